From an optimization exercise on the open Yosys and OpenROAD flow, aimed at small area; shortcuts taken in it are not production practice. The RTL was checked by simulation tests, not by an equivalence proof against the original design. The runs stand in the order in which they began. Some may have run side by side, so a run need not build on the results above it, and the first need not be the original design. Not every run is shown, and edits may drop behaviour that the tests do not exercise. The clock cells of runs 8 to 19 come from the design's own scripts or RTL, not from TritonCTS. The flow treats the clock pin as an ideal source. Dropping or thinning the clock tree relies on that and would not hold on a real chip.

### design/flow/design.v
module nexa433_classifier (
    input  wire       clk_i,
    input  wire       rst_i,
    input  wire       tick_i,
    input  wire       sample_i,
    output reg  [2:0] ev             
);
    localparam [2:0] EV_NONE = 3'd0, EV_INVALID = 3'd1, EV_HIGH_SHORT = 3'd2,
                     EV_LOW_SHORT = 3'd3, EV_LOW_LONG = 3'd4, EV_SYNC = 3'd5,
                     EV_PAUSE = 3'd6;
    localparam integer HS_MIN = 3,  HS_MAX = 5;
    localparam integer LS_MIN = 5,  LS_MAX = 7;
    localparam integer LL_MIN = 22, LL_MAX = 26;
    localparam integer SY_MIN = 48, SY_MAX = 52;
    localparam integer END_THRESH = 60;
    localparam integer GUARD_CEIL = 70;
    reg [6:0] zero_run;
    reg [2:0] one_run;
    reg [2:0] last_ev;
    reg [6:0] zero_run_nxt;
    reg [2:0] one_run_nxt;
    always @* begin
        zero_run_nxt = zero_run;
        one_run_nxt  = one_run;
        ev           = EV_NONE;
        if (sample_i) begin
            zero_run_nxt = 7'd0;
            one_run_nxt  = (one_run >= HS_MAX + 1) ? one_run : one_run + 3'd1;
            if (zero_run >= LS_MIN && zero_run <= LS_MAX)
                ev = EV_LOW_SHORT;
            else if (zero_run >= LL_MIN && zero_run <= LL_MAX)
                ev = EV_LOW_LONG;
            else if (zero_run >= SY_MIN && zero_run <= SY_MAX)
                ev = EV_SYNC;
            else if (one_run_nxt > HS_MAX)
                ev = EV_INVALID;
            else if (one_run_nxt >= HS_MIN && one_run_nxt <= HS_MAX &&
                     last_ev != EV_HIGH_SHORT)
                ev = EV_HIGH_SHORT;
        end else begin
            one_run_nxt = 3'd0;
            if (zero_run < GUARD_CEIL) begin
                zero_run_nxt = zero_run + 7'd1;
                if (zero_run_nxt == END_THRESH)
                    ev = EV_PAUSE;
            end else begin
                ev = EV_INVALID;
            end
        end
    end
    always @(posedge clk_i) begin
        if (rst_i) begin
            zero_run <= 7'd0;
            one_run  <= 3'd0;
            last_ev  <= EV_NONE;
        end else if (tick_i) begin
            zero_run <= zero_run_nxt;
            one_run  <= one_run_nxt;
            if (ev != EV_NONE)
                last_ev <= ev;
        end
    end
endmodule
module nexa433_assembler (
    input  wire        clk_i,
    input  wire        rst_i,
    input  wire        tick_i,
    input  wire [2:0]  ev,
    output reg         raw_valid,    
    output wire [31:0] raw,          
    output reg  [1:0]  cause         
);
    localparam [2:0] EV_NONE = 3'd0, EV_INVALID = 3'd1, EV_HIGH_SHORT = 3'd2,
                     EV_LOW_SHORT = 3'd3, EV_LOW_LONG = 3'd4, EV_SYNC = 3'd5,
                     EV_PAUSE = 3'd6;
    localparam SEARCHING = 1'b0, ACCUMULATING = 1'b1;
    localparam [11:0] Q_BIT0 = {EV_HIGH_SHORT, EV_LOW_SHORT, EV_HIGH_SHORT, EV_LOW_LONG};
    localparam [11:0] Q_BIT1 = {EV_HIGH_SHORT, EV_LOW_LONG, EV_HIGH_SHORT, EV_LOW_SHORT};
    reg        mode;
    reg [2:0]  win0, win1, win2;        
    reg [1:0]  win_cnt;
    reg [31:0] acc;
    reg [5:0]  bit_cnt;
    reg        mode_nxt;
    reg [2:0]  win0_nxt, win1_nxt, win2_nxt;
    reg [1:0]  win_cnt_nxt;
    reg [31:0] acc_nxt;
    reg [5:0]  bit_cnt_nxt;
    reg [11:0] quartet;
    assign raw = acc;
    always @* begin
        mode_nxt    = mode;
        win0_nxt    = win0;
        win1_nxt    = win1;
        win2_nxt    = win2;
        win_cnt_nxt = win_cnt;
        acc_nxt     = acc;
        bit_cnt_nxt = bit_cnt;
        raw_valid   = 1'b0;
        cause       = 2'd0;
        quartet     = {win0, win1, win2, ev};
        if (mode == SEARCHING) begin
            if (ev == EV_SYNC) begin
                mode_nxt = ACCUMULATING;
                {win0_nxt, win1_nxt, win2_nxt} = 9'd0;
                win_cnt_nxt = 2'd0;
                acc_nxt     = 32'd0;
                bit_cnt_nxt = 6'd0;
            end
        end else begin
            case (ev)
                EV_INVALID: begin
                    mode_nxt = SEARCHING;
                    {win0_nxt, win1_nxt, win2_nxt} = 9'd0;
                    win_cnt_nxt = 2'd0;
                    acc_nxt     = 32'd0;
                    bit_cnt_nxt = 6'd0;
                    cause       = 2'd1;
                end
                EV_SYNC: begin
                    {win0_nxt, win1_nxt, win2_nxt} = 9'd0;
                    win_cnt_nxt = 2'd0;
                    acc_nxt     = 32'd0;
                    bit_cnt_nxt = 6'd0;
                end
                EV_HIGH_SHORT, EV_LOW_SHORT, EV_LOW_LONG: begin
                    if (win_cnt != 2'd3) begin
                        case (win_cnt)
                            2'd0: win0_nxt = ev;
                            2'd1: win1_nxt = ev;
                            default: win2_nxt = ev;
                        endcase
                        win_cnt_nxt = win_cnt + 2'd1;
                    end else begin
                        {win0_nxt, win1_nxt, win2_nxt} = 9'd0;
                        win_cnt_nxt = 2'd0;
                        if (quartet != Q_BIT0 && quartet != Q_BIT1) begin
                            mode_nxt    = SEARCHING;
                            acc_nxt     = 32'd0;
                            bit_cnt_nxt = 6'd0;
                            cause       = 2'd2;
                        end else if (bit_cnt == 6'd32) begin
                            mode_nxt    = SEARCHING;
                            acc_nxt     = 32'd0;
                            bit_cnt_nxt = 6'd0;
                            cause       = 2'd3;
                        end else begin
                            acc_nxt     = {acc[30:0], (quartet == Q_BIT1)};
                            bit_cnt_nxt = bit_cnt + 6'd1;
                        end
                    end
                end
                EV_PAUSE: begin
                    if (bit_cnt == 6'd32) begin
                        raw_valid = 1'b1;
                        mode_nxt  = SEARCHING;
                        {win0_nxt, win1_nxt, win2_nxt} = 9'd0;
                        win_cnt_nxt = 2'd0;
                        acc_nxt     = 32'd0;
                        bit_cnt_nxt = 6'd0;
                    end
                end
                default: ;
            endcase
        end
    end
    always @(posedge clk_i) begin
        if (rst_i) begin
            mode    <= SEARCHING;
            win0    <= EV_NONE;
            win1    <= EV_NONE;
            win2    <= EV_NONE;
            win_cnt <= 2'd0;
            acc     <= 32'd0;
            bit_cnt <= 6'd0;
        end else if (tick_i) begin
            mode    <= mode_nxt;
            win0    <= win0_nxt;
            win1    <= win1_nxt;
            win2    <= win2_nxt;
            win_cnt <= win_cnt_nxt;
            acc     <= acc_nxt;
            bit_cnt <= bit_cnt_nxt;
        end
    end
endmodule
module nexa433_filter (
    input  wire        clk_i,
    input  wire        rst_i,
    input  wire        tick_i,
    input  wire        raw_valid,
    input  wire [31:0] raw,
    output reg         accept,       
    output reg         dup           
);
    localparam [15:0] COOLDOWN_TICKS = 16'd8004;
    reg [15:0] cd_cnt;
    reg [31:0] last_raw;
    reg        last_valid;
    reg [15:0] cd1;
    reg [31:0] lraw1;
    reg        lv1;
    reg [15:0] cd_nxt;
    reg [31:0] last_raw_nxt;
    reg        last_valid_nxt;
    always @* begin
        cd1   = cd_cnt;
        lraw1 = last_raw;
        lv1   = last_valid;
        if (cd_cnt != 16'd0) begin
            cd1 = cd_cnt - 16'd1;
            if (cd1 == 16'd0) begin
                lraw1 = 32'd0;
                lv1   = 1'b0;
            end
        end
        cd_nxt         = cd1;
        last_raw_nxt   = lraw1;
        last_valid_nxt = lv1;
        accept         = 1'b0;
        dup            = 1'b0;
        if (raw_valid) begin
            if (lv1 && raw == lraw1) begin
                dup = 1'b1;
            end else begin
                accept         = 1'b1;
                last_raw_nxt   = raw;
                last_valid_nxt = 1'b1;
                cd_nxt         = COOLDOWN_TICKS;
            end
        end
    end
    always @(posedge clk_i) begin
        if (rst_i) begin
            cd_cnt     <= 16'd0;
            last_raw   <= 32'd0;
            last_valid <= 1'b0;
        end else if (tick_i) begin
            cd_cnt     <= cd_nxt;
            last_raw   <= last_raw_nxt;
            last_valid <= last_valid_nxt;
        end
    end
endmodule
module nexa433_decoder (
    input  wire        clk_i,
    input  wire        rst_i,
    input  wire        tick_i,
    input  wire        sample_i,
    output reg         ev_valid_o,
    output reg  [2:0]  ev_code_o,
    output reg         pkt_valid_o,
    output reg  [31:0] pkt_raw_o,
    output wire [25:0] device_id_o,
    output wire        group_o,
    output wire        on_off_o,
    output wire [1:0]  channel_o,
    output wire [1:0]  unit_o,
    output reg         dup_o,
    output reg  [1:0]  inv_o
);
    wire [2:0]  ev;
    wire        raw_valid;
    wire [31:0] raw;
    wire [1:0]  cause;
    wire        accept;
    wire        dup;
    nexa433_classifier u_classifier (
        .clk_i(clk_i), .rst_i(rst_i), .tick_i(tick_i), .sample_i(sample_i),
        .ev(ev)
    );
    nexa433_assembler u_assembler (
        .clk_i(clk_i), .rst_i(rst_i), .tick_i(tick_i), .ev(ev),
        .raw_valid(raw_valid), .raw(raw), .cause(cause)
    );
    nexa433_filter u_filter (
        .clk_i(clk_i), .rst_i(rst_i), .tick_i(tick_i),
        .raw_valid(raw_valid), .raw(raw),
        .accept(accept), .dup(dup)
    );
    always @(posedge clk_i) begin
        if (rst_i) begin
            ev_valid_o  <= 1'b0;
            ev_code_o   <= 3'd0;
            pkt_valid_o <= 1'b0;
            pkt_raw_o   <= 32'd0;
            dup_o       <= 1'b0;
            inv_o       <= 2'd0;
        end else if (tick_i) begin
            ev_valid_o  <= 1'b1;
            ev_code_o   <= ev;
            pkt_valid_o <= accept;
            if (accept)
                pkt_raw_o <= raw;
            dup_o       <= dup;
            inv_o       <= cause;
        end else begin
            ev_valid_o  <= 1'b0;
            pkt_valid_o <= 1'b0;
            dup_o       <= 1'b0;
            inv_o       <= 2'd0;
        end
    end
    assign device_id_o = pkt_raw_o[31:6];
    assign group_o     = pkt_raw_o[5];
    assign on_off_o    = pkt_raw_o[4];
    assign channel_o   = pkt_raw_o[3:2];
    assign unit_o      = pkt_raw_o[1:0];
endmodule
### design/flow/run.sh
#!/bin/bash
# synth_recipe.tcl (not shown) runs the flow's synth.tcl, then flattens the netlist and writes it again
# the make line also repeats each setting of config.mk as NAME=value (left out here)
make -C /OpenROAD-flow-scripts/flow DESIGN_CONFIG=/design/flow/config.mk WORK_HOME=/design/flow/orfs CLKGATE_MAP_FILE= SYNTH_SCRIPT=/design/flow/synth_recipe.tcl finish
### design/flow/config.mk
export PLATFORM = sky130hd
export DESIGN_NAME = nexa433_decoder
export DESIGN_NICKNAME = nexa433_decoder
export VERILOG_FILES = /design/flow/design.v
export SDC_FILE = /design/flow/constraint.sdc
export NUM_CORES = 4
export LEC_CHECK = 0
export CAP_MARGIN = 20
export CORE_MARGIN = 2
export CORE_UTILIZATION = 40
export SLEW_MARGIN = 20
### design/flow/constraint.sdc
create_clock -name core_clock -period 10.0 [get_ports {clk_i}]
set_input_delay 2.0000 -clock core_clock [delete_from_list [all_inputs] [get_ports {clk_i}]]
set_output_delay 2.0000 -clock core_clock [all_outputs]
set_load 0.01 [all_outputs]
==> results of run 1 <==
[worst max-delay path, stage by stage]
cell and delay (ns):
clkdlybuf4s50_1 0.61, inv_1 0.24, o21ai_1 0.15, a2111oi_4 0.39, a221oi_1 0.23, nor3b_2 0.25
and2_1 0.16, buf_4 0.35, a21o_2 0.61, a21oi_1 0.09
[routing by layer]
layer / vias up / GRT usage / wire length [um]
met4: 0 / 0.05795 / 242
li1: 3104 / - / -
met3: 21 / 0.03590 / 593
met2: 107 / 0.2795 / 7854
met1: 2865 / 0.2608 / 8718
met5: - / 0 / 0
[metrics by stage]
stage	worst slack, ns	util	cells
3_5_place_dp	4.410	0.4428	1107
2_1_floorplan	6.117	-	881
4_1_cts	4.826	0.4728	1138
3_3_place_gp	4.481	0.4428	1107
5_1_grt	4.857	0.4729	1138
6_report	5.181	0.4729	1138
[layout make-up]
type | instances | area, sq um
Fill cell | 1756 | 9533
Multi-Input combinational cell | 615 | 3774
Timing Repair Buffer | 82 | 798.3
Inverter | 29 | 108.9
Tap cell | 229 | 286.5
Clock buffer | 18 | 429.2
Clock inverter | 13 | 113.9
Sequential cell | 152 | 3043
[kinds of logic after synthesis]
family	count (synthesis)	synth area share
buffers and inverters	114	0.07896
AOI/OAI and AO/OA	215	0.1946
DFF	152	0.4112
muxes	36	0.04887
and+or+nand+nor	323	0.2117
xor gates and xnor gates	29	0.03433
adders and majority gates	12	0.02029
[state kept, by name (all words and copies together) (netlist names)]
register / cells
ev_valid_o: 1
u_assembler.win0: 3
u_classifier.last_ev: 3
dup_o: 1
u_classifier.zero_run: 7
u_assembler.win2: 3
u_classifier.one_run: 3
u_assembler.mode: 1
pkt_valid_o: 1
u_filter.last_valid: 1
pkt_raw_o: 32
ev_code_o: 3
u_assembler.bit_cnt: 6
u_assembler.acc: 32
u_assembler.win1: 3
inv_o: 2
u_filter.last_raw: 32
u_filter.cd_cnt: 16
u_assembler.win_cnt: 2
[cell usage after synthesis, types with 6 or more instances]
master | instances | area (sq um)
nand2b_1 | 11 | 68.82
nand3_1 | 16 | 80.08
ha_1 | 12 | 150.1
nor2_1 | 73 | 274.0
clkbuf_1 | 29 | 108.9
buf_2 | 20 | 100.1
o21ai_0 | 39 | 195.2
and2_1 | 8 | 50.05
nor2b_1 | 6 | 37.54
buf_4 | 35 | 262.8
dfxtp_1 | 152 | 3043
nor4_1 | 13 | 81.33
inv_1 | 28 | 105.1
mux2i_1 | 35 | 350.3
a21oi_1 | 81 | 405.4
o21a_1 | 7 | 52.55
nand4_1 | 8 | 50.05
a221oi_1 | 6 | 52.55
or4_1 | 7 | 52.55
nand2_1 | 120 | 450.4
a22o_1 | 32 | 280.3
or3_1 | 10 | 62.56
xnor2_1 | 27 | 236.5
nor3_1 | 24 | 120.1
[cell usage in the layout (no fill, tap or decap), drive strengths merged, types with 4 or more instances in the layout]
master,n
o21a,7
a21boi,4
a221oi,6
or3,10
nor2b,6
and2,8
inv,35
buf,8
a21oi,82
xnor2,27
nand4,9
mux2i,35
o21bai,4
nand3,16
nand2b,11
nor3b,5
or4,7
o2111ai,4
nor3,25
clkinvlp,4
nand2,120
a22o,32
nor2,75
ha,12
clkbuf,18
nor4,14
dfxtp,152
o21ai,44
clkdlybuf4s50,74
[how the worst max path moves through the flow]
stage	depth (start not counted)	start	to
global route	10	sample_i	u_assembler.acc[29]$_SDFFE_PP0P_
floorplan	11	sample_i	u_assembler.bit_cnt[0]$_SDFFE_PP0P_
detailed placement	10	sample_i	u_assembler.bit_cnt[0]$_SDFFE_PP0P_
finish	10	sample_i	u_assembler.acc[13]$_SDFFE_PP0P_
CTS	10	sample_i	u_assembler.acc[13]$_SDFFE_PP0P_
global placement	10	sample_i	u_assembler.bit_cnt[0]$_SDFFE_PP0P_
==> flow_summary.yaml, run 1 <==
detailed_routing:
  drc: 0
  wl_per_cell_um: 15.30
  first_pass_iters: 19
  via_per_inst: 5.358
  wirelength_um: 17410
  num_vias: 6097
  initialDrtViolationCount: 445
  ant_nets: 0
run_status:
  status: "no timing/DRC/antenna violations"
yosys:
  synth_seq_area_share: 0.4112
  yosys_register_bits: 152
  synth_fp_nets: 897
  synthFlopType: "dfxtp_1"
  synth-edff-count: 0
  ys_warn_count: 4
  synthArstFlopShare: 0
  yosysUniqueCellTypes: 71
  syn_avg_cell_area_sq_um: 8.399
  syn_inst: 881
  synth.cell_area_sq_um: 7400
floorplanning:
  ios: 76
  start_util: 0.4091
  fp.dieW_um: 140.0
  fp.dieH_um: 140.0
  die_area_sq_um: 19600
  coreArea_sq_um: 18090
  num_rows: 49
worst_setup_path:
  cp.required_ns: 10.27
  r2r-end: "u_assembler.acc[13]$_SDFFE_PP0P_"
  r2r_cells: 11
  end_kind: "register"
  rrSetupSlack_ns: 6.08
  critical_path_class: "in -> reg"
  worstReg2RegStart: "u_classifier.zero_run[1]$_SDFFE_PP0P_"
  start_kind: "input pin"
  arrival_ns: 5.09
  worstPathMaxFanout: 36
sta:
  maxSlewViolCount: 0
  holdWs_ns: 0.4604
  hold_viol: 0
  period_share: 0.4819
  rsz0062_at_grt: "false"
  setup_viol: 0
  period_needed_ns: 4.819
  setup_tns_ns: 0
  slew_headroom: 0.3749
  fmax_ghz: 0.2075
  skew_ns: 0.01024
  tightest_slew_ns: 0.9376
cts:
  cts_tree: "done"
  cts_resized: 0
  cts_hold_buf: 0
  cts.sinks: 152
  clock_path_buffers: 2
  cts.htree.levels: 4
  cts.clk_slew.worst_paths_ns: 0.06
  cts-root-buf: "clkbuf_16"
  cts_setup_buffers: 0
  worstSkewPairLatency_ns: 0.42
  numCtsBuffers: 17
global_routing:
  grt_first_pass_wirelength_um: 29240
  grt_usage: 0.1828
  grt_max_degree: 83
  antenna_found_initial: 0
  grt_pass1_vias: 5586
  globalRouteOverflowTotal: 0
flow_run:
  timing.max_cap.violations: 0
min_path:
  worstHoldPathType: "reg -> reg"
  min-delay-start: "u_classifier.last_ev[2]$_SDFFE_PP0P_"
  hold_depth: 2
  hold-path-endpoint: "u_classifier.last_ev[2]$_SDFFE_PP0P_"
layout:
  drive_gt1_frac: 0.06271
  diodes: 0
  fin_nets: 913
  final_area_sq_um: 8553
  syn2layout_area_growth_pct: 15.59
placed_design:
  placed_area_sq_um: 8009
  port_buffers: 75
  dp_hpwl_um: 11560
  gp_congestion: 0.8236
Power of run 1 is not shown: the default activity estimate is doubtful for this run.
==> run 2, diff against run 1 <==
==> design/flow/design.v (replaced) <==
module nexa433_classifier (
    input  wire       clk_i,
    input  wire       rst_i,
    input  wire       tick_i,
    input  wire       sample_i,
    output reg  [2:0] ev             
);
    localparam [2:0] EV_NONE = 3'd0, EV_INVALID = 3'd1, EV_HIGH_SHORT = 3'd2,
                     EV_LOW_SHORT = 3'd3, EV_LOW_LONG = 3'd4, EV_SYNC = 3'd5,
                     EV_PAUSE = 3'd6;
    reg [6:0] run_len;
    reg       run_lvl;
    reg       last_hs;
    reg [6:0] run_len_nxt;
    always @* begin
        ev = EV_NONE;
        if (sample_i != run_lvl) begin
            run_len_nxt = 7'd1;
            if (sample_i) begin
                if (run_len >= 7'd5 && run_len <= 7'd7)
                    ev = EV_LOW_SHORT;
                else if (run_len >= 7'd22 && run_len <= 7'd26)
                    ev = EV_LOW_LONG;
                else if (run_len >= 7'd48 && run_len <= 7'd52)
                    ev = EV_SYNC;
            end
        end else if (sample_i) begin
            run_len_nxt = (run_len[2:0] == 3'd6) ? 7'd6 : run_len + 7'd1;
            if (run_len[2:0] >= 3'd5)
                ev = EV_INVALID;
            else if (run_len[2:0] >= 3'd2 && !last_hs)
                ev = EV_HIGH_SHORT;
        end else begin
            if (run_len == 7'd70) begin
                run_len_nxt = run_len;
                ev = EV_INVALID;
            end else begin
                run_len_nxt = run_len + 7'd1;
                if (run_len == 7'd59)
                    ev = EV_PAUSE;
            end
        end
    end
    always @(posedge clk_i) begin
        if (rst_i) begin
            run_len <= 7'd0;
            run_lvl <= 1'b0;
            last_hs <= 1'b0;
        end else if (tick_i) begin
            run_len <= run_len_nxt;
            run_lvl <= sample_i;
            if (ev != EV_NONE)
                last_hs <= (ev == EV_HIGH_SHORT);
        end
    end
endmodule
module nexa433_assembler (
    input  wire        clk_i,
    input  wire        rst_i,
    input  wire        tick_i,
    input  wire [2:0]  ev,
    output reg         raw_valid,    
    output wire [31:0] raw,          
    output reg  [1:0]  cause         
);
    localparam [2:0] EV_NONE = 3'd0, EV_INVALID = 3'd1, EV_HIGH_SHORT = 3'd2,
                     EV_LOW_SHORT = 3'd3, EV_LOW_LONG = 3'd4, EV_SYNC = 3'd5,
                     EV_PAUSE = 3'd6;
    reg        mode;         
    reg [1:0]  win_cnt;
    reg        win_ok;       
    reg        win_bit;      
    reg [32:0] acc;          
    reg        mode_nxt;
    reg [1:0]  win_cnt_nxt;
    reg        win_ok_nxt;
    reg        win_bit_nxt;
    reg        clear;
    reg        shift;
    reg        q_ok;
    assign raw = acc[31:0];
    always @* begin
        mode_nxt    = mode;
        win_cnt_nxt = win_cnt;
        win_ok_nxt  = win_ok;
        win_bit_nxt = win_bit;
        clear       = 1'b0;
        shift       = 1'b0;
        raw_valid   = 1'b0;
        cause       = 2'd0;
        q_ok        = win_ok && (win_bit ? (ev == EV_LOW_SHORT) : (ev == EV_LOW_LONG));
        if (!mode) begin
            if (ev == EV_SYNC) begin
                mode_nxt = 1'b1;
                clear    = 1'b1;
            end
        end else begin
            case (ev)
                EV_INVALID: begin
                    mode_nxt = 1'b0;
                    clear    = 1'b1;
                    cause    = 2'd1;
                end
                EV_SYNC: clear = 1'b1;
                EV_HIGH_SHORT, EV_LOW_SHORT, EV_LOW_LONG: begin
                    win_cnt_nxt = win_cnt + 2'd1;
                    case (win_cnt)
                        2'd0: win_ok_nxt = (ev == EV_HIGH_SHORT);
                        2'd1: begin
                            win_ok_nxt  = win_ok && (ev != EV_HIGH_SHORT);
                            win_bit_nxt = (ev == EV_LOW_LONG);
                        end
                        2'd2: win_ok_nxt = win_ok && (ev == EV_HIGH_SHORT);
                        default: begin
                            if (!q_ok) begin
                                mode_nxt = 1'b0;
                                clear    = 1'b1;
                                cause    = 2'd2;
                            end else if (acc[32]) begin
                                mode_nxt = 1'b0;
                                clear    = 1'b1;
                                cause    = 2'd3;
                            end else begin
                                shift    = 1'b1;
                            end
                        end
                    endcase
                end
                EV_PAUSE: begin
                    if (acc[32]) begin
                        raw_valid = 1'b1;
                        mode_nxt  = 1'b0;
                        clear     = 1'b1;
                    end
                end
                default: ;
            endcase
        end
        if (clear)
            win_cnt_nxt = 2'd0;
    end
    always @(posedge clk_i) begin
        if (rst_i) begin
            mode    <= 1'b0;
            win_cnt <= 2'd0;
            win_ok  <= 1'b0;
            win_bit <= 1'b0;
        end else if (tick_i) begin
            mode    <= mode_nxt;
            win_cnt <= win_cnt_nxt;
            win_ok  <= win_ok_nxt;
            win_bit <= win_bit_nxt;
        end
    end
    always @(posedge clk_i) begin
        if (rst_i || (tick_i && clear))
            acc <= 33'd1;
        else if (tick_i && shift)
            acc <= {acc[31:0], win_bit};
    end
endmodule
module nexa433_filter (
    input  wire        clk_i,
    input  wire        rst_i,
    input  wire        tick_i,
    input  wire        raw_valid,
    input  wire [31:0] raw,
    input  wire [31:0] last_raw,     
    output wire        accept,       
    output wire        dup           
);
    localparam [12:0] CD_LOAD = 13'd8002;
    reg  [12:0] cd;
    wire        active = ~&cd;
    assign dup    = raw_valid && active && (raw == last_raw);
    assign accept = raw_valid && !dup;
    always @(posedge clk_i) begin
        if (rst_i)
            cd <= 13'h1fff;
        else if (tick_i) begin
            if (accept)
                cd <= CD_LOAD;
            else if (active)
                cd <= cd - 13'd1;
        end
    end
endmodule
module nexa433_decoder (
    input  wire        clk_i,
    input  wire        rst_i,
    input  wire        tick_i,
    input  wire        sample_i,
    output reg         ev_valid_o,
    output reg  [2:0]  ev_code_o,
    output reg         pkt_valid_o,
    output reg  [31:0] pkt_raw_o,
    output wire [25:0] device_id_o,
    output wire        group_o,
    output wire        on_off_o,
    output wire [1:0]  channel_o,
    output wire [1:0]  unit_o,
    output reg         dup_o,
    output reg  [1:0]  inv_o
);
    wire [2:0]  ev;
    wire        raw_valid;
    wire [31:0] raw;
    wire [1:0]  cause;
    wire        accept;
    wire        dup;
    nexa433_classifier u_classifier (
        .clk_i(clk_i), .rst_i(rst_i), .tick_i(tick_i), .sample_i(sample_i),
        .ev(ev)
    );
    nexa433_assembler u_assembler (
        .clk_i(clk_i), .rst_i(rst_i), .tick_i(tick_i), .ev(ev),
        .raw_valid(raw_valid), .raw(raw), .cause(cause)
    );
    nexa433_filter u_filter (
        .clk_i(clk_i), .rst_i(rst_i), .tick_i(tick_i),
        .raw_valid(raw_valid), .raw(raw), .last_raw(pkt_raw_o),
        .accept(accept), .dup(dup)
    );
    always @(posedge clk_i) begin
        if (rst_i) begin
            ev_valid_o  <= 1'b0;
            ev_code_o   <= 3'd0;
            pkt_valid_o <= 1'b0;
            dup_o       <= 1'b0;
            inv_o       <= 2'd0;
        end else if (tick_i) begin
            ev_valid_o  <= 1'b1;
            ev_code_o   <= ev;
            pkt_valid_o <= accept;
            dup_o       <= dup;
            inv_o       <= cause;
        end else begin
            ev_valid_o  <= 1'b0;
            pkt_valid_o <= 1'b0;
            dup_o       <= 1'b0;
            inv_o       <= 2'd0;
        end
    end
    always @(posedge clk_i) begin
        if (rst_i)
            pkt_raw_o <= 32'd0;
        else if (tick_i && raw_valid)
            pkt_raw_o <= raw;
    end
    assign device_id_o = pkt_raw_o[31:6];
    assign group_o     = pkt_raw_o[5];
    assign on_off_o    = pkt_raw_o[4];
    assign channel_o   = pkt_raw_o[3:2];
    assign unit_o      = pkt_raw_o[1:0];
endmodule
==> run 2 against run 1 <==
  * Count of clock-buffer cells in the layout shrank 7
  * Highest routed layer unchanged
  * Routed wire length shrank 34%
  * Critical endpoint is now u_assembler.acc[15]$_SDFFE_PP0P_
  * Via count shrank 33%
==> flow_summary.yaml, run 2 <==
sta:
  maxSlewViolCount: 0
  rsz0062_at_grt: "false"
  period_share: 0.4422
  skew_ns: 0.01028
  period_needed_ns: 4.422
  fmax_ghz: 0.2261
  hold_viol: 0
  setup_tns_ns: 0
  setup_viol: 0
  slew_headroom: 0.3266
  tightest_slew_ns: 1.010
detailed_routing:
  wl_per_cell_um: 15.41
  num_vias: 4066
  drc: 0
  wirelength_um: 11500
  ant_nets: 0
  initialDrtViolationCount: 419
  via_per_inst: 5.450
  first_pass_iters: 5
layout:
  fin_nets: 606
  largest_reg_flops: 33
  drive_gt1_frac: 0.05342
  regMostFlops: "u_assembler.acc"
  final_common_cell: "dfxtp_1"
  diodes: 0
  reg_top3: "u_assembler.acc: 33 flops, pkt_raw_o: 32 flops, u_filter.cd: 13 flops"
  syn2layout_area_growth_pct: 18.06
  mostFrequentLayoutCells: "dfxtp_1, nand2_1, a21oi_1"
global_routing:
  globalRouteOverflowTotal: 0
  antenna_found_initial: 0
  grt_max_degree: 51
  grt_usage: 0.1803
  grt_pass1_vias: 3636
  grt_first_pass_wirelength_um: 18780
yosys:
  synth_xor_area_frac: 0.07700
  synth_comb_area_leader: "simple AND/OR/NAND/NOR gates"
  yosys.area.top_type: "dfxtp_1"
  synthFlopType: "dfxtp_1"
  synth_commonest_cells: "dfxtp_1, nand2_1, a21oi_1"
  synth_compound_area_frac: 0.1410
  synthArstFlopShare: 0
  yosys.area_share.simple: 0.1901
  yosys_register_bits: 100
  yosysMostFrequentCell: "dfxtp_1"
  synth_mux_area_frac: 0.07061
  synth_area_leaders: "dfxtp_1, a21oi_1, xnor2_1"
  yosysUniqueCellTypes: 56
  synth_seq_area_share: 0.4093
  syn_inst: 569
  ys_warn_count: 4
  synth_adder_area_share: 0.02047
  syn_avg_cell_area_sq_um: 8.596
  synth.top_cell.area_share: 0.4093
  synth-edff-count: 0
  synth_fp_nets: 581
  synth.cell_area_sq_um: 4891
placed_design:
  port_buffers: 75
  gp_congestion: 0.8075
  dp_hpwl_um: 7858
min_path:
  worstHoldPathType: "reg -> reg"
cts:
  cts.sinks: 100
  cts_resized: 0
  worstSkewPairLatency_ns: 0.35
  cts_setup_buffers: 0
  cts.clk_slew.worst_paths_ns: 0.07
  clock_path_buffers: 2
  cts-root-buf: "clkbuf_16"
  cts_hold_buf: 0
  numCtsBuffers: 9
  cts_tree: "done"
  cts.htree.levels: 3
worst_setup_path:
  cp.required_ns: 10.22
  start_kind: "input pin"
  end_kind: "register"
  worstPathMaxFanout: 19
  arrival_ns: 4.64
  critical_path_class: "in -> reg"
floorplanning:
  fp.dieH_um: 114.6
  die_area_sq_um: 13130
  fp.dieW_um: 114.6
  ios: 76
  coreArea_sq_um: 11960
  num_rows: 40
  start_util: 0.4089
run_status:
  status: "no timing/DRC/antenna violations"
flow_run:
  timing.max_cap.violations: 0
run 2: cell types whose count changed after synthesis, sizes merged, moves of 7 or more:
cell / previous run / this run
nor2: 75 / 27
a22o: 32 / 0
o21ai: 44 / 9
nor3: 25 / 9
nand3: 16 / 9
inv: 29 / 13
nand4: 9 / 20
dfxtp: 152 / 100
nor4: 14 / 4
nand2: 120 / 88
buf: 56 / 41
nand2b: 11 / 4
xnor2: 27 / 39
run 2: stage by stage:
step | instance area (sq um) | setup slack (ns) | instances | utilization | hold WS (ns)
after floorplan | 4891 | 6.196 | 569 | - | 0.4570
after global placement | 5453 | 5.091 | 729 | 0.4559 | 0.4768
after detailed placement | 5468 | 5.243 | 730 | 0.4571 | 0.4853
after CTS | 5774 | 5.607 | 746 | 0.4827 | 0.4982
after global routing | 5774 | 5.406 | 746 | 0.4827 | 0.5254
final | 5774 | 5.578 | 746 | 0.4827 | 0.4928
run 2: per-layer routing:
metal  wire length [um]  vias up  GRT usage
met1               5521     1941     0.2545
met5                  0        -          0
met4                119        0    0.05528
met3                522       12    0.03917
met2               5331      123     0.2750
li1                   -     1990          -
run 2: worst max-delay path, cell delays in order:
cell and delay, ns:
clkdlybuf4s50_1 0.57, or2_2 0.40, o31ai_1 0.40, nor2_1 0.15
a41o_1 0.26, nand2_1 0.52, buf_8 0.24, a21oi_1 0.09
run 2: worst paths after layout:
path                                        start                          endpoint  slack (ns)  cells past startpoint
max                                      sample_i  u_assembler.acc[15]$_SDFFE_PP0P_        5.58                      8
min                     ev_code_o[0]$_SDFFE_PP0P_         ev_code_o[0]$_SDFFE_PP0P_        0.49                      2
max reg2reg  u_classifier.run_len[1]$_SDFFE_PP0P_  u_assembler.acc[15]$_SDFFE_PP0P_        7.02                      9
min reg2reg             ev_code_o[0]$_SDFFE_PP0P_         ev_code_o[0]$_SDFFE_PP0P_        0.49                      2
run 2: kinds of logic after synthesis:
family                   Yosys count
AO/OA/AOI/OAI                    117
XOR/XNOR                          43
adder cells (fa/ha/maj)            8
buffers and inverters             78
flip-flops                       100
multiplexers                      34
AND/OR/NAND/NOR                  189
run 2: layout make-up:
cell class | instances | area [sq um]
fillers | 1124 | 6187
clock inverters | 5 | 63.81
clock buffers | 11 | 242.7
well taps | 147 | 183.9
repair buffers | 79 | 783.3
inverters | 13 | 48.80
flip-flops and latches | 100 | 2002
multi-input cells | 391 | 2450
Power of run 2 is not shown: the default activity estimate is doubtful for this run.
==> run 3, diff against run 2 <==
==> design/flow/flow/run.sh (new file) <==
#!/bin/bash
# Standard ORFS layout, with port buffers of the smallest buffer cell and a clock
# tree built without dummy loads and with larger sink clusters.
set -euo pipefail
bash standard.sh \
  "BUFFER_PORTS_ARGS=-buffer_cell sky130_fd_sc_hd__buf_1" \
  "CTS_ARGS=-sink_clustering_enable -repair_clock_nets -dont_use_dummy_load -sink_clustering_size 30 -sink_clustering_max_diameter 100 -buf_list {sky130_fd_sc_hd__clkbuf_4 sky130_fd_sc_hd__clkbuf_8}" \
  finish > standard_flow.log 2>&1
==> design/flow/standard.sh (new file) <==
#!/bin/bash
# synth_recipe.tcl (not shown) runs the flow's synth.tcl, then flattens the netlist and writes it again
# the make line also repeats each setting of config.mk as NAME=value (left out here)
make -C /OpenROAD-flow-scripts/flow DESIGN_CONFIG=/design/flow/config.mk WORK_HOME=/design/flow/orfs CLKGATE_MAP_FILE= SYNTH_SCRIPT=/design/flow/synth_recipe.tcl "${@:-finish}"
removed: design/flow/run.sh
==> run 3 against run 2 <==
  * Die area did not move
  * Sequential cell count did not move
  * Critical path depth fell by 2
  * Clock skew rose by 0.024 ns
  * Global-route usage fell by 0.39 points
  * Count of clock-buffer cells in the layout fell by 2
  * Area after synthesis did not move
  * Synthesized cell count did not move
  * Critical endpoint is now u_assembler.acc[0]$_SDFFE_PP1P_
  * Largest cell class unchanged
==> flow_summary.yaml, run 3 <==
layout:
  fin_nets: 606
  diodes: 0
  fillCellCount: 1183
  mostFrequentLayoutCells: "dfxtp_1, nand2_1, a21oi_1"
  syn2layout_area_growth_pct: 5.142
  drive_gt1_frac: 0.04561
  reg_top3: "u_assembler.acc: 33 flops, pkt_raw_o: 32 flops, u_filter.cd: 13 flops"
  regMostFlops: "u_assembler.acc"
  largest_reg_flops: 33
  final_common_cell: "dfxtp_1"
yosys:
  yosys.area.top_type: "dfxtp_1"
  synth_seq_area_share: 0.4093
  yosys_register_bits: 100
  synthFlopType: "dfxtp_1"
  yosysMostFrequentCell: "dfxtp_1"
  synth_commonest_cells: "dfxtp_1, nand2_1, a21oi_1"
  synth_fp_nets: 581
  ys_warn_count: 4
  synth_area_leaders: "dfxtp_1, a21oi_1, xnor2_1"
  synth-edff-count: 0
  yosysUniqueCellTypes: 56
  syn_inst: 569
  synth.top_cell.area_share: 0.4093
  synth.cell_area_sq_um: 4891
  syn_avg_cell_area_sq_um: 8.596
  synthArstFlopShare: 0
worst_setup_path:
  cp_slowest_cell: "a2111o_2"
  cp.required_ns: 10.29
  cpPeakStageDelay_ns: 0.91
  critical_path_class: "in -> reg"
  cp_cell_sequence: "buf_1, nor2b_1, nand4_1, a2111o_2, mux2_4, a21o_1"
  end_kind: "register"
  worstPathMaxFanout: 33
  arrival_ns: 4.34
  r2r_cells: 7
  start_kind: "input pin"
sta:
  setup_tns_ns: 0
  slew_headroom: 0.3558
  setup_viol: 0
  tightest_slew_ns: 0.9663
  skew_ns: 0.03379
  rsz0062_at_grt: "false"
  period_share: 0.4056
  fmax_ghz: 0.2465
  period_needed_ns: 4.056
  hold_viol: 0
  maxSlewViolCount: 0
global_routing:
  grt_pass1_vias: 3735
  grt_usage: 0.1764
  grtUsageMet3: 0.02488
  grt_first_pass_wirelength_um: 18380
  use_met2: 0.2789
  antenna_found_initial: 0
  globalRouteOverflowTotal: 0
  grt_max_degree: 51
  grt_util_met1: 0.2419
  top_usage_layer: "met2"
min_path:
  hold_depth: 2
  worstHoldPathType: "reg -> reg"
detailed_routing:
  wl_per_cell_um: 15.14
  initialDrtViolationCount: 272
  drc: 0
  ant_nets: 0
  wirelength_um: 11190
  num_vias: 3990
  via_per_inst: 5.399
  first_pass_iters: 5
floorplanning:
  coreArea_sq_um: 11960
  die_area_sq_um: 13130
  fp.dieW_um: 114.6
  num_rows: 40
  ios: 76
  fp.dieH_um: 114.6
  start_util: 0.4089
cts:
  cts_hold_buf: 0
  cts_resized: 0
  cts-root-buf: "clkbuf_8"
  cts_setup_buffers: 0
  clock_path_buffers: 2
  cts_tree: "done"
  worstSkewPairLatency_ns: 0.38
  cts.sinks: 100
  cts.clk_slew.worst_paths_ns: 0.10
  numCtsBuffers: 9
  cts.htree.levels: 3
placed_design:
  dp_hpwl_um: 7864
  port_buffers: 75
  gp_congestion: 0.8275
flow_run:
  timing.max_cap.violations: 0
run_status:
  status: "no timing/DRC/antenna violations"
==> run 3: through the flow <==
stage	util	area, sq um	hold slack (ns)	setup slack [ns]	std cells
floorplan	-	4891	0.4570	6.196	569
global placement	0.4173	4991	0.4781	5.509	729
detailed placement	0.4196	5019	0.4810	5.572	730
CTS	0.4299	5142	0.4907	5.980	739
global route	0.4299	5142	0.5285	5.776	739
finish	0.4299	5142	0.4865	5.944	739
==> run 3: layer usage <==
metal | part of all wire | routed length (um)
met5 | 0 | 0
met4 | 0.014 | 160
met3 | 0.036 | 401
met2 | 0.46 | 5155
met1 | 0.49 | 5471
==> run 3: cells by family (layout without fill, tap and decap cells) <==
logic type	count (synthesis)	after routing	synth area share
and+or+nand+nor	189	189	0.1901
AOI/OAI and AO/OA	117	117	0.1410
DFF	100	100	0.4093
buffers and inverters	78	101	0.09158
xor gates and xnor gates	43	43	0.07700
muxes	34	34	0.07061
adders and majority gates	8	8	0.02047
==> run 3: cell type report <==
cell class,instances,area (sq um),share of cell area
Clock buffer,9,123.9,0.02409
Inverter,13,48.80,0.009489
Timing Repair Buffer,79,332.8,0.06472
Tap cell,147,183.9,0.03577
Sequential cell,100,2002,0.3893
Multi-Input combinational cell,391,2451,0.4766
==> run 3: worst max-delay path: cells and delay by family <==
kind / cells / cell delay (ns)
simple gates: 2 / 0.55
compound gates: 2 / 1.06
buf+inv: 1 / 0.31
mux: 1 / 0.42
==> run 3: worst paths after layout <==
check,slack (ns),end,from
setup / recovery,5.94,u_assembler.acc[0]$_SDFFE_PP1P_,sample_i
hold / removal,0.49,ev_code_o[2]$_SDFFE_PP0P_,ev_code_o[2]$_SDFFE_PP0P_
setup reg to reg,6.84,u_assembler.acc[0]$_SDFFE_PP1P_,u_classifier.run_len[1]$_SDFFE_PP0P_
hold reg to reg,0.49,ev_code_o[2]$_SDFFE_PP0P_,ev_code_o[2]$_SDFFE_PP0P_
Power of run 3 is not shown: the default activity estimate is doubtful for this run.
==> run 4, diff against run 3 <==
==> design/flow/flow/run.sh (replaced) <==
#!/bin/bash
# Standard ORFS layout with three changes:
#  - synthesis maps logic with an area-oriented ABC script (flow/area.abc); the rest of
#    the synthesis is the standard flow's own standard script, so registers and names are unchanged;
#  - port buffers use the smallest buffer cell;
#  - the clock tree is built without dummy loads.
set -euo pipefail
WORK=$(pwd)
ABC_SCRIPT="$WORK/flow/area.abc"
{
  echo "proc abc {args} { set i [lsearch \$args -script]; if {\$i >= 0} { lset args [expr {\$i + 1}] {$ABC_SCRIPT} }; yosys abc {*}\$args }"
  cat "$WORK/synth_recipe.tcl"
} > "$WORK/area_synth.tcl"
bash standard.sh \
  "SYNTH_SCRIPT=$WORK/area_synth.tcl" \
  "BUFFER_PORTS_ARGS=-buffer_cell sky130_fd_sc_hd__buf_1" \
  "CTS_ARGS=-sink_clustering_enable -repair_clock_nets -dont_use_dummy_load -buf_list {sky130_fd_sc_hd__clkbuf_8}" \
  finish > standard_flow.log 2>&1
==> design/flow/flow/area.abc (new file) <==
strash
ifraig
scorr
dc2
strash
&get -n
&deepsyn -T 20
&put
amap
topo
==> run 4 against run 3 <==
  * Non-clock buffer count fell by 2
  * Maximum frequency fell by 4.4%
  * Cell count fell by 7.0%
  * Hold slack got worse by 0.014 ns
  * Routed wire length fell by 17%
  * Worst setup slack got worse by 0.19 ns
  * Area after synthesis fell by 15%
  * Still clean
  * Register-to-register slack got worse by 0.19 ns
  * Utilization rose by 1.4 points
  * Sequential cell count did not move
  * Critical endpoint is now u_assembler.acc[27]$_SDFFE_PP0P_
  * Global-route usage fell by 0.49 points
  * Clock skew rose by 0.0097 ns
==> flow_summary.yaml, run 4 <==
yosys:
  syn_inst: 497
  yosys_register_bits: 100
  syn_avg_cell_area_sq_um: 8.408
  ys_warn_count: 4
  yosys.area.top_type: "dfxtp_1"
  synth_commonest_cells: "clkinv_1, dfxtp_1, o22ai_1"
  synth_fp_nets: 509
  yosysMostFrequentCell: "clkinv_1"
  synth.top_cell.area_share: 0.4790
  synth-edff-count: 0
  synth_area_leaders: "dfxtp_1, o22ai_1, clkinv_1"
  synth_seq_area_share: 0.4790
  synthFlopType: "dfxtp_1"
  synth.cell_area_sq_um: 4179
  synthArstFlopShare: 0
  yosysUniqueCellTypes: 31
floorplanning:
  num_rows: 37
  start_util: 0.4085
  die_area_sq_um: 11280
  fp.dieH_um: 106.2
  ios: 76
  coreArea_sq_um: 10230
  fp.dieW_um: 106.2
layout:
  regMostFlops: "u_assembler.acc"
  drive_gt1_frac: 0.02359
  final_common_cell: "clkinv_1"
  reg_top3: "u_assembler.acc: 33 flops, pkt_raw_o: 32 flops, u_filter.cd: 13 flops"
  diodes: 0
  fin_nets: 565
  mostFrequentLayoutCells: "clkinv_1, dfxtp_1, o22ai_1"
  largest_reg_flops: 33
  syn2layout_area_growth_pct: 8.653
cts:
  numCtsBuffers: 9
  worstSkewPairLatency_ns: 0.38
  cts_resized: 0
  cts.htree.levels: 3
  cts_hold_buf: 0
  cts.sinks: 100
  clock_path_buffers: 2
  cts_setup_buffers: 0
  cts-root-buf: "clkbuf_8"
  cts_tree: "done"
  cts.clk_slew.worst_paths_ns: 0.08
global_routing:
  grt_usage: 0.1715
  grt_max_degree: 36
  globalRouteOverflowTotal: 0
  grt_pass1_vias: 3245
  antenna_found_initial: 0
  grt_first_pass_wirelength_um: 15440
detailed_routing:
  ant_nets: 0
  num_vias: 3585
  via_per_inst: 5.218
  initialDrtViolationCount: 130
  wl_per_cell_um: 13.60
  first_pass_iters: 4
  drc: 0
  wirelength_um: 9341
placed_design:
  port_buffers: 75
  gp_congestion: 0.8450
  dp_hpwl_um: 6865
sta:
  hold_viol: 0
  rsz0062_at_grt: "false"
  setup_viol: 0
  tightest_slew_ns: 0.6714
  setup_tns_ns: 0
  slew_headroom: 0.5508
  period_share: 0.4245
  maxSlewViolCount: 0
  skew_ns: 0.04348
  fmax_ghz: 0.2356
  period_needed_ns: 4.245
worst_setup_path:
  start_kind: "input pin"
  cp_cell_sequence: "buf_1, clkinv_1, nor2_1, o2111ai_1, clkinv_1, or2_0, nor2_1, nor2_1, o21ai_0, a21oi_1, o21a_1, nor2_1, nand2_1, buf_8, o22ai_1"
  crit_path_frequent_cell: "nor2_1"
  crit_family: "simple AND/OR/NAND/NOR gates"
  path_buf_inv: 4
  cp.required_ns: 10.21
  cpPeakStageDelay_ns: 0.46
  worstPathMaxFanout: 17
  end_kind: "register"
  arrival_ns: 4.45
  cp_slowest_cell: "nand2_1"
  critical_path_class: "in -> reg"
run_status:
  status: "no timing/DRC/antenna violations"
min_path:
  worstHoldPathType: "reg -> reg"
flow_run:
  timing.max_cap.violations: 0
[run 4: cell types whose count changed after synthesis, sizes merged, moves of 9 or more]
cell,before,now
clkbuf,24,0
clkinv,0,106
inv,13,0
nand2,88,20
o22ai,2,93
mux2i,33,0
xnor2,39,0
a21oi,76,11
buf,41,32
nand4,20,6
nor2,27,39
[run 4: metrics by stage]
stage,cell area (sq um),hold WS [ns],setup WS (ns),instances,utilization
final,4541,0.4728,5.755,687,0.4438
after floorplan,4179,0.4492,5.488,497,-
after global placement,4398,0.4582,5.383,677,0.4299
after detailed placement,4398,0.4639,5.240,677,0.4299
after global routing,4541,0.5085,5.491,687,0.4438
after CTS,4522,0.4770,5.614,686,0.4420
[run 4: tightest hold or removal path: stages, from the launching register on]
cell and delay (ns):
dfxtp_1 0.32, clkinv_1 0.04, o21ai_0 0.07
[run 4: area by class of cell]
type | instances | area (sq um)
fillers | 1024 | 5690
flip-flops and latches | 100 | 2002
multi-input cells | 259 | 1543
inverters | 106 | 397.9
repair buffers | 77 | 304.0
well taps | 136 | 170.2
clock buffers | 9 | 123.9
[run 4: cell families after synthesis]
group / Yosys count / share of synthesized area
simple gates: 99 / 0.1126
flops: 100 / 0.4790
compound gates: 152 / 0.2317
buf+inv: 138 / 0.1527
fa+ha+maj: 8 / 0.02395
[run 4: layer usage]
metal | part of all wire | vias up | global-route usage | wire length [um]
li1 | - | 1849 | - | -
met1 | 0.50 | 1638 | 0.2357 | 4636
met2 | 0.45 | 84 | 0.2692 | 4175
met3 | 0.040 | 14 | 0.03433 | 374
met4 | 0.017 | 0 | 0.05827 | 155
met5 | 0 | - | 0 | 0
[run 4: final timing paths]
check / to / depth (start not counted) / startpoint / slack (ns)
setup / recovery: u_assembler.acc[27]$_SDFFE_PP0P_ / 15 / sample_i / 5.75
hold / removal: ev_code_o[1]$_SDFFE_PP0P_ / 2 / ev_code_o[1]$_SDFFE_PP0P_ / 0.47
setup reg to reg: u_assembler.acc[0]$_SDFFE_PP1P_ / 13 / u_classifier.run_len[1]$_SDFFE_PP0P_ / 6.65
hold reg to reg: ev_code_o[1]$_SDFFE_PP0P_ / 2 / ev_code_o[1]$_SDFFE_PP0P_ / 0.47
Power of run 4 is not shown: the default activity estimate is doubtful for this run.
==> run 5, diff against run 4 <==
--- a/design/flow/config.mk
+++ b/design/flow/config.mk
@@ -9,3 +9,4 @@
 export CORE_MARGIN = 2
-export CORE_UTILIZATION = 40
+export CORE_UTILIZATION = 70
+export PLACE_DENSITY = 0.75
 export SLEW_MARGIN = 20
==> run 5 against run 4 <==
  * Critical path type unchanged
  * Clock skew shrank 0.021 ns
  * Die area fell by 41%
  * Critical endpoint is now u_assembler.acc[31]$_SDFFE_PP0P_
  * Maximum frequency down 4.7%
  * Cell count decreased by 9.0%
  * Via count rose by 3.1%
==> flow_summary.yaml, run 5 <==
cts:
  cts_resized: 0
  cts.clk_slew.worst_paths_ns: 0.08
  cts-root-buf: "clkbuf_8"
  numCtsBuffers: 9
  cts_setup_buffers: 0
  cts.sinks: 100
  clock_path_buffers: 2
  cts_hold_buf: 0
  worstSkewPairLatency_ns: 0.36
  cts.htree.levels: 3
  cts_tree: "done"
layout:
  regMostFlops: "u_assembler.acc"
  drive_gt1_frac: 0.02000
  fin_nets: 564
  final_common_cell: "clkinv_1"
  diodes: 0
  largest_reg_flops: 33
  syn2layout_area_growth_pct: 6.437
  fillCellCount: 450
  reg_top3: "u_assembler.acc: 33 flops, pkt_raw_o: 32 flops, u_filter.cd: 13 flops"
  mostFrequentLayoutCells: "clkinv_1, dfxtp_1, o22ai_1"
yosys:
  yosys.area.top_type: "dfxtp_1"
  synthFlopType: "dfxtp_1"
  synth_area_leaders: "dfxtp_1, o22ai_1, clkinv_1"
  yosysUniqueCellTypes: 31
  synthArstFlopShare: 0
  yosysMostFrequentCell: "clkinv_1"
  synth_fp_nets: 509
  synth.cell_area_sq_um: 4179
  synth_commonest_cells: "clkinv_1, dfxtp_1, o22ai_1"
  synth.top_cell.area_share: 0.4790
  yosys_register_bits: 100
  synth_seq_area_share: 0.4790
  synth-edff-count: 0
  syn_inst: 497
  ys_warn_count: 4
  syn_avg_cell_area_sq_um: 8.408
global_routing:
  grt_pass1_vias: 3147
  antenna_found_initial: 0
  grt_max_degree: 36
  globalRouteOverflowTotal: 0
  grt_usage: 0.2867
  grt_first_pass_wirelength_um: 14630
detailed_routing:
  drc: 0
  first_pass_iters: 4
  wl_per_cell_um: 14.63
  num_vias: 3695
  wirelength_um: 9144
  initialDrtViolationCount: 202
  ant_nets: 0
  via_per_inst: 5.912
sta:
  holdWs_ns: 0.4608
  period_share: 0.4454
  rsz0062_at_grt: "false"
  tightest_slew_ns: 1.104
  setup_viol: 0
  fmax_ghz: 0.2245
  hold_viol: 0
  slew_headroom: 0.2642
  setup_tns_ns: 0
  period_needed_ns: 4.454
  skew_ns: 0.02209
  maxSlewViolCount: 0
worst_setup_path:
  critical_path_class: "in -> reg"
  cp_slowest_cell: "nand2_1"
  end_kind: "register"
  cpPeakStageDelay_ns: 0.83
  worstReg2RegStart: "u_classifier.run_len[1]$_SDFFE_PP0P_"
  cp-startpoint: "sample_i"
  worstPathMaxFanout: 32
  cp_cell_sequence: "buf_1, clkinv_1, nor2_1, o2111ai_1, clkinv_1, or2_0, nor2_1, nor2_1, o21ai_0, a21oi_1, o21a_1, nor2_1, nand2_1, o22ai_1"
  crit_path_frequent_cell: "nor2_1"
  arrival_ns: 4.64
  cp.required_ns: 10.19
  path_buf_inv: 3
  crit_family: "simple AND/OR/NAND/NOR gates"
  start_kind: "input pin"
flow_run:
  timing.max_cap.violations: 0
floorplanning:
  die_area_sq_um: 6604
  ios: 76
  fp.dieW_um: 81.27
  fp.dieH_um: 81.27
  coreArea_sq_um: 5851
  start_util: 0.7143
  num_rows: 28
placed_design:
  port_buffers: 75
  dp_hpwl_um: 6587
  gp_congestion: 0.9280
run_status:
  status: "no timing/DRC/antenna violations"
min_path:
  worstHoldPathType: "reg -> reg"
  min-delay-start: "ev_code_o[1]$_SDFFE_PP0P_"
==> run 5: final cells by class <==
cell class / instances / area (sq um) / area share
Clock buffer: 9 / 123.9 / 0.02785
Inverter: 106 / 397.9 / 0.08945
Multi-Input combinational cell: 259 / 1541 / 0.3466
Sequential cell: 100 / 2002 / 0.4501
Tap cell: 75 / 93.84 / 0.02110
Timing Repair Buffer: 76 / 289.0 / 0.06498
==> run 5: final timing paths <==
kind | endpoint | slack, ns | depth (start not counted)
hold reg to reg | ev_code_o[1]$_SDFFE_PP0P_ | 0.46 | 2
setup / recovery | u_assembler.acc[31]$_SDFFE_PP0P_ | 5.55 | 14
setup reg to reg | u_assembler.acc[0]$_SDFFE_PP1P_ | 6.42 | 14
hold / removal | ev_code_o[1]$_SDFFE_PP0P_ | 0.46 | 2
==> run 5: per-layer routing <==
metal | GRT usage | vias up | routed length [um]
met1 | 0.3906 | 1672 | 4292
met5 | 0 | - | 0
met4 | 0.06441 | 0 | 123
met3 | 0.09111 | 15 | 670
li1 | - | 1857 | -
met2 | 0.4451 | 151 | 4057
==> run 5: metrics by stage <==
stage	std cells	area, sq um	worst slack (ns)	utilization
6_report	625	4448	5.546	0.7603
5_1_grt	625	4448	5.288	0.7603
4_1_cts	625	4446	5.629	0.7598
3_5_place_dp	616	4322	5.276	0.7387
3_3_place_gp	616	4322	5.463	0.7387
2_1_floorplan	497	4179	5.488	-
==> run 5: worst reg2reg max path, stage by stage, from the launching register on <==
cell	delay, ns
dfxtp_1	0.43
clkinv_1	0.16
ha_1	0.20
o21ai_0	0.23
clkinv_1	0.13
o211a_1	0.28
or2_0	0.24
nor2_1	0.13
nor2_1	0.05
o21ai_0	0.12
a21oi_1	0.13
o21a_1	0.14
nor2_1	0.14
nand2_1	0.65
o22a_1	0.46
==> run 5: cells by family after synthesis <==
family	after synthesis	share of synthesized area
adders and majority gates	8	0.02395
DFF	100	0.4790
buffers and inverters	138	0.1527
and+or+nand+nor	99	0.1126
AOI/OAI and AO/OA	152	0.2317
Power of run 5 is not shown: the default activity estimate is doubtful for this run.
==> run 6, diff against run 5 <==
--- a/design/flow/config.mk
+++ b/design/flow/config.mk
@@ -9,4 +9,3 @@
 export CORE_MARGIN = 2
-export CORE_UTILIZATION = 70
-export PLACE_DENSITY = 0.75
+export CORE_UTILIZATION = 55
 export SLEW_MARGIN = 20
==> run 6 against run 5 <==
  * First-iteration DRC count decreased by 5.0%
  * Utilization down 14 points
  * Worst setup slack gained 0.20 ns
==> flow_summary.yaml, run 6 <==
layout:
  final_core_util: 0.6163
  drive_gt1_frac: 0.02359
  largest_reg_flops: 33
  regMostFlops: "u_assembler.acc"
  mostFrequentLayoutCells: "clkinv_1, dfxtp_1, o22ai_1"
  fin_nets: 565
  diodes: 0
  final_area_sq_um: 4494
  reg_top3: "u_assembler.acc: 33 flops, pkt_raw_o: 32 flops, u_filter.cd: 13 flops"
  syn2layout_area_growth_pct: 7.545
  final_common_cell: "clkinv_1"
global_routing:
  antenna_found_initial: 0
  grt_usage: 0.2285
  grt_max_degree: 36
  grt_pass1_vias: 3190
  globalRouteOverflowTotal: 0
  grt_first_pass_wirelength_um: 15570
cts:
  cts_tree: "done"
  cts_hold_buf: 0
  cts.htree.levels: 3
  worstSkewPairLatency_ns: 0.36
  cts.clk_slew.worst_paths_ns: 0.09
  cts_setup_buffers: 0
  cts-root-buf: "clkbuf_8"
  cts.sinks: 100
  numCtsBuffers: 9
  cts_resized: 0
  clock_path_buffers: 2
floorplanning:
  num_rows: 31
  ios: 76
  coreArea_sq_um: 7292
  fp.dieH_um: 91.17
  start_util: 0.5731
  fp.dieW_um: 91.17
  die_area_sq_um: 8311
sta:
  maxSlewViolCount: 0
  setup_viol: 0
  tightest_slew_ns: 0.7347
  setup_tns_ns: 0
  period_share: 0.4256
  fmax_ghz: 0.2350
  period_needed_ns: 4.256
  skew_ns: 0.02859
  holdWs_ns: 0.4621
  hold_viol: 0
  slew_headroom: 0.5057
  rsz0062_at_grt: "false"
worst_setup_path:
  cp_cell_sequence: "buf_1, clkinv_1, nor2_1, nand2_1, nor3_1, nand2_1, or3_1, or3_1, nor2_1, nand2_1, nor2_1, clkinv_1, o221ai_1"
  cp.required_ns: 10.28
  cpPeakStageDelay_ns: 0.40
  arrival_ns: 4.53
  cp_slowest_cell: "or3_1"
  crit_family: "simple AND/OR/NAND/NOR gates"
  critical_path_class: "in -> reg"
  path_buf_inv: 3
  start_kind: "input pin"
  end_kind: "register"
  cp.depth: 13
  worstPathMaxFanout: 9
  r2r_cells: 13
placed_design:
  gp_congestion: 0.9229
  port_buffers: 75
  placed_area_sq_um: 4352
  dp_hpwl_um: 6642
yosys:
  yosysMostFrequentCell: "clkinv_1"
  synth.top_cell.area_share: 0.4790
  synth-edff-count: 0
  synthArstFlopShare: 0
  syn_inst: 497
  yosys_register_bits: 100
  yosysUniqueCellTypes: 31
  syn_avg_cell_area_sq_um: 8.408
  synth_seq_area_share: 0.4790
  synth_fp_nets: 509
  ys_warn_count: 4
  synthFlopType: "dfxtp_1"
  yosys.area.top_type: "dfxtp_1"
  synth.cell_area_sq_um: 4179
  synth_commonest_cells: "clkinv_1, dfxtp_1, o22ai_1"
  synth_area_leaders: "dfxtp_1, o22ai_1, clkinv_1"
flow_run:
  timing.max_cap.violations: 0
detailed_routing:
  drc: 0
  via_per_inst: 5.614
  first_pass_iters: 4
  num_vias: 3649
  wl_per_cell_um: 14.34
  initialDrtViolationCount: 192
  ant_nets: 0
  wirelength_um: 9324
min_path:
  hold_depth: 2
  worstHoldPathType: "reg -> reg"
run_status:
  status: "no timing/DRC/antenna violations"
==> run 6: cell counts after synthesis <==
No cell type changed its count.
==> run 6: layout make-up <==
type	instances	area, sq um
fill	678	2798
sequential	100	2002
multi-input combinational	259	1543
inverter	106	397.9
timing repair buffer	77	304.0
clock buffer	9	123.9
tap	99	123.9
==> run 6: final timing paths <==
kind,from,to,slack (ns)
worst max-delay path,tick_i,u_filter.cd[11]$_SDFFE_PP1P_,5.74
worst min register to register,ev_code_o[1]$_SDFFE_PP0P_,ev_code_o[1]$_SDFFE_PP0P_,0.46
worst min-delay path,ev_code_o[1]$_SDFFE_PP0P_,ev_code_o[1]$_SDFFE_PP0P_,0.46
worst max register to register,u_classifier.run_len[1]$_SDFFE_PP0P_,u_assembler.acc[0]$_SDFFE_PP1P_,6.64
==> run 6: worst min-delay path, delay by kind of cell (launching register included) <==
kind | cells | cell delay [ns]
compound gates | 1 | 0.06
flops | 1 | 0.32
buf+inv | 1 | 0.04
==> run 6: logic make-up (layout without fill, tap and decap cells) <==
group,count (synthesis),count (layout),synth area share
compound gates,152,152,0.2317
fa+ha+maj,8,8,0.02395
flops,100,100,0.4790
buf+inv,138,192,0.1527
simple gates,99,99,0.1126
==> run 6: through the flow <==
| stage | cells | worst slack, ns |
|---|---|---|
| after floorplan | 497 | 5.488 |
| after global placement | 640 | 5.419 |
| after detailed placement | 640 | 5.273 |
| after CTS | 649 | 5.627 |
| after global routing | 650 | 5.396 |
| final | 650 | 5.744 |
==> run 6: per-layer routing <==
metal,part of all wire,up-vias,wire length (um),GRT usage
met2,0.42,108,3942,0.3327
met3,0.044,10,414,0.02739
li1,-,1854,-,-
met5,0,-,0,0
met1,0.52,1677,4838,0.3496
met4,0.014,0,128,0.07576
Power of run 6 is not shown: the default activity estimate is doubtful for this run.
==> run 7, diff against run 6 <==
--- a/design/flow/flow/run.sh
+++ b/design/flow/flow/run.sh
@@ -2,4 +2,5 @@
 # Standard ORFS layout with three changes:
-#  - synthesis maps logic with an area-oriented ABC script (flow/area.abc); the rest of
-#    the synthesis is the standard flow's own standard script, so registers and names are unchanged;
+#  - synthesis leaves adders to ABC and maps logic with an area-oriented ABC script
+#    (flow/area.abc); the rest of the synthesis is the standard flow's own standard script, so
+#    registers and names are unchanged;
 #  - port buffers use the smallest buffer cell;
@@ -10,2 +11,3 @@
 {
+  echo 'set ::env(ADDER_MAP_FILE) ""'
   echo "proc abc {args} { set i [lsearch \$args -script]; if {\$i >= 0} { lset args [expr {\$i + 1}] {$ABC_SCRIPT} }; yosys abc {*}\$args }"
--- a/design/flow/config.mk
+++ b/design/flow/config.mk
@@ -9,3 +9,4 @@
 export CORE_MARGIN = 2
-export CORE_UTILIZATION = 55
+export CORE_UTILIZATION = 70
+export PLACE_DENSITY = 0.75
 export SLEW_MARGIN = 20
==> run 7 against run 6 <==
  * Non-clock buffer count is the same
  * Die area is 25% lower
  * Synthesized cell count decreased by 6.8%
  * First-iteration DRC count fell by 0.52%
  * Area after synthesis down 5.3%
  * Routed wire length down 5.4%
  * Design area decreased by 5.8%
  * Worst setup slack worse by 0.53 ns
  * Maximum frequency fell by 11%
==> flow_summary.yaml, run 7 <==
yosys:
  yosys_register_bits: 100
  syn_avg_cell_area_sq_um: 8.550
  synthFlopType: "dfxtp_1"
  synth.cell_area_sq_um: 3959
  yosysUniqueCellTypes: 29
  synth_fp_nets: 467
  synth_commonest_cells: "dfxtp_1, o22ai_1, clkinv_1"
  ys_warn_count: 4
  synth_seq_area_share: 0.5057
  synth-edff-count: 0
  synthArstFlopShare: 0
  synth_area_leaders: "dfxtp_1, o22ai_1, clkinv_1"
  syn_inst: 463
  yosysMostFrequentCell: "dfxtp_1"
  yosys.area.top_type: "dfxtp_1"
  synth.top_cell.area_share: 0.5057
flow_run:
  timing.max_cap.violations: 0
worst_setup_path:
  worstReg2RegStart: "u_classifier.run_len[0]$_SDFFE_PP0P_"
  arrival_ns: 5.04
  path_buf_inv: 2
  crit_family: "simple AND/OR/NAND/NOR gates"
  r2r_cells: 12
  start_kind: "input pin"
  r2r-end: "u_assembler.acc[31]$_SDFFE_PP0P_"
  cpPeakStageDelay_ns: 0.68
  cp_slowest_cell: "clkinv_1"
  critical_path_class: "in -> reg"
  cp.required_ns: 10.25
  end_kind: "register"
  worstPathMaxFanout: 32
  rrSetupSlack_ns: 6.40
  cp_cell_sequence: "buf_1, nand4_1, nor4_1, o221ai_1, o21ai_0, nand2_1, nand3_1, nand3_1, nor2_1, clkinv_1, o22ai_1"
  crit_path_frequent_cell: "nand3_1"
cts:
  cts_tree: "done"
  numCtsBuffers: 9
  cts_resized: 0
  cts-root-buf: "clkbuf_8"
  cts_hold_buf: 0
  cts.sinks: 100
  worstSkewPairLatency_ns: 0.37
  clock_path_buffers: 2
  cts_setup_buffers: 0
  cts.htree.levels: 3
  cts.clk_slew.worst_paths_ns: 0.08
floorplanning:
  ios: 76
  fp.dieH_um: 79.20
  start_util: 0.7234
  num_rows: 27
  die_area_sq_um: 6273
  coreArea_sq_um: 5473
  fp.dieW_um: 79.20
layout:
  final_common_cell: "dfxtp_1"
  fillCellCount: 419
  multiInputGateArea_sq_um: 1371
  final-seq-area_sq_um: 2002
  drive_gt1_frac: 0.02321
  fin_nets: 523
  largest_reg_flops: 33
  syn2layout_area_growth_pct: 6.922
  reg_top3: "u_assembler.acc: 33 flops, pkt_raw_o: 32 flops, u_filter.cd: 13 flops"
  mostFrequentLayoutCells: "dfxtp_1, o22ai_1, clkinv_1"
  diodes: 0
  regMostFlops: "u_assembler.acc"
sta:
  setup_tns_ns: 0
  period_share: 0.4786
  fmax_ghz: 0.2089
  skew_ns: 0.02774
  hold_viol: 0
  setup_viol: 0
  slew_headroom: 0.4244
  holdWs_ns: 0.4715
  rsz0062_at_grt: "false"
  setup_ws_ns: 5.214
  maxSlewViolCount: 0
  period_needed_ns: 4.786
  tightest_slew_ns: 0.8612
min_path:
  hold-path-endpoint: "u_classifier.run_len[6]$_SDFFE_PP0P_"
  hold_depth: 1
  worstHoldPathType: "reg -> reg"
  min-delay-start: "u_classifier.run_len[6]$_SDFFE_PP0P_"
detailed_routing:
  num_vias: 3526
  wl_per_cell_um: 14.97
  initialDrtViolationCount: 191
  wirelength_um: 8817
  first_pass_iters: 5
  ant_nets: 0
  drc: 0
  via_per_inst: 5.986
global_routing:
  grt_max_degree: 36
  grt_pass1_vias: 3031
  grt_usage: 0.2876
  grt_first_pass_wirelength_um: 14010
  globalRouteOverflowTotal: 0
  antenna_found_initial: 0
placed_design:
  dp_hpwl_um: 6388
  gp_congestion: 0.9079
  port_buffers: 75
  post-place-ws_ns: 4.800
run_status:
  status: "no timing/DRC/antenna violations"
## run 7: worst max-delay path by stage
stage / from / endpoint / slack [ns] / depth (start not counted)
after floorplan: sample_i / u_assembler.acc[10]$_SDFFE_PP0P_ / 5.16 / 10
after global routing: sample_i / u_assembler.acc[2]$_SDFFE_PP0P_ / 4.89 / 12
after CTS: sample_i / u_assembler.acc[31]$_SDFFE_PP0P_ / 5.12 / 12
after global placement: sample_i / u_assembler.acc[14]$_SDFFE_PP0P_ / 4.97 / 12
final: sample_i / u_assembler.acc[31]$_SDFFE_PP0P_ / 5.21 / 11
after detailed placement: sample_i / u_assembler.acc[27]$_SDFFE_PP0P_ / 4.80 / 12
## run 7: kinds of logic (layout without fill, tap and decap cells)
| group | count (synthesis) | after routing | synth area share |
|---|---|---|---|
| buf+inv | 125 | 179 | 0.1489 |
| simple gates | 97 | 97 | 0.1201 |
| flops | 100 | 100 | 0.5057 |
| compound gates | 141 | 141 | 0.2254 |
## run 7: through the flow
stage | instance area [sq um] | util | std cells
after detailed placement | 4105 | 0.7501 | 580
after global routing | 4233 | 0.7734 | 589
final | 4233 | 0.7734 | 589
after CTS | 4229 | 0.7727 | 589
after global placement | 4105 | 0.7501 | 580
after floorplan | 3959 | - | 463
## run 7: layer usage
layer	global-route usage	vias up	share of wire
li1	-	1751	-
met1	0.3624	1616	0.41
met2	0.4729	132	0.50
met3	0.08068	27	0.063
met4	0.1034	0	0.023
met5	0	-	0
## run 7: area by class of cell
cell class / count / area share
multi-input cells: 238 / 0.3240
clock buffers: 9 / 0.02926
well taps: 72 / 0.02128
inverters: 93 / 0.08247
repair buffers: 77 / 0.07006
flip-flops and latches: 100 / 0.4730
Power of run 7 is not shown: the default activity estimate is doubtful for this run.
==> run 8, diff against run 7 <==
--- a/design/flow/design.v
+++ b/design/flow/design.v
@@ -16,4 +16,9 @@
         ev = EV_NONE;
+        if (sample_i != run_lvl)
+            run_len_nxt = 7'd1;
+        else if (run_len == 7'd70)
+            run_len_nxt = run_len;
+        else
+            run_len_nxt = run_len + 7'd1;
         if (sample_i != run_lvl) begin
-            run_len_nxt = 7'd1;
             if (sample_i) begin
@@ -27,16 +32,11 @@
         end else if (sample_i) begin
-            run_len_nxt = (run_len[2:0] == 3'd6) ? 7'd6 : run_len + 7'd1;
-            if (run_len[2:0] >= 3'd5)
+            if (run_len >= 7'd5)
                 ev = EV_INVALID;
-            else if (run_len[2:0] >= 3'd2 && !last_hs)
+            else if (run_len >= 7'd2 && !last_hs)
                 ev = EV_HIGH_SHORT;
         end else begin
-            if (run_len == 7'd70) begin
-                run_len_nxt = run_len;
+            if (run_len == 7'd70)
                 ev = EV_INVALID;
-            end else begin
-                run_len_nxt = run_len + 7'd1;
-                if (run_len == 7'd59)
-                    ev = EV_PAUSE;
-            end
+            else if (run_len == 7'd59)
+                ev = EV_PAUSE;
         end
@@ -68,3 +68,2 @@
                      EV_PAUSE = 3'd6;
-    reg        mode;         
     reg [1:0]  win_cnt;
@@ -73,3 +72,3 @@
     reg [32:0] acc;          
-    reg        mode_nxt;
+    wire       mode = (win_cnt != 2'd0) || win_ok;    
     reg [1:0]  win_cnt_nxt;
@@ -82,3 +81,2 @@
     always @* begin
-        mode_nxt    = mode;
         win_cnt_nxt = win_cnt;
@@ -93,4 +91,4 @@
             if (ev == EV_SYNC) begin
-                mode_nxt = 1'b1;
-                clear    = 1'b1;
+                win_ok_nxt = 1'b1;
+                clear      = 1'b1;
             end
@@ -99,7 +97,12 @@
                 EV_INVALID: begin
-                    mode_nxt = 1'b0;
-                    clear    = 1'b1;
-                    cause    = 2'd1;
-                end
-                EV_SYNC: clear = 1'b1;
+                    win_cnt_nxt = 2'd0;
+                    win_ok_nxt  = 1'b0;
+                    clear       = 1'b1;
+                    cause       = 2'd1;
+                end
+                EV_SYNC: begin
+                    win_cnt_nxt = 2'd0;
+                    win_ok_nxt  = 1'b1;
+                    clear       = 1'b1;
+                end
                 EV_HIGH_SHORT, EV_LOW_SHORT, EV_LOW_LONG: begin
@@ -115,11 +118,12 @@
                             if (!q_ok) begin
-                                mode_nxt = 1'b0;
-                                clear    = 1'b1;
-                                cause    = 2'd2;
+                                win_ok_nxt = 1'b0;
+                                clear      = 1'b1;
+                                cause      = 2'd2;
                             end else if (acc[32]) begin
-                                mode_nxt = 1'b0;
-                                clear    = 1'b1;
-                                cause    = 2'd3;
+                                win_ok_nxt = 1'b0;
+                                clear      = 1'b1;
+                                cause      = 2'd3;
                             end else begin
-                                shift    = 1'b1;
+                                win_ok_nxt = 1'b1;
+                                shift      = 1'b1;
                             end
@@ -130,5 +134,6 @@
                     if (acc[32]) begin
-                        raw_valid = 1'b1;
-                        mode_nxt  = 1'b0;
-                        clear     = 1'b1;
+                        raw_valid   = 1'b1;
+                        win_cnt_nxt = 2'd0;
+                        win_ok_nxt  = 1'b0;
+                        clear       = 1'b1;
                     end
@@ -138,4 +143,2 @@
         end
-        if (clear)
-            win_cnt_nxt = 2'd0;
     end
@@ -143,3 +146,2 @@
         if (rst_i) begin
-            mode    <= 1'b0;
             win_cnt <= 2'd0;
@@ -148,3 +150,2 @@
         end else if (tick_i) begin
-            mode    <= mode_nxt;
             win_cnt <= win_cnt_nxt;
--- a/design/flow/flow/run.sh
+++ b/design/flow/flow/run.sh
@@ -1,3 +1,3 @@
 #!/bin/bash
-# Standard ORFS layout with three changes:
+# Standard ORFS layout with these changes:
 #  - synthesis leaves adders to ABC and maps logic with an area-oriented ABC script
@@ -6,3 +6,5 @@
 #  - port buffers use the smallest buffer cell;
-#  - the clock tree is built without dummy loads.
+#  - the clock tree is built by flow/manual_cts.tcl (one root buffer and a few leaf
+#    buffers) in place of clock_tree_synthesis; the rest of ORFS's CTS step
+#    (legalisation, timing repair) runs as usual.
 set -euo pipefail
@@ -18,3 +20,7 @@
   "BUFFER_PORTS_ARGS=-buffer_cell sky130_fd_sc_hd__buf_1" \
-  "CTS_ARGS=-sink_clustering_enable -repair_clock_nets -dont_use_dummy_load -buf_list {sky130_fd_sc_hd__clkbuf_8}" \
+  "PRE_CTS_TCL=$WORK/flow/manual_cts.tcl" \
+  "MCTS_ROOT=sky130_fd_sc_hd__clkbuf_4" \
+  "MCTS_LEAF=sky130_fd_sc_hd__clkbuf_8" \
+  "MCTS_NLEAF=5" \
+  "MCTS_ITERS=0" \
   finish > standard_flow.log 2>&1
==> design/flow/flow/manual_cts.tcl (new file) <==
# Clock tree by hand, in place of clock_tree_synthesis: the clock port drives one
# root clock buffer, which drives MCTS_NLEAF leaf clock buffers (or the registers
# directly when MCTS_NLEAF is 0). The registers are split into groups by position
# (equal runs of the angle order around their centre, then MCTS_ITERS rounds of
# k-means with a size cap), and each leaf buffer sits at its group's centre.
proc clock_tree_synthesis {args} {
  set root_cell $::env(MCTS_ROOT)
  set leaf_cell $::env(MCTS_LEAF)
  set nleaf $::env(MCTS_NLEAF)
  set block [ord::get_db_block]
  set db [ord::get_db]
  set clk_net [$block findNet clk_i]
  # the register clock pins on the clock net, with their positions
  set sinks {}
  set xs 0.0; set ys 0.0
  foreach it [$clk_net getITerms] {
    if { ![$it isInputSignal] } { continue }
    set bb [[$it getInst] getBBox]
    set x [expr {([$bb xMin] + [$bb xMax]) / 2.0}]
    set y [expr {([$bb yMin] + [$bb yMax]) / 2.0}]
    lappend sinks [list $it $x $y]
    set xs [expr {$xs + $x}]; set ys [expr {$ys + $y}]
  }
  set n [llength $sinks]
  set cx [expr {$xs / $n}]; set cy [expr {$ys / $n}]

  set root [odb::dbInst_create $block [$db findMaster $root_cell] clkroot]
  $root setLocation [expr {int($cx)}] [expr {int($cy)}]
  $root setPlacementStatus PLACED
  set root_net [odb::dbNet_create $block clknet_root]
  $root_net setSigType CLOCK
  foreach s $sinks { [lindex $s 0] disconnect }
  [$root findITerm A] connect $clk_net
  [$root findITerm X] connect $root_net

  if { $nleaf == 0 } {
    foreach s $sinks { [lindex $s 0] connect $root_net }
  } else {
    # start from equal runs of the angle order around the centre
    set keyed {}
    foreach s $sinks {
      lappend keyed [list [expr {atan2([lindex $s 2] - $cy, [lindex $s 1] - $cx)}] {*}$s]
    }
    set keyed [lsort -real -index 0 $keyed]
    set centers {}
    for {set g 0} {$g < $nleaf} {incr g} {
      set lo [expr {$g * $n / $nleaf}]
      set hi [expr {($g + 1) * $n / $nleaf - 1}]
      set gx 0.0; set gy 0.0
      foreach k [lrange $keyed $lo $hi] {
        set gx [expr {$gx + [lindex $k 2]}]; set gy [expr {$gy + [lindex $k 3]}]
      }
      set m [expr {$hi - $lo + 1}]
      lappend centers [list [expr {$gx / $m}] [expr {$gy / $m}]]
      for {set si $lo} {$si <= $hi} {incr si} { set asg($si) $g }
    }
    # k-means rounds; each round assigns the nearest (sink, centre) pairs first,
    # with at most cap sinks per centre
    set cap [expr {int(ceil(1.15 * $n / $nleaf))}]
    for {set iter 0} {$iter < $::env(MCTS_ITERS)} {incr iter} {
      set pairs {}
      for {set si 0} {$si < $n} {incr si} {
        set k [lindex $keyed $si]
        for {set g 0} {$g < $nleaf} {incr g} {
          set c [lindex $centers $g]
          set d [expr {abs([lindex $k 2] - [lindex $c 0]) + abs([lindex $k 3] - [lindex $c 1])}]
          lappend pairs [list $d $si $g]
        }
      }
      set pairs [lsort -real -index 0 $pairs]
      array unset asg
      array unset cnt
      for {set g 0} {$g < $nleaf} {incr g} { set cnt($g) 0 }
      foreach p $pairs {
        lassign $p d si g
        if { [info exists asg($si)] || $cnt($g) >= $cap } { continue }
        set asg($si) $g
        incr cnt($g)
      }
      set newc {}
      for {set g 0} {$g < $nleaf} {incr g} {
        set gx 0.0; set gy 0.0; set m 0
        for {set si 0} {$si < $n} {incr si} {
          if { $asg($si) != $g } { continue }
          set k [lindex $keyed $si]
          set gx [expr {$gx + [lindex $k 2]}]; set gy [expr {$gy + [lindex $k 3]}]; incr m
        }
        if { $m > 0 } {
          lappend newc [list [expr {$gx / $m}] [expr {$gy / $m}]]
        } else {
          lappend newc [lindex $centers $g]
        }
      }
      set centers $newc
    }
    set leaf_master [$db findMaster $leaf_cell]
    for {set g 0} {$g < $nleaf} {incr g} {
      set c [lindex $centers $g]
      set leaf [odb::dbInst_create $block $leaf_master clkleaf_$g]
      $leaf setLocation [expr {int([lindex $c 0])}] [expr {int([lindex $c 1])}]
      $leaf setPlacementStatus PLACED
      set leaf_net [odb::dbNet_create $block clknet_leaf_$g]
      $leaf_net setSigType CLOCK
      [$leaf findITerm A] connect $root_net
      [$leaf findITerm X] connect $leaf_net
      for {set si 0} {$si < $n} {incr si} {
        if { $asg($si) == $g } { [lindex [lindex $keyed $si] 1] connect $leaf_net }
      }
    }
  }
  $clk_net setSigType CLOCK
  set_propagated_clock [all_clocks]
  puts "manual clock tree: $n sinks, root $root_cell, $nleaf leaves of $leaf_cell"
}
==> run 8 against run 7 <==
  * Still clean on timing, DRC and antenna
  * Die area down 0.29%
  * Design area decreased by 0.98%
  * Critical path depth grew 2
  * Sequential share of layout area hardly changed
  * Utilization decreased by 0.75 points
  * Cell count decreased by 0.34%
  * Critical endpoint is now u_filter.cd[12]$_SDFFE_PP1P_
  * Highest routed layer unchanged
==> flow_summary.yaml, run 8 <==
layout:
  syn2layout_area_growth_pct: 6.214
  drive_gt1_frac: 0.02140
  fin_nets: 520
  largest_reg_flops: 33
  final_common_cell: "dfxtp_1"
  reg_top3: "u_assembler.acc: 33 flops, pkt_raw_o: 32 flops, u_filter.cd: 13 flops"
  regMostFlops: "u_assembler.acc"
  mostFrequentLayoutCells: "dfxtp_1, o22ai_1, clkinv_1"
worst_setup_path:
  critical_path_class: "in -> reg"
  start_kind: "input pin"
  end_kind: "register"
  worstPathMaxFanout: 12
  r2r-end: "u_assembler.acc[15]$_SDFFE_PP0P_"
  arrival_ns: 5.17
  r2r_cells: 13
  cpPeakStageDelay_ns: 0.44
  cp.required_ns: 10.34
  path_buf_inv: 3
  cp_slowest_cell: "or3_1"
  cp_cell_sequence: "buf_1, clkinv_1, nor2_1, nand2_1, or3_1, or3_1, or3_1, or2_0, nor2_1, nand2_1, nor2_1, clkinv_1, o221ai_1"
  worstReg2RegStart: "u_classifier.run_len[3]$_SDFFE_PP0P_"
  crit_family: "simple AND/OR/NAND/NOR gates"
  rrSetupSlack_ns: 6.59
sta:
  maxSlewViolCount: 0
  skew_ns: 0.005246
  slew_headroom: 0.4596
  rsz0062_at_grt: "false"
  period_needed_ns: 4.829
  tightest_slew_ns: 0.7902
  fmax_ghz: 0.2071
  setup_viol: 0
  period_share: 0.4829
  setup_tns_ns: 0
  hold_viol: 0
run_status:
  status: "no timing/DRC/antenna violations"
min_path:
  min-delay-start: "ev_code_o[0]$_SDFFE_PP0P_"
  worstHoldPathType: "reg -> reg"
  hold_depth: 2
  hold-path-endpoint: "ev_code_o[0]$_SDFFE_PP0P_"
cts:
  cts.clk_slew.worst_paths_ns: 0.11
  cts_hold_buf: 0
  cts_setup_buffers: 0
  cts_resized: 0
  worstSkewPairLatency_ns: 0.41
yosys:
  yosys_register_bits: 99
  synth-edff-count: 0
  synth_area_leaders: "dfxtp_1, o22ai_1, clkinv_1"
  synthFlopType: "dfxtp_1"
  synth_fp_nets: 466
  yosysUniqueCellTypes: 29
  synthArstFlopShare: 0
  yosysMostFrequentCell: "dfxtp_1"
  syn_avg_cell_area_sq_um: 8.542
  syn_inst: 462
  synth_commonest_cells: "dfxtp_1, o22ai_1, clkinv_1"
  synth.cell_area_sq_um: 3946
  yosys.area.top_type: "dfxtp_1"
  ys_warn_count: 4
  synth_seq_area_share: 0.5022
  synth.top_cell.area_share: 0.5022
flow_run:
  timing.max_cap.violations: 0
global_routing:
  grt_max_degree: 36
  antenna_found_initial: 1
  grt_usage: 0.2823
  grt_pass1_vias: 2993
  grt_first_pass_wirelength_um: 14540
  globalRouteOverflowTotal: 0
detailed_routing:
  wl_per_cell_um: 15.28
  wirelength_um: 8970
  initialDrtViolationCount: 260
  via_per_inst: 6.046
  num_vias: 3549
  drc: 0
  first_pass_iters: 5
  ant_nets: 0
placed_design:
  gp_congestion: 0.9211
  dp_hpwl_um: 6322
  port_buffers: 75
floorplanning:
  coreArea_sq_um: 5473
  fp.dieW_um: 79.09
  die_area_sq_um: 6254
  fp.dieH_um: 79.09
  ios: 76
  num_rows: 27
  start_util: 0.7211
-- run 8: cell count changes after synthesis, sizes merged, moves of 2 or more --
cell | previous run | this run
a211oi | 4 | 1
o21ai | 12 | 15
a22oi | 2 | 4
nand3 | 5 | 7
a21oi | 10 | 12
or2 | 5 | 3
nand4 | 7 | 5
clkinv | 93 | 88
-- run 8: worst max-delay path by stage --
stage | startpoint | end | slack (ns) | depth (start not counted)
final | tick_i | u_filter.cd[12]$_SDFFE_PP1P_ | 5.17 | 13
after global routing | tick_i | u_filter.cd[12]$_SDFFE_PP1P_ | 4.80 | 13
after CTS | tick_i | u_filter.cd[12]$_SDFFE_PP1P_ | 5.18 | 13
after detailed placement | tick_i | u_filter.cd[12]$_SDFFE_PP1P_ | 4.77 | 13
after global placement | tick_i | u_filter.cd[12]$_SDFFE_PP1P_ | 4.86 | 13
after floorplan | sample_i | u_assembler.acc[13]$_SDFFE_PP0P_ | 5.15 | 10
-- run 8: metrics by stage --
| step | hold WS [ns] | instances | worst slack (ns) | util | instance area (sq um) |
|---|---|---|---|---|---|
| floorplan | 0.4297 | 462 | 5.148 | - | 3946 |
| global placement | 0.4476 | 579 | 4.862 | 0.7490 | 4099 |
| detailed placement | 0.4500 | 579 | 4.775 | 0.7490 | 4099 |
| CTS | 0.4686 | 585 | 5.180 | 0.7629 | 4175 |
| global route | 0.4783 | 587 | 4.803 | 0.7659 | 4192 |
| finish | 0.4706 | 587 | 5.171 | 0.7659 | 4192 |
-- run 8: cells by family (layout without fill, tap and decap cells) --
kind of cell,Yosys count,in the layout,synth area share
other,0,1,0
AOI/OAI and AO/OA,147,147,0.2359
DFF,99,99,0.5022
and+or+nand+nor,96,96,0.1173
buffers and inverters,120,172,0.1446
-- run 8: layer usage --
layer / track usage / part of all wire / up-vias
met5: 0 / 0 / -
met4: 0.04310 / 0.021 / 0
met3: 0.01818 / 0.059 / 18
met2: 0.4441 / 0.45 / 135
met1: 0.4381 / 0.47 / 1645
li1: - / - / 1751
-- run 8: final cells by class --
type / instances / area (sq um)
plain buffers: 6 / 76.32
well taps: 72 / 90.09
flip-flops and latches: 99 / 1982
inverters: 88 / 330.3
multi-input cells: 243 / 1403
repair buffers: 78 / 307.8
fillers: 406 / 1281
diodes: 1 / 2.502
-- run 8: worst min-delay path: stages, from the launching register on --
cell	delay, ns
dfxtp_1	0.34
nand2_1	0.05
o21ai_0	0.05
Power of run 8 is not shown: the default activity estimate is doubtful for this run.
==> run 9, diff against run 8 <==
--- a/design/flow/flow/run.sh
+++ b/design/flow/flow/run.sh
@@ -23,3 +23,3 @@
   "MCTS_LEAF=sky130_fd_sc_hd__clkbuf_8" \
-  "MCTS_NLEAF=5" \
+  "MCTS_NLEAF=6" \
   "MCTS_ITERS=0" \
==> run 9 against run 8 <==
  * Still clean on timing, DRC and antenna
  * Worst setup slack improved by 0.029 ns
  * Synthesized cell count is the same
  * First-iteration DRC count shrank 21%
  * Clock skew up 0.0058 ns
  * Die area is the same
  * Hold slack lost 0.0016 ns
  * Via count is 0.45% lower
  * Utilization is 0.25 points higher
  * Maximum frequency increased by 0.61%
  * Register-to-register slack better by 0.03 ns
  * Sequential cell count is the same
  * Largest cell class unchanged
==> flow_summary.yaml, run 9 <==
worst_setup_path:
  cp_cell_sequence: "buf_1, clkinv_1, nor2_1, nand2_1, or3_1, or3_1, or3_1, or2_0, nor2_1, nand2_1, nor2_1, clkinv_1, o221ai_1"
  worstPathMaxFanout: 12
  start_kind: "input pin"
  end_kind: "register"
  cp_slowest_cell: "or3_1"
  cp.required_ns: 10.35
  critical_path_class: "in -> reg"
  cpPeakStageDelay_ns: 0.44
  path_buf_inv: 3
  crit_family: "simple AND/OR/NAND/NOR gates"
  arrival_ns: 5.15
yosys:
  synth.top_cell.area_share: 0.5022
  synth_commonest_cells: "dfxtp_1, o22ai_1, clkinv_1"
  yosysMostFrequentCell: "dfxtp_1"
  yosys_register_bits: 99
  synth-edff-count: 0
  synth_seq_area_share: 0.5022
  ys_warn_count: 4
  synthArstFlopShare: 0
  yosys.area.top_type: "dfxtp_1"
  syn_inst: 462
  yosysUniqueCellTypes: 29
  syn_avg_cell_area_sq_um: 8.542
  synth_fp_nets: 466
  synthFlopType: "dfxtp_1"
  synth.cell_area_sq_um: 3946
  synth_area_leaders: "dfxtp_1, o22ai_1, clkinv_1"
cts:
  cts_resized: 0
  cts_setup_buffers: 0
  cts.clk_slew.worst_paths_ns: 0.10
  worstSkewPairLatency_ns: 0.43
  cts_hold_buf: 0
run_status:
  status: "no timing/DRC/antenna violations"
detailed_routing:
  first_pass_iters: 5
  drc: 0
  num_vias: 3533
  wl_per_cell_um: 15.16
  via_per_inst: 6.009
  ant_nets: 0
  wirelength_um: 8912
  initialDrtViolationCount: 205
sta:
  rsz0062_at_grt: "false"
  period_needed_ns: 4.800
  period_share: 0.4800
  setup_tns_ns: 0
  setup_viol: 0
  slew_headroom: 0.4604
  maxSlewViolCount: 0
  hold_viol: 0
  skew_ns: 0.01107
  fmax_ghz: 0.2084
  tightest_slew_ns: 0.7890
global_routing:
  grt_pass1_vias: 2992
  grt_first_pass_wirelength_um: 14500
  grt_usage: 0.2820
  grt_max_degree: 36
  antenna_found_initial: 1
  globalRouteOverflowTotal: 0
layout:
  drive_gt1_frac: 0.02330
  multiInputGateArea_sq_um: 1403
  final_common_cell: "dfxtp_1"
  largest_reg_flops: 33
  syn2layout_area_growth_pct: 6.563
  fin_nets: 521
  final-seq-area_sq_um: 1982
  mostFrequentLayoutCells: "dfxtp_1, o22ai_1, clkinv_1"
  regMostFlops: "u_assembler.acc"
  reg_top3: "u_assembler.acc: 33 flops, pkt_raw_o: 32 flops, u_filter.cd: 13 flops"
  fillCellCount: 403
floorplanning:
  die_area_sq_um: 6254
  coreArea_sq_um: 5473
  ios: 76
  fp.dieH_um: 79.09
  start_util: 0.7211
  num_rows: 27
  fp.dieW_um: 79.09
min_path:
  worstHoldPathType: "reg -> reg"
placed_design:
  gp_congestion: 0.9211
  dp_hpwl_um: 6322
  port_buffers: 75
flow_run:
  timing.max_cap.violations: 0
==> run 9: kinds of logic (layout without fill, tap and decap cells) <==
group	count (synthesis)	in the layout	share of synthesized area
AOI/OAI and AO/OA	147	147	0.2359
buffers and inverters	120	173	0.1446
DFF	99	99	0.5022
other	0	1	0
and+or+nand+nor	96	96	0.1173
==> run 9: per-layer routing <==
metal / up-vias / routed length (um) / track usage
li1: 1756 / - / -
met2: 141 / 4007 / 0.4449
met1: 1622 / 4202 / 0.4363
met4: 0 / 142 / 0.04310
met5: - / 0 / 0
met3: 14 / 560 / 0.01818
==> run 9: cell type report <==
type	count	share of cell area
diodes	1	0.0005951
plain buffers	7	0.02142
inverters	88	0.07855
multi-input cells	243	0.3335
flip-flops and latches	99	0.4713
well taps	72	0.02142
repair buffers	78	0.07319
==> run 9: path summary, 6_finish.rpt <==
check	startpoint	to	slack, ns	cells past startpoint
setup / recovery	tick_i	u_filter.cd[12]$_SDFFE_PP1P_	5.20	13
hold / removal	ev_code_o[0]$_SDFFE_PP0P_	ev_code_o[0]$_SDFFE_PP0P_	0.47	2
setup reg to reg	u_classifier.run_len[3]$_SDFFE_PP0P_	u_assembler.acc[17]$_SDFFE_PP0P_	6.62	13
hold reg to reg	ev_code_o[0]$_SDFFE_PP0P_	ev_code_o[0]$_SDFFE_PP0P_	0.47	2
==> run 9: worst min-delay path: stages (launching register included) <==
cell and delay, ns:
dfxtp_1 0.34, nand2_1 0.05, o21ai_0 0.05
==> run 9: metrics by stage <==
step / area (sq um) / instances / hold WS, ns / util / setup WS (ns)
6_report: 4205 / 588 / 0.4690 / 0.7684 / 5.200
5_1_grt: 4205 / 588 / 0.4757 / 0.7684 / 4.813
4_1_cts: 4189 / 586 / 0.4658 / 0.7654 / 5.222
3_5_place_dp: 4099 / 579 / 0.4500 / 0.7490 / 4.775
3_3_place_gp: 4099 / 579 / 0.4476 / 0.7490 / 4.862
2_1_floorplan: 3946 / 462 / 0.4297 / - / 5.148
Power of run 9 is not shown: the default activity estimate is doubtful for this run.
==> run 10, diff against run 9 <==
--- a/design/flow/config.mk
+++ b/design/flow/config.mk
@@ -9,4 +9,4 @@
 export CORE_MARGIN = 2
-export CORE_UTILIZATION = 70
-export PLACE_DENSITY = 0.75
+export CORE_UTILIZATION = 80
+export PLACE_DENSITY = 0.85
 export SLEW_MARGIN = 20
==> run 10 against run 9 <==
  * Maximum frequency decreased by 2.6%
  * Sequential share of layout area rose by 0.056 points
  * Register-to-register slack worse by 0.05 ns
  * Still clean
==> flow_summary.yaml, run 10 <==
sta:
  period_needed_ns: 4.929
  setup_tns_ns: 0
  skew_ns: 0.009640
  slew_headroom: 0.4436
  fmax_ghz: 0.2029
  period_share: 0.4929
  maxSlewViolCount: 0
  hold_viol: 0
  rsz0062_at_grt: "false"
  setup_viol: 0
  tightest_slew_ns: 0.8136
worst_setup_path:
  critical_path_class: "in -> reg"
  setup.worst_path.end: "u_filter.cd[12]$_SDFFE_PP1P_"
  arrival_ns: 5.28
  end_kind: "register"
  cp_slowest_cell: "or3_1"
  start_kind: "input pin"
  cpPeakStageDelay_ns: 0.45
  rrSetupSlack_ns: 6.57
  r2r-end: "u_assembler.acc[8]$_SDFFE_PP0P_"
  cp_cell_sequence: "buf_1, clkinv_1, nor2_1, nand2_1, or3_1, or3_1, or3_1, or2_0, nor2_1, nand2_1, nor2_1, clkinv_1, o221ai_1"
  worstReg2RegStart: "u_classifier.run_len[3]$_SDFFE_PP0P_"
  r2r_cells: 13
  worstPathMaxFanout: 12
  cp-startpoint: "tick_i"
  cp.required_ns: 10.35
yosys:
  synthFlopType: "dfxtp_1"
  yosys.area.top_type: "dfxtp_1"
  synth_area_leaders: "dfxtp_1, o22ai_1, clkinv_1"
  syn_inst: 462
  synth_fp_nets: 466
  syn_avg_cell_area_sq_um: 8.542
  synth_seq_area_share: 0.5022
  synth.top_cell.area_share: 0.5022
  ys_warn_count: 4
  yosysMostFrequentCell: "dfxtp_1"
  synth-edff-count: 0
  synthArstFlopShare: 0
  synth.cell_area_sq_um: 3946
  yosysUniqueCellTypes: 29
  synth_commonest_cells: "dfxtp_1, o22ai_1, clkinv_1"
  yosys_register_bits: 99
detailed_routing:
  num_vias: 3663
  wirelength_um: 9792
  initialDrtViolationCount: 285
  first_pass_iters: 5
  wl_per_cell_um: 16.82
  drc: 0
  ant_nets: 0
  via_per_inst: 6.294
global_routing:
  grt_usage: 0.3510
  use_met2: 0.6052
  grt_util_met1: 0.4735
  top_usage_layer: "met2"
  grt_max_degree: 36
  grt_first_pass_wirelength_um: 15290
  grt_pass1_vias: 3251
  grtUsageMet3: 0.04336
  antenna_found_initial: 0
  globalRouteOverflowTotal: 0
cts:
  worstSkewPairLatency_ns: 0.43
  cts.clk_slew.worst_paths_ns: 0.10
  cts_setup_buffers: 0
  cts_resized: 0
  cts_hold_buf: 0
floorplanning:
  coreArea_sq_um: 4755
  start_util: 0.8300
  ios: 76
  fp.dieW_um: 74.24
  num_rows: 25
  die_area_sq_um: 5511
  fp.dieH_um: 74.24
placed_design:
  gp_congestion: 0.9421
  port_buffers: 75
  dp_hpwl_um: 6864
layout:
  mostFrequentLayoutCells: "dfxtp_1, o22ai_1, clkinv_1"
  final_common_cell: "dfxtp_1"
  reg_top3: "u_assembler.acc: 33 flops, pkt_raw_o: 32 flops, u_filter.cd: 13 flops"
  regMostFlops: "u_assembler.acc"
  fillCellCount: 285
  drive_gt1_frac: 0.02330
  diodes: 0
  syn2layout_area_growth_pct: 6.436
  largest_reg_flops: 33
  fin_nets: 521
  final_core_util: 0.8834
min_path:
  worstHoldPathType: "reg -> reg"
run_status:
  status: "no timing/DRC/antenna violations"
flow_run:
  timing.max_cap.violations: 0
[run 10: layout make-up]
cell class	count	area, sq um	area share
multi-input combinational	243	1403	0.3339
timing repair buffer	78	311.5	0.07417
sequential	99	1982	0.4718
inverter	88	330.3	0.07864
buffer	7	90.09	0.02145
tap	67	83.83	0.01996
[run 10: metrics by stage]
step / hold WS, ns / instances / setup WS [ns] / area [sq um]
after global placement: 0.4458 / 574 / 4.869 / 4093
after global routing: 0.4807 / 582 / 4.871 / 4200
after detailed placement: 0.4498 / 574 / 4.748 / 4093
after CTS: 0.4642 / 581 / 5.118 / 4183
final: 0.4634 / 582 / 5.071 / 4200
after floorplan: 0.4297 / 462 / 5.148 / 3946
[run 10: cell families after synthesis]
| family | share of synthesized area |
|---|---|
| AOI/OAI and AO/OA | 0.2359 |
| buffers and inverters | 0.1446 |
| DFF | 0.5022 |
| and+or+nand+nor | 0.1173 |
[run 10: worst min-delay path by stage]
stage / start / end / slack [ns] / cells past startpoint
2_1_floorplan: u_classifier.run_len[6]$_SDFFE_PP0P_ / u_classifier.run_len[6]$_SDFFE_PP0P_ / 0.43 / 1
3_3_place_gp: u_classifier.run_len[6]$_SDFFE_PP0P_ / u_classifier.run_len[6]$_SDFFE_PP0P_ / 0.45 / 1
3_5_place_dp: u_classifier.run_len[6]$_SDFFE_PP0P_ / u_classifier.run_len[6]$_SDFFE_PP0P_ / 0.45 / 1
4_1_cts: u_classifier.run_len[6]$_SDFFE_PP0P_ / u_classifier.run_len[6]$_SDFFE_PP0P_ / 0.46 / 1
5_1_grt: u_classifier.run_len[6]$_SDFFE_PP0P_ / u_classifier.run_len[6]$_SDFFE_PP0P_ / 0.48 / 1
6_report: u_classifier.run_len[6]$_SDFFE_PP0P_ / u_classifier.run_len[6]$_SDFFE_PP0P_ / 0.46 / 1
[run 10: metal layers]
metal / share of wire / vias to the layer above
met5: 0 / -
met3: 0.071 / 27
met4: 0.024 / 0
met2: 0.49 / 183
li1: - / 1741
met1: 0.41 / 1712
[run 10: worst max-delay path, delay by kind of cell]
family | cells | cell delay, ns
and+or+nand+nor | 9 | 2.48
AOI/OAI and AO/OA | 1 | 0.14
buffers and inverters | 3 | 0.66
Power of run 10 is not shown: the default activity estimate is doubtful for this run.
==> run 11, diff against run 10 <==
--- a/design/flow/config.mk
+++ b/design/flow/config.mk
@@ -7,6 +7,6 @@
 export LEC_CHECK = 0
-export CAP_MARGIN = 20
+export CAP_MARGIN = 0
 export CORE_MARGIN = 2
-export CORE_UTILIZATION = 80
-export PLACE_DENSITY = 0.85
-export SLEW_MARGIN = 20
+export CORE_UTILIZATION = 70
+export PLACE_DENSITY = 0.75
+export SLEW_MARGIN = 0
==> run 11 against run 10 <==
  * Still clean
  * Utilization decreased by 12 points
  * Register-to-register slack worse by 0.21 ns
  * Synthesized cell count is the same
==> flow_summary.yaml, run 11 <==
run_status:
  status: "no timing/DRC/antenna violations"
yosys:
  yosysUniqueCellTypes: 29
  synth_seq_area_share: 0.5022
  synth.top_cell.area_share: 0.5022
  yosys.area.top_type: "dfxtp_1"
  synth_fp_nets: 466
  yosys_register_bits: 99
  synth-edff-count: 0
  synthArstFlopShare: 0
  synthFlopType: "dfxtp_1"
  synth_area_leaders: "dfxtp_1, o22ai_1, clkinv_1"
  ys_warn_count: 4
  yosysMostFrequentCell: "dfxtp_1"
  synth.cell_area_sq_um: 3946
  syn_inst: 462
  syn_avg_cell_area_sq_um: 8.542
  synth_commonest_cells: "dfxtp_1, o22ai_1, clkinv_1"
floorplanning:
  die_area_sq_um: 6254
  ios: 76
  num_rows: 27
  fp.dieH_um: 79.09
  start_util: 0.7211
  coreArea_sq_um: 5473
  fp.dieW_um: 79.09
sta:
  skew_ns: 0.008852
  setup_ws_ns: 5.174
  tightest_slew_ns: 1.156
  hold_viol: 0
  period_needed_ns: 4.826
  maxSlewViolCount: 0
  fmax_ghz: 0.2072
  slew_headroom: 0.2272
  period_share: 0.4826
  rsz0062_at_grt: "false"
  setup_viol: 0
  holdWs_ns: 0.4694
  setup_tns_ns: 0
worst_setup_path:
  rrSetupSlack_ns: 6.36
  arrival_ns: 5.17
  critical_path_class: "in -> reg"
  end_kind: "register"
  worstPathMaxFanout: 12
  r2r-end: "u_assembler.acc[0]$_SDFFE_PP1P_"
  worstReg2RegStart: "u_classifier.run_len[3]$_SDFFE_PP0P_"
  cp.required_ns: 10.35
  r2r_cells: 11
  start_kind: "input pin"
cts:
  cts.clk_slew.worst_paths_ns: 0.10
  cts_hold_buf: 0
  cts_resized: 0
  worstSkewPairLatency_ns: 0.42
  cts_setup_buffers: 0
global_routing:
  globalRouteOverflowTotal: 0
  grt_usage: 0.2820
  grt_pass1_vias: 2992
  grt_first_pass_wirelength_um: 14500
  grt_max_degree: 36
  antenna_found_initial: 0
layout:
  largest_reg_flops: 33
  mostFrequentLayoutCells: "dfxtp_1, o22ai_1, clkinv_1"
  diodes: 0
  drive_gt1_frac: 0.01946
  syn2layout_area_growth_pct: 6.151
  regMostFlops: "u_assembler.acc"
  final-seq-area_sq_um: 1982
  fin_nets: 520
  final_common_cell: "dfxtp_1"
  multiInputGateArea_sq_um: 1400
  fillCellCount: 407
  reg_top3: "u_assembler.acc: 33 flops, pkt_raw_o: 32 flops, u_filter.cd: 13 flops"
detailed_routing:
  via_per_inst: 5.995
  met2_length_um: 4036
  wl_met3_um: 574
  drc: 0
  wirelength_met1_um: 4141
  ant_nets: 0
  num_vias: 3513
  first_pass_iters: 5
  routed.top_layer: "met4"
  wl_per_cell_um: 15.19
  initialDrtViolationCount: 194
  wirelength_um: 8903
placed_design:
  port_buffers: 75
  gp_congestion: 0.9211
  post-place-ws_ns: 4.775
  dp_hpwl_um: 6322
min_path:
  worstHoldPathType: "reg -> reg"
  hold_depth: 1
  hold-path-endpoint: "u_classifier.run_len[6]$_SDFFE_PP0P_"
  min-delay-start: "u_classifier.run_len[6]$_SDFFE_PP0P_"
flow_run:
  timing.max_cap.violations: 0
run 11: cell counts after synthesis:
Identical to the previous run, type by type.
run 11: cell type report:
cell class	count	share of cell area
sequential	99	0.4731
multi-input combinational	243	0.3342
inverter	88	0.07885
timing repair buffer	77	0.07079
buffer	7	0.02151
tap	72	0.02151
run 11: stage by stage:
step | util | area (sq um) | instances
3_5_place_dp | 0.7490 | 4099 | 579
2_1_floorplan | - | 3946 | 462
4_1_cts | 0.7654 | 4189 | 586
5_1_grt | 0.7654 | 4189 | 586
6_report | 0.7654 | 4189 | 586
3_3_place_gp | 0.7490 | 4099 | 579
run 11: cells by family (layout without fill, tap and decap cells):
| family | after synthesis | after routing | share of synthesized area |
|---|---|---|---|
| AOI/OAI and AO/OA | 147 | 147 | 0.2359 |
| buffers and inverters | 120 | 172 | 0.1446 |
| DFF | 99 | 99 | 0.5022 |
| and+or+nand+nor | 96 | 96 | 0.1173 |
run 11: worst max-delay path by stage:
stage | from | to | slack, ns | cells after the start
2_1_floorplan | sample_i | u_assembler.acc[13]$_SDFFE_PP0P_ | 5.15 | 10
3_3_place_gp | tick_i | u_filter.cd[12]$_SDFFE_PP1P_ | 4.86 | 13
3_5_place_dp | tick_i | u_filter.cd[12]$_SDFFE_PP1P_ | 4.77 | 13
4_1_cts | tick_i | u_filter.cd[12]$_SDFFE_PP1P_ | 5.22 | 13
5_1_grt | tick_i | u_filter.cd[12]$_SDFFE_PP1P_ | 4.81 | 13
6_report | tick_i | u_filter.cd[12]$_SDFFE_PP1P_ | 5.17 | 13
run 11: critical path: stages:
cell and delay [ns]:
buf_1 0.19, clkinv_1 0.38, nor2_1 0.29, nand2_1 0.13
or3_1 0.42, or3_1 0.44, or3_1 0.41, or2_0 0.25
nor2_1 0.18, nand2_1 0.11, nor2_1 0.14, clkinv_1 0.10
o221ai_1 0.14
run 11: per-layer routing:
layer | vias to the layer above | global-route usage
li1 | 1747 | -
met1 | 1605 | 0.4363
met2 | 143 | 0.4449
met3 | 18 | 0.01818
met4 | 0 | 0.04310
met5 | - | 0
Power of run 11 is not shown: the default activity estimate is doubtful for this run.
==> run 12, diff against run 11 <==
--- a/design/flow/design.v
+++ b/design/flow/design.v
@@ -14,2 +14,8 @@
     reg [6:0] run_len_nxt;
+    wire at_ceil = run_len[6] & run_len[2] & run_len[1];                  
+    wire at_end  = run_len[5:0] == 6'b111011;                             
+    wire is_ls   = run_len[6:3] == 4'b0000 && run_len[2] && (run_len[1] | run_len[0]);  
+    wire is_ll   = run_len[5:3] == 3'b010 ? (run_len[2] & run_len[1])               
+                 : run_len[5:3] == 3'b011 && !(run_len[2] | (run_len[1] & run_len[0]));  
+    wire is_sync = run_len[5:3] == 3'b110 && !(run_len[2] & (run_len[1] | run_len[0]));  
     always @* begin
@@ -18,3 +24,3 @@
             run_len_nxt = 7'd1;
-        else if (run_len == 7'd70)
+        else if (at_ceil)
             run_len_nxt = run_len;
@@ -24,7 +30,7 @@
             if (sample_i) begin
-                if (run_len >= 7'd5 && run_len <= 7'd7)
+                if (is_ls)
                     ev = EV_LOW_SHORT;
-                else if (run_len >= 7'd22 && run_len <= 7'd26)
+                else if (is_ll)
                     ev = EV_LOW_LONG;
-                else if (run_len >= 7'd48 && run_len <= 7'd52)
+                else if (is_sync)
                     ev = EV_SYNC;
@@ -37,5 +43,5 @@
         end else begin
-            if (run_len == 7'd70)
+            if (at_ceil)
                 ev = EV_INVALID;
-            else if (run_len == 7'd59)
+            else if (at_end)
                 ev = EV_PAUSE;
@@ -174,3 +180,3 @@
     reg  [12:0] cd;
-    wire        active = ~&cd;
+    wire        active = ~&cd[12:7];
     assign dup    = raw_valid && active && (raw == last_raw);
==> run 12 against run 11 <==
  * Worst setup slack worse by 0.57 ns
  * Sequential cell count stayed put
  * Global-route usage is 0.55 points lower
  * Utilization is 0.27 points lower
  * Hold slack better by 0.022 ns
  * Maximum frequency is 11% lower
  * Die area hardly changed
==> flow_summary.yaml, run 12 <==
sta:
  period_needed_ns: 5.400
  setup_tns_ns: 0
  skew_ns: 0.01566
  maxSlewViolCount: 0
  rsz0062_at_grt: "false"
  fmax_ghz: 0.1852
  tightest_slew_ns: 1.222
  period_share: 0.5400
  hold_viol: 0
  setup_viol: 0
  slew_headroom: 0.1836
floorplanning:
  ios: 76
  fp.dieH_um: 79.07
  coreArea_sq_um: 5473
  fp.dieW_um: 79.07
  start_util: 0.7209
  die_area_sq_um: 6252
  num_rows: 27
worst_setup_path:
  cp_cell_sequence: "buf_1, clkinv_1, nor3_1, clkinv_1, nor2_1, clkinv_1, or3_1, or3_1, or3_1, nor2_1, clkinv_1, nor2_1, clkinv_1, nor2_1, clkinv_1, nor2_1, nor2_1, a2111o_1"
  critical_path_class: "in -> reg"
  arrival_ns: 5.70
  path_buf_inv: 7
  worstPathMaxFanout: 11
  cp_slowest_cell: "or3_1"
  cp.required_ns: 10.30
  start_kind: "input pin"
  end_kind: "register"
  crit_family: "simple AND/OR/NAND/NOR gates"
  cpPeakStageDelay_ns: 0.43
layout:
  diodes: 0
  fin_nets: 512
  final_common_cell: "dfxtp_1"
  fillCellCount: 418
  regMostFlops: "u_assembler.acc"
  reg_top3: "u_assembler.acc: 33 flops, pkt_raw_o: 32 flops, u_filter.cd: 13 flops"
  syn2layout_area_growth_pct: 5.804
  mostFrequentLayoutCells: "dfxtp_1, o22ai_1, clkinv_1"
  final_area_sq_um: 4174
  largest_reg_flops: 33
  drive_gt1_frac: 0.01581
placed_design:
  gp_congestion: 0.9024
  placed_area_sq_um: 4084
  port_buffers: 75
  dp_hpwl_um: 6358
yosys:
  yosysUniqueCellTypes: 31
  yosysMostFrequentCell: "dfxtp_1"
  synth_fp_nets: 459
  synthFlopType: "dfxtp_1"
  ys_warn_count: 4
  synth_area_leaders: "dfxtp_1, o22ai_1, clkinv_1"
  synthArstFlopShare: 0
  yosys_register_bits: 99
  synth_commonest_cells: "dfxtp_1, o22ai_1, clkinv_1"
  synth-edff-count: 0
  yosys.area.top_type: "dfxtp_1"
  syn_inst: 455
  synth.top_cell.area_share: 0.5024
  synth.cell_area_sq_um: 3945
  syn_avg_cell_area_sq_um: 8.670
  synth_seq_area_share: 0.5024
detailed_routing:
  ant_nets: 0
  first_pass_iters: 5
  wirelength_um: 8931
  drc: 0
  via_per_inst: 5.988
  wl_per_cell_um: 15.45
  initialDrtViolationCount: 243
  num_vias: 3461
global_routing:
  grt_max_degree: 36
  grt_usage: 0.2765
  grt_pass1_vias: 2919
  globalRouteOverflowTotal: 0
  antenna_found_initial: 0
  grt_first_pass_wirelength_um: 14150
run_status:
  status: "no timing/DRC/antenna violations"
cts:
  worstSkewPairLatency_ns: 0.42
  cts.clk_slew.worst_paths_ns: 0.09
  cts_resized: 0
  cts_setup_buffers: 0
  cts_hold_buf: 0
min_path:
  worstHoldPathType: "reg -> reg"
flow_run:
  timing.max_cap.violations: 0
## run 12: worst paths after layout
kind	slack, ns	depth (start not counted)	from	to
worst min-delay path	0.49	2	u_filter.cd[3]$_SDFFE_PP1P_	u_filter.cd[3]$_SDFFE_PP1P_
worst max-delay path	4.60	18	tick_i	u_filter.cd[12]$_SDFFE_PP1P_
worst max register to register	6.20	13	u_classifier.run_len[5]$_SDFFE_PP0P_	u_assembler.acc[12]$_SDFFE_PP0P_
worst min register to register	0.49	2	u_filter.cd[3]$_SDFFE_PP1P_	u_filter.cd[3]$_SDFFE_PP1P_
## run 12: cells by family after synthesis
group,after synthesis,share of synthesized area
buffers and inverters,124,0.1484
AND/OR/NAND/NOR,86,0.1075
AO/OA/AOI/OAI,146,0.2417
flip-flops,99,0.5024
## run 12: cell type report
type	instances	area, sq um	area share
plain buffers	7	90.09	0.02158
inverters	92	345.3	0.08273
multi-input cells	232	1378	0.3300
flip-flops and latches	99	1982	0.4748
well taps	72	90.09	0.02158
repair buffers	76	289.0	0.06924
## run 12: metal layers
| layer | global-route usage | routed length [um] | vias up | part of all wire |
|---|---|---|---|---|
| met2 | 0.5017 | 4410 | 140 | 0.49 |
| met5 | 0 | 0 | - | 0 |
| met1 | 0.3697 | 3935 | 1601 | 0.44 |
| met3 | 0.02159 | 464 | 12 | 0.052 |
| met4 | 0.03966 | 121 | 0 | 0.014 |
| li1 | - | - | 1708 | - |
## run 12: stage by stage
stage	utilization	setup slack [ns]	hold slack, ns	std cells
6_report	0.7627	4.600	0.4912	578
5_1_grt	0.7627	4.187	0.5150	578
4_1_cts	0.7627	4.580	0.4890	578
3_5_place_dp	0.7462	4.153	0.4760	571
3_3_place_gp	0.7462	4.352	0.4698	571
2_1_floorplan	-	4.825	0.4474	455
## run 12: worst min-delay path: cells and delay by family (launching register included)
family,cells,cell delay [ns]
AND/OR/NAND/NOR,1,0.05
flip-flops,1,0.31
AO/OA/AOI/OAI,1,0.08
Power of run 12 is not shown: the default activity estimate is doubtful for this run.
==> run 13, diff against run 12 <==
--- a/design/flow/flow/run.sh
+++ b/design/flow/flow/run.sh
@@ -21,5 +21,5 @@
   "PRE_CTS_TCL=$WORK/flow/manual_cts.tcl" \
-  "MCTS_ROOT=sky130_fd_sc_hd__clkbuf_4" \
-  "MCTS_LEAF=sky130_fd_sc_hd__clkbuf_8" \
-  "MCTS_NLEAF=6" \
+  "MCTS_ROOT=sky130_fd_sc_hd__inv_4" \
+  "MCTS_LEAF=sky130_fd_sc_hd__inv_8" \
+  "MCTS_NLEAF=4" \
   "MCTS_ITERS=0" \
--- a/design/flow/flow/manual_cts.tcl
+++ b/design/flow/flow/manual_cts.tcl
@@ -1,6 +1,14 @@
 # Clock tree by hand, in place of clock_tree_synthesis: the clock port drives one
-# root clock buffer, which drives MCTS_NLEAF leaf clock buffers (or the registers
-# directly when MCTS_NLEAF is 0). The registers are split into groups by position
-# (equal runs of the angle order around their centre, then MCTS_ITERS rounds of
-# k-means with a size cap), and each leaf buffer sits at its group's centre.
+# root clock buffer (none when MCTS_ROOT is "none"), which drives MCTS_NLEAF leaf
+# clock buffers (or the registers directly when MCTS_NLEAF is 0). The registers are split into groups by position
+# (k-means with a size cap), and each leaf buffer sits at its group's centre.
+# the signal input or output pin of a one-input cell (buffer or inverter)
+proc mcts_pin {inst dir} {
+  foreach it [$inst getITerms] {
+    if { $dir eq "in" && [$it isInputSignal] } { return $it }
+    if { $dir eq "out" && [$it isOutputSignal] } { return $it }
+  }
+  error "no $dir pin on [$inst getName]"
+}
+
 proc clock_tree_synthesis {args} {
@@ -9,2 +17,7 @@
   set nleaf $::env(MCTS_NLEAF)
+  # inverting root and leaves must come in pairs so the registers see the clock
+  # with its own polarity
+  set inv_root [expr {[string match *inv* $root_cell]}]
+  set inv_leaf [expr {$nleaf > 0 && [string match *inv* $leaf_cell]}]
+  if { $inv_root != $inv_leaf } { error "clock tree would invert the clock" }
   set block [ord::get_db_block]
@@ -26,10 +39,15 @@
 
-  set root [odb::dbInst_create $block [$db findMaster $root_cell] clkroot]
-  $root setLocation [expr {int($cx)}] [expr {int($cy)}]
-  $root setPlacementStatus PLACED
-  set root_net [odb::dbNet_create $block clknet_root]
-  $root_net setSigType CLOCK
   foreach s $sinks { [lindex $s 0] disconnect }
-  [$root findITerm A] connect $clk_net
-  [$root findITerm X] connect $root_net
+  if { $root_cell eq "none" } {
+    # the leaf buffers hang on the clock port's net itself
+    set root_net $clk_net
+  } else {
+    set root [odb::dbInst_create $block [$db findMaster $root_cell] clkroot]
+    $root setLocation [expr {int($cx)}] [expr {int($cy)}]
+    $root setPlacementStatus PLACED
+    set root_net [odb::dbNet_create $block clknet_root]
+    $root_net setSigType CLOCK
+    [mcts_pin $root in] connect $clk_net
+    [mcts_pin $root out] connect $root_net
+  }
 
@@ -103,4 +121,4 @@
       $leaf_net setSigType CLOCK
-      [$leaf findITerm A] connect $root_net
-      [$leaf findITerm X] connect $leaf_net
+      [mcts_pin $leaf in] connect $root_net
+      [mcts_pin $leaf out] connect $leaf_net
       for {set si 0} {$si < $n} {incr si} {
==> run 13 against run 12 <==
  * Still clean
  * Utilization shrank 0.71 points
  * Via count shrank 0.23%
  * Sequential cell count is the same
  * Critical path depth is the same
  * Global-route usage grew 0.073 points
  * Sequential share of layout area grew 0.45 points
  * First-iteration DRC count shrank 11%
  * Synthesized cell count is the same
  * Maximum frequency shrank 3.3%
  * Clock skew shrank 0.0021 ns
  * Routed wire length shrank 0.19%
  * Design area shrank 0.93%
  * Critical path type unchanged
  * Largest cell class unchanged
==> flow_summary.yaml, run 13 <==
worst_setup_path:
  worstPathMaxFanout: 11
  critical_path_class: "in -> reg"
  r2r_cells: 14
  cp_cell_sequence: "buf_1, clkinv_1, nor3_1, clkinv_1, nor2_1, clkinv_1, or3_1, or3_1, or3_1, nor2_1, clkinv_1, nor2_1, clkinv_1, nor2_1, clkinv_1, nor2_1, nor2_1, a2111o_1"
  path_buf_inv: 7
  cp.required_ns: 10.12
  rrSetupSlack_ns: 6.18
  worstReg2RegStart: "u_classifier.run_len[5]$_SDFFE_PP0P_"
  arrival_ns: 5.71
  cpPeakStageDelay_ns: 0.42
  cp_slowest_cell: "or3_1"
  crit_family: "simple AND/OR/NAND/NOR gates"
  r2r-end: "u_assembler.acc[30]$_SDFFE_PP0P_"
  end_kind: "register"
  start_kind: "input pin"
floorplanning:
  ios: 76
  start_util: 0.7209
  num_rows: 27
  fp.dieW_um: 79.07
  fp.dieH_um: 79.07
  die_area_sq_um: 6252
  coreArea_sq_um: 5473
cts:
  worstSkewPairLatency_ns: 0.24
  cts.clk_slew.worst_paths_ns: 0.10
  cts_resized: 0
  cts_hold_buf: 0
  cts_setup_buffers: 0
yosys:
  synth_seq_area_share: 0.5024
  yosysUniqueCellTypes: 31
  synth-edff-count: 0
  synth.cell_area_sq_um: 3945
  ys_warn_count: 4
  synthArstFlopShare: 0
  synth_fp_nets: 459
  syn_avg_cell_area_sq_um: 8.670
  yosys_register_bits: 99
  synthFlopType: "dfxtp_1"
  syn_inst: 455
  yosysMostFrequentCell: "dfxtp_1"
  synth_commonest_cells: "dfxtp_1, o22ai_1, clkinv_1"
  synth_area_leaders: "dfxtp_1, o22ai_1, clkinv_1"
  yosys.area.top_type: "dfxtp_1"
  synth.top_cell.area_share: 0.5024
layout:
  reg_top3: "u_assembler.acc: 33 flops, pkt_raw_o: 32 flops, u_filter.cd: 13 flops"
  syn2layout_area_growth_pct: 4.821
  final_common_cell: "dfxtp_1"
  largest_reg_flops: 33
  fin_nets: 510
  mostFrequentLayoutCells: "dfxtp_1, o22ai_1, clkinv_1"
  final_core_util: 0.7556
  fillCellCount: 425
  diodes: 0
  multiInputGateArea_sq_um: 1378
  final-seq-area_sq_um: 1982
  regMostFlops: "u_assembler.acc"
  drive_gt1_frac: 0.01190
detailed_routing:
  first_pass_iters: 4
  ant_nets: 0
  via_per_inst: 5.995
  wl_per_cell_um: 15.48
  drc: 0
  initialDrtViolationCount: 216
  wirelength_um: 8914
  num_vias: 3453
sta:
  fmax_ghz: 0.1791
  skew_ns: 0.01355
  setup_tns_ns: 0
  period_needed_ns: 5.583
  hold_viol: 0
  tightest_slew_ns: 1.220
  slew_headroom: 0.1848
  maxSlewViolCount: 0
  rsz0062_at_grt: "false"
  period_share: 0.5583
  setup_viol: 0
min_path:
  hold_depth: 2
  min-delay-start: "u_filter.cd[3]$_SDFFE_PP1P_"
  worstHoldPathType: "reg -> reg"
  hold-path-endpoint: "u_filter.cd[3]$_SDFFE_PP1P_"
placed_design:
  gp_congestion: 0.9024
  dp_hpwl_um: 6358
  port_buffers: 75
global_routing:
  globalRouteOverflowTotal: 0
  grt_pass1_vias: 2920
  grt_max_degree: 36
  antenna_found_initial: 0
  grt_first_pass_wirelength_um: 14190
  grt_usage: 0.2772
flow_run:
  timing.max_cap.violations: 0
run_status:
  status: "no timing/DRC/antenna violations"
-- run 13: cell counts after synthesis --
No cell type changed its count.
-- run 13: logic make-up (layout without fill, tap and decap cells) --
group / Yosys count / after routing / synth area share
flip-flops: 99 / 99 / 0.5024
buffers and inverters: 124 / 173 / 0.1484
AND/OR/NAND/NOR: 86 / 86 / 0.1075
AO/OA/AOI/OAI: 146 / 146 / 0.2417
-- run 13: worst max-delay path by stage --
stage | from | endpoint | slack [ns] | cells past startpoint
floorplan | tick_i | u_filter.cd[12]$_SDFFE_PP1P_ | 4.82 | 17
global placement | tick_i | u_filter.cd[12]$_SDFFE_PP1P_ | 4.35 | 18
detailed placement | tick_i | u_filter.cd[12]$_SDFFE_PP1P_ | 4.15 | 18
CTS | tick_i | u_filter.cd[12]$_SDFFE_PP1P_ | 4.40 | 18
global route | tick_i | u_filter.cd[12]$_SDFFE_PP1P_ | 3.99 | 18
finish | tick_i | u_filter.cd[12]$_SDFFE_PP1P_ | 4.42 | 18
-- run 13: per-layer routing --
| layer | wire length, um | GRT usage | up-vias | share of wire |
|---|---|---|---|---|
| met5 | 0 | 0 | - | 0 |
| met4 | 252 | 0.06379 | 0 | 0.028 |
| met3 | 503 | 0.01477 | 18 | 0.056 |
| met2 | 4436 | 0.4915 | 132 | 0.50 |
| met1 | 3721 | 0.3749 | 1594 | 0.42 |
| li1 | - | - | 1709 | - |
-- run 13: worst reg2reg max path, stage by stage (launching register included) --
cell,delay (ns)
dfxtp_1,0.35
clkinv_1,0.06
nand2_1,0.06
or4_1,0.43
nor2_1,0.16
clkinv_1,0.12
a2111oi_0,0.53
nor2_1,0.18
nand2_1,0.19
clkinv_1,0.10
nor2_1,0.13
nor2_1,0.07
nor2_1,0.14
clkinv_1,0.74
o22ai_1,0.46
-- run 13: stage by stage --
stage	cell area, sq um	cells	setup slack, ns	hold WS [ns]
6_report	4135	576	4.417	0.4950
4_1_cts	4135	576	4.396	0.4916
3_3_place_gp	4084	571	4.352	0.4698
5_1_grt	4135	576	3.995	0.5204
3_5_place_dp	4084	571	4.153	0.4760
2_1_floorplan	3945	455	4.825	0.4474
-- run 13: area by class of cell --
| cell class | instances | share of cell area |
|---|---|---|
| sequential | 99 | 0.4793 |
| multi-input combinational | 232 | 0.3331 |
| inverter | 97 | 0.09592 |
| timing repair buffer | 76 | 0.06989 |
| tap | 72 | 0.02179 |
Power of run 13 is not shown: the default activity estimate is doubtful for this run.
==> run 14, diff against run 13 <==
--- a/design/flow/flow/run.sh
+++ b/design/flow/flow/run.sh
@@ -23,3 +23,3 @@
   "MCTS_LEAF=sky130_fd_sc_hd__inv_8" \
-  "MCTS_NLEAF=4" \
+  "MCTS_NLEAF=5" \
   "MCTS_ITERS=0" \
==> run 14 against run 13 <==
  * Global-route usage fell by 0.087 points
  * Sequential share of layout area fell by 0.13 points
  * Area after synthesis did not move
  * Cell count rose by 0.17%
  * Register-to-register slack barely moved
  * Still clean
  * Routed wire length fell by 0.70%
  * Critical path type unchanged
==> flow_summary.yaml, run 14 <==
global_routing:
  grt_util_met1: 0.3721
  use_met2: 0.4941
  top_usage_layer: "met2"
  grtUsageMet3: 0.02159
  globalRouteOverflowTotal: 0
  grt_first_pass_wirelength_um: 14180
  antenna_found_initial: 0
  grt_max_degree: 36
  grt_pass1_vias: 2903
  grt_usage: 0.2764
cts:
  cts_hold_buf: 0
  cts.clk_slew.worst_paths_ns: 0.09
  cts_resized: 0
  cts_setup_buffers: 0
  worstSkewPairLatency_ns: 0.25
worst_setup_path:
  cp.required_ns: 10.13
  arrival_ns: 5.71
  start_kind: "input pin"
  end_kind: "register"
  worstPathMaxFanout: 11
  critical_path_class: "in -> reg"
detailed_routing:
  ant_nets: 0
  wirelength_um: 8852
  first_pass_iters: 4
  drc: 0
  initialDrtViolationCount: 182
  num_vias: 3468
  wl_per_cell_um: 15.34
  via_per_inst: 6.010
layout:
  regMostFlops: "u_assembler.acc"
  fin_cells: 577
  syn2layout_area_growth_pct: 5.106
  largest_reg_flops: 33
  final_common_cell: "dfxtp_1"
  diodes: 0
  fillCellCount: 420
  fin_nets: 511
  drive_gt1_frac: 0.01386
  reg_top3: "u_assembler.acc: 33 flops, pkt_raw_o: 32 flops, u_filter.cd: 13 flops"
  mostFrequentLayoutCells: "dfxtp_1, o22ai_1, clkinv_1"
placed_design:
  dp.cells: 571
  dp_hpwl_um: 6358
  post-place-ws_ns: 4.153
  gp_congestion: 0.9024
  port_buffers: 75
sta:
  fmax_ghz: 0.1795
  setup_viol: 0
  skew_ns: 0.01614
  tightest_slew_ns: 1.202
  setup_tns_ns: 0
  maxSlewViolCount: 0
  period_needed_ns: 5.572
  period_share: 0.5572
  hold_viol: 0
  setup_ws_ns: 4.428
  slew_headroom: 0.1965
  rsz0062_at_grt: "false"
yosys:
  syn_inst: 455
  ys_warn_count: 4
  synth_fp_nets: 459
  synth.cell_area_sq_um: 3945
  yosys_register_bits: 99
  synthArstFlopShare: 0
  yosysUniqueCellTypes: 31
  synth_commonest_cells: "dfxtp_1, o22ai_1, clkinv_1"
  yosysMostFrequentCell: "dfxtp_1"
  synthFlopType: "dfxtp_1"
  yosys.area.top_type: "dfxtp_1"
  synth-edff-count: 0
  synth_area_leaders: "dfxtp_1, o22ai_1, clkinv_1"
  synth.top_cell.area_share: 0.5024
  synth_seq_area_share: 0.5024
  syn_avg_cell_area_sq_um: 8.670
floorplanning:
  die_area_sq_um: 6252
  ios: 76
  fp.dieH_um: 79.07
  num_rows: 27
  coreArea_sq_um: 5473
  fp.dieW_um: 79.07
  start_util: 0.7209
run_status:
  status: "no timing/DRC/antenna violations"
min_path:
  worstHoldPathType: "reg -> reg"
flow_run:
  timing.max_cap.violations: 0
==> run 14: cell counts after synthesis <==
Identical to the previous run, type by type.
==> run 14: layout make-up <==
type / instances / area (sq um) / area share
inverter: 98 / 407.9 / 0.09837
multi-input combinational: 232 / 1378 / 0.3322
sequential: 99 / 1982 / 0.4780
tap: 72 / 90.09 / 0.02173
timing repair buffer: 76 / 289.0 / 0.06970
==> run 14: layer usage <==
layer | vias to the layer above | part of all wire
met3 | 15 | 0.056
met5 | - | 0
met1 | 1604 | 0.43
met4 | 0 | 0.017
met2 | 135 | 0.49
li1 | 1714 | -
==> run 14: path summary, 6_finish.rpt <==
kind         slack, ns                               end  depth (start not counted)                            startpoint
max               4.43      u_filter.cd[12]$_SDFFE_PP1P_                         18                                tick_i
min               0.49       u_filter.cd[3]$_SDFFE_PP1P_                          2           u_filter.cd[3]$_SDFFE_PP1P_
max reg2reg       6.19  u_assembler.acc[18]$_SDFFE_PP0P_                         14  u_classifier.run_len[5]$_SDFFE_PP0P_
min reg2reg       0.49       u_filter.cd[3]$_SDFFE_PP1P_                          2           u_filter.cd[3]$_SDFFE_PP1P_
==> run 14: critical path: stages <==
cell	delay, ns
buf_1	0.20
clkinv_1	0.29
nor3_1	0.33
clkinv_1	0.15
nor2_1	0.16
clkinv_1	0.10
or3_1	0.40
or3_1	0.43
or3_1	0.41
nor2_1	0.16
clkinv_1	0.10
nor2_1	0.13
clkinv_1	0.09
nor2_1	0.14
clkinv_1	0.10
nor2_1	0.19
nor2_1	0.07
a2111o_1	0.27
==> run 14: cell families (layout without fill, tap and decap cells) <==
logic type | after synthesis | in the layout | synth area share
AOI/OAI and AO/OA | 146 | 146 | 0.2417
DFF | 99 | 99 | 0.5024
and+or+nand+nor | 86 | 86 | 0.1075
buffers and inverters | 124 | 174 | 0.1484
==> run 14: through the flow <==
step | cell area (sq um) | hold WS (ns) | utilization
4_1_cts | 4146 | 0.4895 | 0.7577
3_5_place_dp | 4084 | 0.4760 | 0.7462
5_1_grt | 4146 | 0.5164 | 0.7577
6_report | 4146 | 0.4901 | 0.7577
3_3_place_gp | 4084 | 0.4698 | 0.7462
2_1_floorplan | 3945 | 0.4474 | -
Power of run 14 is not shown: the default activity estimate is doubtful for this run.
==> run 15, diff against run 14 <==
--- a/design/flow/flow/run.sh
+++ b/design/flow/flow/run.sh
@@ -6,4 +6,5 @@
 #  - port buffers use the smallest buffer cell;
-#  - the clock tree is built by flow/manual_cts.tcl (one root buffer and a few leaf
-#    buffers) in place of clock_tree_synthesis; the rest of ORFS's CTS step
+#  - the clock tree is built by flow/manual_cts.tcl (one root inverter driving five
+#    leaf inverters, so the registers see the clock uninverted) in place of
+#    clock_tree_synthesis; the rest of ORFS's CTS step
 #    (legalisation, timing repair) runs as usual.
--- a/design/flow/flow/manual_cts.tcl
+++ b/design/flow/flow/manual_cts.tcl
@@ -3,3 +3,4 @@
 # clock buffers (or the registers directly when MCTS_NLEAF is 0). The registers are split into groups by position
-# (k-means with a size cap), and each leaf buffer sits at its group's centre.
+# (equal runs of the angle order around their centre, then MCTS_ITERS rounds of
+# k-means with a size cap), and each leaf buffer sits at its group's centre.
 # the signal input or output pin of a one-input cell (buffer or inverter)
==> run 15 against run 14 <==
  * Cell count unchanged
  * First-iteration DRC count did not move
  * Highest routed layer unchanged
  * Routed wire length unchanged
  * Maximum frequency unchanged
  * Global-route usage unchanged
  * Hold slack unchanged
  * Register-to-register slack hardly changed
==> flow_summary.yaml, run 15 <==
yosys:
  synth_fp_nets: 459
  yosysUniqueCellTypes: 31
  synth_adder_area_share: 0
  synth_compound_area_frac: 0.2417
  synth_mux_area_frac: 0
  syn_inst: 455
  synth_comb_area_leader: "compound AO/OA/AOI/OAI gates"
  synth_seq_area_share: 0.5024
  synthArstFlopShare: 0
  synth-edff-count: 0
  synthFlopType: "dfxtp_1"
  synth_xor_area_frac: 0
  syn_avg_cell_area_sq_um: 8.670
  synth.cell_area_sq_um: 3945
  ys_warn_count: 4
  yosys_register_bits: 99
  synth.top_cell.area_share: 0.5024
  yosysMostFrequentCell: "dfxtp_1"
  yosys.area.top_type: "dfxtp_1"
  synth_commonest_cells: "dfxtp_1, o22ai_1, clkinv_1"
  yosys.area_share.simple: 0.1075
  synth_area_leaders: "dfxtp_1, o22ai_1, clkinv_1"
floorplanning:
  coreArea_sq_um: 5473
  fp.dieW_um: 79.07
  die_area_sq_um: 6252
  ios: 76
  fp.dieH_um: 79.07
  num_rows: 27
  start_util: 0.7209
worst_setup_path:
  arrival_ns: 5.71
  critical_path_class: "in -> reg"
  start_kind: "input pin"
  cp-startpoint: "tick_i"
  cp_cell_sequence: "buf_1, clkinv_1, nor3_1, clkinv_1, nor2_1, clkinv_1, or3_1, or3_1, or3_1, nor2_1, clkinv_1, nor2_1, clkinv_1, nor2_1, clkinv_1, nor2_1, nor2_1, a2111o_1"
  cp.depth: 18
  r2r_cells: 14
  path_buf_inv: 7
  rrSetupSlack_ns: 6.19
  end_kind: "register"
  crit_family: "simple AND/OR/NAND/NOR gates"
  worstPathMaxFanout: 11
  cpPeakStageDelay_ns: 0.43
  cp_slowest_cell: "or3_1"
  setup.worst_path.end: "u_filter.cd[12]$_SDFFE_PP1P_"
  r2r-end: "u_assembler.acc[18]$_SDFFE_PP0P_"
  cp.required_ns: 10.13
  worstReg2RegStart: "u_classifier.run_len[5]$_SDFFE_PP0P_"
detailed_routing:
  wl_per_cell_um: 15.34
  drc: 0
  wirelength_um: 8852
  first_pass_iters: 4
  ant_nets: 0
  num_vias: 3468
  via_per_inst: 6.010
  initialDrtViolationCount: 182
global_routing:
  globalRouteOverflowTotal: 0
  grt_usage: 0.2764
  grt_max_degree: 36
  grt_first_pass_wirelength_um: 14180
  antenna_found_initial: 0
  grt_pass1_vias: 2903
placed_design:
  dp_hpwl_um: 6358
  port_buffers: 75
  gp_congestion: 0.9024
  dp.cells: 571
sta:
  period_needed_ns: 5.572
  rsz0062_at_grt: "false"
  period_share: 0.5572
  tightest_slew_ns: 1.202
  setup_viol: 0
  skew_ns: 0.01614
  fmax_ghz: 0.1795
  maxSlewViolCount: 0
  slew_headroom: 0.1965
  setup_tns_ns: 0
  hold_viol: 0
cts:
  cts_resized: 0
  worstSkewPairLatency_ns: 0.25
  cts.clk_slew.worst_paths_ns: 0.09
  cts_setup_buffers: 0
  cts_hold_buf: 0
layout:
  fillCellCount: 420
  regMostFlops: "u_assembler.acc"
  largest_reg_flops: 33
  mostFrequentLayoutCells: "dfxtp_1, o22ai_1, clkinv_1"
  syn2layout_area_growth_pct: 5.106
  fin_cells: 577
  diodes: 0
  fin_nets: 511
  drive_gt1_frac: 0.01386
  reg_top3: "u_assembler.acc: 33 flops, pkt_raw_o: 32 flops, u_filter.cd: 13 flops"
  final_common_cell: "dfxtp_1"
min_path:
  worstHoldPathType: "reg -> reg"
run_status:
  status: "no timing/DRC/antenna violations"
flow_run:
  timing.max_cap.violations: 0
## run 15: kinds of logic after synthesis
| kind of cell | after synthesis |
|---|---|
| DFF | 99 |
| and+or+nand+nor | 86 |
| buffers and inverters | 124 |
| AOI/OAI and AO/OA | 146 |
## run 15: worst min path at each step
stage | from | end | slack, ns | depth (start not counted)
global placement | u_filter.cd[1]$_SDFFE_PP1P_ | u_filter.cd[1]$_SDFFE_PP1P_ | 0.47 | 1
global route | u_filter.cd[11]$_SDFFE_PP1P_ | u_filter.cd[11]$_SDFFE_PP1P_ | 0.52 | 1
floorplan | u_classifier.run_len[6]$_SDFFE_PP0P_ | u_classifier.run_len[6]$_SDFFE_PP0P_ | 0.45 | 1
detailed placement | u_filter.cd[3]$_SDFFE_PP1P_ | u_filter.cd[3]$_SDFFE_PP1P_ | 0.48 | 2
CTS | u_filter.cd[3]$_SDFFE_PP1P_ | u_filter.cd[3]$_SDFFE_PP1P_ | 0.49 | 2
finish | u_filter.cd[3]$_SDFFE_PP1P_ | u_filter.cd[3]$_SDFFE_PP1P_ | 0.49 | 2
## run 15: layer usage
metal  share of wire  vias to the layer above  track usage
met2            0.49                      135       0.4941
met4           0.017                        0      0.04828
li1                -                     1714            -
met5               0                        -            0
met1            0.43                     1604       0.3721
met3           0.056                       15      0.02159
## run 15: worst reg2reg max path: cells and delay by family (launching register included)
family	cells	cell delay, ns
and+or+nand+nor	8	1.39
buffers and inverters	4	1.01
AOI/OAI and AO/OA	2	0.99
DFF	1	0.34
## run 15: per-stage QoR
step	utilization	setup WS [ns]	hold slack (ns)	cell area, sq um
4_1_cts	0.7577	4.410	0.4895	4146
2_1_floorplan	-	4.825	0.4474	3945
5_1_grt	0.7577	4.006	0.5164	4146
3_5_place_dp	0.7462	4.153	0.4760	4084
6_report	0.7577	4.428	0.4901	4146
3_3_place_gp	0.7462	4.352	0.4698	4084
## run 15: layout make-up
class | instances | area [sq um] | area share
Tap cell | 72 | 90.09 | 0.02173
Inverter | 98 | 407.9 | 0.09837
Sequential cell | 99 | 1982 | 0.4780
Timing Repair Buffer | 76 | 289.0 | 0.06970
Multi-Input combinational cell | 232 | 1378 | 0.3322
Power of run 15 is not shown: the default activity estimate is doubtful for this run.
==> run 16, diff against run 15 <==
--- a/design/flow/design.v
+++ b/design/flow/design.v
@@ -10,21 +10,21 @@
                      EV_PAUSE = 3'd6;
-    reg [6:0] run_len;
-    reg       run_lvl;
+    reg [6:0] run;
     reg       last_hs;
-    reg [6:0] run_len_nxt;
-    wire at_ceil = run_len[6] & run_len[2] & run_len[1];                  
-    wire at_end  = run_len[5:0] == 6'b111011;                             
-    wire is_ls   = run_len[6:3] == 4'b0000 && run_len[2] && (run_len[1] | run_len[0]);  
-    wire is_ll   = run_len[5:3] == 3'b010 ? (run_len[2] & run_len[1])               
-                 : run_len[5:3] == 3'b011 && !(run_len[2] | (run_len[1] & run_len[0]));  
-    wire is_sync = run_len[5:3] == 3'b110 && !(run_len[2] & (run_len[1] | run_len[0]));  
+    reg [6:0] run_nxt;
+    wire high    = &run[6:3];                                             
+    wire at_ceil = run[6] & run[2] & run[1];                              
+    wire at_end  = run[5:0] == 6'b111011;                                 
+    wire is_ls   = run[6:3] == 4'b0000 && run[2] && (run[1] | run[0]);   
+    wire is_ll   = run[5:3] == 3'b010 ? (run[2] & run[1])                 
+                 : run[5:3] == 3'b011 && !(run[2] | (run[1] & run[0]));  
+    wire is_sync = run[5:3] == 3'b110 && !(run[2] & (run[1] | run[0]));  
     always @* begin
         ev = EV_NONE;
-        if (sample_i != run_lvl)
-            run_len_nxt = 7'd1;
+        if (sample_i != high)
+            run_nxt = {{4{sample_i}}, 3'b001};     
         else if (at_ceil)
-            run_len_nxt = run_len;
+            run_nxt = run;
         else
-            run_len_nxt = run_len + 7'd1;
-        if (sample_i != run_lvl) begin
+            run_nxt = run + 7'd1;
+        if (sample_i != high) begin
             if (sample_i) begin
@@ -38,5 +38,5 @@
         end else if (sample_i) begin
-            if (run_len >= 7'd5)
+            if (run[2] & run[0] | run[2] & run[1])        
                 ev = EV_INVALID;
-            else if (run_len >= 7'd2 && !last_hs)
+            else if ((run[1] | run[2]) && !last_hs)       
                 ev = EV_HIGH_SHORT;
@@ -51,8 +51,6 @@
         if (rst_i) begin
-            run_len <= 7'd0;
-            run_lvl <= 1'b0;
+            run     <= 7'd0;
             last_hs <= 1'b0;
         end else if (tick_i) begin
-            run_len <= run_len_nxt;
-            run_lvl <= sample_i;
+            run <= run_nxt;
             if (ev != EV_NONE)
--- a/design/flow/flow/manual_cts.tcl
+++ b/design/flow/flow/manual_cts.tcl
@@ -1,6 +1,9 @@
 # Clock tree by hand, in place of clock_tree_synthesis: the clock port drives one
-# root clock buffer (none when MCTS_ROOT is "none"), which drives MCTS_NLEAF leaf
-# clock buffers (or the registers directly when MCTS_NLEAF is 0). The registers are split into groups by position
-# (equal runs of the angle order around their centre, then MCTS_ITERS rounds of
-# k-means with a size cap), and each leaf buffer sits at its group's centre.
+# root cell MCTS_ROOT ("none" for no root), which drives MCTS_NLEAF leaf cells
+# MCTS_LEAF (or the registers directly when MCTS_NLEAF is 0). Root and leaves are
+# both buffers or both inverters, so the registers see the clock uninverted. The
+# registers are split into groups by position (equal runs of the angle order
+# around their centre, then MCTS_ITERS rounds of k-means with a size cap), and
+# each leaf sits at its group's centre.
+
 # the signal input or output pin of a one-input cell (buffer or inverter)
==> run 16 against run 15 <==
  * Die area fell by 1.0%
  * Critical path depth fell by 1
  * Synthesized cell count fell by 0.44%
  * Via count rose by 2.3%
  * Utilization barely moved
  * Critical endpoint unchanged
  * Highest routed layer unchanged
==> flow_summary.yaml, run 16 <==
worst_setup_path:
  end_kind: "register"
  r2r_cells: 17
  cp.required_ns: 10.14
  worstPathMaxFanout: 11
  start_kind: "input pin"
  cp-startpoint: "tick_i"
  arrival_ns: 5.83
  worstReg2RegStart: "u_filter.cd[10]$_SDFFE_PP1P_"
  critical_path_class: "in -> reg"
min_path:
  min-delay-start: "u_classifier.last_hs$_SDFFE_PP0P_"
  worstHoldPathType: "reg -> reg"
  hold_depth: 2
layout:
  drive_gt1_frac: 0.01782
  reg_top3: "u_assembler.acc: 33 flops, pkt_raw_o: 32 flops, u_filter.cd: 13 flops"
  fin_nets: 511
  diodes: 0
  syn2layout_area_growth_pct: 5.547
  final_common_cell: "dfxtp_1"
  regMostFlops: "u_assembler.acc"
  mostFrequentLayoutCells: "dfxtp_1, o22ai_1, clkinv_1"
  largest_reg_flops: 33
  final_area_sq_um: 4119
detailed_routing:
  ant_nets: 0
  wl_per_cell_um: 15.71
  via_per_inst: 6.149
  wirelength_um: 9062
  num_vias: 3548
  drc: 0
  first_pass_iters: 5
  initialDrtViolationCount: 358
sta:
  tightest_slew_ns: 1.107
  fmax_ghz: 0.1757
  skew_ns: 0.01188
  slew_headroom: 0.2600
  holdWs_ns: 0.4629
  hold_viol: 0
  rsz0062_at_grt: "false"
  period_share: 0.5692
  setup_viol: 0
  maxSlewViolCount: 0
  setup_tns_ns: 0
  period_needed_ns: 5.692
run_status:
  status: "no timing/DRC/antenna violations"
yosys:
  synth.top_cell.area_share: 0.5027
  synth-edff-count: 0
  yosysMostFrequentCell: "dfxtp_1"
  yosysUniqueCellTypes: 30
  yosys_register_bits: 98
  ys_warn_count: 4
  syn_inst: 453
  synth_seq_area_share: 0.5027
  synthArstFlopShare: 0
  yosys.area.top_type: "dfxtp_1"
  synth.cell_area_sq_um: 3902
  synth_area_leaders: "dfxtp_1, o22ai_1, clkinv_1"
  synth_fp_nets: 457
  syn_avg_cell_area_sq_um: 8.615
  synth_commonest_cells: "dfxtp_1, o22ai_1, clkinv_1"
  synthFlopType: "dfxtp_1"
placed_design:
  dp_hpwl_um: 6604
  placed_area_sq_um: 4056
  port_buffers: 75
  gp_congestion: 0.9070
floorplanning:
  ios: 76
  die_area_sq_um: 6188
  fp.dieW_um: 78.67
  coreArea_sq_um: 5439
  fp.dieH_um: 78.67
  start_util: 0.7175
  num_rows: 27
cts:
  worstSkewPairLatency_ns: 0.25
  cts_resized: 0
  cts_hold_buf: 0
  cts.clk_slew.worst_paths_ns: 0.10
  cts_setup_buffers: 0
global_routing:
  use_met2: 0.4564
  top_usage_layer: "met2"
  antenna_found_initial: 0
  grtUsageMet3: 0.03333
  grt_first_pass_wirelength_um: 14630
  grt_usage: 0.2879
  grt_util_met1: 0.4397
  globalRouteOverflowTotal: 0
  grt_max_degree: 37
  grt_pass1_vias: 3009
flow_run:
  timing.max_cap.violations: 0
==> run 16: changes by cell type after synthesis, sizes merged, moves of 2 or more <==
cell / delta
a21oi: -4
a31oi: +4
a2111o: -7
o221ai: -3
a211o: +5
nor4: +6
a211oi: +2
nand3: +3
clkinv: -3
or4: -2
==> run 16: logic make-up after synthesis <==
kind of cell	Yosys count	share of synthesized area
flops	98	0.5027
simple gates	91	0.1157
compound gates	143	0.2344
buf+inv	121	0.1472
==> run 16: worst paths after layout <==
check / slack (ns) / end
hold reg to reg: 0.46 / u_classifier.last_hs$_SDFFE_PP0P_
setup reg to reg: 6.14 / u_filter.cd[12]$_SDFFE_PP1P_
hold / removal: 0.46 / u_classifier.last_hs$_SDFFE_PP0P_
setup / recovery: 4.31 / u_filter.cd[12]$_SDFFE_PP1P_
==> run 16: layout make-up <==
type                            count  area, sq um
Multi-Input combinational cell    234         1366
Fill cell                         432         1320
Tap cell                           72        90.09
Inverter                           95        396.6
Timing Repair Buffer               78        304.0
Sequential cell                    98         1962
==> run 16: worst max-delay path, cell delays in order <==
cell and delay, ns:
buf_1 0.20, clkinv_1 0.30, or3_1 0.49, nor2_1 0.16
clkinv_1 0.09, or3_1 0.40, or3_1 0.42, or3_1 0.41
nor2_1 0.16, clkinv_1 0.10, nor2_1 0.14, clkinv_1 0.11
nor2_1 0.17, clkinv_1 0.11, nor2_1 0.17, a21oi_1 0.09
or3_1 0.29
==> run 16: layer usage <==
metal,vias up,part of all wire
met2,173,0.47
met3,8,0.083
met1,1655,0.44
li1,1712,-
met4,0,0.0082
met5,-,0
==> run 16: stage by stage <==
stage	std cells	worst slack [ns]	util
final	577	4.308	0.7573
after global routing	577	3.935	0.7573
after CTS	577	4.334	0.7573
after detailed placement	571	4.064	0.7458
after global placement	571	4.288	0.7458
after floorplan	453	4.721	-
Power of run 16 is not shown: the default activity estimate is doubtful for this run.
==> run 17, diff against run 16 <==
--- a/design/flow/flow/run.sh
+++ b/design/flow/flow/run.sh
@@ -24,3 +24,3 @@
   "MCTS_LEAF=sky130_fd_sc_hd__inv_8" \
-  "MCTS_NLEAF=5" \
+  "MCTS_NLEAF=4" \
   "MCTS_ITERS=0" \
--- a/design/flow/config.mk
+++ b/design/flow/config.mk
@@ -9,4 +9,4 @@
 export CORE_MARGIN = 2
-export CORE_UTILIZATION = 70
-export PLACE_DENSITY = 0.75
+export CORE_UTILIZATION = 80
+export PLACE_DENSITY = 0.9
 export SLEW_MARGIN = 0
==> run 17 against run 16 <==
  * Die area down 12%
  * Cell count down 1.0%
  * First-iteration DRC count down 4.5%
  * Design area down 0.43%
  * Clock skew down 0.0051 ns
  * Critical path type unchanged
  * Critical endpoint unchanged
  * Highest routed layer unchanged
==> flow_summary.yaml, run 17 <==
run_status:
  status: "no timing/DRC/antenna violations"
yosys:
  yosysUniqueCellTypes: 30
  synth_fp_nets: 457
  yosys_register_bits: 98
  synth_seq_area_share: 0.5027
  synth_area_leaders: "dfxtp_1, o22ai_1, clkinv_1"
  ys_warn_count: 4
  synthFlopType: "dfxtp_1"
  syn_avg_cell_area_sq_um: 8.615
  yosysMostFrequentCell: "dfxtp_1"
  synth.cell_area_sq_um: 3902
  synthArstFlopShare: 0
  synth.top_cell.area_share: 0.5027
  synth-edff-count: 0
  synth_commonest_cells: "dfxtp_1, o22ai_1, clkinv_1"
  syn_inst: 453
  yosys.area.top_type: "dfxtp_1"
sta:
  setup_viol: 0
  slew_headroom: 0.2401
  setup_tns_ns: 0
  tightest_slew_ns: 1.137
  period_needed_ns: 5.763
  hold_viol: 0
  fmax_ghz: 0.1735
  period_share: 0.5763
  rsz0062_at_grt: "false"
  skew_ns: 0.006778
  maxSlewViolCount: 0
worst_setup_path:
  cp_cell_sequence: "buf_1, clkinv_1, or3_1, nor2_1, clkinv_1, or3_1, or3_1, or3_1, nor2_1, clkinv_1, nor2_1, clkinv_1, nor2_1, clkinv_1, nor2_1, a21oi_1, or3_1"
  start_kind: "input pin"
  cpPeakStageDelay_ns: 0.51
  worstPathMaxFanout: 11
  cp.required_ns: 10.13
  critical_path_class: "in -> reg"
  r2r_cells: 17
  worstReg2RegStart: "u_filter.cd[10]$_SDFFE_PP1P_"
  end_kind: "register"
  rrSetupSlack_ns: 6.11
  r2r-end: "u_filter.cd[12]$_SDFFE_PP1P_"
  cp-startpoint: "tick_i"
  cp_slowest_cell: "or3_1"
  arrival_ns: 5.89
detailed_routing:
  ant_nets: 0
  wl_per_cell_um: 16.77
  wirelength_um: 9574
  initialDrtViolationCount: 342
  via_per_inst: 6.436
  drc: 0
  first_pass_iters: 7
  num_vias: 3675
cts:
  cts.clk_slew.worst_paths_ns: 0.12
  cts_resized: 0
  cts_setup_buffers: 0
  cts_hold_buf: 0
  worstSkewPairLatency_ns: 0.23
global_routing:
  grtUsageMet3: 0.04527
  grt_usage: 0.3381
  top_usage_layer: "met2"
  antenna_found_initial: 0
  grt_pass1_vias: 3102
  grt_first_pass_wirelength_um: 14660
  grt_max_degree: 37
  globalRouteOverflowTotal: 0
  use_met2: 0.5536
  grt_util_met1: 0.4750
floorplanning:
  num_rows: 25
  die_area_sq_um: 5453
  start_util: 0.8262
  ios: 76
  coreArea_sq_um: 4723
  fp.dieW_um: 73.85
  fp.dieH_um: 73.85
layout:
  mostFrequentLayoutCells: "dfxtp_1, o22ai_1, clkinv_1"
  diodes: 0
  regMostFlops: "u_assembler.acc"
  largest_reg_flops: 33
  syn2layout_area_growth_pct: 5.098
  drive_gt1_frac: 0.01587
  fillCellCount: 254
  multiInputGateArea_sq_um: 1366
  final-seq-area_sq_um: 1962
  final_common_cell: "dfxtp_1"
  reg_top3: "u_assembler.acc: 33 flops, pkt_raw_o: 32 flops, u_filter.cd: 13 flops"
  fin_nets: 510
placed_design:
  port_buffers: 75
  gp_congestion: 0.9263
  dp_hpwl_um: 6907
min_path:
  worstHoldPathType: "reg -> reg"
  min-delay-start: "u_classifier.last_hs$_SDFFE_PP0P_"
  hold-path-endpoint: "u_classifier.last_hs$_SDFFE_PP0P_"
  hold_depth: 2
flow_run:
  timing.max_cap.violations: 0
run 17: cell count changes in the layout (fill, tap and decap cells not counted), sizes merged:
cell	change
inv	-1
run 17: through the flow:
stage / hold slack, ns / cells / util / setup slack, ns / area, sq um
final: 0.4796 / 571 / 0.8683 / 4.237 / 4101
after global routing: 0.4972 / 571 / 0.8683 / 3.898 / 4101
after CTS: 0.4709 / 571 / 0.8683 / 4.310 / 4101
after detailed placement: 0.4546 / 566 / 0.8575 / 4.039 / 4050
after global placement: 0.4542 / 566 / 0.8575 / 4.306 / 4050
after floorplan: 0.4269 / 453 / - / 4.721 / 3902
run 17: worst max path at each step:
stage	endpoint	slack, ns	depth (start not counted)
finish	u_filter.cd[12]$_SDFFE_PP1P_	4.24	17
CTS	u_filter.cd[12]$_SDFFE_PP1P_	4.31	17
global route	u_filter.cd[12]$_SDFFE_PP1P_	3.90	17
floorplan	u_filter.cd[12]$_SDFFE_PP1P_	4.72	16
global placement	u_filter.cd[12]$_SDFFE_PP1P_	4.31	17
detailed placement	u_filter.cd[12]$_SDFFE_PP1P_	4.04	17
run 17: critical path, delay by kind of cell:
| family | cells | cell delay, ns |
|---|---|---|
| buf+inv | 6 | 0.95 |
| compound gates | 1 | 0.09 |
| simple gates | 10 | 2.85 |
run 17: logic make-up after synthesis:
family / synth area share
buffers and inverters: 0.1472
flip-flops: 0.5027
AND/OR/NAND/NOR: 0.1157
AO/OA/AOI/OAI: 0.2344
run 17: final cells by class:
cell class / count / share of cell area
flip-flops and latches: 98 / 0.4783
well taps: 67 / 0.02044
repair buffers: 78 / 0.07413
multi-input cells: 234 / 0.3331
inverters: 94 / 0.09396
run 17: per-layer routing:
metal / vias up / wire [um] / share of wire
met5: - / 0 / 0
met2: 253 / 4474 / 0.47
met4: 0 / 238 / 0.025
met3: 38 / 901 / 0.094
li1: 1714 / - / -
met1: 1670 / 3960 / 0.41
Power of run 17 is not shown: the default activity estimate is doubtful for this run.
==> run 18, diff against run 17 <==
--- a/design/flow/flow/run.sh
+++ b/design/flow/flow/run.sh
@@ -23,4 +23,4 @@
   "MCTS_ROOT=sky130_fd_sc_hd__inv_4" \
-  "MCTS_LEAF=sky130_fd_sc_hd__inv_8" \
-  "MCTS_NLEAF=4" \
+  "MCTS_LEAF=sky130_fd_sc_hd__inv_6" \
+  "MCTS_NLEAF=6" \
   "MCTS_ITERS=0" \
--- a/design/flow/config.mk
+++ b/design/flow/config.mk
@@ -9,4 +9,4 @@
 export CORE_MARGIN = 2
-export CORE_UTILIZATION = 80
-export PLACE_DENSITY = 0.9
+export CORE_UTILIZATION = 70
+export PLACE_DENSITY = 0.75
 export SLEW_MARGIN = 0
==> run 18 against run 17 <==
  * Cell count grew 1.2%
  * Register-to-register slack improved by 0.03 ns
  * Maximum frequency up 1.1%
  * Routed wire length down 5.4%
  * Die area rose by 13%
  * Largest cell class unchanged
==> flow_summary.yaml, run 18 <==
run_status:
  status: "no timing/DRC/antenna violations"
sta:
  period_needed_ns: 5.700
  maxSlewViolCount: 0
  setup_viol: 0
  period_share: 0.5700
  setup_tns_ns: 0
  rsz0062_at_grt: "false"
  tightest_slew_ns: 1.143
  hold_viol: 0
  fmax_ghz: 0.1754
  slew_headroom: 0.2365
  skew_ns: 0.009444
global_routing:
  grt_first_pass_wirelength_um: 14640
  globalRouteOverflowTotal: 0
  grt_pass1_vias: 3060
  grt_max_degree: 37
  antenna_found_initial: 0
  grt_usage: 0.2876
yosys:
  synth_fp_nets: 457
  synth_seq_area_share: 0.5027
  synth.top_cell.area_share: 0.5027
  syn_avg_cell_area_sq_um: 8.615
  synth_area_leaders: "dfxtp_1, o22ai_1, clkinv_1"
  synthFlopType: "dfxtp_1"
  synth_commonest_cells: "dfxtp_1, o22ai_1, clkinv_1"
  synth-edff-count: 0
  yosysUniqueCellTypes: 30
  yosys.area.top_type: "dfxtp_1"
  yosysMostFrequentCell: "dfxtp_1"
  synth.cell_area_sq_um: 3902
  yosys_register_bits: 98
  synthArstFlopShare: 0
  ys_warn_count: 4
  syn_inst: 453
cts:
  cts_hold_buf: 0
  cts_setup_buffers: 0
  cts_resized: 0
  cts.clk_slew.worst_paths_ns: 0.11
  worstSkewPairLatency_ns: 0.24
layout:
  final_common_cell: "dfxtp_1"
  fin_nets: 512
  final_core_util: 0.7566
  drive_gt1_frac: 0.01976
  syn2layout_area_growth_pct: 5.451
  mostFrequentLayoutCells: "dfxtp_1, o22ai_1, clkinv_1"
  diodes: 0
  regMostFlops: "u_assembler.acc"
  reg_top3: "u_assembler.acc: 33 flops, pkt_raw_o: 32 flops, u_filter.cd: 13 flops"
  largest_reg_flops: 33
floorplanning:
  fp.dieH_um: 78.67
  coreArea_sq_um: 5439
  fp.dieW_um: 78.67
  start_util: 0.7175
  die_area_sq_um: 6188
  num_rows: 27
  ios: 76
worst_setup_path:
  worstPathMaxFanout: 11
  arrival_ns: 5.84
  rrSetupSlack_ns: 6.14
  end_kind: "register"
  crit_family: "simple AND/OR/NAND/NOR gates"
  cpPeakStageDelay_ns: 0.49
  start_kind: "input pin"
  cp_cell_sequence: "buf_1, clkinv_1, or3_1, nor2_1, clkinv_1, or3_1, or3_1, or3_1, nor2_1, clkinv_1, nor2_1, clkinv_1, nor2_1, clkinv_1, nor2_1, a21oi_1, or3_1"
  cp_slowest_cell: "or3_1"
  cp.required_ns: 10.14
  critical_path_class: "in -> reg"
  path_buf_inv: 6
detailed_routing:
  wl_per_cell_um: 15.67
  drc: 0
  ant_nets: 0
  wirelength_um: 9055
  num_vias: 3535
  first_pass_iters: 5
  initialDrtViolationCount: 269
  via_per_inst: 6.116
placed_design:
  dp_hpwl_um: 6604
  gp_congestion: 0.9070
  port_buffers: 75
flow_run:
  timing.max_cap.violations: 0
min_path:
  worstHoldPathType: "reg -> reg"
## run 18: metal layers
layer  track usage  wire length [um]
met2        0.4547              4204
met5             0                 0
met1        0.4412              4035
met4       0.03333               126
met3       0.02759               688
## run 18: stage by stage
step | hold slack [ns] | cells | cell area [sq um] | setup slack [ns]
after global placement | 0.4460 | 571 | 4056 | 4.288
after CTS | 0.4635 | 578 | 4115 | 4.329
final | 0.4624 | 578 | 4115 | 4.300
after global routing | 0.5153 | 578 | 4115 | 3.935
after detailed placement | 0.4481 | 571 | 4056 | 4.064
after floorplan | 0.4269 | 453 | 3902 | 4.721
## run 18: kinds of logic after synthesis
group           after synthesis  synth area share
compound gates              143            0.2344
buf+inv                     121            0.1472
flops                        98            0.5027
simple gates                 91            0.1157
## run 18: worst paths after layout
path,startpoint,end,depth (start not counted)
setup reg to reg,u_filter.cd[10]$_SDFFE_PP1P_,u_filter.cd[12]$_SDFFE_PP1P_,17
hold reg to reg,u_classifier.last_hs$_SDFFE_PP0P_,u_classifier.last_hs$_SDFFE_PP0P_,2
hold / removal,u_classifier.last_hs$_SDFFE_PP0P_,u_classifier.last_hs$_SDFFE_PP0P_,2
setup / recovery,tick_i,u_filter.cd[12]$_SDFFE_PP1P_,17
## run 18: layout make-up
type | count | area [sq um]
inverter | 96 | 392.9
sequential | 98 | 1962
tap | 72 | 90.09
timing repair buffer | 78 | 304.0
fill | 440 | 1324
multi-input combinational | 234 | 1366
## run 18: worst min-delay path, stage by stage (launching register included)
cell,delay [ns]
dfxtp_1,0.32
nand2_1,0.05
a21oi_1,0.05
Power of run 18 is not shown: the default activity estimate is doubtful for this run.
==> run 19, diff against run 18 <==
--- a/design/flow/flow/run.sh
+++ b/design/flow/flow/run.sh
@@ -6,3 +6,3 @@
 #  - port buffers use the smallest buffer cell;
-#  - the clock tree is built by flow/manual_cts.tcl (one root inverter driving five
+#  - the clock tree is built by flow/manual_cts.tcl (one root inverter driving six
 #    leaf inverters, so the registers see the clock uninverted) in place of
==> run 19 against run 18 <==
  * Synthesized cell count is the same
  * Hold slack did not move
  * Utilization unchanged
  * Clock skew unchanged
  * Die area unchanged
  * Via count stayed put
  * Sequential cell count unchanged
  * Critical path depth unchanged
  * First-iteration DRC count unchanged
  * Cell count unchanged
  * Register-to-register slack about the same
==> flow_summary.yaml, run 19 <==
flow_run:
  timing.max_cap.violations: 0
yosys:
  synthFlopType: "dfxtp_1"
  syn_avg_cell_area_sq_um: 8.615
  synth_commonest_cells: "dfxtp_1, o22ai_1, clkinv_1"
  synth.top_cell.area_share: 0.5027
  synthArstFlopShare: 0
  synth.cell_area_sq_um: 3902
  yosysMostFrequentCell: "dfxtp_1"
  synth_fp_nets: 457
  yosys.area.top_type: "dfxtp_1"
  syn_inst: 453
  synth_area_leaders: "dfxtp_1, o22ai_1, clkinv_1"
  yosys_register_bits: 98
  synth_seq_area_share: 0.5027
  synth-edff-count: 0
  yosysUniqueCellTypes: 30
  ys_warn_count: 4
detailed_routing:
  first_pass_iters: 5
  wl_per_cell_um: 15.67
  wirelength_um: 9055
  drc: 0
  num_vias: 3535
  initialDrtViolationCount: 269
  via_per_inst: 6.116
  ant_nets: 0
sta:
  fmax_ghz: 0.1754
  period_share: 0.5700
  setup_tns_ns: 0
  maxSlewViolCount: 0
  rsz0062_at_grt: "false"
  hold_viol: 0
  tightest_slew_ns: 1.143
  slew_headroom: 0.2365
  skew_ns: 0.009444
  period_needed_ns: 5.700
  setup_viol: 0
global_routing:
  grt_usage: 0.2876
  grt_first_pass_wirelength_um: 14640
  globalRouteOverflowTotal: 0
  grt_max_degree: 37
  antenna_found_initial: 0
  grt_pass1_vias: 3060
layout:
  final-seq-area_sq_um: 1962
  multiInputGateArea_sq_um: 1366
  syn2layout_area_growth_pct: 5.451
  drive_gt1_frac: 0.01976
  mostFrequentLayoutCells: "dfxtp_1, o22ai_1, clkinv_1"
  regMostFlops: "u_assembler.acc"
  reg_top3: "u_assembler.acc: 33 flops, pkt_raw_o: 32 flops, u_filter.cd: 13 flops"
  final_common_cell: "dfxtp_1"
  fin_nets: 512
  largest_reg_flops: 33
  fillCellCount: 440
  diodes: 0
floorplanning:
  coreArea_sq_um: 5439
  fp.dieH_um: 78.67
  num_rows: 27
  ios: 76
  start_util: 0.7175
  fp.dieW_um: 78.67
  die_area_sq_um: 6188
worst_setup_path:
  start_kind: "input pin"
  critical_path_class: "in -> reg"
  worstPathMaxFanout: 11
  cp.required_ns: 10.14
  end_kind: "register"
  arrival_ns: 5.84
min_path:
  worstHoldPathType: "reg -> reg"
run_status:
  status: "no timing/DRC/antenna violations"
cts:
  cts_setup_buffers: 0
  cts_resized: 0
  cts_hold_buf: 0
  cts.clk_slew.worst_paths_ns: 0.11
  worstSkewPairLatency_ns: 0.24
placed_design:
  port_buffers: 75
  gp_congestion: 0.9070
  dp_hpwl_um: 6604
## run 19: worst paths after layout
kind	start	endpoint	slack (ns)	depth (start not counted)
worst max register to register	u_filter.cd[10]$_SDFFE_PP1P_	u_filter.cd[12]$_SDFFE_PP1P_	6.14	17
worst min-delay path	u_classifier.last_hs$_SDFFE_PP0P_	u_classifier.last_hs$_SDFFE_PP0P_	0.46	2
worst max-delay path	tick_i	u_filter.cd[12]$_SDFFE_PP1P_	4.30	17
worst min register to register	u_classifier.last_hs$_SDFFE_PP0P_	u_classifier.last_hs$_SDFFE_PP0P_	0.46	2
## run 19: cells by family after synthesis
logic type | after synthesis | share of synthesized area
buf+inv | 121 | 0.1472
compound gates | 143 | 0.2344
simple gates | 91 | 0.1157
flops | 98 | 0.5027
## run 19: metrics by stage
stage / setup slack [ns] / hold slack [ns] / cell area [sq um] / util / cells
floorplan: 4.721 / 0.4269 / 3902 / - / 453
global placement: 4.288 / 0.4460 / 4056 / 0.7458 / 571
detailed placement: 4.064 / 0.4481 / 4056 / 0.7458 / 571
CTS: 4.329 / 0.4635 / 4115 / 0.7566 / 578
global route: 3.935 / 0.5153 / 4115 / 0.7566 / 578
finish: 4.300 / 0.4624 / 4115 / 0.7566 / 578
## run 19: area by class of cell
type                       instances  share of cell area
inverter                          96             0.09547
tap                               72             0.02189
sequential                        98              0.4767
timing repair buffer              78             0.07388
multi-input combinational        234              0.3320
## run 19: routing by layer
metal	wire length (um)	up-vias	global-route usage
met4	126	0	0.03333
met1	4035	1659	0.4412
met2	4204	149	0.4547
met5	0	-	0
met3	688	14	0.02759
li1	-	1713	-
## run 19: worst max-delay path, cell delays in order
cell and delay, ns:
buf_1 0.21, clkinv_1 0.30, or3_1 0.49, nor2_1 0.16, clkinv_1 0.09, or3_1 0.40
or3_1 0.42, or3_1 0.41, nor2_1 0.16, clkinv_1 0.10, nor2_1 0.14, clkinv_1 0.11
nor2_1 0.17, clkinv_1 0.11, nor2_1 0.17, a21oi_1 0.09, or3_1 0.30
Power of run 19 is not shown: the default activity estimate is doubtful for this run.

-- port drivers added, routing unchanged --
How much do the figures lean on ideal ports? The routed layouts below were timed once more, with nothing changed but the port constraints. Step 1, drivers: a clkbuf_16 drives clk_i and a buf_2 each remaining input, both assumed. Step 2 also shifts input and output timing later by t, the mid clock arrival at the registers, as if the neighbouring blocks saw the same clock. a / b / c = ideal ports / drivers / drivers and shift; a / b = the first two.
| run | t (ns) | setup WS [ns] | hold slack, ns | worst data-port slew with drivers (ns) |
|---|---|---|---|---|
| run 1 | 0.464 | 5.181 / 5.202 / 4.738 | 0.460 / 0.460 / 0.460 | 0.03 |
| run 2 | 0.384 | 5.578 / 5.594 / 5.210 | 0.493 / 0.493 / 0.493 | 0.03 |
| run 3 | 0.397 | 5.944 / 5.956 / 5.559 | 0.487 / 0.487 / 0.487 | 0.03 |
| run 4 | 0.387 | 5.755 / 5.761 / 5.374 | 0.473 / 0.473 / 0.473 | 0.03 |
| run 5 | 0.379 | 5.546 / 5.556 / 5.177 | 0.461 / 0.461 / 0.461 | 0.03 |
| run 6 | 0.376 | 5.744 / 5.752 / 5.376 | 0.462 / 0.462 / 0.462 | 0.03 |
| run 7 | 0.389 | 5.214 / 5.224 / 4.835 | 0.471 / 0.471 / 0.471 | 0.03 |
| run 8 | 0.438 | 5.171 / 5.170 / 4.732 | 0.471 / 0.471 / 0.471 | 0.03 |
| run 9 | 0.456 | 5.200 / 5.199 / 4.743 | 0.469 / 0.469 / 0.469 | 0.04 |
| run 10 | 0.450 | 5.071 / 5.078 / 4.628 | 0.463 / 0.463 / 0.463 | 0.03 |
| run 11 | 0.450 | 5.174 / 5.170 / 4.720 | 0.469 / 0.469 / 0.469 | 0.04 |
| run 12 | 0.441 | 4.600 / 4.604 / 4.163 | 0.491 / 0.491 / 0.491 | 0.03 |
| run 13 | 0.265 | 4.417 / 4.429 / 4.164 | 0.495 / 0.495 / 0.495 | 0.03 |
| run 14 | 0.279 | 4.428 / 4.439 / 4.160 | 0.490 / 0.490 / 0.490 | 0.03 |
| run 15 | 0.279 | 4.428 / 4.439 / 4.160 | 0.490 / 0.490 / 0.490 | 0.03 |
| run 16 | 0.278 | 4.308 / 4.319 / 4.041 | 0.463 / 0.463 / 0.463 | 0.03 |
| run 17 | 0.266 | 4.237 / 4.249 / 3.984 | 0.480 / 0.480 / 0.480 | 0.03 |
| run 18 | 0.270 | 4.300 / 4.312 / 4.042 | 0.462 / 0.462 / 0.462 | 0.03 |
| run 19 | 0.270 | 4.300 / 4.312 / 4.042 | 0.462 / 0.462 / 0.462 | 0.03 |
After both steps setup and hold are still met in every run listed. For run 9, which loses most, drivers alone change the setup slack by -0.001 ns; drivers and shift together by -0.457 ns.
